Source: an optimization exercise on an open RTL-to-GDS flow (aim: small area). Production flows keep margins and buffers that such runs may drop. Only simulation tests tie the RTL to the original design; equivalence was not proved. Runs are listed by start time; runs that overlapped did not see each other's results, and the first one shown may already differ from the original design. Not every run is shown, and edits may drop behaviour that the tests do not exercise. No driver is modelled on the clock port, so clocking that relies on it looks cheaper here than on a real chip. Power and IR drop assume default switching activity.

## design/flow/run.sh

```bash
#!/bin/bash
# synth_recipe.tcl (not shown) runs the flow's synth.tcl, then flattens the netlist and writes it again
# the make line also repeats each setting of config.mk as NAME=value (left out here)
make -C /OpenROAD-flow-scripts/flow DESIGN_CONFIG=/design/flow/config.mk WORK_HOME=/design/flow/orfs CLKGATE_MAP_FILE= SYNTH_SCRIPT=/design/flow/synth_recipe.tcl finish
```

## design/flow/config.mk

```make
export PLATFORM = sky130hd
export DESIGN_NAME = b64core
export DESIGN_NICKNAME = b64core
export VERILOG_FILES = /design/flow/design.v
export SDC_FILE = /design/flow/constraint.sdc
export NUM_CORES = 4
export LEC_CHECK = 0
export CAP_MARGIN = 20
export CORE_MARGIN = 2
export CORE_UTILIZATION = 40
export SLEW_MARGIN = 20
```

## design/flow/constraint.sdc

```tcl
create_clock -name core_clock -period 5.0 [get_ports {clk}]
set_input_delay 1.0000 -clock core_clock [delete_from_list [all_inputs] [get_ports {clk}]]
set_output_delay 1.0000 -clock core_clock [all_outputs]
set_load 0.01 [all_outputs]
```

## design/flow/design.v

```verilog
module b64_alpha (
    input  wire [5:0] idx,
    output reg  [7:0] code
);
    always @(*) begin
        if (idx < 6'd26)
            code = 8'h41 + {2'b00, idx};
        else if (idx < 6'd52)
            code = 8'h61 + {2'b00, idx} - 8'd26;
        else if (idx < 6'd62)
            code = 8'h30 + {2'b00, idx} - 8'd52;
        else if (idx == 6'd62)
            code = 8'h2B;
        else
            code = 8'h2F;
    end
endmodule
module b64_rev (
    input  wire [20:0] c,
    output reg         is_val,
    output reg         is_pad,
    output reg  [5:0]  val
);
    wire hi = |c[20:7];
    always @(*) begin
        is_val = 1'b0;
        is_pad = 1'b0;
        val    = c[5:0] - 6'h01;
        if (!hi) begin
            if (c[6:0] >= 7'h41 && c[6:0] <= 7'h5A) begin
                is_val = 1'b1;
                val    = c[5:0] - 6'h01;
            end else if (c[6:0] >= 7'h61 && c[6:0] <= 7'h7A) begin
                is_val = 1'b1;
                val    = c[5:0] - 6'h21 + 6'd26;
            end else if (c[6:0] >= 7'h30 && c[6:0] <= 7'h39) begin
                is_val = 1'b1;
                val    = c[5:0] - 6'h30 + 6'd52;
            end else if (c[6:0] == 7'h2B) begin
                is_val = 1'b1;
                val    = 6'd62;
            end else if (c[6:0] == 7'h2F) begin
                is_val = 1'b1;
                val    = 6'd63;
            end else if (c[6:0] == 7'h3D) begin
                is_pad = 1'b1;
            end
        end
    end
endmodule
module b64_enc (
    input  wire        clk,
    input  wire        rst,
    input  wire        in_valid,
    input  wire [9:0]  in_data,
    output wire        in_ready,
    output wire        out_valid,
    output wire [32:0] out_data,
    input  wire        out_ready,
    output wire        busy
);
    localparam [7:0] PAD_CODE = 8'h3D;
    reg [1:0] e_cnt;       
    reg       e_end;       
    reg       e_active;
    reg [7:0] e_b0, e_b1, e_b2;
    wire is_last = in_data[9];
    wire is_byte = !in_data[8];
    wire full    = (e_cnt == 2'd3);
    assign out_valid = full || e_end;
    assign in_ready  = !out_valid;
    assign busy      = e_active;
    wire accept = in_valid && in_ready;
    wire pop    = out_valid && out_ready;
    wire data   = (e_cnt != 2'd0);    
    wire [23:0] w = {e_b0,
                     (e_cnt[1] ? e_b1 : 8'h00),
                     (full     ? e_b2 : 8'h00)};
    wire [7:0] a0, a1, a2, a3;
    b64_alpha u_a0 (.idx(w[23:18]), .code(a0));
    b64_alpha u_a1 (.idx(w[17:12]), .code(a1));
    b64_alpha u_a2 (.idx(w[11:6]),  .code(a2));
    b64_alpha u_a3 (.idx(w[5:0]),   .code(a3));
    wire [7:0] c2 = (e_cnt == 2'd1) ? PAD_CODE : a2;
    wire [7:0] c3 = full ? a3 : PAD_CODE;
    assign out_data = data ? {1'b0, a0, a1, c2, c3} : {1'b1, 32'h0};
    always @(posedge clk) begin
        if (e_cnt == 2'd0) e_b0 <= in_data[7:0];
        if (e_cnt == 2'd1) e_b1 <= in_data[7:0];
        if (e_cnt == 2'd2) e_b2 <= in_data[7:0];
    end
    always @(posedge clk) begin
        if (rst) begin
            e_cnt    <= 2'd0;
            e_end    <= 1'b0;
            e_active <= 1'b0;
        end else if (accept) begin
            if (is_byte)
                e_cnt <= e_cnt + 2'd1;
            if (is_last) begin
                e_end    <= 1'b1;
                e_active <= 1'b0;
            end else if (is_byte) begin
                e_active <= 1'b1;
            end
        end else if (pop) begin
            if (data)
                e_cnt <= 2'd0;
            else
                e_end <= 1'b0;
        end
    end
endmodule
module b64_dec (
    input  wire        clk,
    input  wire        rst,
    input  wire        in_valid,
    input  wire [22:0] in_data,
    output wire        in_ready,
    output wire        out_valid,
    output wire [27:0] out_data,
    input  wire        out_ready,
    output wire        busy
);
    reg  [1:0] d_pos;
    reg  [5:0] d_v0, d_v1, d_v2, d_v3;
    reg        d_pad2;      
    reg        d_err;       
    reg        d_hold;      
    reg        d_full;      
    reg        d_end;       
    reg        d_active;
    wire is_last = in_data[22];
    wire is_char = !in_data[21];
    assign out_valid = d_full || d_end;
    assign in_ready  = !out_valid;
    assign busy      = d_active;
    wire accept = in_valid && in_ready;
    wire pop    = out_valid && out_ready;
    wire       k_val, k_pad;
    wire [5:0] k_v;
    b64_rev u_rev (.c(in_data[20:0]), .is_val(k_val), .is_pad(k_pad), .val(k_v));
    wire       len_err = (d_pos != 2'd0);
    wire       dat     = d_full || d_hold;
    wire       two     = d_full || !d_pad2;
    wire [1:0] n       = {d_full || (d_hold && !d_pad2), d_full || (d_hold && d_pad2)};
    wire [1:0] status  = dat ? 2'b00 : {len_err || d_err, !len_err};
    wire [7:0] ob0 = dat         ? {d_v0, d_v1[5:4]}        : 8'h00;
    wire [7:0] ob1 = (dat & two) ? {d_v1[3:0], d_v2[5:2]}   : 8'h00;
    wire [7:0] ob2 = d_full      ? {d_v2[1:0], d_v3}        : 8'h00;
    assign out_data = {status, n, ob0, ob1, ob2};
    always @(posedge clk) begin
        if (d_pos == 2'd0 && !d_hold && !d_full) d_v0 <= k_v;
        if (d_pos == 2'd1) d_v1 <= k_v;
        if (d_pos == 2'd2) d_v2 <= k_v;
        if (d_pos == 2'd3) d_v3 <= k_v;
    end
    always @(posedge clk) begin
        if (rst || (pop && !dat)) begin
            d_pos    <= 2'd0;
            d_pad2   <= 1'b0;
            d_err    <= 1'b0;
            d_hold   <= 1'b0;
            d_full   <= 1'b0;
            d_end    <= 1'b0;
            d_active <= 1'b0;
        end else if (pop) begin
            d_full <= 1'b0;
            if (!d_full)
                d_hold <= 1'b0;
        end else if (accept) begin
            if (is_char) begin
                d_pos <= d_pos + 2'd1;
                if (!d_err) begin
                    if (d_hold) begin
                        d_err  <= 1'b1;
                        d_hold <= 1'b0;
                    end else begin
                        case (d_pos)
                            2'd0, 2'd1: if (!k_val) d_err <= 1'b1;
                            2'd2: if (k_pad) d_pad2 <= 1'b1;
                                  else if (!k_val) d_err <= 1'b1;
                            default:
                                if (k_val && !d_pad2) d_full <= 1'b1;
                                else if (k_pad) d_hold <= 1'b1;
                                else d_err <= 1'b1;
                        endcase
                    end
                end
            end
            if (is_last) begin
                d_end    <= 1'b1;
                d_active <= 1'b0;
            end else if (is_char) begin
                d_active <= 1'b1;
            end
        end
    end
endmodule
module b64core (
    input  wire        clk,
    input  wire        rst,
    input  wire        enc_in_valid,
    input  wire [9:0]  enc_in_data,
    output wire        enc_in_ready,
    output wire        enc_out_valid,
    output wire [32:0] enc_out_data,
    input  wire        enc_out_ready,
    output wire        enc_busy,
    input  wire        dec_in_valid,
    input  wire [22:0] dec_in_data,
    output wire        dec_in_ready,
    output wire        dec_out_valid,
    output wire [27:0] dec_out_data,
    input  wire        dec_out_ready,
    output wire        dec_busy
);
    b64_enc u_enc (
        .clk(clk), .rst(rst),
        .in_valid(enc_in_valid), .in_data(enc_in_data), .in_ready(enc_in_ready),
        .out_valid(enc_out_valid), .out_data(enc_out_data), .out_ready(enc_out_ready),
        .busy(enc_busy)
    );
    b64_dec u_dec (
        .clk(clk), .rst(rst),
        .in_valid(dec_in_valid), .in_data(dec_in_data), .in_ready(dec_in_ready),
        .out_valid(dec_out_valid), .out_data(dec_out_data), .out_ready(dec_out_ready),
        .busy(dec_busy)
    );
endmodule
```

==> results of run 1 <==
## state kept, by name, indices dropped and copies added (netlist names)
register / flops
u_dec.d_full: 1
u_dec.d_pad2: 1
u_enc.e_active: 1
u_enc.e_b1: 8
u_dec.d_pos: 2
u_enc.e_b0: 8
u_enc.e_end: 1
u_dec.d_hold: 1
u_dec.d_end: 1
u_dec.d_err: 1
u_dec.d_v0: 6
u_dec.d_v2: 6
u_enc.e_cnt: 2
u_dec.d_v1: 6
u_dec.d_v3: 6
u_enc.e_b2: 8
u_dec.d_active: 1
## power by group through the flow
stage               logic [W]  clock network [W]  registers [W]
floorplan            0.000150                  0       0.000598
global placement     0.000257                  0       0.000607
detailed placement   0.000260                  0       0.000608
CTS                  0.000261           0.000475       0.000597
global route         0.000285           0.000495       0.000602
finish               0.000260           0.000463       0.000597
## how the worst min path moves through the flow
stage | end | depth (start not counted)
final | u_enc.e_end | 1
after detailed placement | u_enc.e_end | 1
after global placement | u_enc.e_end | 1
after CTS | u_enc.e_end | 1
after floorplan | u_enc.e_end | 1
after global routing | u_enc.e_end | 1
## through the flow
step	cells	cell area (um2)	hold WS, ps
final	731	5787	492.0
after global routing	731	5787	523.4
after CTS	731	5787	487.6
after detailed placement	716	5583	477.8
after global placement	716	5583	462.6
after floorplan	486	4428	445.1
## cells by family after synthesis
family	synth area share, %
muxes	1.611
xor gates and xnor gates	3.560
buffers and inverters	5.114
AOI/OAI and AO/OA	18.76
and+or+nand+nor	22.52
DFF	37.98
adders and majority gates	10.45
## metal layers
metal | vias up | routed length, um
met5 | - | 0
met4 | 0 | 118
met3 | 10 | 547
met2 | 113 | 5626
met1 | 1871 | 5487
li1 | 1963 | -
## cell type report
type | count | area (um2)
multi-input cells | 373 | 2520
flip-flops and latches | 60 | 1682
fillers | 1010 | 5054
repair buffers | 108 | 1074
inverters | 35 | 132.6
clock buffers | 9 | 123.9
clock inverters | 6 | 80.08
well taps | 140 | 175.2
## cells in the final DEF (no fill, tap or decap), types with 3 or more instances in the layout
cell	instances
a211oi_1	15
a21o_1	7
a21oi_1	32
a221oi_1	4
a22oi_1	4
a311oi_1	4
a31oi_1	8
and2_1	12
and3_1	3
and4_1	3
buf_4	3
clkbuf_8	9
clkdlybuf4s50_1	105
clkinv_2	5
dfxtp_1	12
edfxtp_1	48
ha_1	37
inv_1	34
mux2i_1	6
nand2_1	46
nand2b_1	3
nand3_1	14
nand3b_1	3
nor2_1	42
nor2b_1	21
nor3_1	15
nor3b_1	4
nor4_1	6
o211ai_1	4
o21ai_0	16
o22ai_1	3
o31ai_1	4
or3_1	3
xnor2_1	12
xor2_1	6
==> results.sh, run 1 <==
export IMPL_outcome="no timing/DRC/antenna violations"
export IMPL_fin_nets=663
export IMPL_grt_util_met3_pct=4.363
export IMPL_vias_per_cell=5.413
export IMPL_tritoncts="done"
export IMPL_crit_chain="ha_1, nand2_1, inv_1, ha_1, a21o_1, a21oi_1, nor2_1, a2111oi_0, a211oi_1, clkdlybuf4s50_1"
export IMPL_critPathBufInv=2
export IMPL_fmax_ghz=0.2175
export IMPL_syn2layout_area_growth_pct=30.69
export IMPL_rows=38
export IMPL_cts_hold_buffers=0
export IMPL_wirelength_um=11780
export IMPL_io_pins=106
export IMPL_powerDensity_nw_per_um2=228.1
export IMPL_die_w_um=109.2
export IMPL_pwr_share_comb_pct=19.7
export IMPL_cts_buffers=9
export IMPL_antenna_found_initial=0
export IMPL_crit_path_end="enc_out_data[2]"
export IMPL_pre_cts_ws_ps=737.7
export IMPL_finalSetupViolCount=0
export IMPL_crit_path_max_fanout=16
export IMPL_arrival_ps=3600
export IMPL_synth_most_common_cell="edfxtp_1"
export IMPL_drt_iter0_drc=181
export IMPL_critPathLaunchType="flip-flop"
export IMPL_pwr_share_seq_pct=45.3
export IMPL_reg2reg_slack_ps=2420
export IMPL_r2r_cells=8
export IMPL_startpoint="u_enc.e_cnt[1]"
export IMPL_pwr_share_clk_pct=35.1
export IMPL_hold_class="reg -> reg"
export IMPL_dr_total_vias=3957
export IMPL_async_flop_share_pct=0
export IMPL_drive_above_1_share_pct=5.922
export IMPL_post_cts_buffers=0
export IMPL_wl_per_cell_um=16.11
export IMPL_grt_usage_pct=20.18
export IMPL_p_total_w=0.001320
export IMPL_ys_warn_count=4
export IMPL_clk_insertion_delay_late_ps=340
export IMPL_grt_pass1_wl_um=18600
export IMPL_grt_pass1_vias=3682
export IMPL_fin_setup_tns_ps=0
export IMPL_internal_power_w=0.0009740
export IMPL_synth_edff_count=48
export IMPL_grt_util_met2_pct=33.19
export IMPL_fin_util_pct=53.38
export IMPL_slew_viol_final=0
export IMPL_cp_depth=10
export IMPL_relSlewSlack_pct=43.52
export IMPL_port_buffers=105
export IMPL_worstMarginPinSlew_ps=847.2
export IMPL_cpLargestDelayFamily="buffers and inverters"
export IMPL_yosysTopAreaCellShare_pct=32.55
export IMPL_drc_errors=0
export IMPL_top_usage_layer="met2"
export IMPL_ys_types=65
export IMPL_power_leakage_nw=2.232
export IMPL_syn_inst=486
export IMPL_syn_area_per_cell_um2=9.111
export IMPL_hold_viol_final=0
export IMPL_diodes=0
export IMPL_finalWorstSetupSlack_ps=402.3
export IMPL_end_kind="output pin"
export IMPL_critPathKind="reg -> out"
export IMPL_crit_required_ps=4000
export IMPL_clockBufferDepth=2
export IMPL_drv_cap=0
export IMPL_root_buffer="clkbuf_8"
export IMPL_swShare_pct=26.20
export IMPL_vdd_drop_max_v=0.0001416
export IMPL_hpwlAfterDp_um=9195
export IMPL_htree_levels=3
export IMPL_synth_area_leaders="edfxtp_1, ha_1, dfxtp_1"
export IMPL_r2r_start="u_enc.e_cnt[1]"
export IMPL_synth_largest_area_cell="edfxtp_1"
export IMPL_core_area_um2=10840
export IMPL_initial_core_util_pct=40.85
export IMPL_slowest_stage="dfxtp_1"
export IMPL_hp_start="u_enc.e_end"
export IMPL_skew_ps=9.984
export IMPL_cts_sinks=60
export IMPL_die_y_um=109.2
export IMPL_crit_path_max_incr_delay_ps=640
export IMPL_crit_top_cell="ha_1"
export IMPL_use_met1_pct=26.59
export IMPL_synth_ff_type="edfxtp_1"
export IMPL_ys_seq_area_share_pct=37.98
export IMPL_ys_seq_elements=60
export IMPL_gp_congestion=0.9170
export IMPL_period_share_pct=91.95
export IMPL_clk_pin_slew_ps=60
export IMPL_drt_pass1_iter_count=4
export IMPL_ant_nets=0
export IMPL_switching_power_w=0.0003457
export IMPL_rr_endpoint="u_enc.e_cnt[1]"
export IMPL_netlist_area_um2=4428
export IMPL_cts_resized=0
export IMPL_synth_commonest_cells="edfxtp_1, nand2_1, nor2_1"
export IMPL_grt_max_degree=19
export IMPL_finalCriticalPeriod_ps=4598
export IMPL_grt_ovfl_total=0
export IMPL_die_area_um2=11930
export IMPL_rsz0062_at_grt="no"
==> run 2: changes to the inputs <==
--- a/design/flow/design.v
+++ b/design/flow/design.v
@@ -1,52 +1,31 @@
 module b64_alpha (
     input  wire [5:0] idx,
-    output reg  [7:0] code
-);
-    always @(*) begin
-        if (idx < 6'd26)
-            code = 8'h41 + {2'b00, idx};
-        else if (idx < 6'd52)
-            code = 8'h61 + {2'b00, idx} - 8'd26;
-        else if (idx < 6'd62)
-            code = 8'h30 + {2'b00, idx} - 8'd52;
-        else if (idx == 6'd62)
-            code = 8'h2B;
-        else
-            code = 8'h2F;
-    end
+    output wire [7:0] code
+);
+    wire lt26 = idx < 6'd26;
+    wire lt52 = idx < 6'd52;
+    wire lt62 = idx < 6'd62;
+    wire [4:0] lo = idx[4:0] + (lt26 ? 5'd1 : lt52 ? 5'd7 : 5'd12);
+    assign code = lt52 ? {1'b0, 1'b1, !lt26, lo} :
+                  lt62 ? {4'b0011, lo[3:0]} :
+                  {5'b00101, idx[0], 2'b11};
 endmodule
 module b64_rev (
     input  wire [20:0] c,
-    output reg         is_val,
-    output reg         is_pad,
-    output reg  [5:0]  val
-);
-    wire hi = |c[20:7];
-    always @(*) begin
-        is_val = 1'b0;
-        is_pad = 1'b0;
-        val    = c[5:0] - 6'h01;
-        if (!hi) begin
-            if (c[6:0] >= 7'h41 && c[6:0] <= 7'h5A) begin
-                is_val = 1'b1;
-                val    = c[5:0] - 6'h01;
-            end else if (c[6:0] >= 7'h61 && c[6:0] <= 7'h7A) begin
-                is_val = 1'b1;
-                val    = c[5:0] - 6'h21 + 6'd26;
-            end else if (c[6:0] >= 7'h30 && c[6:0] <= 7'h39) begin
-                is_val = 1'b1;
-                val    = c[5:0] - 6'h30 + 6'd52;
-            end else if (c[6:0] == 7'h2B) begin
-                is_val = 1'b1;
-                val    = 6'd62;
-            end else if (c[6:0] == 7'h2F) begin
-                is_val = 1'b1;
-                val    = 6'd63;
-            end else if (c[6:0] == 7'h3D) begin
-                is_pad = 1'b1;
-            end
-        end
-    end
+    output wire        is_val,
+    output wire        is_pad,
+    output wire [5:0]  val
+);
+    wire lo7 = ~|c[20:7];
+    wire [6:0] x = c[6:0];
+    wire let_ok = x[6] && x[4:0] != 5'd0 && x[4:0] <= 5'd26;
+    wire dg     = x[6:4] == 3'b011 && x[3:0] <= 4'd9;
+    wire sym    = x[6:4] == 3'b010 && x[3] && x[1:0] == 2'b11;
+    assign is_pad = lo7 && x == 7'h3D;
+    assign is_val = lo7 && (let_ok || dg || sym);
+    wire [5:0] lv = {1'b0, x[4:0]} + (x[5] ? 6'd25 : 6'd63);
+    wire [3:0] d4  = x[3:0] + 4'd4;
+    assign val = x[6] ? lv : (x[4] ? {2'b11, d4} : {5'b11111, x[2]});
 endmodule
 module b64_enc (
     input  wire        clk,
==> run 2 against run 1 <==
Net effect:
- via count fell by 24%
- synthesized area fell by 15%
- total power shrank 9.7%
- sequential share of layout area rose by 4.3 points
- final area down 13%
==> results.sh, run 2 <==
export IMPL_drive_above_1_share_pct=6.054
export IMPL_core_area_um2=9196
export IMPL_regArea_um2=1682
export IMPL_fin_setup_tns_ps=0
export IMPL_die_y_um=101.1
export IMPL_port_buffers=101
export IMPL_hold_viol_final=0
export IMPL_slowest_stage="dfxtp_1"
export IMPL_drt_iter0_drc=81
export IMPL_io_pins=106
export IMPL_wl_per_cell_um=14.58
export IMPL_critPathLaunchType="flip-flop"
export IMPL_ys_warn_count=2
export IMPL_grt_usage_pct=17.25
export IMPL_drt_pass1_iter_count=4
export IMPL_arrival_ps=3580
export IMPL_diodes=0
export IMPL_grt_pass1_vias=2936
export IMPL_end_kind="output pin"
export IMPL_crit_path_max_fanout=13
export IMPL_period_share_pct=91.53
export IMPL_synth_compound_area_share_pct=14.10
export IMPL_gp_congestion=0.8561
export IMPL_vdd_drop_max_v=0.0001508
export IMPL_hold_class="reg -> reg"
export IMPL_slew_viol_final=0
export IMPL_initial_core_util_pct=41.01
export IMPL_finalCriticalPeriod_ps=4577
export IMPL_die_w_um=101.1
export IMPL_ys_seq_elements=60
export IMPL_crit_path_max_incr_delay_ps=550
export IMPL_grt_pass1_wl_um=13740
export IMPL_top_regs="u_enc.e_b0 (8), u_enc.e_b1 (8), u_enc.e_b2 (8)"
export IMPL_cpLargestDelayFamily="compound AO/OA/AOI/OAI gates"
export IMPL_synth_commonest_cells="edfxtp_1, nor2_1, inv_1"
export IMPL_synth_comb_area_leader="simple AND/OR/NAND/NOR gates"
export IMPL_yosys_area_share_simple_pct=18.85
export IMPL_hpwlAfterDp_um=6888
export IMPL_ys_types=54
export IMPL_crit_required_ps=4000
export IMPL_multi_input_area_um2=1892
export IMPL_synth_area_leaders="edfxtp_1, ha_1, dfxtp_1"
export IMPL_worstMarginPinSlew_ps=983.4
export IMPL_fmax_ghz=0.2185
export IMPL_grt_ovfl_total=0
export IMPL_synth_largest_area_cell="edfxtp_1"
export IMPL_htree_levels=3
export IMPL_cts_buffers=9
export IMPL_drv_cap=0
export IMPL_netlist_area_um2=3771
export IMPL_stdcell_count=590
export IMPL_dr_total_vias=2994
export IMPL_fin_nets=548
export IMPL_synth_most_common_cell="edfxtp_1"
export IMPL_antenna_found_initial=0
export IMPL_synthMuxAreaShare_pct=0.2654
export IMPL_rows=35
export IMPL_wirelength_um=8602
export IMPL_async_flop_share_pct=0
export IMPL_synth_ff_type="edfxtp_1"
export IMPL_skew_ps=4.705
export IMPL_powerDensity_nw_per_um2=236.2
export IMPL_clk_pin_slew_ps=60
export IMPL_yosysTopAreaCellShare_pct=38.22
export IMPL_power_leakage_nw=2.028
export IMPL_clk_insertion_delay_late_ps=320
export IMPL_vias_per_cell=5.075
export IMPL_ys_seq_area_share_pct=44.59
export IMPL_layout_commonest_cell="clkdlybuf4s50_1"
export IMPL_synthAdderAreaFrac_pct=12.54
export IMPL_synth_xor_area_share_pct=3.948
export IMPL_root_buffer="clkbuf_8"
export IMPL_tritoncts="done"
export IMPL_outcome="no timing/DRC/antenna violations"
export IMPL_relSlewSlack_pct=34.44
export IMPL_clockBufferDepth=2
export IMPL_cts_hold_buffers=0
export IMPL_final_cell_mix="clkdlybuf4s50_1, edfxtp_1, nor2_1, inv_1, a21oi_1"
export IMPL_dp_cells=575
export IMPL_die_area_um2=10220
export IMPL_grt_max_degree=27
export IMPL_crit_chain="ha_2, and2_1, o211a_1, o21ai_0, nor2_1, ha_1, a21o_1, a21oi_1, xnor2_1, nor2_1, a21oi_1, clkdlybuf4s50_1"
export IMPL_ant_nets=0
export IMPL_syn_area_per_cell_um2=10.14
export IMPL_rsz0062_at_grt="no"
export IMPL_drc_errors=0
export IMPL_syn_inst=372
export IMPL_nFillCells=821
export IMPL_synth_edff_count=48
export IMPL_finalSetupViolCount=0
export IMPL_cts_sinks=60
export IMPL_critPathBufInv=1
export IMPL_syn2layout_area_growth_pct=33.84
export IMPL_critPathKind="reg -> out"
## run 2: through the flow
step | utilization, % | setup WS, ps | hold slack (ps) | instance area [um2] | total power [W]
6_report | 54.88 | 423.3 | 494.7 | 5047 | 0.001192
5_1_grt | 54.88 | 172.6 | 529.6 | 5047 | 0.001252
4_1_cts | 54.86 | 220.6 | 501.9 | 5045 | 0.001210
3_5_place_dp | 52.97 | 624.0 | 485.9 | 4871 | 0.0008151
3_3_place_gp | 52.97 | 715.8 | 485.8 | 4871 | 0.0008132
2_1_floorplan | - | 1435 | 469.7 | 3782 | 0.0007090
## run 2: worst min-delay path, stage by stage, from the launching register on
cell and delay [ps]:
dfxtp_1 310, nor2_1 90, nor3_1 50
## run 2: worst paths after layout
check                 start          endpoint  slack, ps  depth (start not counted)
min reg2reg  u_dec.d_active    u_dec.d_active        490                          2
max reg2reg  u_enc.e_cnt[1]    u_enc.e_cnt[1]       2820                          5
min          u_dec.d_active    u_dec.d_active        490                          2
max          u_enc.e_cnt[1]  enc_out_data[11]        420                         12
## run 2: final cells by class
type / instances / area share (%)
Inverter: 34 / 2.529
Clock buffer: 12 / 2.677
Multi-Input combinational cell: 266 / 37.48
Sequential cell: 60 / 33.32
Timing Repair Buffer: 104 / 20.48
Clock inverter: 3 / 0.7685
Tap cell: 111 / 2.752
## run 2: power by group
| part | leakage [nW] | switching, W | internal, W |
|---|---|---|---|
| combinational | 1.40 | 0.000106 | 0.000111 |
| clock | 0.0879 | 0.000165 | 0.000225 |
| sequential | 0.544 | 0.0000134 | 0.000572 |
| total | 2.03 | 0.000285 | 0.000908 |
## run 2: cell families after synthesis
family,count (synthesis)
adder cells (fa/ha/maj),35
other,1
AO/OA/AOI/OAI,80
flip-flops,60
multiplexers,1
buffers and inverters,49
XOR/XNOR,17
AND/OR/NAND/NOR,129
## run 2: layer usage
metal	wire length, um	GRT usage, %	up-vias	part of all wire (%)
met5	0	0	-	0
met4	115	6.133	0	1.3
met3	343	3.398	9	4.0
met2	4385	30.97	80	51
met1	3757	20.38	1385	44
li1	-	-	1520	-
## run 2: repair_timing
action,CTS,global route
setup buffers,0,0
setup endpoints to repair,0,2
resized for setup,0,1
==> run 3: changes to the inputs <==
==> design/flow/flow/run.sh (new file) <==
#!/bin/bash
# Own layout flow: the standard layout, with smaller port buffers and a
# clock tree built from small clock buffers without dummy loads.
set -euo pipefail
cat >> config.mk <<'EOF'
export BUFFER_PORTS_ARGS = -buffer_cell sky130_fd_sc_hd__buf_1
export CTS_ARGS = -sink_clustering_enable -repair_clock_nets -dont_use_dummy_load -buf_list sky130_fd_sc_hd__clkbuf_4 -root_buf sky130_fd_sc_hd__clkbuf_4
EOF
bash standard.sh > standard.log 2>&1
==> design/flow/standard.sh (new file) <==
#!/bin/bash
# synth_recipe.tcl (not shown) runs the flow's synth.tcl, then flattens the netlist and writes it again
# the make line also repeats each setting of config.mk as NAME=value (left out here)
make -C /OpenROAD-flow-scripts/flow DESIGN_CONFIG=/design/flow/config.mk WORK_HOME=/design/flow/orfs CLKGATE_MAP_FILE= SYNTH_SCRIPT=/design/flow/synth_recipe.tcl "${@:-finish}"
--- a/design/flow/config.mk
+++ b/design/flow/config.mk
@@ -9,3 +9,5 @@
 export CORE_MARGIN = 2
 export CORE_UTILIZATION = 40
 export SLEW_MARGIN = 20
+export BUFFER_PORTS_ARGS = -buffer_cell sky130_fd_sc_hd__buf_1
+export CTS_ARGS = -sink_clustering_enable -repair_clock_nets -dont_use_dummy_load -buf_list sky130_fd_sc_hd__clkbuf_4 -root_buf sky130_fd_sc_hd__clkbuf_4
removed: design/flow/run.sh
==> run 3 against run 2 <==
Net effect:
- via count rose by 1.2%
- combinational power decreased by 22%
- global-route usage shrank 0.63 points
- total power shrank 18%
- die area stayed put
- final area is 15% lower
- synthesized area unchanged
- routed wire length shrank 4.9%
- critical path type unchanged
- critical endpoint unchanged
==> results.sh, run 3 <==
export IMPL_io_pins=106
export IMPL_multi_input_area_um2=1889
export IMPL_vdd_drop_max_v=0.00009445
export IMPL_fin_util_pct=46.67
export IMPL_period_share_pct=89.77
export IMPL_drt_iter0_drc=73
export IMPL_syn_area_per_cell_um2=10.14
export IMPL_port_buffers=101
export IMPL_layout_commonest_cell="buf_1"
export IMPL_post_cts_buffers=0
export IMPL_rr_endpoint="u_enc.e_cnt[1]"
export IMPL_crit_path_max_fanout=19
export IMPL_nFillCells=907
export IMPL_crit_required_ps=4000
export IMPL_grt_max_degree=25
export IMPL_rsz0062_at_grt="no"
export IMPL_syn2layout_area_growth_pct=13.80
export IMPL_ys_warn_count=2
export IMPL_dr_total_vias=3029
export IMPL_end_kind="output pin"
export IMPL_ys_seq_area_share_pct=44.59
export IMPL_die_area_um2=10220
export IMPL_finalWorstSetupSlack_ps=511.6
export IMPL_synth_area_leaders="edfxtp_1, ha_1, dfxtp_1"
export IMPL_top_regs="u_enc.e_b0 (8), u_enc.e_b1 (8), u_enc.e_b2 (8)"
export IMPL_cts_sinks=60
export IMPL_synth_most_common_cell="edfxtp_1"
export IMPL_clockBufferDepth=2
export IMPL_pre_cts_ws_ps=885.0
export IMPL_yosysTopAreaCellShare_pct=38.22
export IMPL_die_y_um=101.1
export IMPL_cts_hold_buffers=0
export IMPL_htree_levels=3
export IMPL_critPathLaunchType="flip-flop"
export IMPL_relSlewSlack_pct=42.17
export IMPL_grt_ovfl_total=0
export IMPL_finalSetupViolCount=0
export IMPL_hold_class="reg -> reg"
export IMPL_ys_types=54
export IMPL_hpwlAfterDp_um=6562
export IMPL_wl_per_cell_um=14.05
export IMPL_clk_insertion_delay_late_ps=380
export IMPL_drv_cap=0
export IMPL_grt_pass1_vias=2803
export IMPL_fin_setup_tns_ps=0
export IMPL_rows=35
export IMPL_fin_nets=546
export IMPL_drt_pass1_iter_count=5
export IMPL_final_cell_mix="buf_1, edfxtp_1, nor2_1, inv_1"
export IMPL_die_w_um=101.1
export IMPL_cts_buffers=9
export IMPL_power_leakage_nw=1.724
export IMPL_antenna_found_initial=0
export IMPL_hold_viol_final=0
export IMPL_async_flop_share_pct=0
export IMPL_crit_path_end="enc_out_data[11]"
export IMPL_drc_errors=0
export IMPL_arrival_ps=3490
export IMPL_wirelength_um=8177
export IMPL_synth_ff_type="edfxtp_1"
export IMPL_finalCriticalPeriod_ps=4488
export IMPL_worstMarginPinSlew_ps=867.4
export IMPL_netlist_area_um2=3771
export IMPL_slew_viol_final=0
export IMPL_tritoncts="done"
export IMPL_regArea_um2=1682
export IMPL_outcome="no timing/DRC/antenna violations"
export IMPL_powerDensity_nw_per_um2=227.4
export IMPL_diodes=0
export IMPL_initial_core_util_pct=41.01
export IMPL_syn_inst=372
export IMPL_synth_largest_area_cell="edfxtp_1"
export IMPL_r2r_start="u_enc.e_cnt[1]"
export IMPL_clk_pin_slew_ps=90
export IMPL_ys_seq_elements=60
export IMPL_fmax_ghz=0.2228
export IMPL_startpoint="u_enc.e_cnt[1]"
export IMPL_grt_pass1_wl_um=13230
export IMPL_reg2reg_slack_ps=2680
export IMPL_ant_nets=0
export IMPL_synth_commonest_cells="edfxtp_1, nor2_1, inv_1"
export IMPL_gp_congestion=0.8948
export IMPL_synth_edff_count=48
export IMPL_drive_above_1_share_pct=5.096
export IMPL_root_buffer="clkbuf_4"
export IMPL_core_area_um2=9196
export IMPL_critPathKind="reg -> out"
export IMPL_r2r_cells=6
export IMPL_skew_ps=30.85
export IMPL_cts_resized=0
export IMPL_vias_per_cell=5.204
export IMPL_grt_usage_pct=16.62
run 3: cell counts after synthesis:
Identical to the previous run, type by type.
run 3: area by class of cell:
cell class,count,area share (%)
Inverter,34,2.974
Multi-Input combinational cell,266,44.02
Timing Repair Buffer,102,9.009
Clock buffer,9,1.574
Sequential cell,60,39.18
Tap cell,111,3.236
run 3: critical path, cell delays in order (launching register included):
cell	delay, ps
dfxtp_1	540
ha_1	670
and2_1	330
o211a_1	150
o21ai_0	130
nor2_1	240
ha_1	270
a21o_1	150
a21oi_1	170
xnor2_1	140
nor2_1	60
a21oi_1	120
buf_1	160
run 3: worst min-delay path by stage:
stage | from | to | slack [ps] | cells after the start
after floorplan | u_dec.d_pad2 | u_dec.d_pad2 | 470 | 2
after global routing | u_dec.d_active | u_dec.d_active | 520 | 2
after detailed placement | u_dec.d_active | u_dec.d_active | 480 | 2
after CTS | u_dec.d_active | u_dec.d_active | 500 | 2
final | u_dec.d_active | u_dec.d_active | 500 | 2
after global placement | u_dec.d_active | u_dec.d_active | 480 | 2
run 3: power by group:
group | leakage [nW] | total [W] | internal [W] | switching [W]
combinational | 1.14 | 0.000169 | 0.0000642 | 0.000105
clock | 0.0414 | 0.000222 | 0.0000833 | 0.000139
sequential | 0.544 | 0.000584 | 0.000571 | 0.0000136
total | 1.72 | 0.000976 | 0.000718 | 0.000258
run 3: cell families (layout without fill, tap and decap cells):
logic type	after synthesis	in the layout	synth area share (%)
buf+inv	49	145	5.607
mux	1	1	0.2654
compound gates	80	80	14.10
flops	60	60	44.59
simple gates	129	129	18.85
xor+xnor	17	17	3.948
other cells	1	4	0.09944
fa+ha+maj	35	35	12.54
run 3: stage by stage:
stage	std cells	area, um2	power (W)	hold WS, ps
6_report	582	4292	0.0009761	501.9
5_1_grt	582	4292	0.001034	518.7
4_1_cts	582	4292	0.0009893	500.9
3_5_place_dp	573	4224	0.0007678	480.2
3_3_place_gp	573	4224	0.0007638	484.3
2_1_floorplan	375	3782	0.0007090	469.7
run 3: per-layer routing:
metal / up-vias / share of wire, % / routed length (um) / GRT usage [%]
li1: 1511 / - / - / -
met1: 1425 / 42 / 3451 / 19.66
met2: 87 / 52 / 4265 / 29.70
met3: 6 / 4.7 / 385 / 3.745
met4: 0 / 0.92 / 75 / 5.405
met5: - / 0 / 0 / 0
==> run 4: changes to the inputs <==
==> design/flow/flow/run.sh (replaced) <==
#!/bin/bash
# Own layout flow: the standard layout (standard.sh) with
#  - the standard synthesis script, but ABC run with an area-oriented script
#    (flow/area.script) and adders left to ABC instead of the adder cells;
#  - port buffers of the smallest buffer cell;
#  - a clock tree of small clock buffers without dummy loads.
# Each tool's output goes to a log file in the work folder.
set -euo pipefail
W=$(pwd)
cat > "$W/own_synth.tcl" <<EOF
proc abc {args} {
  set i [lsearch -exact \$args -script]
  if {\$i >= 0} { lset args [expr {\$i+1}] $W/flow/area.script }
  yosys abc {*}\$args
}
source $W/synth_recipe.tcl
EOF
cat >> config.mk <<'EOF'
export BUFFER_PORTS_ARGS = -buffer_cell sky130_fd_sc_hd__buf_1
export CTS_ARGS = -sink_clustering_enable -repair_clock_nets -dont_use_dummy_load -buf_list sky130_fd_sc_hd__clkbuf_4 -root_buf sky130_fd_sc_hd__clkbuf_4
EOF
bash standard.sh SYNTH_SCRIPT="$W/own_synth.tcl" ADDER_MAP_FILE= finish > standard.log 2>&1
==> design/flow/flow/area.script (new file) <==
strash
&get -n
&deepsyn -T 60
&put
strash
dch -f
amap
==> run 4 against run 3 <==
Net effect:
- critical path type unchanged
- highest routed layer unchanged
- largest cell class is now registers
- clock skew down 13 ps
- core utilization grew 2.0 points
- synthesized area shrank 16%
==> results.sh, run 4 <==
export IMPL_outcome="no timing/DRC/antenna violations"
export IMPL_grt_ovfl_total=0
export IMPL_htree_levels=3
export IMPL_syn_inst=363
export IMPL_vias_per_cell=5.023
export IMPL_slew_viol_final=0
export IMPL_fin_setup_tns_ps=0
export IMPL_fmax_ghz=0.2252
export IMPL_synth_most_common_cell="nor2_1"
export IMPL_skew_ps=18.20
export IMPL_post_cts_buffers=0
export IMPL_wl_met2_um=3412
export IMPL_relSlewSlack_pct=33.28
export IMPL_diodes=0
export IMPL_port_buffers=101
export IMPL_ant_nets=0
export IMPL_cts_hold_buffers=0
export IMPL_grt_pass1_vias=2584
export IMPL_root_buffer="clkbuf_4"
export IMPL_tritoncts="done"
export IMPL_cts_sinks=60
export IMPL_grt_pass1_wl_um=11960
export IMPL_die_w_um=93.01
export IMPL_async_flop_share_pct=0
export IMPL_pwr_share_comb_pct=16.1
export IMPL_finalSetupViolCount=0
export IMPL_antenna_found_initial=0
export IMPL_ys_types=31
export IMPL_crit_required_ps=4000
export IMPL_end_kind="output pin"
export IMPL_clk_pin_slew_ps=80
export IMPL_synth_area_leaders="edfxtp_1, nor2_1, dfxtp_1"
export IMPL_routed_wl_met3_um=428
export IMPL_ys_seq_area_share_pct=53.06
export IMPL_powerDensity_nw_per_um2=258.5
export IMPL_io_pins=106
export IMPL_die_area_um2=8651
export IMPL_core_area_um2=7687
export IMPL_swShare_pct=27.02
export IMPL_hold_class="reg -> reg"
export IMPL_period_share_pct=88.81
export IMPL_synth_commonest_cells="nor2_1, edfxtp_1, clkinv_1"
export IMPL_die_y_um=93.01
export IMPL_hpwlAfterDp_um=5723
export IMPL_clk_insertion_delay_late_ps=380
export IMPL_arrival_ps=3440
export IMPL_gp_congestion=0.9082
export IMPL_vdd_drop_max_v=0.0001089
export IMPL_power_leakage_nw=1.214
export IMPL_layout_commonest_cell="buf_1"
export IMPL_top_layer="met4"
export IMPL_finalCriticalPeriod_ps=4440
export IMPL_drc_errors=0
export IMPL_yosysTopAreaCellShare_pct=45.48
export IMPL_critPathKind="reg -> out"
export IMPL_fin_nets=513
export IMPL_drt_iter0_drc=202
export IMPL_drt_pass1_iter_count=5
export IMPL_worstMarginPinSlew_ps=993.2
export IMPL_drive_above_1_share_pct=2.542
export IMPL_drv_cap=0
export IMPL_finalWorstSetupSlack_ps=559.5
export IMPL_pwr_share_clk_pct=23.6
export IMPL_wl_per_cell_um=12.92
export IMPL_crit_path_max_fanout=10
export IMPL_grt_max_degree=30
export IMPL_cts_buffers=9
export IMPL_nFillCells=764
export IMPL_drt_met1_wl_um=3468
export IMPL_pre_cts_ws_ps=703.4
export IMPL_dr_total_vias=2883
export IMPL_top_regs="u_enc.e_b0 (8), u_enc.e_b1 (8), u_enc.e_b2 (8)"
export IMPL_wirelength_um=7416
export IMPL_clockBufferDepth=2
export IMPL_internal_power_w=0.0007054
export IMPL_rows=32
export IMPL_final_cell_mix="buf_1, nor2_1, edfxtp_1, clkinv_1, nand2_1"
export IMPL_initial_core_util_pct=41.23
export IMPL_ys_seq_elements=60
export IMPL_critPathLaunchType="flip-flop"
export IMPL_switching_power_w=0.0002611
export IMPL_ys_warn_count=2
export IMPL_hold_viol_final=0
export IMPL_syn2layout_area_growth_pct=17.96
export IMPL_netlist_area_um2=3169
export IMPL_pwr_share_seq_pct=60.2
export IMPL_synth_largest_area_cell="edfxtp_1"
export IMPL_fin_util_pct=48.63
export IMPL_synth_edff_count=48
export IMPL_p_total_w=0.0009665
export IMPL_grt_usage_pct=17.61
export IMPL_syn_area_per_cell_um2=8.731
export IMPL_rsz0062_at_grt="no"
export IMPL_synth_ff_type="edfxtp_1"
## run 4: cell types whose count changed in the layout (fill, tap and decap cells not counted), sizes merged, moves of 10 or more
cell	delta
clkinv	+41
nor2	+38
inv	-34
ha	-29
and2	-23
nand2	+18
nor2b	+16
nor3	+10
o21ai	+10
## run 4: path summary, 6_finish.rpt
check / from / end / slack [ps] / depth (start not counted)
worst max-delay path: u_enc.e_cnt[1] / enc_out_data[4] / 560 / 15
worst min-delay path: u_dec.d_end / u_dec.d_end / 480 / 2
worst max register to register: u_dec.d_full / u_dec.d_v0[0] / 2660 / 3
worst min register to register: u_dec.d_end / u_dec.d_end / 480 / 2
## run 4: routing by layer
metal / vias up / track usage [%]
met4: 0 / 6.863
met3: 10 / 3.384
met2: 100 / 28.44
met5: - / 0
met1: 1283 / 23.49
li1: 1490 / -
## run 4: worst max-delay path: stages, from the launching register on
cell and delay (ps):
dfxtp_1 430, clkinv_1 320, nor2_4 310, clkinv_1 190, o22ai_1 290, nand2_1 130
o21ai_0 250, nand2_1 100, o21ai_0 110, nand2_1 100, and2_0 200, nor2_1 160
nor2_1 60, a211oi_1 170, o22ai_1 110, buf_1 150
## run 4: logic make-up (layout without fill, tap and decap cells)
group	after synthesis	in the layout	share of synthesized area, %
DFF	60	60	53.06
AOI/OAI and AO/OA	85	85	16.54
buffers and inverters	46	152	5.922
other	1	4	0.1183
and+or+nand+nor	171	171	24.36
## run 4: per-stage QoR
stage	cells	area, um2	hold WS [ps]
final	574	3739	482.1
after global routing	574	3739	533.2
after CTS	574	3731	487.2
after detailed placement	565	3664	471.7
after global placement	565	3664	455.2
after floorplan	366	3181	441.0
## run 4: power groups by stage
stage	Sequential [W]	Clock, W	Combinational (W)
after floorplan	0.000590	0	0.000104
after global placement	0.000593	0	0.000155
after detailed placement	0.000593	0	0.000157
after CTS	0.000582	0.000235	0.000157
after global routing	0.000585	0.000257	0.000179
final	0.000582	0.000228	0.000156
## run 4: what timing repair did
item | CTS | global route
resized for setup | 0 | 2
endpoints found under the hold margin | 0 | 0
endpoints found under the setup margin | 0 | 5
## run 4: area by class of cell
type                       count  area, um2  share of cell area, %
tap                          102      127.6                  3.414
clock buffer                   9      67.56                  1.807
sequential                    60       1682                  44.98
timing repair buffer         102      386.6                  10.34
inverter                      41      153.9                  4.116
multi-input combinational    260       1321                  35.34
==> run 5: changes to the inputs <==
--- a/design/flow/design.v
+++ b/design/flow/design.v
@@ -52,14 +52,11 @@
     wire accept = in_valid && in_ready;
     wire pop    = out_valid && out_ready;
     wire data   = (e_cnt != 2'd0);    
-    wire [23:0] w = {e_b0,
-                     (e_cnt[1] ? e_b1 : 8'h00),
-                     (full     ? e_b2 : 8'h00)};
     wire [7:0] a0, a1, a2, a3;
-    b64_alpha u_a0 (.idx(w[23:18]), .code(a0));
-    b64_alpha u_a1 (.idx(w[17:12]), .code(a1));
-    b64_alpha u_a2 (.idx(w[11:6]),  .code(a2));
-    b64_alpha u_a3 (.idx(w[5:0]),   .code(a3));
+    b64_alpha u_a0 (.idx(e_b0[7:2]), .code(a0));
+    b64_alpha u_a1 (.idx({e_b0[1:0], e_cnt[1] ? e_b1[7:4] : 4'h0}), .code(a1));
+    b64_alpha u_a2 (.idx({e_b1[3:0], full ? e_b2[7:6] : 2'h0}), .code(a2));
+    b64_alpha u_a3 (.idx(e_b2[5:0]), .code(a3));
     wire [7:0] c2 = (e_cnt == 2'd1) ? PAD_CODE : a2;
     wire [7:0] c3 = full ? a3 : PAD_CODE;
     assign out_data = data ? {1'b0, a0, a1, c2, c3} : {1'b1, 32'h0};
==> design/flow/flow/area.script (replaced) <==
strash
&get -n
&deepsyn -T 30
&put
strash
dch -f
map -a
mfs2
strash
dch -f
amap
==> run 5 against run 4 <==
Net effect:
- final area rose by 1.1%
- clock skew up 5.9 ps
- critical path depth increased by 3
- register-to-register slack about the same
- synthesized area is 0.20% higher
- total power is 0.69% higher
- synthesized cell count up 1.4%
- hold slack gained 6.3 ps
- combinational power grew 3%
==> results.sh, run 5 <==
export IMPL_outcome="no timing/DRC/antenna violations"
export IMPL_ys_seq_elements=60
export IMPL_r2r_start="u_dec.d_full"
export IMPL_synth_compound_area_share_pct=15.84
export IMPL_ys_seq_area_share_pct=52.96
export IMPL_fin_setup_tns_ps=0
export IMPL_vdd_drop_max_v=0.0001399
export IMPL_htree_levels=3
export IMPL_end_kind="output pin"
export IMPL_synth_comb_area_leader="simple AND/OR/NAND/NOR gates"
export IMPL_powerDensity_nw_per_um2=257.5
export IMPL_crit_path_end="enc_out_data[11]"
export IMPL_crit_path_max_incr_delay_ps=440
export IMPL_die_y_um=93.10
export IMPL_startpoint="u_enc.e_cnt[1]"
export IMPL_rsz0062_at_grt="no"
export IMPL_critPathLaunchType="flip-flop"
export IMPL_slowest_stage="dfxtp_2"
export IMPL_critPathKind="reg -> out"
export IMPL_relSlewSlack_pct=35.68
export IMPL_cts_buffers=9
export IMPL_port_buffers=101
export IMPL_synth_ff_type="edfxtp_1"
export IMPL_final_area_um2=3780
export IMPL_wirelength_um=7621
export IMPL_critPathBufInv=4
export IMPL_clk_pin_slew_ps=90
export IMPL_drt_pass1_iter_count=4
export IMPL_core_area_um2=7727
export IMPL_syn_area_per_cell_um2=8.629
export IMPL_finalSetupViolCount=0
export IMPL_netlist_area_um2=3176
export IMPL_io_pins=106
export IMPL_synth_largest_area_cell="edfxtp_1"
export IMPL_swShare_pct=27.40
export IMPL_fmax_ghz=0.2192
export IMPL_clk_insertion_delay_late_ps=400
export IMPL_placed_area_um2=3670
export IMPL_p_total_w=0.0009731
export IMPL_power_leakage_nw=1.238
export IMPL_drive_above_1_share_pct=3.742
export IMPL_hold_ws_ps=488.4
export IMPL_synthAdderAreaFrac_pct=0
export IMPL_r2r_cells=3
export IMPL_cpLargestDelayFamily="simple AND/OR/NAND/NOR gates"
export IMPL_stdcell_count=583
export IMPL_cts_sinks=60
export IMPL_dp_cells=570
export IMPL_internal_power_w=0.0007065
export IMPL_rr_endpoint="u_dec.d_v0[0]"
export IMPL_drv_cap=0
export IMPL_vias_per_cell=5.093
export IMPL_crit_path_max_fanout=8
export IMPL_grt_usage_pct=18.20
export IMPL_async_flop_share_pct=0
export IMPL_finalCriticalPeriod_ps=4561
export IMPL_yosys_area_share_simple_pct=24.59
export IMPL_grt_pass1_wl_um=12210
export IMPL_grt_ovfl_total=0
export IMPL_pwr_share_comb_pct=16.6
export IMPL_synth_area_leaders="edfxtp_1, nor2_1, dfxtp_1"
export IMPL_skew_ps=24.09
export IMPL_synth_xor_area_share_pct=0
export IMPL_die_w_um=93.10
export IMPL_ys_types=32
export IMPL_crit_chain="clkinvlp_4, nor2_4, nand2_1, nor3_1, a311oi_1, or2_0, nand2_1, o21ai_0, nor2_1, clkinv_1, a21oi_1, a21oi_1, nand2_1, clkinv_1, o21ai_0, nor2_1, a21oi_1, buf_1"
export IMPL_rows=32
export IMPL_hold_viol_final=0
export IMPL_synth_commonest_cells="nor2_1, edfxtp_1, clkinv_1"
export IMPL_drc_errors=0
export IMPL_hpwlAfterDp_um=5873
export IMPL_dr_total_vias=2969
export IMPL_ys_warn_count=2
export IMPL_initial_core_util_pct=41.09
export IMPL_arrival_ps=3560
export IMPL_synthMuxAreaShare_pct=0
export IMPL_reg2reg_slack_ps=2650
export IMPL_gp_congestion=0.9098
export IMPL_tritoncts="done"
export IMPL_clockBufferDepth=2
export IMPL_diodes=0
export IMPL_syn2layout_area_growth_pct=19.03
export IMPL_hold_class="reg -> reg"
export IMPL_wl_per_cell_um=13.07
export IMPL_synth_most_common_cell="nor2_1"
export IMPL_cp_depth=18
export IMPL_period_share_pct=91.22
export IMPL_die_area_um2=8668
export IMPL_root_buffer="clkbuf_4"
export IMPL_switching_power_w=0.0002666
export IMPL_top_regs="u_enc.e_b0 (8), u_enc.e_b1 (8), u_enc.e_b2 (8)"
export IMPL_layout_commonest_cell="buf_1"
export IMPL_pwr_share_clk_pct=23.6
export IMPL_yosysTopAreaCellShare_pct=45.39
export IMPL_grt_pass1_vias=2617
export IMPL_drt_iter0_drc=131
export IMPL_fin_nets=522
export IMPL_antenna_found_initial=0
export IMPL_pwr_share_seq_pct=59.9
export IMPL_crit_required_ps=4000
export IMPL_cts_hold_buffers=0
export IMPL_worstMarginPinSlew_ps=957.5
export IMPL_grt_max_degree=21
export IMPL_slew_viol_final=0
export IMPL_final_cell_mix="buf_1, nor2_1, edfxtp_1, clkinv_1"
export IMPL_syn_inst=368
export IMPL_ant_nets=0
export IMPL_synth_edff_count=48
-- run 5: cell count changes after synthesis, moves of 2 or more --
cell	previous run	this run
a211oi_1	10	2
a21oi_1	22	29
a311oi_1	0	3
a31oi_1	5	8
clkinv_1	41	46
nand2_1	38	24
nor2_1	74	83
nor2b_1	26	29
nor3_1	14	10
nor4_1	6	8
o21a_1	9	3
o21ai_0	21	24
o31ai_1	0	2
-- run 5: worst min-delay path: stages, from the launching register on --
cell and delay (ps):
dfxtp_1 300, clkinv_1 80, a21oi_1 70
-- run 5: stage by stage --
stage | setup slack, ps | util [%]
after floorplan | 1121 | -
after global placement | 712.3 | 47.49
after detailed placement | 494.7 | 47.49
after CTS | 23.67 | 48.36
after global routing | 90.77 | 48.92
final | 438.8 | 48.92
-- run 5: worst min-delay path by stage --
stage,startpoint,to,slack [ps],cells after the start
after detailed placement,u_dec.d_pad2,u_dec.d_pad2,480,2
after CTS,u_dec.d_pad2,u_dec.d_pad2,490,2
final,u_dec.d_pad2,u_dec.d_pad2,490,2
after global placement,u_dec.d_pad2,u_dec.d_pad2,460,2
after floorplan,u_dec.d_pad2,u_dec.d_pad2,440,2
after global routing,u_dec.d_pad2,u_dec.d_pad2,510,2
-- run 5: repair_timing --
action	CTS	global route
gates resized for setup	0	4
endpoints found under the setup margin	0	2
setup buffers	0	4
hold endpoints to repair	0	0
-- run 5: power groups by stage --
stage / clock network, W / registers (W) / logic, W
floorplan: 0 / 0.000590 / 0.000107
global placement: 0 / 0.000593 / 0.000156
detailed placement: 0 / 0.000593 / 0.000159
CTS: 0.000240 / 0.000582 / 0.000160
global route: 0.000258 / 0.000586 / 0.000183
finish: 0.000229 / 0.000583 / 0.000161
-- run 5: logic make-up (layout without fill, tap and decap cells) --
family | after synthesis | after routing
AND/OR/NAND/NOR | 170 | 170
buffers and inverters | 51 | 161
flip-flops | 60 | 60
other | 1 | 4
AO/OA/AOI/OAI | 86 | 86
-- run 5: final cells by class --
| cell class | instances | area [um2] |
|---|---|---|
| tap | 102 | 127.6 |
| sequential | 60 | 1683 |
| inverter | 46 | 176.4 |
| clock buffer | 9 | 67.56 |
| multi-input combinational | 260 | 1309 |
| timing repair buffer | 106 | 416.7 |
| fill | 792 | 3948 |
-- run 5: metal layers --
layer	GRT usage (%)	wire length, um	vias to the layer above
li1	-	-	1501
met1	25.21	3688	1359
met2	27.84	3371	104
met3	3.465	504	5
met4	8.088	57	0
met5	0	0	-
==> run 6: changes to the inputs <==
--- a/design/flow/design.v
+++ b/design/flow/design.v
@@ -42,48 +42,50 @@
     reg [1:0] e_cnt;       
     reg       e_end;       
     reg       e_active;
-    reg [7:0] e_b0, e_b1, e_b2;
+    reg [7:0] e_b0, e_b1;
     wire is_last = in_data[9];
     wire is_byte = !in_data[8];
-    wire full    = (e_cnt == 2'd3);
-    assign out_valid = full || e_end;
-    assign in_ready  = !out_valid;
+    wire two     = e_cnt[1];
+    assign in_ready  = out_ready && !e_end;
+    assign out_valid = e_end || (two && in_valid && is_byte);
     assign busy      = e_active;
     wire accept = in_valid && in_ready;
     wire pop    = out_valid && out_ready;
-    wire data   = (e_cnt != 2'd0);    
+    wire data   = !e_end || (e_cnt != 2'd0);    
+    wire [7:0] b2 = e_end ? 8'h00 : in_data[7:0];
     wire [7:0] a0, a1, a2, a3;
     b64_alpha u_a0 (.idx(e_b0[7:2]), .code(a0));
-    b64_alpha u_a1 (.idx({e_b0[1:0], e_cnt[1] ? e_b1[7:4] : 4'h0}), .code(a1));
-    b64_alpha u_a2 (.idx({e_b1[3:0], full ? e_b2[7:6] : 2'h0}), .code(a2));
-    b64_alpha u_a3 (.idx(e_b2[5:0]), .code(a3));
+    b64_alpha u_a1 (.idx({e_b0[1:0], two ? e_b1[7:4] : 4'h0}), .code(a1));
+    b64_alpha u_a2 (.idx({e_b1[3:0], b2[7:6]}), .code(a2));
+    b64_alpha u_a3 (.idx(b2[5:0]), .code(a3));
     wire [7:0] c2 = (e_cnt == 2'd1) ? PAD_CODE : a2;
-    wire [7:0] c3 = full ? a3 : PAD_CODE;
+    wire [7:0] c3 = e_end ? PAD_CODE : a3;
     assign out_data = data ? {1'b0, a0, a1, c2, c3} : {1'b1, 32'h0};
     always @(posedge clk) begin
         if (e_cnt == 2'd0) e_b0 <= in_data[7:0];
         if (e_cnt == 2'd1) e_b1 <= in_data[7:0];
-        if (e_cnt == 2'd2) e_b2 <= in_data[7:0];
     end
     always @(posedge clk) begin
         if (rst) begin
             e_cnt    <= 2'd0;
             e_end    <= 1'b0;
             e_active <= 1'b0;
+        end else if (e_end) begin
+            if (pop) begin
+                if (e_cnt != 2'd0)
+                    e_cnt <= 2'd0;
+                else
+                    e_end <= 1'b0;
+            end
         end else if (accept) begin
             if (is_byte)
-                e_cnt <= e_cnt + 2'd1;
+                e_cnt <= two ? 2'd0 : e_cnt + 2'd1;
             if (is_last) begin
                 e_end    <= 1'b1;
                 e_active <= 1'b0;
             end else if (is_byte) begin
                 e_active <= 1'b1;
             end
-        end else if (pop) begin
-            if (data)
-                e_cnt <= 2'd0;
-            else
-                e_end <= 1'b0;
         end
     end
 endmodule
@@ -99,50 +101,47 @@
     output wire        busy
 );
     reg  [1:0] d_pos;
-    reg  [5:0] d_v0, d_v1, d_v2, d_v3;
+    reg  [5:0] d_v0, d_v1, d_v2;
     reg        d_pad2;      
     reg        d_err;       
     reg        d_hold;      
-    reg        d_full;      
     reg        d_end;       
     reg        d_active;
     wire is_last = in_data[22];
     wire is_char = !in_data[21];
-    assign out_valid = d_full || d_end;
-    assign in_ready  = !out_valid;
+    wire       k_val, k_pad;
+    wire [5:0] k_v;
+    b64_rev u_rev (.c(in_data[20:0]), .is_val(k_val), .is_pad(k_pad), .val(k_v));
+    wire full = (d_pos == 2'd3) && !d_err && !d_hold && !d_pad2 && is_char && k_val;
+    assign in_ready  = out_ready && !d_end;
+    assign out_valid = d_end || (in_valid && full);
     assign busy      = d_active;
     wire accept = in_valid && in_ready;
     wire pop    = out_valid && out_ready;
-    wire       k_val, k_pad;
-    wire [5:0] k_v;
-    b64_rev u_rev (.c(in_data[20:0]), .is_val(k_val), .is_pad(k_pad), .val(k_v));
     wire       len_err = (d_pos != 2'd0);
-    wire       dat     = d_full || d_hold;
-    wire       two     = d_full || !d_pad2;
-    wire [1:0] n       = {d_full || (d_hold && !d_pad2), d_full || (d_hold && d_pad2)};
+    wire       dat     = !d_end || d_hold;
+    wire       two     = !d_end || !d_pad2;
+    wire [1:0] n       = {!d_end || (d_hold && !d_pad2), !d_end || (d_hold && d_pad2)};
     wire [1:0] status  = dat ? 2'b00 : {len_err || d_err, !len_err};
-    wire [7:0] ob0 = dat         ? {d_v0, d_v1[5:4]}        : 8'h00;
-    wire [7:0] ob1 = (dat & two) ? {d_v1[3:0], d_v2[5:2]}   : 8'h00;
-    wire [7:0] ob2 = d_full      ? {d_v2[1:0], d_v3}        : 8'h00;
+    wire [7:0] ob0 = dat         ? {d_v0, d_v1[5:4]}      : 8'h00;
+    wire [7:0] ob1 = (dat & two) ? {d_v1[3:0], d_v2[5:2]} : 8'h00;
+    wire [7:0] ob2 = !d_end      ? {d_v2[1:0], k_v}       : 8'h00;
     assign out_data = {status, n, ob0, ob1, ob2};
     always @(posedge clk) begin
-        if (d_pos == 2'd0 && !d_hold && !d_full) d_v0 <= k_v;
+        if (d_pos == 2'd0 && !d_hold) d_v0 <= k_v;
         if (d_pos == 2'd1) d_v1 <= k_v;
         if (d_pos == 2'd2) d_v2 <= k_v;
-        if (d_pos == 2'd3) d_v3 <= k_v;
-    end
-    always @(posedge clk) begin
-        if (rst || (pop && !dat)) begin
+    end
+    always @(posedge clk) begin
+        if (rst || (d_end && pop && !d_hold)) begin
             d_pos    <= 2'd0;
             d_pad2   <= 1'b0;
             d_err    <= 1'b0;
             d_hold   <= 1'b0;
-            d_full   <= 1'b0;
             d_end    <= 1'b0;
             d_active <= 1'b0;
-        end else if (pop) begin
-            d_full <= 1'b0;
-            if (!d_full)
+        end else if (d_end) begin
+            if (pop)
                 d_hold <= 1'b0;
         end else if (accept) begin
             if (is_char) begin
@@ -157,9 +156,8 @@
                             2'd2: if (k_pad) d_pad2 <= 1'b1;
                                   else if (!k_val) d_err <= 1'b1;
                             default:
-                                if (k_val && !d_pad2) d_full <= 1'b1;
-                                else if (k_pad) d_hold <= 1'b1;
-                                else d_err <= 1'b1;
+                                if (k_pad) d_hold <= 1'b1;
+                                else if (!(k_val && !d_pad2)) d_err <= 1'b1;
                         endcase
                     end
                 end
==> run 6 against run 5 <==
Net effect:
- total power is 18% lower
- final area is 12% lower
- first-iteration DRC count fell by 21%
- fmax grew 11%
- via count down 4.0%
- critical path type unchanged
- largest cell class is now multi-input gates
==> results.sh, run 6 <==
export IMPL_hpwlAfterDp_um=5550
export IMPL_vias_per_cell=4.991
export IMPL_grt_pass1_wl_um=10630
export IMPL_drive_above_1_share_pct=1.474
export IMPL_clk_pin_slew_ps=110
export IMPL_grt_usage_pct=17.41
export IMPL_synth_edff_count=34
export IMPL_finalCriticalPeriod_ps=4106
export IMPL_ys_types=32
export IMPL_worstMarginPinSlew_ps=823.6
export IMPL_pwr_share_seq_pct=54.5
export IMPL_drt_iter0_drc=103
export IMPL_antenna_found_initial=0
export IMPL_cts_hold_buffers=0
export IMPL_synth_comb_area_leader="simple AND/OR/NAND/NOR gates"
export IMPL_finalSetupViolCount=0
export IMPL_pwr_share_comb_pct=27.9
export IMPL_netlist_area_um2=2806
export IMPL_drc_errors=0
export IMPL_root_buffer="clkbuf_4"
export IMPL_yosys_area_share_simple_pct=28.22
export IMPL_crit_path_end="enc_out_data[12]"
export IMPL_r2r_cells=3
export IMPL_cts_resized=0
export IMPL_crit_required_ps=4000
export IMPL_critPathLaunchType="flip-flop"
export IMPL_power_leakage_nw=1.135
export IMPL_startpoint="u_enc.e_end"
export IMPL_synth_most_common_cell="nor2_1"
export IMPL_core_area_um2=6794
export IMPL_tritoncts="done"
export IMPL_io_pins=106
export IMPL_reg2reg_slack_ps=3120
export IMPL_clockBufferDepth=2
export IMPL_cts_buffers=5
export IMPL_stdcell_count=571
export IMPL_skew_ps=13.06
export IMPL_synth_commonest_cells="nor2_1, clkinv_1, edfxtp_1"
export IMPL_dr_total_vias=2850
export IMPL_vdd_drop_max_v=0.00009952
export IMPL_wl_per_cell_um=12.08
export IMPL_crit_path_max_fanout=10
export IMPL_ys_seq_elements=45
export IMPL_syn_inst=368
export IMPL_die_area_um2=7702
export IMPL_grt_max_degree=21
export IMPL_layout_commonest_cell="buf_1"
export IMPL_synthMuxAreaShare_pct=0
export IMPL_hold_class="reg -> reg"
export IMPL_end_kind="output pin"
export IMPL_swShare_pct=31.36
export IMPL_clk_insertion_delay_late_ps=320
export IMPL_r2r_start="u_dec.d_end"
export IMPL_async_flop_share_pct=0
export IMPL_rr_endpoint="u_dec.d_hold"
export IMPL_hold_viol_final=0
export IMPL_synth_ff_type="edfxtp_1"
export IMPL_post_cts_buffers=0
export IMPL_relSlewSlack_pct=44.62
export IMPL_syn2layout_area_growth_pct=18.99
export IMPL_ys_seq_area_share_pct=44.23
export IMPL_drt_pass1_iter_count=4
export IMPL_initial_core_util_pct=41.31
export IMPL_syn_area_per_cell_um2=7.626
export IMPL_synth_largest_area_cell="edfxtp_1"
export IMPL_nFillCells=694
export IMPL_period_share_pct=82.12
export IMPL_synthAdderAreaFrac_pct=0
export IMPL_pre_cts_ws_ps=980.4
export IMPL_synth_xor_area_share_pct=0
export IMPL_final_cell_mix="buf_1, nor2_1, clkinv_1, edfxtp_1, nand2_1"
export IMPL_cts_sinks=45
export IMPL_internal_power_w=0.0005495
export IMPL_fin_nets=516
export IMPL_diodes=0
export IMPL_finalWorstSetupSlack_ps=894.1
export IMPL_rsz0062_at_grt="no"
export IMPL_fin_setup_tns_ps=0
export IMPL_critPathKind="reg -> out"
export IMPL_drv_cap=0
export IMPL_yosysTopAreaCellShare_pct=36.38
export IMPL_ys_warn_count=2
export IMPL_switching_power_w=0.0002510
export IMPL_port_buffers=101
export IMPL_die_w_um=87.76
export IMPL_pwr_share_clk_pct=17.6
export IMPL_wirelength_um=6900
export IMPL_top_regs="u_enc.e_b0 (8), u_enc.e_b1 (8)"
export IMPL_rows=30
export IMPL_grt_ovfl_total=0
export IMPL_slew_viol_final=0
export IMPL_powerDensity_nw_per_um2=239.7
export IMPL_fin_util_pct=49.15
export IMPL_gp_congestion=0.9095
export IMPL_arrival_ps=3110
export IMPL_htree_levels=2
export IMPL_outcome="no timing/DRC/antenna violations"
export IMPL_fmax_ghz=0.2436
export IMPL_synth_compound_area_share_pct=18.99
export IMPL_ant_nets=0
export IMPL_dp_cells=566
export IMPL_grt_pass1_vias=2327
export IMPL_synth_area_leaders="edfxtp_1, nor2_1, dfxtp_1"
export IMPL_die_y_um=87.76
run 6: how the worst min path moves through the flow:
| stage | start | end | slack, ps | cells past startpoint |
|---|---|---|---|---|
| global route | u_dec.d_pad2 | u_dec.d_pad2 | 540 | 2 |
| finish | u_enc.e_active | u_enc.e_active | 510 | 2 |
| global placement | u_dec.d_pad2 | u_dec.d_pad2 | 480 | 2 |
| CTS | u_dec.d_pad2 | u_dec.d_pad2 | 510 | 2 |
| floorplan | u_dec.d_pad2 | u_dec.d_pad2 | 460 | 2 |
| detailed placement | u_dec.d_pad2 | u_dec.d_pad2 | 490 | 2 |
run 6: metrics by stage:
step                      instance area (um2)   power, W  hold slack [ps]
final                                    3339  0.0008005            508.6
after global placement                   3302  0.0006679            483.5
after floorplan                          2818  0.0005905            457.7
after global routing                     3339  0.0008527            536.4
after detailed placement                 3302  0.0006689            492.6
after CTS                                3339  0.0008118            507.5
run 6: final cells by class:
cell class,instances,area [um2],share of cell area [%]
Sequential cell,45,1241,37.17
Multi-Input combinational cell,267,1340,40.13
Inverter,55,206.4,6.182
Timing Repair Buffer,103,394.1,11.80
Tap cell,96,120.1,3.597
Clock buffer,5,37.54,1.124
run 6: critical path, stage by stage (launching register included):
cell and delay [ps]:
dfxtp_1 540, clkinv_1 290, nand2_1 190, a211oi_1 90
nor2_1 250, nor2_1 90, o21ai_0 270, o21ai_0 180
nand2_1 100, o21ai_0 100, nand2_1 100, clkinv_1 80
o221ai_1 150, a21oi_1 90, nor2_1 90, buf_1 160
run 6: metal layers:
layer  wire length [um]  global-route usage [%]
met5                  0                       0
met4                 31                   3.776
met3                345                   3.770
met2               3330                   29.27
met1               3193                   23.15
run 6: kinds of logic after synthesis:
kind of cell / after synthesis
AO/OA/AOI/OAI: 86
buffers and inverters: 59
flip-flops: 45
other: 1
AND/OR/NAND/NOR: 177
run 6: power groups by stage:
stage	Combinational, W	Clock (W)	Sequential, W
after floorplan	0.000148	0	0.000442
after global placement	0.000222	0	0.000445
after detailed placement	0.000224	0	0.000445
after CTS	0.000225	0.000150	0.000437
after global routing	0.000252	0.000161	0.000439
final	0.000223	0.000141	0.000437
==> run 7: changes to the inputs <==
--- a/design/flow/design.v
+++ b/design/flow/design.v
@@ -52,12 +52,11 @@
     wire accept = in_valid && in_ready;
     wire pop    = out_valid && out_ready;
     wire data   = !e_end || (e_cnt != 2'd0);    
-    wire [7:0] b2 = e_end ? 8'h00 : in_data[7:0];
     wire [7:0] a0, a1, a2, a3;
     b64_alpha u_a0 (.idx(e_b0[7:2]), .code(a0));
     b64_alpha u_a1 (.idx({e_b0[1:0], two ? e_b1[7:4] : 4'h0}), .code(a1));
-    b64_alpha u_a2 (.idx({e_b1[3:0], b2[7:6]}), .code(a2));
-    b64_alpha u_a3 (.idx(b2[5:0]), .code(a3));
+    b64_alpha u_a2 (.idx({e_b1[3:0], e_end ? 2'b00 : in_data[7:6]}), .code(a2));
+    b64_alpha u_a3 (.idx(in_data[5:0]), .code(a3));
     wire [7:0] c2 = (e_cnt == 2'd1) ? PAD_CODE : a2;
     wire [7:0] c3 = e_end ? PAD_CODE : a3;
     assign out_data = data ? {1'b0, a0, a1, c2, c3} : {1'b1, 32'h0};
--- a/design/flow/flow/run.sh
+++ b/design/flow/flow/run.sh
@@ -3,7 +3,9 @@
 #  - the standard synthesis script, but ABC run with an area-oriented script
 #    (flow/area.script) and adders left to ABC instead of the adder cells;
 #  - port buffers of the smallest buffer cell;
-#  - a clock tree of small clock buffers without dummy loads.
+#  - a clock tree of small clock buffers without dummy loads, each clock
+#    buffer then sized to the smallest that keeps its loads' slew low
+#    (flow/post_cts.tcl).
 # Each tool's output goes to a log file in the work folder.
 set -euo pipefail
 W=$(pwd)
@@ -19,4 +21,5 @@
 export BUFFER_PORTS_ARGS = -buffer_cell sky130_fd_sc_hd__buf_1
 export CTS_ARGS = -sink_clustering_enable -repair_clock_nets -dont_use_dummy_load -buf_list sky130_fd_sc_hd__clkbuf_4 -root_buf sky130_fd_sc_hd__clkbuf_4
 EOF
+echo "export POST_CTS_TCL = $W/flow/post_cts.tcl" >> config.mk
 bash standard.sh SYNTH_SCRIPT="$W/own_synth.tcl" ADDER_MAP_FILE= finish > standard.log 2>&1
==> design/flow/flow/post_cts.tcl (new file) <==
# After CTS: size each clock buffer to the smallest clock buffer whose loads
# see an estimated slew below a target, leaves first, then legalize.
set ::clk_sizes {sky130_fd_sc_hd__clkbuf_1 sky130_fd_sc_hd__clkbuf_2 sky130_fd_sc_hd__clkbuf_4 sky130_fd_sc_hd__clkbuf_8 sky130_fd_sc_hd__clkbuf_16}
set ::clk_slew_target 0.100

proc clk_load_slew { inst } {
  set out [get_pins -of_objects $inst -filter "direction == output"]
  set worst 0
  foreach p [get_pins -of_objects [get_nets -of_objects $out] -filter "direction == input"] {
    set s [get_property $p slew_max]
    if { $s > $worst } { set worst $s }
  }
  return $worst
}

proc clk_is_leaf { inst } {
  set out [get_pins -of_objects $inst -filter "direction == output"]
  foreach p [get_pins -of_objects [get_nets -of_objects $out] -filter "direction == input"] {
    if { [string match *clkbuf* [get_property [get_cells -of_objects $p] ref_name]] } { return 0 }
  }
  return 1
}

proc clk_size { inst } {
  set clk_sizes $::clk_sizes; set clk_slew_target $::clk_slew_target
  set name [get_property $inst name]
  foreach size $clk_sizes {
    replace_cell $name $size
    estimate_parasitics -placement
    if { [clk_load_slew $inst] < $clk_slew_target } { break }
  }
  puts "clock buffer $name: $size, load slew [clk_load_slew $inst]"
}

set clk_bufs {}
foreach inst [get_cells *] {
  if { [string match sky130_fd_sc_hd__clkbuf_* [get_property $inst ref_name]] } {
    lappend clk_bufs $inst
  }
}
estimate_parasitics -placement
foreach inst $clk_bufs { if { [clk_is_leaf $inst] } { clk_size $inst } }
foreach inst $clk_bufs { if { ![clk_is_leaf $inst] } { clk_size $inst } }
# the root's size changes the leaves' input slew: upsize any leaf left over
foreach inst $clk_bufs {
  set i [lsearch $::clk_sizes [get_property $inst ref_name]]
  while { [clk_load_slew $inst] >= $::clk_slew_target && $i < [llength $::clk_sizes] - 1 } {
    incr i
    replace_cell [get_property $inst name] [lindex $::clk_sizes $i]
    estimate_parasitics -placement
  }
}
detailed_placement
check_placement -verbose
estimate_parasitics -placement
foreach inst $clk_bufs { puts "clock buffer [get_property $inst name]: [get_property $inst ref_name], load slew [clk_load_slew $inst]" }
--- a/design/flow/config.mk
+++ b/design/flow/config.mk
@@ -11,3 +11,4 @@
 export SLEW_MARGIN = 20
 export BUFFER_PORTS_ARGS = -buffer_cell sky130_fd_sc_hd__buf_1
 export CTS_ARGS = -sink_clustering_enable -repair_clock_nets -dont_use_dummy_load -buf_list sky130_fd_sc_hd__clkbuf_4 -root_buf sky130_fd_sc_hd__clkbuf_4
+export POST_CTS_TCL = /design/flow/flow/post_cts.tcl
==> run 7 against run 6 <==
Net effect:
- still clean
- combinational power fell by 4%
- flip-flop and latch count did not move
- first-iteration DRC count rose by 49%
- die area fell by 3.0%
- global-route usage rose by 0.84 points
- non-clock buffer count rose by 1
- hold slack got worse by 7.1 ps
- core utilization fell by 0.41 points
- clock power rose by about 20%
- clock-buffer cell count did not move
- final area fell by 2.5%
- via count fell by 2.5%
- critical path type is now in -> out
- highest routed layer unchanged
==> results.sh, run 7 <==
export IMPL_outcome="no timing/DRC/antenna violations"
export IMPL_finalCriticalPeriod_ps=4518
export IMPL_grt_usage_pct=18.25
export IMPL_cts_sinks=45
export IMPL_fin_setup_tns_ps=0
export IMPL_end_kind="output pin"
export IMPL_hold_depth=2
export IMPL_ys_seq_elements=45
export IMPL_reg2reg_slack_ps=3270
export IMPL_r2r_start="u_dec.d_end"
export IMPL_period_share_pct=90.36
export IMPL_synth_ff_type="edfxtp_1"
export IMPL_clk_insertion_delay_late_ps=340
export IMPL_relSlewSlack_pct=45.62
export IMPL_io_pins=106
export IMPL_drive_above_1_share_pct=1.969
export IMPL_crit_path_max_fanout=6
export IMPL_powerDensity_nw_per_um2=251.5
export IMPL_core_area_um2=6681
export IMPL_ys_warn_count=2
export IMPL_ys_seq_area_share_pct=45.65
export IMPL_gp_congestion=0.8311
export IMPL_drc_errors=0
export IMPL_async_flop_share_pct=0
export IMPL_syn_inst=349
export IMPL_top_regs="u_enc.e_b0 (8), u_enc.e_b1 (8)"
export IMPL_grt_pass1_vias=2456
export IMPL_initial_core_util_pct=40.69
export IMPL_vdd_drop_max_v=0.0001229
export IMPL_syn_area_per_cell_um2=7.790
export IMPL_diodes=0
export IMPL_die_area_um2=7473
export IMPL_slew_viol_final=0
export IMPL_finalSetupViolCount=0
export IMPL_fmax_ghz=0.2213
export IMPL_fin_nets=498
export IMPL_rows=30
export IMPL_rr_endpoint="u_dec.d_pos[1]"
export IMPL_vias_per_cell=5.175
export IMPL_port_buffers=101
export IMPL_arrival_ps=3520
export IMPL_dp_cells=532
export IMPL_hp_start="u_enc.e_active"
export IMPL_netlist_area_um2=2719
export IMPL_whs_endpoint="u_enc.e_active"
export IMPL_dr_total_vias=2779
export IMPL_die_y_um=86.45
export IMPL_layout_commonest_cell="buf_1"
export IMPL_ys_types=30
export IMPL_stdcell_count=537
export IMPL_critPathKind="in -> out"
export IMPL_ant_nets=0
export IMPL_drv_cap=0
export IMPL_crit_required_ps=4000
export IMPL_tritoncts="done"
export IMPL_synth_most_common_cell="nor2_1"
export IMPL_skew_ps=19.16
export IMPL_drt_iter0_drc=153
export IMPL_worstMarginPinSlew_ps=812.8
export IMPL_die_w_um=86.45
export IMPL_rsz0062_at_grt="no"
export IMPL_wl_per_cell_um=12.66
export IMPL_synth_area_leaders="edfxtp_1, nor2_1, dfxtp_1"
export IMPL_hold_class="reg -> reg"
export IMPL_synth_commonest_cells="nor2_1, clkinv_1, edfxtp_1"
export IMPL_grt_max_degree=27
export IMPL_power_leakage_nw=1.092
export IMPL_clk_pin_slew_ps=80
export IMPL_wirelength_um=6798
export IMPL_synth_edff_count=34
export IMPL_antenna_found_initial=0
export IMPL_grt_pass1_wl_um=10970
export IMPL_yosysTopAreaCellShare_pct=37.55
export IMPL_synth_largest_area_cell="edfxtp_1"
export IMPL_hold_ws_ps=501.5
export IMPL_drt_pass1_iter_count=4
export IMPL_r2r_cells=7
export IMPL_final_cell_mix="buf_1, nor2_1, clkinv_1, edfxtp_1, a21oi_1"
export IMPL_hpwlAfterDp_um=5439
export IMPL_critPathLaunchType="input port"
export IMPL_grt_ovfl_total=0
export IMPL_syn2layout_area_growth_pct=19.79
export IMPL_hold_viol_final=0
-- run 7: worst max-delay path, cell delays in order --
cell and delay, ps:
buf_1 150, o211ai_1 320, clkinv_1 230, nor2_1 190, nor2_1 80, a21oi_1 250
a21oi_1 140, nand2_1 100, o21ai_0 110, o21ai_0 350, a21oi_1 140, nor2_1 110
a21oi_1 50, a21oi_1 160, buf_1 160
-- run 7: cell type report --
| type | count | area [um2] |
|---|---|---|
| Multi-Input combinational cell | 263 | 1314 |
| Clock buffer | 5 | 50.05 |
| Inverter | 40 | 150.1 |
| Timing Repair Buffer | 104 | 401.6 |
| Sequential cell | 45 | 1241 |
| Tap cell | 80 | 100.1 |
| Fill cell | 682 | 3425 |
-- run 7: metal layers --
metal	wire, um	GRT usage, %	vias to the layer above
met1	3121	24.00	1223
met4	119	6.534	0
met2	3122	30.77	106
met5	0	0	-
li1	-	-	1436
met3	436	2.571	14
-- run 7: how the worst max path moves through the flow --
stage / start / endpoint / slack [ps] / cells past startpoint
2_1_floorplan: enc_in_data[7] / enc_out_data[12] / 1180 / 14
5_1_grt: enc_in_data[3] / enc_out_data[0] / 140 / 15
3_3_place_gp: enc_in_data[3] / enc_out_data[0] / 730 / 15
3_5_place_dp: enc_in_data[3] / enc_out_data[0] / 570 / 15
6_report: enc_in_data[3] / enc_out_data[0] / 480 / 15
-- run 7: kinds of logic after synthesis --
kind of cell,after synthesis,synth area share (%)
flops,45,45.65
compound gates,94,20.34
other cells,1,0.1379
simple gates,165,27.24
buf+inv,44,6.627
-- run 7: through the flow --
step | instance area, um2 | setup slack, ps | power, W | utilization, %
after floorplan | 2730 | 1176 | 0.0005792 | -
after global placement | 3207 | 728.0 | 0.0006562 | 48.00
after detailed placement | 3207 | 569.7 | 0.0006583 | 48.00
after global routing | 3257 | 136.7 | 0.0008680 | 48.75
final | 3257 | 482.0 | 0.0008190 | 48.75
-- run 7: power by group --
part	total [W]	internal, W	switching, W
sequential	0.000435	0.000424	0.0000119
combinational	0.000214	0.0000731	0.000141
clock	0.000169	0.0000643	0.000105
==> run 8: changes to the inputs <==
--- a/design/flow/design.v
+++ b/design/flow/design.v
@@ -42,7 +42,9 @@
     reg [1:0] e_cnt;       
     reg       e_end;       
     reg       e_active;
-    reg [7:0] e_b0, e_b1;
+    reg [6:0] e_c0;        
+    reg [1:0] e_b0;        
+    reg [7:0] e_b1;
     wire is_last = in_data[9];
     wire is_byte = !in_data[8];
     wire two     = e_cnt[1];
@@ -52,16 +54,21 @@
     wire accept = in_valid && in_ready;
     wire pop    = out_valid && out_ready;
     wire data   = !e_end || (e_cnt != 2'd0);    
-    wire [7:0] a0, a1, a2, a3;
-    b64_alpha u_a0 (.idx(e_b0[7:2]), .code(a0));
-    b64_alpha u_a1 (.idx({e_b0[1:0], two ? e_b1[7:4] : 4'h0}), .code(a1));
-    b64_alpha u_a2 (.idx({e_b1[3:0], e_end ? 2'b00 : in_data[7:6]}), .code(a2));
+    wire       first = (e_cnt == 2'd0);
+    wire [7:0] ax, a1, a3;
+    b64_alpha u_ax (.idx(first ? in_data[7:2] : {e_b1[3:0], e_end ? 2'b00 : in_data[7:6]}), .code(ax));
+    b64_alpha u_a1 (.idx({e_b0, two ? e_b1[7:4] : 4'h0}), .code(a1));
     b64_alpha u_a3 (.idx(in_data[5:0]), .code(a3));
+    wire [7:0] a0 = {1'b0, e_c0};
+    wire [7:0] a2 = ax;
     wire [7:0] c2 = (e_cnt == 2'd1) ? PAD_CODE : a2;
     wire [7:0] c3 = e_end ? PAD_CODE : a3;
     assign out_data = data ? {1'b0, a0, a1, c2, c3} : {1'b1, 32'h0};
     always @(posedge clk) begin
-        if (e_cnt == 2'd0) e_b0 <= in_data[7:0];
+        if (first) begin
+            e_c0 <= ax[6:0];
+            e_b0 <= in_data[1:0];
+        end
         if (e_cnt == 2'd1) e_b1 <= in_data[7:0];
     end
     always @(posedge clk) begin
==> run 8 against run 7 <==
Net effect:
- total power increased by 6.0%
- hold slack hardly changed
- clock power increased by 8%
- fmax down 0.44%
- global-route usage decreased by 1.6 points
- synthesized cell count down 5.2%
- synthesized area decreased by 1.1%
- cell count down 3.7%
- final area is 0.19% lower
- combinational power increased by 9%
- via count down 5.1%
- clock skew fell by 12 ps
==> results.sh, run 8 <==
export IMPL_crit_required_ps=4000
export IMPL_arrival_ps=3540
export IMPL_skew_ps=6.693
export IMPL_drc_errors=0
export IMPL_yosys_area_share_simple_pct=27.08
export IMPL_synth_xor_area_share_pct=0
export IMPL_initial_core_util_pct=41.87
export IMPL_fin_setup_tns_ps=0
export IMPL_syn_area_per_cell_um2=8.123
export IMPL_clk_pin_slew_ps=90
export IMPL_top_register="u_enc.e_b1"
export IMPL_p_total_w=0.0008681
export IMPL_wl_met2_um=2745
export IMPL_synth_largest_area_cell="edfxtp_1"
export IMPL_die_w_um=85.99
export IMPL_grt_pass1_wl_um=9942
export IMPL_rows=29
export IMPL_gp_congestion=0.8459
export IMPL_drt_met1_wl_um=3094
export IMPL_grt_ovfl_total=0
export IMPL_synth_commonest_cells="nor2_1, clkinv_1, edfxtp_1"
export IMPL_whs_endpoint="u_dec.d_pad2"
export IMPL_grt_max_degree=22
export IMPL_diodes=0
export IMPL_drt_pass1_iter_count=4
export IMPL_synth_most_common_cell="nor2_1"
export IMPL_end_kind="output pin"
export IMPL_ys_seq_elements=46
export IMPL_synth_area_leaders="edfxtp_1, nor2_1, dfxtp_1"
export IMPL_top_regs="u_enc.e_b1 (8), u_enc.e_c0 (7)"
export IMPL_vdd_drop_max_v=0.0001127
export IMPL_drt_iter0_drc=136
export IMPL_slew_viol_final=0
export IMPL_hold_viol_final=0
export IMPL_async_flop_share_pct=0
export IMPL_netlist_area_um2=2689
export IMPL_hold_class="reg -> reg"
export IMPL_r2r_cells=12
export IMPL_largest_register_ffs=8
export IMPL_ys_seq_area_share_pct=47.28
export IMPL_finalCriticalPeriod_ps=4538
export IMPL_worstMarginPinSlew_ps=852.8
export IMPL_period_share_pct=90.76
export IMPL_critPathKind="reg -> out"
export IMPL_hpwlAfterDp_um=4930
export IMPL_ys_types=33
export IMPL_top_layer="met4"
export IMPL_synth_compound_area_share_pct=18.80
export IMPL_rr_endpoint="u_enc.e_c0[4]"
export IMPL_clk_insertion_delay_late_ps=330
export IMPL_grt_pass1_vias=2185
export IMPL_layout_commonest_cell="buf_1"
export IMPL_powerDensity_nw_per_um2=267.0
export IMPL_syn2layout_area_growth_pct=20.89
export IMPL_drive_above_1_share_pct=2.727
export IMPL_yosysTopAreaCellShare_pct=39.09
export IMPL_fin_nets=481
export IMPL_io_pins=106
export IMPL_ant_nets=0
export IMPL_finalSetupViolCount=0
export IMPL_r2r_start="u_enc.e_cnt[1]"
export IMPL_die_y_um=85.99
export IMPL_port_buffers=101
export IMPL_synthAdderAreaFrac_pct=0
export IMPL_drv_cap=0
export IMPL_reg2reg_slack_ps=1900
export IMPL_synth_edff_count=35
export IMPL_die_area_um2=7394
export IMPL_cts_sinks=46
export IMPL_hold_depth=2
export IMPL_wirelength_um=6301
export IMPL_crit_path_max_fanout=16
export IMPL_synthMuxAreaShare_pct=0
export IMPL_outcome="no timing/DRC/antenna violations"
export IMPL_synth_comb_area_leader="simple AND/OR/NAND/NOR gates"
export IMPL_hold_ws_ps=501.2
export IMPL_antenna_found_initial=0
export IMPL_hp_start="u_dec.d_pad2"
export IMPL_routed_wl_met3_um=373
export IMPL_core_area_um2=6422
export IMPL_power_leakage_nw=1.083
export IMPL_critPathLaunchType="flip-flop"
export IMPL_relSlewSlack_pct=42.71
export IMPL_wl_per_cell_um=12.19
export IMPL_ys_warn_count=2
export IMPL_final_cell_mix="buf_1, nor2_1, clkinv_1, edfxtp_1, nor2b_1"
export IMPL_fmax_ghz=0.2204
export IMPL_grt_usage_pct=16.61
export IMPL_synth_ff_type="edfxtp_1"
export IMPL_tritoncts="done"
export IMPL_vias_per_cell=5.099
export IMPL_dr_total_vias=2636
export IMPL_syn_inst=331
export IMPL_rsz0062_at_grt="no"
-- run 8: cell count changes after synthesis, moves of 4 or more --
cell,previous run,this run
nor2_1,86,70
o21ai_0,26,17
nor2b_1,24,31
o22ai_1,3,10
nand3_1,0,4
o211ai_1,5,1
-- run 8: per-layer routing --
layer | vias to the layer above | global-route usage, %
met5 | - | 0
met4 | 0 | 4.906
met3 | 8 | 2.984
met2 | 86 | 25.16
met1 | 1155 | 24.24
li1 | 1387 | -
-- run 8: report_power, final --
group	switching [W]	total (W)	leakage, nW	internal [W]
Sequential	0.00000965	0.000452	0.419	0.000443
Combinational	0.000151	0.000233	0.633	0.0000822
Clock	0.000110	0.000183	0.0308	0.0000729
Total	0.000270	0.000868	1.08	0.000598
-- run 8: final cells by class --
type                    instances  area [um2]
clock buffers                   5       56.30
fillers                       669        3172
inverters                      40       150.1
multi-input cells             244        1267
flip-flops and latches         46        1271
well taps                      77       96.34
repair buffers                105       409.1
-- run 8: through the flow --
stage / util [%] / worst slack [ps] / std cells / area (um2)
floorplan: - / 693.5 / 334 / 2700
detailed placement: 49.44 / 529.1 / 512 / 3176
finish: 50.61 / 462.2 / 517 / 3251
global placement: 49.44 / 639.7 / 512 / 3176
global route: 50.61 / 64.25 / 517 / 3251
-- run 8: worst max-delay path, cell delays in order (launching register included) --
cell	delay [ps]
dfxtp_1	360
nor2_1	240
buf_4	290
clkinv_1	240
o22ai_1	360
or2_0	220
a21oi_1	120
or2_0	330
o21ai_1	200
a21oi_1	120
nor2_1	140
a21oi_1	80
a21oi_1	200
nor2_1	60
nor2_1	90
buf_1	150
-- run 8: kinds of logic after synthesis --
logic type / after synthesis
compound gates: 84
buf+inv: 44
flops: 46
other cells: 1
simple gates: 156
-- run 8: how the worst max path moves through the flow --
stage	startpoint	cells after the start	to	slack, ps
2_1_floorplan	u_enc.e_cnt[1]	16	enc_out_data[12]	690
3_5_place_dp	enc_in_data[4]	15	enc_out_data[12]	530
5_1_grt	u_enc.e_cnt[1]	15	enc_out_data[12]	60
3_3_place_gp	enc_in_data[4]	15	enc_out_data[12]	640
6_report	u_enc.e_cnt[1]	15	enc_out_data[12]	460
==> run 9: changes to the inputs <==
--- a/design/flow/design.v
+++ b/design/flow/design.v
@@ -44,25 +44,25 @@
     reg       e_active;
     reg [6:0] e_c0;        
     reg [1:0] e_b0;        
-    reg [7:0] e_b1;
+    reg [7:0] e_b1, e_b2;
     wire is_last = in_data[9];
     wire is_byte = !in_data[8];
-    wire two     = e_cnt[1];
-    assign in_ready  = out_ready && !e_end;
-    assign out_valid = e_end || (two && in_valid && is_byte);
+    wire full    = (e_cnt == 2'd3);
+    assign out_valid = full || e_end;
+    assign in_ready  = !out_valid;
     assign busy      = e_active;
     wire accept = in_valid && in_ready;
     wire pop    = out_valid && out_ready;
-    wire data   = !e_end || (e_cnt != 2'd0);    
+    wire data   = (e_cnt != 2'd0);    
     wire       first = (e_cnt == 2'd0);
     wire [7:0] ax, a1, a3;
-    b64_alpha u_ax (.idx(first ? in_data[7:2] : {e_b1[3:0], e_end ? 2'b00 : in_data[7:6]}), .code(ax));
-    b64_alpha u_a1 (.idx({e_b0, two ? e_b1[7:4] : 4'h0}), .code(a1));
-    b64_alpha u_a3 (.idx(in_data[5:0]), .code(a3));
+    b64_alpha u_ax (.idx(first ? in_data[7:2] : {e_b1[3:0], full ? e_b2[7:6] : 2'h0}), .code(ax));
+    b64_alpha u_a1 (.idx({e_b0, e_cnt[1] ? e_b1[7:4] : 4'h0}), .code(a1));
+    b64_alpha u_a3 (.idx(e_b2[5:0]), .code(a3));
     wire [7:0] a0 = {1'b0, e_c0};
     wire [7:0] a2 = ax;
     wire [7:0] c2 = (e_cnt == 2'd1) ? PAD_CODE : a2;
-    wire [7:0] c3 = e_end ? PAD_CODE : a3;
+    wire [7:0] c3 = full ? a3 : PAD_CODE;
     assign out_data = data ? {1'b0, a0, a1, c2, c3} : {1'b1, 32'h0};
     always @(posedge clk) begin
         if (first) begin
@@ -70,28 +70,27 @@
             e_b0 <= in_data[1:0];
         end
         if (e_cnt == 2'd1) e_b1 <= in_data[7:0];
+        if (e_cnt == 2'd2) e_b2 <= in_data[7:0];
     end
     always @(posedge clk) begin
         if (rst) begin
             e_cnt    <= 2'd0;
             e_end    <= 1'b0;
             e_active <= 1'b0;
-        end else if (e_end) begin
-            if (pop) begin
-                if (e_cnt != 2'd0)
-                    e_cnt <= 2'd0;
-                else
-                    e_end <= 1'b0;
-            end
         end else if (accept) begin
             if (is_byte)
-                e_cnt <= two ? 2'd0 : e_cnt + 2'd1;
+                e_cnt <= e_cnt + 2'd1;
             if (is_last) begin
                 e_end    <= 1'b1;
                 e_active <= 1'b0;
             end else if (is_byte) begin
                 e_active <= 1'b1;
             end
+        end else if (pop) begin
+            if (data)
+                e_cnt <= 2'd0;
+            else
+                e_end <= 1'b0;
         end
     end
 endmodule
@@ -107,47 +106,50 @@
     output wire        busy
 );
     reg  [1:0] d_pos;
-    reg  [5:0] d_v0, d_v1, d_v2;
+    reg  [5:0] d_v0, d_v1, d_v2, d_v3;
     reg        d_pad2;      
     reg        d_err;       
     reg        d_hold;      
+    reg        d_full;      
     reg        d_end;       
     reg        d_active;
     wire is_last = in_data[22];
     wire is_char = !in_data[21];
+    assign out_valid = d_full || d_end;
+    assign in_ready  = !out_valid;
+    assign busy      = d_active;
+    wire accept = in_valid && in_ready;
+    wire pop    = out_valid && out_ready;
     wire       k_val, k_pad;
     wire [5:0] k_v;
     b64_rev u_rev (.c(in_data[20:0]), .is_val(k_val), .is_pad(k_pad), .val(k_v));
-    wire full = (d_pos == 2'd3) && !d_err && !d_hold && !d_pad2 && is_char && k_val;
-    assign in_ready  = out_ready && !d_end;
-    assign out_valid = d_end || (in_valid && full);
-    assign busy      = d_active;
-    wire accept = in_valid && in_ready;
-    wire pop    = out_valid && out_ready;
     wire       len_err = (d_pos != 2'd0);
-    wire       dat     = !d_end || d_hold;
-    wire       two     = !d_end || !d_pad2;
-    wire [1:0] n       = {!d_end || (d_hold && !d_pad2), !d_end || (d_hold && d_pad2)};
+    wire       dat     = d_full || d_hold;
+    wire       two     = d_full || !d_pad2;
+    wire [1:0] n       = {d_full || (d_hold && !d_pad2), d_full || (d_hold && d_pad2)};
     wire [1:0] status  = dat ? 2'b00 : {len_err || d_err, !len_err};
-    wire [7:0] ob0 = dat         ? {d_v0, d_v1[5:4]}      : 8'h00;
-    wire [7:0] ob1 = (dat & two) ? {d_v1[3:0], d_v2[5:2]} : 8'h00;
-    wire [7:0] ob2 = !d_end      ? {d_v2[1:0], k_v}       : 8'h00;
+    wire [7:0] ob0 = dat         ? {d_v0, d_v1[5:4]}        : 8'h00;
+    wire [7:0] ob1 = (dat & two) ? {d_v1[3:0], d_v2[5:2]}   : 8'h00;
+    wire [7:0] ob2 = d_full      ? {d_v2[1:0], d_v3}        : 8'h00;
     assign out_data = {status, n, ob0, ob1, ob2};
     always @(posedge clk) begin
-        if (d_pos == 2'd0 && !d_hold) d_v0 <= k_v;
+        if (d_pos == 2'd0 && !d_hold && !d_full) d_v0 <= k_v;
         if (d_pos == 2'd1) d_v1 <= k_v;
         if (d_pos == 2'd2) d_v2 <= k_v;
-    end
-    always @(posedge clk) begin
-        if (rst || (d_end && pop && !d_hold)) begin
+        if (d_pos == 2'd3) d_v3 <= k_v;
+    end
+    always @(posedge clk) begin
+        if (rst || (pop && !dat)) begin
             d_pos    <= 2'd0;
             d_pad2   <= 1'b0;
             d_err    <= 1'b0;
             d_hold   <= 1'b0;
+            d_full   <= 1'b0;
             d_end    <= 1'b0;
             d_active <= 1'b0;
-        end else if (d_end) begin
-            if (pop)
+        end else if (pop) begin
+            d_full <= 1'b0;
+            if (!d_full)
                 d_hold <= 1'b0;
         end else if (accept) begin
             if (is_char) begin
@@ -162,8 +164,9 @@
                             2'd2: if (k_pad) d_pad2 <= 1'b1;
                                   else if (!k_val) d_err <= 1'b1;
                             default:
-                                if (k_pad) d_hold <= 1'b1;
-                                else if (!(k_val && !d_pad2)) d_err <= 1'b1;
+                                if (k_val && !d_pad2) d_full <= 1'b1;
+                                else if (k_pad) d_hold <= 1'b1;
+                                else d_err <= 1'b1;
                         endcase
                     end
                 end
==> run 9 against run 8 <==
Net effect:
- synthesized area grew 17%
- still clean
- critical path type is now in -> out
- global-route usage is 0.68 points higher
- critical path depth grew 4
- via count grew 9.0%
- setup slack got worse by 5.2 ps
==> results.sh, run 9 <==
export IMPL_grt_pass1_vias=2618
export IMPL_drt_pass1_iter_count=4
export IMPL_fmax_ghz=0.2201
export IMPL_dr_total_vias=2873
export IMPL_worstMarginPinSlew_ps=758.0
export IMPL_crit_path_max_fanout=3
export IMPL_layout_commonest_cell="buf_1"
export IMPL_ys_seq_area_share_pct=54.35
export IMPL_drt_iter0_drc=125
export IMPL_fin_util_pct=48.97
export IMPL_pre_cts_ws_ps=407.5
export IMPL_hold_ws_ps=499.5
export IMPL_rows=32
export IMPL_ys_seq_elements=61
export IMPL_synth_area_leaders="edfxtp_1, nor2_1, dfxtp_1"
export IMPL_yosysTopAreaCellShare_pct=46.72
export IMPL_io_pins=106
export IMPL_top_regs="u_enc.e_b1 (8), u_enc.e_b2 (8), u_enc.e_c0 (7)"
export IMPL_async_flop_share_pct=0
export IMPL_crit_top_cell="nor2_1"
export IMPL_hold_class="reg -> reg"
export IMPL_diodes=0
export IMPL_outcome="no timing/DRC/antenna violations"
export IMPL_finalWorstSetupSlack_ps=457.0
export IMPL_hold_viol_final=0
export IMPL_vdd_drop_max_v=0.0001046
export IMPL_die_y_um=92.73
export IMPL_drive_above_1_share_pct=3.922
export IMPL_grt_pass1_wl_um=11740
export IMPL_period_share_pct=90.86
export IMPL_finalSetupViolCount=0
export IMPL_wirelength_um=7319
export IMPL_synth_most_common_cell="nor2_1"
export IMPL_arrival_ps=3540
export IMPL_crit_path_max_incr_delay_ps=280
export IMPL_synth_commonest_cells="nor2_1, edfxtp_1, nor2b_1"
export IMPL_skew_ps=25.76
export IMPL_grt_max_degree=41
export IMPL_die_w_um=92.73
export IMPL_pwr_share_seq_pct=58.1
export IMPL_tritoncts="done"
export IMPL_synth_largest_area_cell="edfxtp_1"
export IMPL_end_kind="output pin"
export IMPL_clk_insertion_delay_late_ps=320
export IMPL_synth_ff_type="edfxtp_1"
export IMPL_port_buffers=101
export IMPL_critPathLaunchType="input port"
export IMPL_slew_viol_final=0
export IMPL_syn2layout_area_growth_pct=19.55
export IMPL_core_area_um2=7687
export IMPL_drc_errors=0
export IMPL_critPathKind="in -> out"
export IMPL_crit_chain="buf_1, o22ai_1, or2_0, a21oi_1, nor2b_1, nor2_1, nand2_1, o21ai_1, o21ai_0, nand2_1, o21ai_0, nor2_1, a21oi_1, nor3_2, clkinv_1, o21ai_0, nor2_1, nor2_1, buf_1"
export IMPL_switching_power_w=0.0002853
export IMPL_grt_ovfl_total=0
export IMPL_grt_usage_pct=17.29
export IMPL_syn_area_per_cell_um2=9.128
export IMPL_antenna_found_initial=0
export IMPL_ys_warn_count=2
export IMPL_ant_nets=0
export IMPL_syn_inst=345
export IMPL_p_total_w=0.001037
export IMPL_vias_per_cell=5.121
export IMPL_drv_cap=0
export IMPL_hpwlAfterDp_um=5684
export IMPL_wl_per_cell_um=13.05
export IMPL_relSlewSlack_pct=49.13
export IMPL_crit_required_ps=4000
export IMPL_pwr_share_comb_pct=19.6
export IMPL_slowest_stage="or2_0"
export IMPL_fin_nets=500
export IMPL_power_leakage_nw=1.231
export IMPL_clk_pin_slew_ps=80
export IMPL_powerDensity_nw_per_um2=275.6
export IMPL_ys_types=30
export IMPL_synth_edff_count=49
export IMPL_fin_setup_tns_ps=0
export IMPL_cts_sinks=61
export IMPL_swShare_pct=27.50
export IMPL_gp_congestion=0.9013
export IMPL_netlist_area_um2=3149
export IMPL_die_area_um2=8599
export IMPL_finalCriticalPeriod_ps=4543
export IMPL_rsz0062_at_grt="no"
export IMPL_pwr_share_clk_pct=22.2
export IMPL_internal_power_w=0.0007521
export IMPL_initial_core_util_pct=40.97
export IMPL_final_cell_mix="buf_1, nor2_1, edfxtp_1, nor2b_1, clkinv_1"
[run 9: cell count changes after synthesis, moves of 4 or more]
cell      delta
edfxtp_1    +14
a22oi_1      +4
clkinv_1     -5
o21a_1       +4
a21oi_1     -11
nor2b_1      +6
[run 9: kinds of logic (layout without fill, tap and decap cells)]
group / after synthesis / after routing / synth area share [%]
simple gates: 161 / 161 / 24.16
compound gates: 81 / 81 / 15.89
flops: 61 / 61 / 54.35
buf+inv: 41 / 152 / 5.483
other cells: 1 / 4 / 0.1191
[run 9: final timing paths]
kind	start	to	slack, ps	depth (start not counted)
worst max-delay path	enc_in_data[5]	enc_out_data[10]	460	19
worst min-delay path	u_dec.d_end	u_dec.d_end	500	2
worst max register to register	u_enc.e_cnt[0]	u_enc.e_c0[2]	1960	17
worst min register to register	u_dec.d_end	u_dec.d_end	500	2
[run 9: critical path: cells and delay by family]
| family | cells | cell delay [ps] |
|---|---|---|
| buffers and inverters | 3 | 410 |
| AO/OA/AOI/OAI | 7 | 1020 |
| AND/OR/NAND/NOR | 9 | 1110 |
[run 9: stage by stage]
stage,instances,cell area (um2)
finish,561,3765
global route,561,3765
detailed placement,552,3681
global placement,552,3681
floorplan,348,3163
[run 9: power by group through the flow]
stage               logic [W]  clock network [W]  registers, W
finish               0.000204           0.000231      0.000603
global route         0.000231           0.000263      0.000607
detailed placement   0.000202                  0      0.000615
global placement     0.000199                  0      0.000614
floorplan            0.000133                  0      0.000612
[run 9: per-layer routing]
layer / vias up / GRT usage, % / routed length [um]
li1: 1444 / - / -
met1: 1342 / 22.57 / 3332
met2: 83 / 29.01 / 3643
met3: 4 / 2.848 / 312
met4: 0 / 6.373 / 31
met5: - / 0 / 0
[run 9: final cells by class]
cell class	count	area (um2)
Inverter	35	131.4
Multi-Input combinational cell	246	1284
Sequential cell	61	1712
Clock buffer	9	71.32
Timing Repair Buffer	108	439.2
Fill cell	757	3923
Tap cell	102	127.6
==> run 10: changes to the inputs <==
==> design/flow/design.v: back to that of run 8 <==
--- a/design/flow/flow/post_cts.tcl
+++ b/design/flow/flow/post_cts.tcl
@@ -1,7 +1,7 @@
 # After CTS: size each clock buffer to the smallest clock buffer whose loads
 # see an estimated slew below a target, leaves first, then legalize.
 set ::clk_sizes {sky130_fd_sc_hd__clkbuf_1 sky130_fd_sc_hd__clkbuf_2 sky130_fd_sc_hd__clkbuf_4 sky130_fd_sc_hd__clkbuf_8 sky130_fd_sc_hd__clkbuf_16}
-set ::clk_slew_target 0.100
+set ::clk_slew_target 0.112
 
 proc clk_load_slew { inst } {
   set out [get_pins -of_objects $inst -filter "direction == output"]
==> run 10 against run 9 <==
Net effect:
- clock skew down 19 ps
- clock-buffer cell count down 4
- flip-flop and latch count down 15
- non-clock buffer count down 3
- via count down 8.2%
- sequential power down 25%
- final area down 14%
- total power down 16%
- fmax up 0.11%
- first-iteration DRC count up 8.8%
- largest power group unchanged
==> results.sh, run 10 <==
export IMPL_rows=29
export IMPL_synth_edff_count=35
export IMPL_finalSetupViolCount=0
export IMPL_synth_area_leaders="edfxtp_1, nor2_1, dfxtp_1"
export IMPL_r2r_start="u_enc.e_cnt[1]"
export IMPL_fmax_ghz=0.2204
export IMPL_vias_per_cell=5.099
export IMPL_ys_seq_elements=46
export IMPL_crit_path_max_fanout=16
export IMPL_end_kind="output pin"
export IMPL_syn2layout_area_growth_pct=20.89
export IMPL_grt_pass1_wl_um=9942
export IMPL_skew_ps=6.693
export IMPL_die_w_um=85.99
export IMPL_ant_nets=0
export IMPL_diodes=0
export IMPL_syn_area_per_cell_um2=8.123
export IMPL_synth_ff_type="edfxtp_1"
export IMPL_fin_setup_tns_ps=0
export IMPL_arrival_ps=3540
export IMPL_critPathKind="reg -> out"
export IMPL_drive_above_1_share_pct=2.727
export IMPL_slowest_stage="dfxtp_1"
export IMPL_drt_pass1_iter_count=4
export IMPL_crit_required_ps=4000
export IMPL_reg2reg_slack_ps=1900
export IMPL_netlist_area_um2=2689
export IMPL_largest_register_ffs=8
export IMPL_rsz0062_at_grt="no"
export IMPL_drc_errors=0
export IMPL_gp_congestion=0.8459
export IMPL_wl_per_cell_um=12.19
export IMPL_ys_seq_area_share_pct=47.28
export IMPL_crit_chain="nor2_1, buf_4, clkinv_1, o22ai_1, or2_0, a21oi_1, or2_0, o21ai_1, a21oi_1, nor2_1, a21oi_1, a21oi_1, nor2_1, nor2_1, buf_1"
export IMPL_hold_depth=2
export IMPL_cts_sinks=46
export IMPL_clk_insertion_delay_late_ps=330
export IMPL_die_y_um=85.99
export IMPL_synth_commonest_cells="nor2_1, clkinv_1, edfxtp_1"
export IMPL_tritoncts="done"
export IMPL_power_leakage_nw=1.083
export IMPL_hold_viol_final=0
export IMPL_grt_max_degree=22
export IMPL_antenna_found_initial=0
export IMPL_yosysTopAreaCellShare_pct=39.09
export IMPL_crit_path_max_incr_delay_ps=360
export IMPL_die_area_um2=7394
export IMPL_dr_total_vias=2636
export IMPL_outcome="no timing/DRC/antenna violations"
export IMPL_async_flop_share_pct=0
export IMPL_syn_inst=331
export IMPL_wirelength_um=6301
export IMPL_drv_cap=0
export IMPL_top_register="u_enc.e_b1"
export IMPL_hold_class="reg -> reg"
export IMPL_critPathLaunchType="flip-flop"
export IMPL_grt_usage_pct=16.61
export IMPL_worstMarginPinSlew_ps=852.8
export IMPL_r2r_cells=12
export IMPL_fin_nets=481
export IMPL_period_share_pct=90.76
export IMPL_vdd_drop_max_v=0.0001127
export IMPL_finalCriticalPeriod_ps=4538
export IMPL_final_cell_mix="buf_1, nor2_1, clkinv_1, edfxtp_1, nor2b_1"
export IMPL_core_area_um2=6422
export IMPL_whs_endpoint="u_dec.d_pad2"
export IMPL_top_regs="u_enc.e_b1 (8), u_enc.e_c0 (7)"
export IMPL_clk_pin_slew_ps=90
export IMPL_slew_viol_final=0
export IMPL_ys_types=33
export IMPL_rr_endpoint="u_enc.e_c0[4]"
export IMPL_hpwlAfterDp_um=4930
export IMPL_ys_warn_count=2
export IMPL_io_pins=106
export IMPL_powerDensity_nw_per_um2=267.0
export IMPL_initial_core_util_pct=41.87
export IMPL_grt_ovfl_total=0
export IMPL_relSlewSlack_pct=42.71
export IMPL_placed_area_um2=3176
export IMPL_layout_commonest_cell="buf_1"
export IMPL_final_area_um2=3251
export IMPL_hp_start="u_dec.d_pad2"
export IMPL_synth_largest_area_cell="edfxtp_1"
export IMPL_drt_iter0_drc=136
export IMPL_grt_pass1_vias=2185
export IMPL_port_buffers=101
export IMPL_synth_most_common_cell="nor2_1"
[run 10: changes by cell type after synthesis, moves of 4 or more]
cell      delta
clkinv_1     +5
a22oi_1      -4
o21a_1       -4
edfxtp_1    -14
a21oi_1     +11
nor2b_1      -6
[run 10: power breakdown]
part | internal (W) | switching [W]
clock | 0.0000729 | 0.000110
sequential | 0.000443 | 0.00000965
combinational | 0.0000822 | 0.000151
[run 10: cells by family (layout without fill, tap and decap cells)]
| group | count (synthesis) | after routing | synth area share (%) |
|---|---|---|---|
| AND/OR/NAND/NOR | 156 | 156 | 27.08 |
| other | 1 | 4 | 0.1395 |
| AO/OA/AOI/OAI | 84 | 84 | 18.80 |
| buffers and inverters | 44 | 150 | 6.701 |
| flip-flops | 46 | 46 | 47.28 |
[run 10: worst max-delay path, delay by kind of cell (launching register included)]
kind            cells  cell delay [ps]
simple gates        6             1080
compound gates      6             1080
buf+inv             3              680
flops               1              360
[run 10: worst max-delay path by stage]
| stage | startpoint | end | slack [ps] | cells past startpoint |
|---|---|---|---|---|
| after floorplan | u_enc.e_cnt[1] | enc_out_data[12] | 690 | 16 |
| after global placement | enc_in_data[4] | enc_out_data[12] | 640 | 15 |
| after detailed placement | enc_in_data[4] | enc_out_data[12] | 530 | 15 |
| after global routing | u_enc.e_cnt[1] | enc_out_data[12] | 60 | 15 |
| final | u_enc.e_cnt[1] | enc_out_data[12] | 460 | 15 |
[run 10: layer usage]
metal  vias to the layer above  GRT usage, %  routed length, um
met5                         -             0                  0
met4                         0         4.906                 87
met3                         8         2.984                373
met2                        86         25.16               2745
met1                      1155         24.24               3094
li1                       1387             -                  -
[run 10: area by class of cell]
| class | count | area [um2] |
|---|---|---|
| timing repair buffer | 105 | 409.1 |
| inverter | 40 | 150.1 |
| multi-input combinational | 244 | 1267 |
| clock buffer | 5 | 56.30 |
| sequential | 46 | 1271 |
| tap | 77 | 96.34 |
| fill | 669 | 3172 |
[run 10: through the flow]
stage	std cells	utilization (%)	hold slack (ps)	power [W]	setup WS [ps]
2_1_floorplan	334	-	444.8	0.0006114	693.5
3_3_place_gp	512	49.44	470.7	0.0006899	639.7
3_5_place_dp	512	49.44	482.1	0.0006923	529.1
5_1_grt	517	50.61	522.6	0.0009171	64.25
6_report	517	50.61	501.2	0.0008681	462.2
==> run 11: changes to the inputs <==
--- a/design/flow/config.mk
+++ b/design/flow/config.mk
@@ -7,7 +7,8 @@
 export LEC_CHECK = 0
 export CAP_MARGIN = 20
 export CORE_MARGIN = 2
-export CORE_UTILIZATION = 40
+export CORE_UTILIZATION = 65
+export PLACE_DENSITY = 0.8
 export SLEW_MARGIN = 20
 export BUFFER_PORTS_ARGS = -buffer_cell sky130_fd_sc_hd__buf_1
 export CTS_ARGS = -sink_clustering_enable -repair_clock_nets -dont_use_dummy_load -buf_list sky130_fd_sc_hd__clkbuf_4 -root_buf sky130_fd_sc_hd__clkbuf_4
==> run 11 against run 10 <==
Net effect:
- routed wire length grew 2.0%
- hold slack lost 10 ps
- final area shrank 1.8%
- critical path type is now in -> out
- critical endpoint unchanged
- still clean on timing, DRC and antenna
- critical path depth is the same
- synthesized area is the same
- core utilization grew 29 points
- clock power shrank 8%
==> results.sh, run 11 <==
export IMPL_outcome="no timing/DRC/antenna violations"
export IMPL_arrival_ps=3660
export IMPL_skew_ps=30.24
export IMPL_powerDensity_nw_per_um2=268.4
export IMPL_dr_total_vias=2777
export IMPL_synthMuxAreaShare_pct=0
export IMPL_critPathKind="in -> out"
export IMPL_synth_ff_type="edfxtp_1"
export IMPL_fin_nets=481
export IMPL_wl_per_cell_um=13.11
export IMPL_final_cell_mix="buf_1, nor2_1, clkinv_1, edfxtp_1, nor2b_1"
export IMPL_grt_pass1_wl_um=9791
export IMPL_worstMarginPinSlew_ps=996.9
export IMPL_fin_util_pct=79.79
export IMPL_io_pins=106
export IMPL_ant_nets=0
export IMPL_die_y_um=68.32
export IMPL_ys_types=33
export IMPL_ys_seq_area_share_pct=47.28
export IMPL_finalSetupViolCount=0
export IMPL_tritoncts="done"
export IMPL_gp_congestion=0.9537
export IMPL_hold_ws_ps=491.0
export IMPL_finalCriticalPeriod_ps=4661
export IMPL_ys_seq_elements=46
export IMPL_critPathLaunchType="input port"
export IMPL_core_area_um2=4000
export IMPL_crit_chain="buf_1, o22ai_1, nor2b_1, o31ai_1, clkinv_1, nor2_1, nor2_1, o21ai_0, a21oi_1, nor2_1, a21oi_1, a21oi_1, nor2_1, nor2_1, buf_1"
export IMPL_pwr_share_comb_pct=27.3
export IMPL_cts_sinks=46
export IMPL_vdd_drop_max_v=0.0001909
export IMPL_largest_register_ffs=8
export IMPL_port_buffers=101
export IMPL_async_flop_share_pct=0
export IMPL_syn_area_per_cell_um2=8.123
export IMPL_pwr_share_clk_pct=19.7
export IMPL_synth_edff_count=35
export IMPL_switching_power_w=0.0002684
export IMPL_drt_iter0_drc=194
export IMPL_grt_max_degree=25
export IMPL_p_total_w=0.0008566
export IMPL_fin_setup_tns_ps=0
export IMPL_pwr_share_seq_pct=53.0
export IMPL_period_share_pct=93.21
export IMPL_internal_power_w=0.0005882
export IMPL_antenna_found_initial=0
export IMPL_synth_compound_area_share_pct=18.80
export IMPL_top_regs="u_enc.e_b1 (8), u_enc.e_c0 (7)"
export IMPL_crit_path_max_incr_delay_ps=350
export IMPL_synth_commonest_cells="nor2_1, clkinv_1, edfxtp_1"
export IMPL_hold_viol_final=0
export IMPL_synth_largest_area_cell="edfxtp_1"
export IMPL_relSlewSlack_pct=33.03
export IMPL_nFillCells=294
export IMPL_drc_errors=0
export IMPL_top_register="u_enc.e_b1"
export IMPL_yosysTopAreaCellShare_pct=39.09
export IMPL_die_w_um=68.32
export IMPL_regArea_um2=1271
export IMPL_swShare_pct=31.33
export IMPL_vias_per_cell=5.667
export IMPL_drt_pass1_iter_count=6
export IMPL_slowest_stage="o31ai_1"
export IMPL_diodes=0
export IMPL_slew_viol_final=0
export IMPL_synth_most_common_cell="nor2_1"
export IMPL_end_kind="output pin"
export IMPL_hold_class="reg -> reg"
export IMPL_syn_inst=331
export IMPL_crit_required_ps=4000
export IMPL_wirelength_um=6426
export IMPL_die_area_um2=4667
export IMPL_synth_xor_area_share_pct=0
export IMPL_netlist_area_um2=2689
export IMPL_rows=23
export IMPL_grt_ovfl_total=0
export IMPL_clk_insertion_delay_late_ps=350
export IMPL_initial_core_util_pct=67.22
export IMPL_fmax_ghz=0.2146
export IMPL_grt_usage_pct=28.22
export IMPL_hpwlAfterDp_um=4929
export IMPL_syn2layout_area_growth_pct=18.71
export IMPL_crit_top_cell="nor2_1"
export IMPL_synthAdderAreaFrac_pct=0
export IMPL_synth_comb_area_leader="simple AND/OR/NAND/NOR gates"
export IMPL_multi_input_area_um2=1249
export IMPL_yosys_area_share_simple_pct=27.08
export IMPL_rsz0062_at_grt="no"
export IMPL_power_leakage_nw=1.076
export IMPL_drv_cap=0
export IMPL_drive_above_1_share_pct=2.045
export IMPL_clk_pin_slew_ps=100
export IMPL_synth_area_leaders="edfxtp_1, nor2_1, dfxtp_1"
export IMPL_layout_commonest_cell="buf_1"
export IMPL_grt_pass1_vias=2218
export IMPL_ys_warn_count=2
export IMPL_crit_path_max_fanout=6
==> run 11: cell counts after synthesis <==
Identical to the previous run, type by type.
==> run 11: path summary, 6_finish.rpt <==
check	endpoint	depth (start not counted)	from	slack [ps]
worst max-delay path	enc_out_data[12]	15	enc_in_data[4]	340
worst min-delay path	u_dec.d_pad2	2	u_dec.d_pad2	490
worst max register to register	u_enc.e_c0[4]	11	u_enc.e_cnt[1]	1900
worst min register to register	u_dec.d_pad2	2	u_dec.d_pad2	490
==> run 11: cell families (layout without fill, tap and decap cells) <==
group	count (synthesis)	count (layout)
other cells	1	4
buf+inv	44	150
flops	46	46
compound gates	84	84
simple gates	156	156
==> run 11: cell type report <==
cell class / instances / area share (%)
Timing Repair Buffer: 105 / 12.82
Clock buffer: 5 / 1.568
Sequential cell: 46 / 39.83
Tap cell: 50 / 1.960
Inverter: 40 / 4.704
Multi-Input combinational cell: 244 / 39.12
==> run 11: power groups by stage <==
stage,Clock (W),Combinational (W),Sequential (W)
2_1_floorplan,0,0.000152,0.000459
3_3_place_gp,0,0.000224,0.000461
3_5_place_dp,0,0.000231,0.000463
5_1_grt,0.000186,0.000265,0.000457
6_report,0.000169,0.000234,0.000454
==> run 11: per-stage QoR <==
step,std cells,area [um2],worst slack [ps]
6_report,490,3192,339.5
3_5_place_dp,485,3142,449.9
2_1_floorplan,334,2700,693.5
3_3_place_gp,485,3142,644.8
5_1_grt,490,3192,28.32
==> run 11: metal layers <==
metal	part of all wire, %	vias to the layer above	track usage, %
met4	2.1	0	8.000
met1	42	1226	38.48
met3	7.9	19	5.921
met2	47	147	45.63
li1	-	1385	-
met5	0	-	0
==> run 11: critical path: cells and delay by family <==
family / cells / cell delay, ps
buffers and inverters: 3 / 580
and+or+nand+nor: 6 / 750
AOI/OAI and AO/OA: 6 / 1330
==> run 12: changes to the inputs <==
--- a/design/flow/config.mk
+++ b/design/flow/config.mk
@@ -7,8 +7,8 @@
 export LEC_CHECK = 0
 export CAP_MARGIN = 20
 export CORE_MARGIN = 2
-export CORE_UTILIZATION = 65
-export PLACE_DENSITY = 0.8
+export CORE_UTILIZATION = 80
+export PLACE_DENSITY = 0.9
 export SLEW_MARGIN = 20
 export BUFFER_PORTS_ARGS = -buffer_cell sky130_fd_sc_hd__buf_1
 export CTS_ARGS = -sink_clustering_enable -repair_clock_nets -dont_use_dummy_load -buf_list sky130_fd_sc_hd__clkbuf_4 -root_buf sky130_fd_sc_hd__clkbuf_4
==> run 12 against run 11 <==
Net effect:
- synthesized cell count is the same
- the flow now stops in 3_3_place_gp
- synthesized area is the same
==> results.sh, run 12 <==
export IMPL_ys_types=33
export IMPL_synth_xor_area_share_pct=0
export IMPL_synth_largest_area_cell="edfxtp_1"
export IMPL_initial_core_util_pct=81.87
export IMPL_synth_commonest_cells="nor2_1, clkinv_1, edfxtp_1"
export IMPL_io_pins=106
export IMPL_yosysTopAreaCellShare_pct=39.09
export IMPL_netlist_area_um2=2689
export IMPL_synth_ff_type="edfxtp_1"
export IMPL_synthAdderAreaFrac_pct=0
export IMPL_syn_area_per_cell_um2=8.123
export IMPL_die_w_um=61.98
export IMPL_yosys_area_share_simple_pct=27.08
export IMPL_die_y_um=61.98
export IMPL_lastStage="3_3_place_gp"
export IMPL_ys_warn_count=2
export IMPL_synth_compound_area_share_pct=18.80
export IMPL_synth_comb_area_leader="simple AND/OR/NAND/NOR gates"
export IMPL_outcome="did not finish"
export IMPL_syn_inst=331
export IMPL_synthMuxAreaShare_pct=0
export IMPL_error="[ERROR GPL-0301] Utilization 104.692 % exceeds 100%."
export IMPL_port_buffers=101
export IMPL_async_flop_share_pct=0
export IMPL_synth_edff_count=35
export IMPL_synth_most_common_cell="nor2_1"
export IMPL_synth_area_leaders="edfxtp_1, nor2_1, dfxtp_1"
export IMPL_rows=21
export IMPL_ys_seq_area_share_pct=47.28
export IMPL_ys_seq_elements=46
-- run 12: kinds of logic after synthesis --
logic type | count (synthesis)
DFF | 46
other | 1
buffers and inverters | 44
and+or+nand+nor | 156
AOI/OAI and AO/OA | 84
==> run 13: changes to the inputs <==
--- a/design/flow/config.mk
+++ b/design/flow/config.mk
@@ -7,8 +7,8 @@
 export LEC_CHECK = 0
 export CAP_MARGIN = 20
 export CORE_MARGIN = 2
-export CORE_UTILIZATION = 80
-export PLACE_DENSITY = 0.9
+export CORE_UTILIZATION = 72
+export PLACE_DENSITY = 0.85
 export SLEW_MARGIN = 20
 export BUFFER_PORTS_ARGS = -buffer_cell sky130_fd_sc_hd__buf_1
 export CTS_ARGS = -sink_clustering_enable -repair_clock_nets -dont_use_dummy_load -buf_list sky130_fd_sc_hd__clkbuf_4 -root_buf sky130_fd_sc_hd__clkbuf_4
==> run 13 against run 12 <==
Net effect:
- now clean on timing, DRC and antenna
- synthesized area unchanged
- synthesized cell count unchanged
==> results.sh, run 13 <==
export IMPL_port_buffers=101
export IMPL_dp_cells=482
export IMPL_clk_insertion_delay_late_ps=340
export IMPL_grt_usage_pct=30.19
export IMPL_die_w_um=65.11
export IMPL_ant_nets=0
export IMPL_period_share_pct=91.58
export IMPL_dr_total_vias=2764
export IMPL_io_pins=106
export IMPL_synth_edff_count=35
export IMPL_relSlewSlack_pct=22.68
export IMPL_vdd_drop_max_v=0.0001805
export IMPL_slew_viol_final=0
export IMPL_drive_above_1_share_pct=2.278
export IMPL_skew_ps=31.86
export IMPL_antenna_found_initial=0
export IMPL_vias_per_cell=5.676
export IMPL_synth_ff_type="edfxtp_1"
export IMPL_gp_congestion=0.9508
export IMPL_synth_most_common_cell="nor2_1"
export IMPL_rsz0062_at_grt="no"
export IMPL_netlist_area_um2=2689
export IMPL_fin_setup_tns_ps=0
export IMPL_crit_path_max_incr_delay_ps=390
export IMPL_finalCriticalPeriod_ps=4579
export IMPL_power_leakage_nw=1.073
export IMPL_largest_register_ffs=8
export IMPL_tritoncts="done"
export IMPL_drt_pass1_iter_count=5
export IMPL_finalSetupViolCount=0
export IMPL_hold_class="reg -> reg"
export IMPL_drc_errors=0
export IMPL_slowest_stage="a21oi_1"
export IMPL_crit_path_max_fanout=13
export IMPL_initial_core_util_pct=74.00
export IMPL_outcome="no timing/DRC/antenna violations"
export IMPL_core_area_um2=3633
export IMPL_grt_ovfl_total=0
export IMPL_hold_depth=2
export IMPL_grt_pass1_wl_um=9929
export IMPL_final_cell_mix="buf_1, nor2_1, clkinv_1, edfxtp_1, nor2b_1"
export IMPL_ys_warn_count=2
export IMPL_synth_area_leaders="edfxtp_1, nor2_1, dfxtp_1"
export IMPL_powerDensity_nw_per_um2=264.1
export IMPL_end_kind="output pin"
export IMPL_ys_seq_area_share_pct=47.28
export IMPL_die_area_um2=4239
export IMPL_die_y_um=65.11
export IMPL_layout_commonest_cell="buf_1"
export IMPL_syn2layout_area_growth_pct=18.57
export IMPL_r2r_cells=11
export IMPL_grt_pass1_vias=2288
export IMPL_arrival_ps=3580
export IMPL_top_regs="u_enc.e_b1 (8), u_enc.e_c0 (7)"
export IMPL_yosysTopAreaCellShare_pct=39.09
export IMPL_async_flop_share_pct=0
export IMPL_drt_iter0_drc=221
export IMPL_drv_cap=0
export IMPL_fmax_ghz=0.2184
export IMPL_fin_nets=480
export IMPL_cts_sinks=46
export IMPL_hold_viol_final=0
export IMPL_critPathKind="reg -> out"
export IMPL_ys_types=33
export IMPL_synth_largest_area_cell="edfxtp_1"
export IMPL_ys_seq_elements=46
export IMPL_crit_required_ps=4000
export IMPL_synth_commonest_cells="nor2_1, clkinv_1, edfxtp_1"
export IMPL_diodes=0
export IMPL_crit_chain="nor2_4, buf_4, o22ai_1, or2_0, a21oi_1, or2_0, o21ai_0, a21oi_1, nor2_1, or2_0, a21oi_1, nor2_1, nor2_1, buf_1"
export IMPL_syn_area_per_cell_um2=8.123
export IMPL_syn_inst=331
export IMPL_top_register="u_enc.e_b1"
export IMPL_critPathLaunchType="flip-flop"
export IMPL_wirelength_um=6252
export IMPL_hpwlAfterDp_um=4826
export IMPL_stdcell_count=487
export IMPL_wl_per_cell_um=12.84
export IMPL_worstMarginPinSlew_ps=1148
export IMPL_grt_max_degree=22
export IMPL_clk_pin_slew_ps=110
export IMPL_rows=22
## run 13: cell counts after synthesis
No cell type changed its count.
## run 13: cell type report
type / count / area, um2
Multi-Input combinational cell: 244 / 1261
Clock buffer: 5 / 43.79
Inverter: 40 / 150.1
Tap cell: 48 / 60.06
Fill cell: 223 / 445.4
Timing Repair Buffer: 104 / 401.6
Sequential cell: 46 / 1271
## run 13: cells by family after synthesis
logic type / synth area share [%]
other cells: 0.1395
buf+inv: 6.701
flops: 47.28
compound gates: 18.80
simple gates: 27.08
## run 13: worst max-delay path: cells and delay by family, from the launching register on
| family | cells | cell delay [ps] |
|---|---|---|
| and+or+nand+nor | 7 | 1300 |
| AOI/OAI and AO/OA | 5 | 1170 |
| buffers and inverters | 2 | 390 |
| DFF | 1 | 380 |
## run 13: per-layer routing
metal	global-route usage [%]	up-vias	part of all wire, %
met5	0	-	0
met4	8.073	0	1.7
met3	5.137	16	7.1
met2	50.26	142	49
met1	41.51	1229	43
li1	-	1377	-
## run 13: where the power goes
group | leakage [nW] | switching [W] | internal (W) | total, W
sequential | 0.419 | 0.0000105 | 0.000443 | 0.000453
combinational | 0.628 | 0.000153 | 0.0000811 | 0.000234
clock | 0.0256 | 0.0000989 | 0.0000556 | 0.000155
total | 1.07 | 0.000262 | 0.000580 | 0.000842
## run 13: per-stage QoR
stage / hold WS, ps / worst slack, ps / util, % / cell area [um2] / total power [W]
2_1_floorplan: 444.8 / 693.5 / - / 2700 / 0.0006114
3_3_place_gp: 460.7 / 678.7 / 86.19 / 3132 / 0.0006825
6_report: 492.7 / 420.8 / 87.74 / 3188 / 0.0008420
5_1_grt: 524.7 / 81.75 / 87.74 / 3188 / 0.0008891
3_5_place_dp: 465.2 / 405.1 / 86.19 / 3132 / 0.0006920
## run 13: path summary, 6_finish.rpt
path	startpoint	end	slack (ps)
max	u_enc.e_cnt[1]	enc_out_data[12]	420
min	u_dec.d_pad2	u_dec.d_pad2	490
max reg2reg	u_enc.e_cnt[1]	u_enc.e_c0[4]	1920
min reg2reg	u_dec.d_pad2	u_dec.d_pad2	490
==> run 14: changes to the inputs <==
==> design/flow/design.v: back to that of run 9 <==
==> run 14 against run 13 <==
Net effect:
- clock skew shrank 8.9 ps
- cell count grew 6.0%
- combinational power shrank 4%
- final area grew 18%
- still clean on timing, DRC and antenna
- global-route usage grew 3.4 points
- largest cell class unchanged
- first-iteration DRC count grew 68%
- die area grew 16%
==> results.sh, run 14 <==
export IMPL_synth_largest_area_cell="edfxtp_1"
export IMPL_relSlewSlack_pct=47.27
export IMPL_antenna_found_initial=0
export IMPL_final_cell_mix="buf_1, nor2_1, edfxtp_1, nor2b_1, clkinv_1"
export IMPL_die_area_um2=4919
export IMPL_dr_total_vias=3140
export IMPL_async_flop_share_pct=0
export IMPL_hp_start="u_dec.d_pad2"
export IMPL_synth_commonest_cells="nor2_1, edfxtp_1, nor2b_1"
export IMPL_clk_pin_slew_ps=80
export IMPL_wl_per_cell_um=16.56
export IMPL_hold_ws_ps=498.7
export IMPL_pwr_share_comb_pct=21.1
export IMPL_vias_per_cell=6.085
export IMPL_crit_path_max_fanout=4
export IMPL_vdd_drop_max_v=0.0002703
export IMPL_drc_errors=0
export IMPL_ant_nets=0
export IMPL_grt_usage_pct=33.56
export IMPL_rows=24
export IMPL_pwr_share_clk_pct=22.0
export IMPL_hpwlAfterDp_um=5923
export IMPL_syn_inst=345
export IMPL_whs_endpoint="u_dec.d_pad2"
export IMPL_grt_pass1_vias=2689
export IMPL_ys_seq_elements=61
export IMPL_reg2reg_slack_ps=1670
export IMPL_cts_sinks=61
export IMPL_die_y_um=70.14
export IMPL_syn2layout_area_growth_pct=19.55
export IMPL_r2r_start="u_enc.e_cnt[1]"
export IMPL_top_regs="u_enc.e_b1 (8), u_enc.e_b2 (8), u_enc.e_c0 (7)"
export IMPL_initial_core_util_pct=73.34
export IMPL_end_kind="output pin"
export IMPL_arrival_ps=3820
export IMPL_synth_most_common_cell="nor2_1"
export IMPL_crit_required_ps=4000
export IMPL_gp_congestion=0.9728
export IMPL_skew_ps=22.95
export IMPL_p_total_w=0.001065
export IMPL_swShare_pct=29.21
export IMPL_core_area_um2=4294
export IMPL_finalSetupViolCount=0
export IMPL_fmax_ghz=0.2074
export IMPL_io_pins=106
export IMPL_grt_max_degree=27
export IMPL_diodes=0
export IMPL_power_leakage_nw=1.258
export IMPL_netlist_area_um2=3149
export IMPL_startpoint="enc_in_data[5]"
export IMPL_r2r_cells=17
export IMPL_hold_class="reg -> reg"
export IMPL_hold_depth=2
export IMPL_synth_area_leaders="edfxtp_1, nor2_1, dfxtp_1"
export IMPL_syn_area_per_cell_um2=9.128
export IMPL_finalCriticalPeriod_ps=4822
export IMPL_period_share_pct=96.45
export IMPL_drive_above_1_share_pct=6.250
export IMPL_synth_edff_count=49
export IMPL_tritoncts="done"
export IMPL_internal_power_w=0.0007540
export IMPL_critPathKind="in -> out"
export IMPL_synth_ff_type="edfxtp_1"
export IMPL_outcome="no timing/DRC/antenna violations"
export IMPL_powerDensity_nw_per_um2=282.9
export IMPL_switching_power_w=0.0003110
export IMPL_port_buffers=101
export IMPL_pwr_share_seq_pct=56.9
export IMPL_layout_commonest_cell="buf_1"
export IMPL_clk_insertion_delay_late_ps=340
export IMPL_die_w_um=70.14
export IMPL_ys_seq_area_share_pct=54.35
export IMPL_ys_types=30
export IMPL_yosysTopAreaCellShare_pct=46.72
export IMPL_drt_pass1_iter_count=7
export IMPL_ys_warn_count=2
export IMPL_drv_cap=0
export IMPL_drt_iter0_drc=372
export IMPL_critPathLaunchType="input port"
export IMPL_hold_viol_final=0
export IMPL_worstMarginPinSlew_ps=788.0
export IMPL_grt_pass1_wl_um=12700
export IMPL_wirelength_um=8545
export IMPL_rr_endpoint="u_enc.e_c0[2]"
export IMPL_grt_ovfl_total=0
export IMPL_fin_nets=505
export IMPL_slew_viol_final=0
## run 14: cell count changes after synthesis, sizes merged, moves of 3 or more
cell | before | now
a22oi | 2 | 6
edfxtp | 35 | 49
a21oi | 29 | 18
o21a | 3 | 7
nor2b | 31 | 37
nor2 | 70 | 67
clkinv | 40 | 35
## run 14: area by class of cell
class	count	area (um2)
Clock buffer	9	68.82
Timing Repair Buffer	113	470.5
Inverter	35	135.1
Tap cell	52	65.06
Sequential cell	61	1712
Fill cell	217	529.3
Multi-Input combinational cell	246	1314
## run 14: logic make-up after synthesis
family,after synthesis,synth area share (%)
other cells,1,0.1191
flops,61,54.35
buf+inv,41,5.483
compound gates,81,15.89
simple gates,161,24.16
## run 14: power by group through the flow
stage	registers, W	logic (W)	clock network, W
final	0.000606	0.000225	0.000234
after global routing	0.000609	0.000246	0.000250
after detailed placement	0.000616	0.000203	0
after global placement	0.000614	0.000192	0
after floorplan	0.000612	0.000133	0
## run 14: metrics by stage
stage	cells	cell area, um2	setup slack, ps	TNS [ps]	utilization, %
floorplan	348	3163	38.26	0	-
global placement	502	3618	353.8	0	84.27
global route	516	3765	-84.79	-123.0	87.67
detailed placement	502	3618	65.07	0	84.27
finish	516	3765	177.6	0	87.67
## run 14: metal layers
metal | global-route usage (%) | part of all wire, % | wire, um
met1 | 44.99 | 37 | 3172
met2 | 54.18 | 48 | 4121
met3 | 7.359 | 11 | 981
met4 | 12.61 | 3.1 | 268
met5 | 0 | 0 | 0
## run 14: how the worst max path moves through the flow
| stage | to |
|---|---|
| 2_1_floorplan | enc_out_data[10] |
| 3_3_place_gp | enc_out_data[10] |
| 3_5_place_dp | enc_out_data[10] |
| 5_1_grt | enc_out_data[10] |
| 6_report | enc_out_data[10] |
## run 14: worst max-delay path, cell delays in order
cell and delay [ps]:
buf_1 130, o22ai_2 300, or2_0 250, a21oi_2 70
nor2b_2 230, nor2_1 80, o21ai_1 230, o21ai_0 140
nand2_1 100, o21ai_0 150, nor2_1 170, a21oi_1 110
nor3_2 230, clkinv_1 150, o21ai_1 180, nor2_1 60
nor2_1 80, buf_1 160
==> run 15: changes to the inputs <==
--- a/design/flow/design.v
+++ b/design/flow/design.v
@@ -42,55 +42,57 @@
     reg [1:0] e_cnt;       
     reg       e_end;       
     reg       e_active;
-    reg [6:0] e_c0;        
+    reg [6:0] e_c0n;       
+    wire [6:0] e_c0 = ~e_c0n;
     reg [1:0] e_b0;        
-    reg [7:0] e_b1, e_b2;
+    reg [7:0] e_b1;
     wire is_last = in_data[9];
     wire is_byte = !in_data[8];
-    wire full    = (e_cnt == 2'd3);
-    assign out_valid = full || e_end;
-    assign in_ready  = !out_valid;
+    wire two     = e_cnt[1];
+    assign in_ready  = out_ready && !e_end;
+    assign out_valid = e_end || (two && in_valid && is_byte);
     assign busy      = e_active;
     wire accept = in_valid && in_ready;
     wire pop    = out_valid && out_ready;
-    wire data   = (e_cnt != 2'd0);    
+    wire data   = !e_end || (e_cnt != 2'd0);    
     wire       first = (e_cnt == 2'd0);
     wire [7:0] ax, a1, a3;
-    b64_alpha u_ax (.idx(first ? in_data[7:2] : {e_b1[3:0], full ? e_b2[7:6] : 2'h0}), .code(ax));
-    b64_alpha u_a1 (.idx({e_b0, e_cnt[1] ? e_b1[7:4] : 4'h0}), .code(a1));
-    b64_alpha u_a3 (.idx(e_b2[5:0]), .code(a3));
+    b64_alpha u_ax (.idx(first ? in_data[7:2] : {e_b1[3:0], e_end ? 2'b00 : in_data[7:6]}), .code(ax));
+    b64_alpha u_a1 (.idx({e_b0, two ? e_b1[7:4] : 4'h0}), .code(a1));
+    b64_alpha u_a3 (.idx(in_data[5:0]), .code(a3));
     wire [7:0] a0 = {1'b0, e_c0};
     wire [7:0] a2 = ax;
     wire [7:0] c2 = (e_cnt == 2'd1) ? PAD_CODE : a2;
-    wire [7:0] c3 = full ? a3 : PAD_CODE;
+    wire [7:0] c3 = e_end ? PAD_CODE : a3;
     assign out_data = data ? {1'b0, a0, a1, c2, c3} : {1'b1, 32'h0};
     always @(posedge clk) begin
         if (first) begin
-            e_c0 <= ax[6:0];
+            e_c0n <= ~ax[6:0];
             e_b0 <= in_data[1:0];
         end
         if (e_cnt == 2'd1) e_b1 <= in_data[7:0];
-        if (e_cnt == 2'd2) e_b2 <= in_data[7:0];
     end
     always @(posedge clk) begin
         if (rst) begin
             e_cnt    <= 2'd0;
             e_end    <= 1'b0;
             e_active <= 1'b0;
+        end else if (e_end) begin
+            if (pop) begin
+                if (e_cnt != 2'd0)
+                    e_cnt <= 2'd0;
+                else
+                    e_end <= 1'b0;
+            end
         end else if (accept) begin
             if (is_byte)
-                e_cnt <= e_cnt + 2'd1;
+                e_cnt <= two ? 2'd0 : e_cnt + 2'd1;
             if (is_last) begin
                 e_end    <= 1'b1;
                 e_active <= 1'b0;
             end else if (is_byte) begin
                 e_active <= 1'b1;
             end
-        end else if (pop) begin
-            if (data)
-                e_cnt <= 2'd0;
-            else
-                e_end <= 1'b0;
         end
     end
 endmodule
@@ -106,50 +108,48 @@
     output wire        busy
 );
     reg  [1:0] d_pos;
-    reg  [5:0] d_v0, d_v1, d_v2, d_v3;
+    reg  [5:0] d_v0n, d_v1n, d_v2n;   
+    wire [5:0] d_v0 = ~d_v0n, d_v1 = ~d_v1n, d_v2 = ~d_v2n;
     reg        d_pad2;      
     reg        d_err;       
     reg        d_hold;      
-    reg        d_full;      
     reg        d_end;       
     reg        d_active;
     wire is_last = in_data[22];
     wire is_char = !in_data[21];
-    assign out_valid = d_full || d_end;
-    assign in_ready  = !out_valid;
+    wire       k_val, k_pad;
+    wire [5:0] k_v;
+    b64_rev u_rev (.c(in_data[20:0]), .is_val(k_val), .is_pad(k_pad), .val(k_v));
+    wire full = (d_pos == 2'd3) && !d_err && !d_hold && !d_pad2 && is_char && k_val;
+    assign in_ready  = out_ready && !d_end;
+    assign out_valid = d_end || (in_valid && full);
     assign busy      = d_active;
     wire accept = in_valid && in_ready;
     wire pop    = out_valid && out_ready;
-    wire       k_val, k_pad;
-    wire [5:0] k_v;
-    b64_rev u_rev (.c(in_data[20:0]), .is_val(k_val), .is_pad(k_pad), .val(k_v));
     wire       len_err = (d_pos != 2'd0);
-    wire       dat     = d_full || d_hold;
-    wire       two     = d_full || !d_pad2;
-    wire [1:0] n       = {d_full || (d_hold && !d_pad2), d_full || (d_hold && d_pad2)};
+    wire       dat     = !d_end || d_hold;
+    wire       two     = !d_end || !d_pad2;
+    wire [1:0] n       = {!d_end || (d_hold && !d_pad2), !d_end || (d_hold && d_pad2)};
     wire [1:0] status  = dat ? 2'b00 : {len_err || d_err, !len_err};
-    wire [7:0] ob0 = dat         ? {d_v0, d_v1[5:4]}        : 8'h00;
-    wire [7:0] ob1 = (dat & two) ? {d_v1[3:0], d_v2[5:2]}   : 8'h00;
-    wire [7:0] ob2 = d_full      ? {d_v2[1:0], d_v3}        : 8'h00;
+    wire [7:0] ob0 = dat         ? {d_v0, d_v1[5:4]}      : 8'h00;
+    wire [7:0] ob1 = (dat & two) ? {d_v1[3:0], d_v2[5:2]} : 8'h00;
+    wire [7:0] ob2 = !d_end      ? {d_v2[1:0], k_v}       : 8'h00;
     assign out_data = {status, n, ob0, ob1, ob2};
     always @(posedge clk) begin
-        if (d_pos == 2'd0 && !d_hold && !d_full) d_v0 <= k_v;
-        if (d_pos == 2'd1) d_v1 <= k_v;
-        if (d_pos == 2'd2) d_v2 <= k_v;
-        if (d_pos == 2'd3) d_v3 <= k_v;
-    end
-    always @(posedge clk) begin
-        if (rst || (pop && !dat)) begin
+        if (d_pos == 2'd0 && !d_hold) d_v0n <= ~k_v;
+        if (d_pos == 2'd1) d_v1n <= ~k_v;
+        if (d_pos == 2'd2) d_v2n <= ~k_v;
+    end
+    always @(posedge clk) begin
+        if (rst || (d_end && pop && !d_hold)) begin
             d_pos    <= 2'd0;
             d_pad2   <= 1'b0;
             d_err    <= 1'b0;
             d_hold   <= 1'b0;
-            d_full   <= 1'b0;
             d_end    <= 1'b0;
             d_active <= 1'b0;
-        end else if (pop) begin
-            d_full <= 1'b0;
-            if (!d_full)
+        end else if (d_end) begin
+            if (pop)
                 d_hold <= 1'b0;
         end else if (accept) begin
             if (is_char) begin
@@ -164,9 +164,8 @@
                             2'd2: if (k_pad) d_pad2 <= 1'b1;
                                   else if (!k_val) d_err <= 1'b1;
                             default:
-                                if (k_val && !d_pad2) d_full <= 1'b1;
-                                else if (k_pad) d_hold <= 1'b1;
-                                else d_err <= 1'b1;
+                                if (k_pad) d_hold <= 1'b1;
+                                else if (!(k_val && !d_pad2)) d_err <= 1'b1;
                         endcase
                     end
                 end
--- a/design/flow/config.mk
+++ b/design/flow/config.mk
@@ -9,6 +9,7 @@
 export CORE_MARGIN = 2
 export CORE_UTILIZATION = 72
 export PLACE_DENSITY = 0.85
+export SETUP_SLACK_MARGIN = 0.3
 export SLEW_MARGIN = 20
 export BUFFER_PORTS_ARGS = -buffer_cell sky130_fd_sc_hd__buf_1
 export CTS_ARGS = -sink_clustering_enable -repair_clock_nets -dont_use_dummy_load -buf_list sky130_fd_sc_hd__clkbuf_4 -root_buf sky130_fd_sc_hd__clkbuf_4
==> run 15 against run 14 <==
Net effect:
- the run now fails in 5_1_grt
- synthesized cell count is 6.4% lower
- synthesized area fell by 18%
==> results.sh, run 15 <==
export IMPL_io_pins=106
export IMPL_ys_warn_count=2
export IMPL_netlist_area_um2=2585
export IMPL_dp_cells=474
export IMPL_synth_ff_type="edfxtp_1"
export IMPL_worstEndpointGrtRepair="enc_out_data[12]"
export IMPL_outcome="did not finish"
export IMPL_syn_area_per_cell_um2=8.003
export IMPL_die_w_um=63.92
export IMPL_ys_seq_elements=46
export IMPL_cts_sinks=46
export IMPL_hpwlAfterDp_um=5593
export IMPL_synth_edff_count=35
export IMPL_gp_congestion=1.035
export IMPL_die_y_um=63.92
export IMPL_port_buffers=101
export IMPL_error="[ERROR DPL-0033] detailed placement checks failed during check placement."
export IMPL_rows=21
export IMPL_yosysTopAreaCellShare_pct=40.66
export IMPL_synth_area_leaders="edfxtp_1, nor2_1, dfxtp_1"
export IMPL_worstEpCategory="top-level output"
export IMPL_async_flop_share_pct=0
export IMPL_pre_cts_ws_ps=249.7
export IMPL_grt_max_degree=22
export IMPL_initial_core_util_pct=76.26
export IMPL_lastStage="5_1_grt"
export IMPL_ys_types=32
export IMPL_synth_most_common_cell="nor2_1"
export IMPL_synth_largest_area_cell="edfxtp_1"
export IMPL_antenna_found_initial=0
export IMPL_synth_commonest_cells="nor2_1, clkinv_1, edfxtp_1"
export IMPL_ys_seq_area_share_pct=49.18
export IMPL_syn_inst=323
[run 15: per-stage QoR]
| stage | hold slack (ps) | util, % | area, um2 | power, W |
|---|---|---|---|---|
| 3_5_place_dp | 469.4 | 89.70 | 3040 | 0.0006949 |
| 3_3_place_gp | 464.2 | 89.70 | 3040 | 0.0006796 |
| 2_1_floorplan | 444.8 | - | 2596 | 0.0006043 |
[run 15: worst max-delay path by stage]
stage,startpoint,end
2_1_floorplan,u_enc.e_cnt[1],enc_out_data[8]
3_3_place_gp,enc_in_data[3],enc_out_data[12]
3_5_place_dp,enc_in_data[4],enc_out_data[12]
[run 15: logic make-up after synthesis]
logic type | Yosys count | share of synthesized area, %
and+or+nand+nor | 151 | 24.49
AOI/OAI and AO/OA | 81 | 19.22
DFF | 46 | 49.18
buffers and inverters | 44 | 6.970
other | 1 | 0.1451
[run 15: power by group through the flow]
stage	clock (W)	sequential, W	combinational [W]
after detailed placement	0	0.000466	0.000229
after global placement	0	0.000463	0.000217
after floorplan	0	0.000461	0.000143
==> run 16: changes to the inputs <==
--- a/design/flow/config.mk
+++ b/design/flow/config.mk
@@ -7,9 +7,9 @@
 export LEC_CHECK = 0
 export CAP_MARGIN = 20
 export CORE_MARGIN = 2
-export CORE_UTILIZATION = 72
-export PLACE_DENSITY = 0.85
-export SETUP_SLACK_MARGIN = 0.3
+export CORE_UTILIZATION = 65
+export PLACE_DENSITY = 0.8
+export SETUP_SLACK_MARGIN = 0.2
 export SLEW_MARGIN = 20
 export BUFFER_PORTS_ARGS = -buffer_cell sky130_fd_sc_hd__buf_1
 export CTS_ARGS = -sink_clustering_enable -repair_clock_nets -dont_use_dummy_load -buf_list sky130_fd_sc_hd__clkbuf_4 -root_buf sky130_fd_sc_hd__clkbuf_4
==> run 16 against run 15 <==
Net effect:
- now clean on timing, DRC and antenna
- synthesized cell count stayed put
- synthesized area stayed put
==> results.sh, run 16 <==
export IMPL_reg2reg_slack_ps=1970
export IMPL_hold_ws_ps=489.8
export IMPL_wirelength_um=6585
export IMPL_relSlewSlack_pct=29.35
export IMPL_stdcell_count=482
export IMPL_finalSetupViolCount=0
export IMPL_grt_pass1_vias=2325
export IMPL_grt_max_degree=22
export IMPL_final_cell_mix="buf_1, nor2_1, clkinv_1, edfxtp_1, a21oi_1"
export IMPL_top_register="u_enc.e_b1"
export IMPL_initial_core_util_pct=69.05
export IMPL_arrival_ps=3560
export IMPL_synth_edff_count=35
export IMPL_ys_seq_area_share_pct=49.18
export IMPL_end_kind="output pin"
export IMPL_ys_warn_count=2
export IMPL_crit_required_ps=4000
export IMPL_ys_seq_elements=46
export IMPL_grt_util_met3_pct=3.547
export IMPL_fin_util_pct=83.89
export IMPL_drc_errors=0
export IMPL_hpwlAfterDp_um=4926
export IMPL_port_buffers=101
export IMPL_use_met1_pct=38.77
export IMPL_skew_ps=36.45
export IMPL_gp_congestion=0.9278
export IMPL_finalCriticalPeriod_ps=4558
export IMPL_syn2layout_area_growth_pct=21.49
export IMPL_yosys_area_share_simple_pct=24.49
export IMPL_core_area_um2=3744
export IMPL_grt_usage_pct=29.68
export IMPL_vdd_drop_max_v=0.0002138
export IMPL_synth_most_common_cell="nor2_1"
export IMPL_slowest_stage="a211oi_1"
export IMPL_crit_path_max_fanout=5
export IMPL_placed_area_um2=3050
export IMPL_grt_pass1_wl_um=10010
export IMPL_clk_pin_slew_ps=70
export IMPL_critPathKind="in -> out"
export IMPL_cts_sinks=46
export IMPL_grt_ovfl_total=0
export IMPL_tritoncts="done"
export IMPL_grt_util_met2_pct=51.11
export IMPL_die_area_um2=4497
export IMPL_synth_compound_area_share_pct=19.22
export IMPL_syn_inst=323
export IMPL_synth_area_leaders="edfxtp_1, nor2_1, dfxtp_1"
export IMPL_rows=22
export IMPL_dp_cells=477
export IMPL_io_pins=106
export IMPL_drive_above_1_share_pct=4.378
export IMPL_synthAdderAreaFrac_pct=0
export IMPL_crit_top_cell="a21oi_1"
export IMPL_synth_largest_area_cell="edfxtp_1"
export IMPL_regArea_um2=1271
export IMPL_vias_per_cell=5.884
export IMPL_fin_nets=475
export IMPL_syn_area_per_cell_um2=8.003
export IMPL_hold_class="reg -> reg"
export IMPL_clk_insertion_delay_late_ps=360
export IMPL_largest_register_ffs=8
export IMPL_ant_nets=0
export IMPL_period_share_pct=91.15
export IMPL_diodes=0
export IMPL_crit_chain="buf_1, o22ai_2, a211oi_1, clkinv_1, o21ai_1, a21oi_2, a21oi_1, nor2_1, a21oi_1, nand2_1, nor3_2, o32ai_1, a21oi_1, buf_1"
export IMPL_antenna_found_initial=0
export IMPL_hold_viol_final=0
export IMPL_synth_commonest_cells="nor2_1, clkinv_1, edfxtp_1"
export IMPL_multi_input_area_um2=1177
export IMPL_crit_path_max_incr_delay_ps=380
export IMPL_power_leakage_nw=1.071
export IMPL_synth_ff_type="edfxtp_1"
export IMPL_drv_cap=0
export IMPL_rsz0062_at_grt="yes"
export IMPL_drt_iter0_drc=358
export IMPL_wl_per_cell_um=13.66
export IMPL_die_w_um=67.06
export IMPL_powerDensity_nw_per_um2=275.6
export IMPL_async_flop_share_pct=0
export IMPL_slew_viol_final=0
export IMPL_cpLargestDelayFamily="compound AO/OA/AOI/OAI gates"
export IMPL_worstMarginPinSlew_ps=1049
export IMPL_ys_types=32
export IMPL_outcome="no timing/DRC/antenna violations"
export IMPL_critPathLaunchType="input port"
export IMPL_top_usage_layer="met2"
export IMPL_critPathBufInv=3
export IMPL_yosysTopAreaCellShare_pct=40.66
export IMPL_die_y_um=67.06
export IMPL_dr_total_vias=2836
export IMPL_drt_pass1_iter_count=5
export IMPL_synth_xor_area_share_pct=0
export IMPL_fmax_ghz=0.2194
export IMPL_top_regs="u_enc.e_b1 (8), u_enc.e_c0n (7)"
export IMPL_synthMuxAreaShare_pct=0
export IMPL_netlist_area_um2=2585
export IMPL_synth_comb_area_leader="simple AND/OR/NAND/NOR gates"
export IMPL_layout_commonest_cell="buf_1"
export IMPL_fin_setup_tns_ps=0
export IMPL_nFillCells=263
export IMPL_final_area_um2=3141
==> run 16: cell counts after synthesis <==
Identical to the previous run, type by type.
==> run 16: metrics by stage <==
step | power (W) | setup WS (ps)
6_report | 0.0008657 | 442.3
5_1_grt | 0.0009109 | 197.5
3_5_place_dp | 0.0006895 | 365.7
3_3_place_gp | 0.0006813 | 552.8
2_1_floorplan | 0.0006043 | 457.2
==> run 16: cells by family (layout without fill, tap and decap cells) <==
group	after synthesis	count (layout)
AO/OA/AOI/OAI	81	81
buffers and inverters	44	152
flip-flops	46	46
other	1	4
AND/OR/NAND/NOR	151	151
==> run 16: path summary, 6_finish.rpt <==
kind,cells after the start,from,to
worst min register to register,2,u_dec.d_pad2,u_dec.d_pad2
worst max-delay path,14,enc_in_data[5],enc_out_data[8]
worst max register to register,16,u_enc.e_cnt[1],u_enc.e_c0n[4]
worst min-delay path,2,u_dec.d_pad2,u_dec.d_pad2
==> run 16: power breakdown <==
group,internal (W),switching (W)
logic,0.0000797,0.000156
registers,0.000444,0.0000118
clock network,0.0000642,0.000110
==> run 16: worst min-delay path: cells and delay by family, from the launching register on <==
kind / cells / cell delay, ps
AO/OA/AOI/OAI: 1 / 60
buffers and inverters: 1 / 70
flip-flops: 1 / 320
==> run 16: routing by layer <==
metal,vias up,wire (um),share of wire (%)
met5,-,0,0
met4,0,149,2.3
met3,16,672,10
met2,199,3074,47
met1,1257,2688,41
li1,1364,-,-
==> run 16: area by class of cell <==
class,count,share of cell area (%)
timing repair buffer,107,13.63
sequential,46,40.48
clock buffer,5,1.594
inverter,40,4.900
multi-input combinational,236,37.49
tap,48,1.912
==> run 17: changes to the inputs <==
--- a/design/flow/design.v
+++ b/design/flow/design.v
@@ -45,25 +45,25 @@
     reg [6:0] e_c0n;       
     wire [6:0] e_c0 = ~e_c0n;
     reg [1:0] e_b0;        
-    reg [7:0] e_b1;
+    reg [7:0] e_b1, e_b2;
     wire is_last = in_data[9];
     wire is_byte = !in_data[8];
-    wire two     = e_cnt[1];
-    assign in_ready  = out_ready && !e_end;
-    assign out_valid = e_end || (two && in_valid && is_byte);
+    wire full    = (e_cnt == 2'd3);
+    assign out_valid = full || e_end;
+    assign in_ready  = !out_valid;
     assign busy      = e_active;
     wire accept = in_valid && in_ready;
     wire pop    = out_valid && out_ready;
-    wire data   = !e_end || (e_cnt != 2'd0);    
+    wire data   = (e_cnt != 2'd0);    
     wire       first = (e_cnt == 2'd0);
     wire [7:0] ax, a1, a3;
-    b64_alpha u_ax (.idx(first ? in_data[7:2] : {e_b1[3:0], e_end ? 2'b00 : in_data[7:6]}), .code(ax));
-    b64_alpha u_a1 (.idx({e_b0, two ? e_b1[7:4] : 4'h0}), .code(a1));
-    b64_alpha u_a3 (.idx(in_data[5:0]), .code(a3));
+    b64_alpha u_ax (.idx(first ? in_data[7:2] : {e_b1[3:0], full ? e_b2[7:6] : 2'h0}), .code(ax));
+    b64_alpha u_a1 (.idx({e_b0, e_cnt[1] ? e_b1[7:4] : 4'h0}), .code(a1));
+    b64_alpha u_a3 (.idx(e_b2[5:0]), .code(a3));
     wire [7:0] a0 = {1'b0, e_c0};
     wire [7:0] a2 = ax;
     wire [7:0] c2 = (e_cnt == 2'd1) ? PAD_CODE : a2;
-    wire [7:0] c3 = e_end ? PAD_CODE : a3;
+    wire [7:0] c3 = full ? a3 : PAD_CODE;
     assign out_data = data ? {1'b0, a0, a1, c2, c3} : {1'b1, 32'h0};
     always @(posedge clk) begin
         if (first) begin
@@ -71,28 +71,27 @@
             e_b0 <= in_data[1:0];
         end
         if (e_cnt == 2'd1) e_b1 <= in_data[7:0];
+        if (e_cnt == 2'd2) e_b2 <= in_data[7:0];
     end
     always @(posedge clk) begin
         if (rst) begin
             e_cnt    <= 2'd0;
             e_end    <= 1'b0;
             e_active <= 1'b0;
-        end else if (e_end) begin
-            if (pop) begin
-                if (e_cnt != 2'd0)
-                    e_cnt <= 2'd0;
-                else
-                    e_end <= 1'b0;
-            end
         end else if (accept) begin
             if (is_byte)
-                e_cnt <= two ? 2'd0 : e_cnt + 2'd1;
+                e_cnt <= e_cnt + 2'd1;
             if (is_last) begin
                 e_end    <= 1'b1;
                 e_active <= 1'b0;
             end else if (is_byte) begin
                 e_active <= 1'b1;
             end
+        end else if (pop) begin
+            if (data)
+                e_cnt <= 2'd0;
+            else
+                e_end <= 1'b0;
         end
     end
 endmodule
@@ -108,48 +107,51 @@
     output wire        busy
 );
     reg  [1:0] d_pos;
-    reg  [5:0] d_v0n, d_v1n, d_v2n;   
-    wire [5:0] d_v0 = ~d_v0n, d_v1 = ~d_v1n, d_v2 = ~d_v2n;
+    reg  [5:0] d_v0n, d_v1n, d_v2n, d_v3n;   
+    wire [5:0] d_v0 = ~d_v0n, d_v1 = ~d_v1n, d_v2 = ~d_v2n, d_v3 = ~d_v3n;
     reg        d_pad2;      
     reg        d_err;       
     reg        d_hold;      
+    reg        d_full;      
     reg        d_end;       
     reg        d_active;
     wire is_last = in_data[22];
     wire is_char = !in_data[21];
+    assign out_valid = d_full || d_end;
+    assign in_ready  = !out_valid;
+    assign busy      = d_active;
+    wire accept = in_valid && in_ready;
+    wire pop    = out_valid && out_ready;
     wire       k_val, k_pad;
     wire [5:0] k_v;
     b64_rev u_rev (.c(in_data[20:0]), .is_val(k_val), .is_pad(k_pad), .val(k_v));
-    wire full = (d_pos == 2'd3) && !d_err && !d_hold && !d_pad2 && is_char && k_val;
-    assign in_ready  = out_ready && !d_end;
-    assign out_valid = d_end || (in_valid && full);
-    assign busy      = d_active;
-    wire accept = in_valid && in_ready;
-    wire pop    = out_valid && out_ready;
     wire       len_err = (d_pos != 2'd0);
-    wire       dat     = !d_end || d_hold;
-    wire       two     = !d_end || !d_pad2;
-    wire [1:0] n       = {!d_end || (d_hold && !d_pad2), !d_end || (d_hold && d_pad2)};
+    wire       dat     = d_full || d_hold;
+    wire       two     = d_full || !d_pad2;
+    wire [1:0] n       = {d_full || (d_hold && !d_pad2), d_full || (d_hold && d_pad2)};
     wire [1:0] status  = dat ? 2'b00 : {len_err || d_err, !len_err};
-    wire [7:0] ob0 = dat         ? {d_v0, d_v1[5:4]}      : 8'h00;
-    wire [7:0] ob1 = (dat & two) ? {d_v1[3:0], d_v2[5:2]} : 8'h00;
-    wire [7:0] ob2 = !d_end      ? {d_v2[1:0], k_v}       : 8'h00;
+    wire [7:0] ob0 = dat         ? {d_v0, d_v1[5:4]}        : 8'h00;
+    wire [7:0] ob1 = (dat & two) ? {d_v1[3:0], d_v2[5:2]}   : 8'h00;
+    wire [7:0] ob2 = d_full      ? {d_v2[1:0], d_v3}        : 8'h00;
     assign out_data = {status, n, ob0, ob1, ob2};
     always @(posedge clk) begin
-        if (d_pos == 2'd0 && !d_hold) d_v0n <= ~k_v;
+        if (d_pos == 2'd0 && !d_hold && !d_full) d_v0n <= ~k_v;
         if (d_pos == 2'd1) d_v1n <= ~k_v;
         if (d_pos == 2'd2) d_v2n <= ~k_v;
-    end
-    always @(posedge clk) begin
-        if (rst || (d_end && pop && !d_hold)) begin
+        if (d_pos == 2'd3) d_v3n <= ~k_v;
+    end
+    always @(posedge clk) begin
+        if (rst || (pop && !dat)) begin
             d_pos    <= 2'd0;
             d_pad2   <= 1'b0;
             d_err    <= 1'b0;
             d_hold   <= 1'b0;
+            d_full   <= 1'b0;
             d_end    <= 1'b0;
             d_active <= 1'b0;
-        end else if (d_end) begin
-            if (pop)
+        end else if (pop) begin
+            d_full <= 1'b0;
+            if (!d_full)
                 d_hold <= 1'b0;
         end else if (accept) begin
             if (is_char) begin
@@ -164,8 +166,9 @@
                             2'd2: if (k_pad) d_pad2 <= 1'b1;
                                   else if (!k_val) d_err <= 1'b1;
                             default:
-                                if (k_pad) d_hold <= 1'b1;
-                                else if (!(k_val && !d_pad2)) d_err <= 1'b1;
+                                if (k_val && !d_pad2) d_full <= 1'b1;
+                                else if (k_pad) d_hold <= 1'b1;
+                                else d_err <= 1'b1;
                         endcase
                     end
                 end
--- a/design/flow/flow/post_cts.tcl
+++ b/design/flow/flow/post_cts.tcl
@@ -1,7 +1,7 @@
 # After CTS: size each clock buffer to the smallest clock buffer whose loads
 # see an estimated slew below a target, leaves first, then legalize.
 set ::clk_sizes {sky130_fd_sc_hd__clkbuf_1 sky130_fd_sc_hd__clkbuf_2 sky130_fd_sc_hd__clkbuf_4 sky130_fd_sc_hd__clkbuf_8 sky130_fd_sc_hd__clkbuf_16}
-set ::clk_slew_target 0.112
+set ::clk_slew_target 0.100
 
 proc clk_load_slew { inst } {
   set out [get_pins -of_objects $inst -filter "direction == output"]
--- a/design/flow/config.mk
+++ b/design/flow/config.mk
@@ -7,9 +7,7 @@
 export LEC_CHECK = 0
 export CAP_MARGIN = 20
 export CORE_MARGIN = 2
-export CORE_UTILIZATION = 65
-export PLACE_DENSITY = 0.8
-export SETUP_SLACK_MARGIN = 0.2
+export CORE_UTILIZATION = 40
 export SLEW_MARGIN = 20
 export BUFFER_PORTS_ARGS = -buffer_cell sky130_fd_sc_hd__buf_1
 export CTS_ARGS = -sink_clustering_enable -repair_clock_nets -dont_use_dummy_load -buf_list sky130_fd_sc_hd__clkbuf_4 -root_buf sky130_fd_sc_hd__clkbuf_4
==> run 17 against run 16 <==
Net effect:
- sequential share of layout area rose by 6.4 points
- cell count grew 16%
- routed wire length increased by 6.7%
- clock power up 42%
- critical path type is now reg -> out
- critical endpoint is now enc_out_data[11]
- largest power group unchanged
==> results.sh, run 17 <==
export IMPL_grt_max_degree=26
export IMPL_ys_seq_elements=61
export IMPL_synth_ff_type="edfxtp_1"
export IMPL_vias_per_cell=4.982
export IMPL_grt_pass1_vias=2471
export IMPL_wl_met2_um=3341
export IMPL_core_area_um2=7292
export IMPL_clk_insertion_delay_late_ps=320
export IMPL_async_flop_share_pct=0
export IMPL_antenna_found_initial=0
export IMPL_grt_usage_pct=17.02
export IMPL_layout_commonest_cell="buf_1"
export IMPL_drv_cap=0
export IMPL_power_leakage_nw=1.252
export IMPL_powerDensity_nw_per_um2=278.6
export IMPL_dp_cells=550
export IMPL_synth_area_leaders="edfxtp_1, nor2_1, dfxtp_1"
export IMPL_cts_sinks=61
export IMPL_hold_class="reg -> reg"
export IMPL_drt_pass1_iter_count=4
export IMPL_arrival_ps=3550
export IMPL_die_y_um=91.19
export IMPL_hold_viol_final=0
export IMPL_relSlewSlack_pct=46.02
export IMPL_finalSetupViolCount=0
export IMPL_fin_setup_tns_ps=0
export IMPL_yosysTopAreaCellShare_pct=48.40
export IMPL_final_cell_mix="buf_1, nor2_1, edfxtp_1, clkinv_1, nand2_1"
export IMPL_synth_commonest_cells="nor2_1, edfxtp_1, clkinv_1"
export IMPL_crit_chain="buf_4, nor2_2, clkinv_1, o22ai_1, clkinv_1, nor2_1, o21ai_0, clkinv_1, nor2_1, nand2_1, o21ai_0, o21ai_0, nand2_1, o21a_1, nor2_1, a21oi_1, nand2_1, o21ai_0, a21oi_1, buf_1"
export IMPL_die_w_um=91.19
export IMPL_syn_area_per_cell_um2=8.787
export IMPL_die_area_um2=8315
export IMPL_netlist_area_um2=3040
export IMPL_regArea_um2=1712
export IMPL_worstMarginPinSlew_ps=806.7
export IMPL_crit_path_max_incr_delay_ps=370
export IMPL_syn2layout_area_growth_pct=20.00
export IMPL_wl_per_cell_um=12.57
export IMPL_top_regs="u_enc.e_b1 (8), u_enc.e_b2 (8), u_enc.e_c0n (7)"
export IMPL_drt_iter0_drc=118
export IMPL_crit_top_cell="o21ai_0"
export IMPL_outcome="no timing/DRC/antenna violations"
export IMPL_io_pins=106
export IMPL_fin_util_pct=50.03
export IMPL_finalCriticalPeriod_ps=4547
export IMPL_crit_path_max_fanout=10
export IMPL_routed_wl_met3_um=381
export IMPL_synth_largest_area_cell="edfxtp_1"
export IMPL_synth_edff_count=49
export IMPL_ys_warn_count=2
export IMPL_slowest_stage="o22ai_1"
export IMPL_ys_seq_area_share_pct=56.30
export IMPL_vdd_drop_max_v=0.0001290
export IMPL_gp_congestion=0.7923
export IMPL_port_buffers=101
export IMPL_syn_inst=346
export IMPL_drt_met1_wl_um=3199
export IMPL_ys_types=26
export IMPL_clk_pin_slew_ps=60
export IMPL_initial_core_util_pct=41.70
export IMPL_crit_required_ps=4000
export IMPL_multi_input_area_um2=1174
export IMPL_stdcell_count=559
export IMPL_diodes=0
export IMPL_rsz0062_at_grt="no"
export IMPL_nFillCells=754
export IMPL_skew_ps=19.23
export IMPL_hold_ws_ps=479.7
export IMPL_fin_nets=501
export IMPL_synth_most_common_cell="nor2_1"
export IMPL_wirelength_um=7026
export IMPL_drc_errors=0
export IMPL_drive_above_1_share_pct=3.696
export IMPL_grt_pass1_wl_um=11240
export IMPL_hpwlAfterDp_um=5493
export IMPL_grt_ovfl_total=0
export IMPL_fmax_ghz=0.2199
export IMPL_critPathLaunchType="flip-flop"
export IMPL_rows=31
export IMPL_critPathKind="reg -> out"
export IMPL_top_layer="met4"
export IMPL_period_share_pct=90.94
export IMPL_end_kind="output pin"
export IMPL_tritoncts="done"
export IMPL_ant_nets=0
export IMPL_slew_viol_final=0
export IMPL_dr_total_vias=2785
-- run 17: changes by cell type in the layout (fill, tap and decap cells not counted), moves of 3 or more --
cell,previous run,this run
a21oi_1,23,27
a31oi_1,4,7
nor3_1,9,14
o22ai_2,3,0
edfxtp_1,35,49
clkinv_1,38,34
o21a_1,1,8
clkbuf_4,3,7
nand2_1,20,29
-- run 17: worst paths after layout --
| path | startpoint | depth (start not counted) | slack, ps | to |
|---|---|---|---|---|
| worst min register to register | u_dec.d_pad2 | 2 | 480 | u_dec.d_pad2 |
| worst max register to register | u_enc.e_cnt[1] | 18 | 1810 | u_enc.e_c0n[3] |
| worst max-delay path | u_enc.e_cnt[1] | 20 | 450 | enc_out_data[11] |
| worst min-delay path | u_dec.d_pad2 | 2 | 480 | u_dec.d_pad2 |
-- run 17: final cells by class --
cell class                      count  share of cell area [%]
Timing Repair Buffer              108                   11.83
Clock buffer                        9                   2.195
Inverter                           34                   3.498
Tap cell                           99                   3.395
Sequential cell                    61                   46.91
Multi-Input combinational cell    248                   32.17
-- run 17: critical path, delay by kind of cell (launching register included) --
kind                   cells  cell delay (ps)
and+or+nand+nor            7              840
AOI/OAI and AO/OA          8             1280
buffers and inverters      5              840
DFF                        1              300
-- run 17: metrics by stage --
stage	cell area [um2]	power (W)	setup slack [ps]
global placement	3568	0.0007771	679.4
finish	3649	0.001016	453.1
floorplan	3054	0.0007216	349.1
detailed placement	3568	0.0007818	601.9
global route	3649	0.001068	19.71
-- run 17: power by group --
part           switching, W  total, W  internal, W
logic              0.000109  0.000164    0.0000548
registers         0.0000134  0.000605     0.000592
clock network      0.000146  0.000248     0.000101
total              0.000269   0.00102     0.000748
-- run 17: kinds of logic after synthesis --
family          count (synthesis)  share of synthesized area, %
other cells                     1                        0.1233
compound gates                 80                         15.43
simple gates                  164                         22.59
buf+inv                        40                         5.555
flops                          61                         56.30
-- run 17: layer usage --
metal / global-route usage [%] / vias to the layer above
met1: 22.25 / 1247
met4: 7.828 / 0
li1: - / 1439
met5: 0 / -
met2: 26.98 / 88
met3: 3.817 / 11
==> run 18: changes to the inputs <==
==> design/flow/design.v: back to that of run 15 <==
--- a/design/flow/flow/post_cts.tcl
+++ b/design/flow/flow/post_cts.tcl
@@ -1,7 +1,7 @@
 # After CTS: size each clock buffer to the smallest clock buffer whose loads
 # see an estimated slew below a target, leaves first, then legalize.
 set ::clk_sizes {sky130_fd_sc_hd__clkbuf_1 sky130_fd_sc_hd__clkbuf_2 sky130_fd_sc_hd__clkbuf_4 sky130_fd_sc_hd__clkbuf_8 sky130_fd_sc_hd__clkbuf_16}
-set ::clk_slew_target 0.100
+set ::clk_slew_target 0.104
 
 proc clk_load_slew { inst } {
   set out [get_pins -of_objects $inst -filter "direction == output"]
--- a/design/flow/config.mk
+++ b/design/flow/config.mk
@@ -7,7 +7,9 @@
 export LEC_CHECK = 0
 export CAP_MARGIN = 20
 export CORE_MARGIN = 2
-export CORE_UTILIZATION = 40
+export CORE_UTILIZATION = 65
+export PLACE_DENSITY = 0.8
+export SETUP_SLACK_MARGIN = 0.2
 export SLEW_MARGIN = 20
 export BUFFER_PORTS_ARGS = -buffer_cell sky130_fd_sc_hd__buf_1
 export CTS_ARGS = -sink_clustering_enable -repair_clock_nets -dont_use_dummy_load -buf_list sky130_fd_sc_hd__clkbuf_4 -root_buf sky130_fd_sc_hd__clkbuf_4
==> run 18 against run 17 <==
Net effect:
- still clean
- flip-flop and latch count is 15 lower
- synthesized area fell by 15%
- fmax shrank 0.18%
- via count up 1.7%
- largest cell class unchanged
- largest power group unchanged
- highest routed layer unchanged
==> results.sh, run 18 <==
export IMPL_grt_ovfl_total=0
export IMPL_syn2layout_area_growth_pct=21.73
export IMPL_synth_most_common_cell="nor2_1"
export IMPL_layout_commonest_cell="buf_1"
export IMPL_final_area_um2=3147
export IMPL_slew_viol_final=0
export IMPL_die_area_um2=4497
export IMPL_grt_pass1_vias=2325
export IMPL_drive_above_1_share_pct=4.378
export IMPL_fin_setup_tns_ps=0
export IMPL_nFillCells=259
export IMPL_netlist_area_um2=2585
export IMPL_ant_nets=0
export IMPL_hold_depth=2
export IMPL_clk_insertion_delay_late_ps=360
export IMPL_vdd_drop_max_v=0.0002132
export IMPL_wl_per_cell_um=13.58
export IMPL_grt_max_degree=22
export IMPL_synth_ff_type="edfxtp_1"
export IMPL_r2r_cells=16
export IMPL_critPathLaunchType="input port"
export IMPL_relSlewSlack_pct=30.27
export IMPL_pwr_share_seq_pct=52.3
export IMPL_largest_register_ffs=8
export IMPL_finalSetupViolCount=0
export IMPL_clk_pin_slew_ps=70
export IMPL_outcome="no timing/DRC/antenna violations"
export IMPL_syn_inst=323
export IMPL_hold_class="reg -> reg"
export IMPL_stdcell_count=482
export IMPL_fmax_ghz=0.2195
export IMPL_final_cell_mix="buf_1, nor2_1, clkinv_1, edfxtp_1, a21oi_1"
export IMPL_io_pins=106
export IMPL_async_flop_share_pct=0
export IMPL_vias_per_cell=5.876
export IMPL_synth_commonest_cells="nor2_1, clkinv_1, edfxtp_1"
export IMPL_internal_power_w=0.0005964
export IMPL_ys_seq_area_share_pct=49.18
export IMPL_antenna_found_initial=0
export IMPL_yosysTopAreaCellShare_pct=40.66
export IMPL_die_w_um=67.06
export IMPL_syn_area_per_cell_um2=8.003
export IMPL_arrival_ps=3560
export IMPL_placed_area_um2=3050
export IMPL_ys_warn_count=2
export IMPL_power_leakage_nw=1.074
export IMPL_die_y_um=67.06
export IMPL_diodes=0
export IMPL_drv_cap=0
export IMPL_end_kind="output pin"
export IMPL_core_area_um2=3744
export IMPL_hold_viol_final=0
export IMPL_gp_congestion=0.9278
export IMPL_worstMarginPinSlew_ps=1035
export IMPL_pwr_share_comb_pct=27.0
export IMPL_drc_errors=0
export IMPL_dp_cells=477
export IMPL_grt_pass1_wl_um=10010
export IMPL_finalCriticalPeriod_ps=4555
export IMPL_pwr_share_clk_pct=20.7
export IMPL_rsz0062_at_grt="yes"
export IMPL_synth_edff_count=35
export IMPL_initial_core_util_pct=69.05
export IMPL_period_share_pct=91.10
export IMPL_dr_total_vias=2832
export IMPL_powerDensity_nw_per_um2=277.2
export IMPL_synth_area_leaders="edfxtp_1, nor2_1, dfxtp_1"
export IMPL_cts_sinks=46
export IMPL_skew_ps=28.64
export IMPL_rows=22
export IMPL_swShare_pct=31.62
export IMPL_critPathKind="in -> out"
export IMPL_ys_types=32
export IMPL_hpwlAfterDp_um=4926
export IMPL_crit_path_max_fanout=5
export IMPL_top_regs="u_enc.e_b1 (8), u_enc.e_c0n (7)"
export IMPL_port_buffers=101
export IMPL_ys_seq_elements=46
export IMPL_crit_required_ps=4000
export IMPL_switching_power_w=0.0002758
export IMPL_drt_iter0_drc=408
export IMPL_tritoncts="done"
export IMPL_top_register="u_enc.e_b1"
export IMPL_wirelength_um=6547
export IMPL_synth_largest_area_cell="edfxtp_1"
export IMPL_drt_pass1_iter_count=7
export IMPL_fin_nets=475
export IMPL_grt_usage_pct=29.68
run 18: path summary, 6_finish.rpt:
path                     endpoint  slack, ps            from
setup reg to reg   u_enc.e_c0n[4]       1910  u_enc.e_cnt[1]
hold / removal       u_dec.d_pad2        490    u_dec.d_pad2
setup / recovery  enc_out_data[8]        440  enc_in_data[5]
hold reg to reg      u_dec.d_pad2        490    u_dec.d_pad2
run 18: through the flow:
stage	utilization, %	hold slack, ps	total power (W)	worst slack (ps)
2_1_floorplan	-	444.8	0.0006043	457.2
3_3_place_gp	81.48	470.9	0.0006813	552.8
3_5_place_dp	81.48	476.4	0.0006895	365.7
5_1_grt	84.06	513.1	0.0009207	192.7
6_report	84.06	487.2	0.0008722	444.9
run 18: layer usage:
metal | wire length (um) | share of wire, % | track usage, %
met1 | 2594 | 40 | 38.77
met2 | 3068 | 47 | 51.11
met3 | 715 | 11 | 3.547
met4 | 168 | 2.6 | 9.694
met5 | 0 | 0 | 0
run 18: kinds of logic (layout without fill, tap and decap cells):
kind of cell,count (synthesis),count (layout),share of synthesized area (%)
buf+inv,44,152,6.970
simple gates,151,151,24.49
compound gates,81,81,19.22
other cells,1,4,0.1451
flops,46,46,49.18
run 18: worst max-delay path, cell delays in order:
cell,delay (ps)
buf_1,210
o22ai_2,170
a211oi_1,380
clkinv_1,230
o21ai_1,190
a21oi_2,80
a21oi_1,210
nor2_1,80
a21oi_1,150
nand2_1,130
nor3_2,240
o32ai_1,140
a21oi_1,170
buf_1,170
run 18: power groups by stage:
stage                     logic, W  clock network (W)  registers [W]
after detailed placement  0.000225                  0       0.000464
final                     0.000235           0.000181       0.000456
after global routing      0.000263           0.000200       0.000458
after floorplan           0.000143                  0       0.000461
after global placement    0.000218                  0       0.000463
run 18: cell type report:
class	count	area (um2)	share of cell area, %
well taps	48	60.06	1.909
inverters	40	153.9	4.891
repair buffers	107	427.9	13.60
multi-input cells	236	1177	37.42
flip-flops and latches	46	1271	40.40
clock buffers	5	56.30	1.789
==> run 19: changes to the inputs <==
==> design/flow/flow/area.script (replaced) <==
strash
&get -n
&deepsyn -T 30
&put
strash
dch -f
amap
mfs2
strash
dch -f
amap
mfs2
strash
dch -f
amap
==> run 19 against run 18 <==
Net effect:
- still clean
- total power increased by 0.39%
- flip-flop and latch count did not move
- global-route usage is 1.0 points lower
- synthesized area decreased by 0.63%
- core utilization fell by 0.067 points
- synthesized cell count is 1.2% lower
==> results.sh, run 19 <==
export IMPL_outcome="no timing/DRC/antenna violations"
export IMPL_synth_largest_area_cell="edfxtp_1"
export IMPL_hp_start="u_dec.d_err"
export IMPL_arrival_ps=3490
export IMPL_slew_viol_final=0
export IMPL_crit_path_max_incr_delay_ps=270
export IMPL_wl_per_cell_um=13.03
export IMPL_end_kind="output pin"
export IMPL_clk_insertion_delay_late_ps=310
export IMPL_ant_nets=0
export IMPL_diodes=0
export IMPL_nFillCells=255
export IMPL_regArea_um2=1271
export IMPL_powerDensity_nw_per_um2=278.5
export IMPL_async_flop_share_pct=0
export IMPL_vias_per_cell=5.696
export IMPL_rows=22
export IMPL_slowest_stage="o31ai_2"
export IMPL_synth_ff_type="edfxtp_1"
export IMPL_crit_path_max_fanout=6
export IMPL_top_regs="u_enc.e_b1 (8), u_enc.e_c0n (7)"
export IMPL_grt_pass1_vias=2250
export IMPL_die_w_um=66.87
export IMPL_hold_depth=2
export IMPL_multi_input_area_um2=1164
export IMPL_port_buffers=101
export IMPL_critPathKind="in -> out"
export IMPL_pre_cts_ws_ps=239.9
export IMPL_vdd_drop_max_v=0.0001873
export IMPL_syn2layout_area_growth_pct=22.41
export IMPL_reg2reg_slack_ps=1950
export IMPL_finalCriticalPeriod_ps=4491
export IMPL_stdcell_count=481
export IMPL_fmax_ghz=0.2227
export IMPL_worstMarginPinSlew_ps=1017
export IMPL_rr_endpoint="u_enc.e_c0n[2]"
export IMPL_cpLargestDelayFamily="compound AO/OA/AOI/OAI gates"
export IMPL_fin_nets=474
export IMPL_layout_commonest_cell="buf_1"
export IMPL_synth_edff_count=35
export IMPL_hpwlAfterDp_um=4777
export IMPL_grt_pass1_wl_um=9722
export IMPL_drt_iter0_drc=226
export IMPL_critPathBufInv=4
export IMPL_finalWorstSetupSlack_ps=508.7
export IMPL_clk_pin_slew_ps=70
export IMPL_critPathLaunchType="input port"
export IMPL_relSlewSlack_pct=31.51
export IMPL_tritoncts="done"
export IMPL_finalSetupViolCount=0
export IMPL_crit_required_ps=4000
export IMPL_drv_cap=0
export IMPL_dr_total_vias=2740
export IMPL_final_cell_mix="buf_1, nor2_1, edfxtp_1, clkinv_1, o21ai_0"
export IMPL_netlist_area_um2=2569
export IMPL_ys_seq_elements=46
export IMPL_ys_seq_area_share_pct=49.49
export IMPL_fin_setup_tns_ps=0
export IMPL_ys_types=35
export IMPL_gp_congestion=0.9238
export IMPL_cp_depth=16
export IMPL_r2r_cells=17
export IMPL_drt_pass1_iter_count=5
export IMPL_die_y_um=66.87
export IMPL_dp_cells=472
export IMPL_die_area_um2=4471
export IMPL_period_share_pct=89.83
export IMPL_skew_ps=31.16
export IMPL_drc_errors=0
export IMPL_synth_area_leaders="edfxtp_1, nor2_1, dfxtp_1"
export IMPL_ys_warn_count=2
export IMPL_drive_above_1_share_pct=5.081
export IMPL_initial_core_util_pct=68.62
export IMPL_wirelength_um=6268
export IMPL_crit_chain="buf_1, a32o_2, nor2_1, o31ai_2, inv_2, o21ai_1, o21ai_0, nand2_1, o21ai_0, nor2_1, clkinv_1, nor2_1, nand2_1, o221a_1, a21oi_1, buf_1"
export IMPL_yosysTopAreaCellShare_pct=40.92
export IMPL_grt_usage_pct=28.66
export IMPL_hold_class="reg -> reg"
export IMPL_hold_viol_final=0
export IMPL_largest_register_ffs=8
export IMPL_grt_max_degree=22
export IMPL_rsz0062_at_grt="yes"
export IMPL_power_leakage_nw=1.080
export IMPL_r2r_start="u_enc.e_cnt[1]"
export IMPL_syn_inst=319
export IMPL_core_area_um2=3744
export IMPL_synth_most_common_cell="nor2_1"
export IMPL_antenna_found_initial=0
export IMPL_io_pins=106
export IMPL_grt_ovfl_total=0
export IMPL_crit_top_cell="nor2_1"
export IMPL_hold_ws_ps=482.8
export IMPL_whs_endpoint="u_dec.d_err"
export IMPL_top_register="u_enc.e_b1"
export IMPL_cts_sinks=46
export IMPL_synth_commonest_cells="nor2_1, clkinv_1, edfxtp_1"
export IMPL_syn_area_per_cell_um2=8.052
==> run 19: layer usage <==
layer / global-route usage, % / part of all wire [%] / routed length, um / up-vias
li1: - / - / - / 1357
met5: 0 / 0 / 0 / -
met1: 35.67 / 40 / 2527 / 1212
met2: 48.50 / 47 / 2936 / 161
met4: 9.694 / 1.4 / 85 / 0
met3: 7.264 / 11 / 718 / 10
==> run 19: where the power goes <==
| group | internal [W] | total [W] | leakage, nW | switching (W) |
|---|---|---|---|---|
| Sequential | 0.000444 | 0.000455 | 0.432 | 0.0000110 |
| Combinational | 0.0000804 | 0.000233 | 0.615 | 0.000153 |
| Clock | 0.0000816 | 0.000187 | 0.0334 | 0.000106 |
==> run 19: cell type report <==
class / instances / area share, %
Clock buffer: 5 / 1.990
Sequential cell: 46 / 40.43
Timing Repair Buffer: 110 / 14.25
Tap cell: 48 / 1.910
Multi-Input combinational cell: 236 / 37.01
Inverter: 36 / 4.417
==> run 19: per-stage QoR <==
step	instance area, um2	util [%]	power (W)
floorplan	2580	-	0.0006051
global placement	3027	80.85	0.0006809
detailed placement	3027	80.85	0.0006880
global route	3144	83.99	0.0009229
finish	3144	83.99	0.0008756
==> run 19: cells by family (layout without fill, tap and decap cells) <==
| family | after synthesis | in the layout | share of synthesized area [%] |
|---|---|---|---|
| compound gates | 84 | 84 | 19.78 |
| buf+inv | 40 | 151 | 6.430 |
| flops | 46 | 46 | 49.49 |
| other cells | 1 | 4 | 0.1460 |
| simple gates | 148 | 148 | 24.16 |
==> run 19: worst max path at each step <==
stage | startpoint | to | slack (ps)
6_report | enc_in_data[3] | enc_out_data[10] | 510
5_1_grt | enc_in_data[3] | enc_out_data[8] | 170
3_5_place_dp | enc_in_data[4] | enc_out_data[10] | 240
3_3_place_gp | enc_in_data[4] | enc_out_data[10] | 350
2_1_floorplan | u_enc.e_cnt[1] | enc_out_data[10] | 450
==> run 19: worst min-delay path, stage by stage, from the launching register on <==
cell,delay (ps)
dfxtp_1,330
nor2_1,50
nor2_1,70
==> run 20: changes to the inputs <==
==> design/flow/design.v: back to that of run 17 <==
==> design/flow/flow/area.script (replaced) <==
strash
&get -n
&deepsyn -T 30
&put
strash
dch -f
map -a
mfs2
strash
dch -f
amap
==> run 20 against run 19 <==
Net effect:
- still clean
- flip-flop and latch count is 15 higher
- register-to-register slack got worse by 30 ps
- final area grew 15%
- die area rose by 17%
- critical endpoint is now enc_out_data[12]
==> results.sh, run 20 <==
export IMPL_wirelength_um=7065
export IMPL_stdcell_count=514
export IMPL_synth_edff_count=49
export IMPL_antenna_found_initial=0
export IMPL_rows=24
export IMPL_slew_viol_final=0
export IMPL_drc_errors=0
export IMPL_p_total_w=0.001008
export IMPL_drt_pass1_iter_count=5
export IMPL_syn_inst=346
export IMPL_grt_pass1_vias=2612
export IMPL_ys_seq_elements=61
export IMPL_hold_viol_final=0
export IMPL_ys_types=26
export IMPL_drt_iter0_drc=185
export IMPL_relSlewSlack_pct=43.69
export IMPL_hpwlAfterDp_um=5369
export IMPL_nFillCells=308
export IMPL_fin_util_pct=81.17
export IMPL_grt_usage_pct=27.95
export IMPL_gp_congestion=0.8651
export IMPL_vdd_drop_max_v=0.0001922
export IMPL_power_leakage_nw=1.265
export IMPL_io_pins=106
export IMPL_grt_max_degree=20
export IMPL_ys_seq_area_share_pct=56.30
export IMPL_dr_total_vias=2935
export IMPL_regArea_um2=1712
export IMPL_synth_largest_area_cell="edfxtp_1"
export IMPL_synth_most_common_cell="nor2_1"
export IMPL_drv_cap=0
export IMPL_yosysTopAreaCellShare_pct=48.40
export IMPL_final_cell_mix="buf_1, nor2_1, edfxtp_1, clkinv_1, nand2_1"
export IMPL_synth_ff_type="edfxtp_1"
export IMPL_clk_insertion_delay_late_ps=330
export IMPL_fin_setup_tns_ps=0
export IMPL_grt_ovfl_total=0
export IMPL_grt_pass1_wl_um=11150
export IMPL_hold_depth=2
export IMPL_layout_commonest_cell="buf_1"
export IMPL_rsz0062_at_grt="no"
export IMPL_tritoncts="done"
export IMPL_hp_start="u_dec.d_end"
export IMPL_netlist_area_um2=3040
export IMPL_syn_area_per_cell_um2=8.787
export IMPL_finalWorstSetupSlack_ps=542.8
export IMPL_pre_cts_ws_ps=596.8
export IMPL_die_area_um2=5240
export IMPL_core_area_um2=4444
export IMPL_syn2layout_area_growth_pct=18.64
export IMPL_finalSetupViolCount=0
export IMPL_wl_per_cell_um=13.75
export IMPL_multi_input_area_um2=1185
export IMPL_ant_nets=0
export IMPL_cts_sinks=61
export IMPL_fmax_ghz=0.2244
export IMPL_whs_endpoint="u_dec.d_end"
export IMPL_r2r_cells=17
export IMPL_rr_endpoint="u_enc.e_c0n[4]"
export IMPL_vias_per_cell=5.710
export IMPL_finalCriticalPeriod_ps=4457
export IMPL_synth_commonest_cells="nor2_1, edfxtp_1, clkinv_1"
export IMPL_period_share_pct=89.14
export IMPL_reg2reg_slack_ps=1920
export IMPL_powerDensity_nw_per_um2=279.4
export IMPL_outcome="no timing/DRC/antenna violations"
export IMPL_die_w_um=72.39
export IMPL_crit_path_max_fanout=9
export IMPL_clk_pin_slew_ps=80
export IMPL_skew_ps=24.72
export IMPL_port_buffers=101
export IMPL_ys_warn_count=2
export IMPL_initial_core_util_pct=68.41
export IMPL_die_y_um=72.39
export IMPL_drive_above_1_share_pct=4.545
export IMPL_hold_class="reg -> reg"
export IMPL_diodes=0
export IMPL_critPathLaunchType="flip-flop"
export IMPL_r2r_start="u_enc.e_cnt[1]"
export IMPL_arrival_ps=3460
export IMPL_synth_area_leaders="edfxtp_1, nor2_1, dfxtp_1"
export IMPL_async_flop_share_pct=0
export IMPL_top_regs="u_enc.e_b1 (8), u_enc.e_b2 (8), u_enc.e_c0n (7)"
export IMPL_crit_required_ps=4000
export IMPL_end_kind="output pin"
export IMPL_fin_nets=503
export IMPL_worstMarginPinSlew_ps=841.5
export IMPL_dp_cells=502
export IMPL_critPathKind="reg -> out"
-- run 20: how the worst max path moves through the flow --
stage                        start                to  slack, ps  depth (start not counted)
floorplan           u_enc.e_cnt[1]  enc_out_data[11]        350                         18
global placement    enc_in_data[5]  enc_out_data[11]        730                         16
detailed placement  enc_in_data[5]  enc_out_data[12]        600                         16
global route        u_enc.e_cnt[1]  enc_out_data[11]        190                         19
finish              u_enc.e_cnt[1]  enc_out_data[12]        540                         19
-- run 20: layout make-up --
class | instances | share of cell area, %
Tap cell | 52 | 1.804
Timing Repair Buffer | 110 | 12.38
Multi-Input combinational cell | 248 | 32.85
Sequential cell | 61 | 47.45
Inverter | 34 | 3.538
Clock buffer | 9 | 1.977
-- run 20: kinds of logic (layout without fill, tap and decap cells) --
| group | after synthesis | in the layout | synth area share, % |
|---|---|---|---|
| AO/OA/AOI/OAI | 80 | 80 | 15.43 |
| flip-flops | 61 | 61 | 56.30 |
| buffers and inverters | 40 | 153 | 5.555 |
| AND/OR/NAND/NOR | 164 | 164 | 22.59 |
| other | 1 | 4 | 0.1233 |
-- run 20: worst max-delay path: stages (launching register included) --
cell      delay, ps
dfxtp_1         390
buf_4           190
clkinv_1        210
nor2_1          260
a22oi_1         170
clkinv_1        100
nor2_1           50
o21ai_1         210
inv_2           100
nor2_1          130
o21ai_0         140
o21ai_0         230
nand2_1          90
o21a_1          120
nor2_1          150
a21oi_1          90
o21ai_0         100
nand2_1         100
a21oi_1         140
buf_1           160
-- run 20: per-stage QoR --
step	cell area [um2]	hold WS (ps)
2_1_floorplan	3054	441.0
3_3_place_gp	3502	452.1
3_5_place_dp	3502	468.2
5_1_grt	3607	519.6
6_report	3607	487.1
-- run 20: power breakdown --
group / internal (W) / switching, W
Clock: 0.0000890 / 0.000143
Sequential: 0.000592 / 0.0000143
Combinational: 0.0000581 / 0.000111
Total: 0.000739 / 0.000269
-- run 20: layer usage --
layer / wire length (um) / GRT usage [%] / up-vias / part of all wire, %
li1: - / - / 1440 / -
met2: 3692 / 50.15 / 155 / 52
met4: 174 / 10.91 / 0 / 2.5
met5: 0 / 0 / - / 0
met3: 586 / 7.361 / 18 / 8.3
met1: 2612 / 31.77 / 1322 / 37
==> run 21: changes to the inputs <==
==> design/flow/design.v: back to that of run 15 <==
--- a/design/flow/config.mk
+++ b/design/flow/config.mk
@@ -9,7 +9,7 @@
 export CORE_MARGIN = 2
 export CORE_UTILIZATION = 65
 export PLACE_DENSITY = 0.8
-export SETUP_SLACK_MARGIN = 0.2
+export SETUP_SLACK_MARGIN = 0.1
 export SLEW_MARGIN = 20
 export BUFFER_PORTS_ARGS = -buffer_cell sky130_fd_sc_hd__buf_1
 export CTS_ARGS = -sink_clustering_enable -repair_clock_nets -dont_use_dummy_load -buf_list sky130_fd_sc_hd__clkbuf_4 -root_buf sky130_fd_sc_hd__clkbuf_4
==> run 21 against run 20 <==
Net effect:
- synthesized cell count shrank 6.6%
- critical path type is now in -> out
- routed wire length shrank 7.2%
- clock-buffer cell count shrank 4
- sequential power shrank 25%
==> results.sh, run 21 <==
export IMPL_tritoncts="done"
export IMPL_ys_seq_area_share_pct=49.18
export IMPL_grt_max_degree=22
export IMPL_synth_xor_area_share_pct=0
export IMPL_critPathKind="in -> out"
export IMPL_slew_viol_final=0
export IMPL_final_area_um2=3143
export IMPL_clk_insertion_delay_late_ps=360
export IMPL_outcome="no timing/DRC/antenna violations"
export IMPL_grt_ovfl_total=0
export IMPL_antenna_found_initial=0
export IMPL_vias_per_cell=5.944
export IMPL_drt_pass1_iter_count=5
export IMPL_final_cell_mix="buf_1, nor2_1, clkinv_1, edfxtp_1, a21oi_1"
export IMPL_fin_setup_tns_ps=0
export IMPL_yosys_area_share_simple_pct=24.49
export IMPL_vdd_drop_max_v=0.0002132
export IMPL_synth_comb_area_leader="simple AND/OR/NAND/NOR gates"
export IMPL_grt_pass1_wl_um=10010
export IMPL_worstMarginPinSlew_ps=1060
export IMPL_top_regs="u_enc.e_b1 (8), u_enc.e_c0n (7)"
export IMPL_synth_largest_area_cell="edfxtp_1"
export IMPL_dr_total_vias=2865
export IMPL_drt_iter0_drc=373
export IMPL_crit_required_ps=4000
export IMPL_grt_pass1_vias=2325
export IMPL_slowest_stage="o31ai_2"
export IMPL_p_total_w=0.0008718
export IMPL_grt_usage_pct=29.68
export IMPL_port_buffers=101
export IMPL_io_pins=106
export IMPL_drc_errors=0
export IMPL_synth_edff_count=35
export IMPL_finalSetupViolCount=0
export IMPL_synth_area_leaders="edfxtp_1, nor2_1, dfxtp_1"
export IMPL_synth_ff_type="edfxtp_1"
export IMPL_finalWorstSetupSlack_ps=425.9
export IMPL_crit_path_max_incr_delay_ps=290
export IMPL_ys_seq_elements=46
export IMPL_synthMuxAreaShare_pct=0
export IMPL_syn2layout_area_growth_pct=21.59
export IMPL_ys_types=32
export IMPL_critPathBufInv=4
export IMPL_crit_chain="buf_1, o22ai_2, clkinv_1, nor2b_1, o31ai_2, o21ai_0, a21oi_1, a21oi_1, nor2_1, a21oi_1, nand2_1, clkinv_1, o21ai_0, a21oi_1, or2_0, a21oi_1, buf_1"
export IMPL_hpwlAfterDp_um=4926
export IMPL_skew_ps=25.03
export IMPL_syn_inst=323
export IMPL_netlist_area_um2=2585
export IMPL_pre_cts_ws_ps=365.7
export IMPL_largest_register_ffs=8
export IMPL_layout_commonest_cell="buf_1"
export IMPL_crit_path_max_fanout=5
export IMPL_hold_viol_final=0
export IMPL_core_area_um2=3744
export IMPL_crit_top_cell="a21oi_1"
export IMPL_period_share_pct=91.48
export IMPL_critPathLaunchType="input port"
export IMPL_ys_warn_count=2
export IMPL_synth_most_common_cell="nor2_1"
export IMPL_finalCriticalPeriod_ps=4574
export IMPL_cpLargestDelayFamily="compound AO/OA/AOI/OAI gates"
export IMPL_fin_nets=475
export IMPL_synth_commonest_cells="nor2_1, clkinv_1, edfxtp_1"
export IMPL_stdcell_count=482
export IMPL_drv_cap=0
export IMPL_dp_cells=477
export IMPL_yosysTopAreaCellShare_pct=40.66
export IMPL_die_y_um=67.06
export IMPL_fmax_ghz=0.2186
export IMPL_synth_compound_area_share_pct=19.22
export IMPL_wl_per_cell_um=13.60
export IMPL_synthAdderAreaFrac_pct=0
export IMPL_relSlewSlack_pct=28.55
export IMPL_rsz0062_at_grt="no"
export IMPL_arrival_ps=3570
export IMPL_top_register="u_enc.e_b1"
export IMPL_rows=22
export IMPL_wirelength_um=6553
export IMPL_cts_sinks=46
export IMPL_drive_above_1_share_pct=3.917
export IMPL_clk_pin_slew_ps=70
export IMPL_diodes=0
export IMPL_die_w_um=67.06
export IMPL_powerDensity_nw_per_um2=277.4
export IMPL_hold_class="reg -> reg"
export IMPL_gp_congestion=0.9278
export IMPL_ant_nets=0
export IMPL_syn_area_per_cell_um2=8.003
export IMPL_power_leakage_nw=1.069
export IMPL_async_flop_share_pct=0
export IMPL_placed_area_um2=3050
export IMPL_initial_core_util_pct=69.05
export IMPL_die_area_um2=4497
export IMPL_end_kind="output pin"
## run 21: changes by cell type after synthesis, sizes merged, moves of 3 or more
cell	change
edfxtp	-14
nand2	-9
o21a	-7
clkinv	+6
nor3	-4
a21oi	-3
a31oi	-3
## run 21: cells by family after synthesis
| logic type | after synthesis |
|---|---|
| other | 1 |
| buffers and inverters | 44 |
| flip-flops | 46 |
| AND/OR/NAND/NOR | 151 |
| AO/OA/AOI/OAI | 81 |
## run 21: routing by layer
metal	track usage, %	vias to the layer above	share of wire [%]
met3	3.547	29	11
met2	51.11	206	47
met1	38.77	1268	39
li1	-	1362	-
met5	0	-	0
met4	9.694	0	3.1
## run 21: final timing paths
kind	depth (start not counted)	endpoint	slack, ps	from
hold / removal	2	u_dec.d_pad2	480	u_dec.d_pad2
setup reg to reg	16	u_enc.e_c0n[4]	1840	u_enc.e_cnt[1]
setup / recovery	17	enc_out_data[12]	430	enc_in_data[4]
hold reg to reg	2	u_dec.d_pad2	480	u_dec.d_pad2
## run 21: cell type report
cell class	instances	area, um2
flip-flops and latches	46	1271
multi-input cells	236	1174
fillers	259	600.6
repair buffers	107	427.9
inverters	40	153.9
well taps	48	60.06
clock buffers	5	56.30
## run 21: tightest hold or removal path: stages (launching register included)
cell and delay [ps]:
dfxtp_1 320, clkinv_1 70, a21oi_1 60
## run 21: stage by stage
stage	utilization (%)	hold WS, ps
3_3_place_gp	81.48	470.9
3_5_place_dp	81.48	476.4
6_report	83.96	484.1
2_1_floorplan	-	444.8
5_1_grt	83.96	513.1
## run 21: report_power, final
part           switching, W  internal [W]
logic              0.000155     0.0000791
registers         0.0000120      0.000444
clock network      0.000109     0.0000726

==> port drivers added, routing unchanged <==
Ports are ideal in the flow. The routed layouts listed here were re-timed in OpenROAD. Step 1 (the two cells are an assumption about what drives the block):
set clk [get_ports {clk}]
set_driving_cell -lib_cell sky130_fd_sc_hd__clkbuf_16 $clk
set_driving_cell -lib_cell sky130_fd_sc_hd__buf_2 [delete_from_list [all_inputs] $clk]
Step 2 also shifts input and output timing later by t, the mid clock arrival at the registers, as if the neighbouring blocks saw the same clock. a / b / c = ideal ports / drivers / drivers and shift; a / b = the first two.
run | t (ns) | setup WS [ns] | worst setup path at the end
run 1 | 0.368 | 0.402 / 0.371 / 0.740 | register to output
run 2 | 0.350 | 0.423 / 0.392 / 0.743 | register to output
run 3 | 0.399 | 0.512 / 0.483 / 0.882 | register to output
run 4 | 0.398 | 0.560 / 0.533 / 0.931 | register to output
run 5 | 0.410 | 0.439 / 0.412 / 0.822 | register to output
run 6 | 0.350 | 0.894 / 0.867 / 0.937 | input to output
run 7 | 0.356 | 0.482 / 0.463 / 0.463 | input to output
run 8 | 0.351 | 0.462 / 0.436 / 0.652 | input to output
run 9 | 0.338 | 0.457 / 0.407 / 0.407 | input to output
run 10 | 0.351 | 0.462 / 0.436 / 0.652 | input to output
run 11 | 0.365 | 0.339 / 0.314 / 0.314 | input to output
run 13 | 0.352 | 0.421 / 0.397 / 0.436 | input to output
run 14 | 0.351 | 0.178 / 0.144 / 0.144 | input to output
run 16 | 0.372 | 0.442 / 0.418 / 0.418 | input to output
run 17 | 0.345 | 0.453 / 0.424 / 0.549 | input to output
run 18 | 0.368 | 0.445 / 0.421 / 0.421 | input to output
run 19 | 0.328 | 0.509 / 0.485 / 0.485 | input to output
run 20 | 0.339 | 0.543 / 0.516 / 0.583 | input to output
run 21 | 0.368 | 0.426 / 0.400 / 0.400 | input to output
After both steps setup and hold are still met in every run listed. The setup slack of run 9, which loses most, moves by -0.050 ns with the drivers and by -0.050 ns with both steps.
